This is an optimization exercise on Yosys and OpenROAD, whose aim is a short achievable clock period and few clock cycles, not a production implementation.
The RTL was checked by simulation tests, not by an equivalence proof against the original design.
The runs stand in the order in which they began. Some may have run side by side, so a run need not build on the results above it, and the first need not be the original design.
The series may have gaps, and a smaller design here may also do less where the tests do not look.

==> design.v <==
module cs6461_core (
    input  wire        clk,
    input  wire        rst,           
    input  wire        start,         
    output reg         mem_en,
    output reg         mem_we,
    output reg  [10:0] mem_addr,
    output reg  [15:0] mem_wdata,
    input  wire [15:0] mem_rdata,
    output wire        in_ready,
    input  wire        in_valid,
    input  wire [15:0] in_data,
    output reg         out_valid,
    output reg  [15:0] out_base,
    output reg  [15:0] out_count,
    output wire        halted,
    output reg  [2:0]  fault_code,
    output wire [11:0] pc,
    output wire [15:0] gpr0,
    output wire [15:0] gpr1,
    output wire [15:0] gpr2,
    output wire [15:0] gpr3,
    output wire [15:0] ixr1,
    output wire [15:0] ixr2,
    output wire [15:0] ixr3,
    output wire [15:0] fr0,
    output wire [15:0] fr1,
    output wire [3:0]  cc,            
    output wire        carry,
    output reg  [15:0] bp_predictions,
    output reg  [15:0] bp_correct
);
    localparam [5:0] OP_HLT  = 6'o00, OP_LDR  = 6'o01, OP_STR  = 6'o02,
                     OP_LDA  = 6'o03, OP_AMR  = 6'o04, OP_SMR  = 6'o05,
                     OP_AIR  = 6'o06, OP_SIR  = 6'o07, OP_JZ   = 6'o10,
                     OP_JNE  = 6'o11, OP_JCC  = 6'o12, OP_JMA  = 6'o13,
                     OP_JSR  = 6'o14, OP_RFS  = 6'o15, OP_SOB  = 6'o16,
                     OP_JGE  = 6'o17, OP_MLT  = 6'o20, OP_DVD  = 6'o21,
                     OP_TRR  = 6'o22, OP_AND  = 6'o23, OP_ORR  = 6'o24,
                     OP_NOT  = 6'o25, OP_SRC  = 6'o31, OP_RRC  = 6'o32,
                     OP_FADD = 6'o33, OP_FSUB = 6'o34, OP_VADD = 6'o35,
                     OP_VSUB = 6'o36, OP_CNVRT= 6'o37, OP_LDX  = 6'o41,
                     OP_STX  = 6'o42, OP_LDFR = 6'o50, OP_STFR = 6'o51,
                     OP_IN   = 6'o61, OP_OUT  = 6'o62;
    localparam [2:0] F_NONE = 3'd0, F_OOR = 3'd1, F_RESERVED = 3'd2,
                     F_BADREG = 3'd3, F_BADIX = 3'd4, F_DIVZERO = 3'd5,
                     F_REFUSED = 3'd6;
    localparam [3:0] S_HALT  = 4'd0,  S_FETCH = 4'd1,  S_IR    = 4'd2,
                     S_DEC   = 4'd3,  S_IND   = 4'd4,  S_MEMOP = 4'd5,
                     S_OPND  = 4'd6,  S_VP1   = 4'd7,  S_VP2   = 4'd8,
                     S_VLOOP = 4'd9,  S_VX    = 4'd10, S_VY    = 4'd11,
                     S_DIV   = 4'd12, S_IN    = 4'd13;
    reg [3:0]  state;
    reg [15:0] gpr [0:3];
    reg [15:0] ixr [1:3];
    reg [15:0] fr  [0:1];
    reg [3:0]  ccr;
    reg        carry_r;
    reg [11:0] pc_r;            
    reg [15:0] ir;
    reg [1:0]  bht [0:127];
    reg [10:0] ia;              
    reg [10:0] ea;              
    reg [10:0] vp1, vp2;        
    reg [15:0] vcnt;            
    reg [15:0] vx;              
    reg [15:0] in_base;         
    reg [15:0] in_num;          
    reg [1:0]  in_dest;
    reg [4:0]  div_cnt;
    reg [15:0] div_q;           
    reg [16:0] div_r;           
    reg [15:0] div_d;           
    reg        div_qneg, div_rneg;
    assign halted   = (state == S_HALT);
    assign in_ready = (state == S_IN);
    assign pc    = pc_r;
    assign gpr0  = gpr[0];
    assign gpr1  = gpr[1];
    assign gpr2  = gpr[2];
    assign gpr3  = gpr[3];
    assign ixr1  = ixr[1];
    assign ixr2  = ixr[2];
    assign ixr3  = ixr[3];
    assign fr0   = fr[0];
    assign fr1   = fr[1];
    assign cc    = ccr;
    assign carry = carry_r;
    wire [5:0]  opc   = ir[15:10];
    wire [1:0]  f_r   = ir[9:8];
    wire [1:0]  f_ix  = ir[7:6];
    wire        f_i   = ir[5];
    wire [4:0]  f_adr = ir[4:0];
    wire [3:0]  f_cnt = ir[3:0];
    wire        f_al  = ir[7];
    wire        f_lr  = ir[6];
    wire [15:0] reg_r  = gpr[f_r];
    wire [15:0] reg_y  = gpr[f_ix];
    wire [15:0] reg_fr = fr[f_r[0]];
    wire uses_ea = (opc == OP_LDR)  || (opc == OP_STR)  || (opc == OP_LDA)  ||
                   (opc == OP_AMR)  || (opc == OP_SMR)  || (opc == OP_JZ)   ||
                   (opc == OP_JNE)  || (opc == OP_JCC)  || (opc == OP_JMA)  ||
                   (opc == OP_JSR)  || (opc == OP_SOB)  || (opc == OP_JGE)  ||
                   (opc == OP_FADD) || (opc == OP_FSUB) || (opc == OP_VADD) ||
                   (opc == OP_VSUB) || (opc == OP_LDX)  || (opc == OP_STX)  ||
                   (opc == OP_LDFR) || (opc == OP_STFR);
    wire fr_sel = (opc == OP_FADD) || (opc == OP_FSUB) || (opc == OP_VADD) ||
                  (opc == OP_VSUB) || (opc == OP_LDFR) || (opc == OP_STFR);
    wire [16:0] ea_direct = {12'd0, f_adr} + ((f_ix != 2'd0) ? {1'b0, ixr[f_ix]} : 17'd0);
    wire [11:0] fall_pc = {1'b0, ia} + 12'd1;
    wire [15:0] sob_val = reg_r - 16'd1;
    reg br_taken;
    always @(*) begin
        case (opc)
            OP_JZ:   br_taken = (reg_r == 16'd0);
            OP_JNE:  br_taken = (reg_r != 16'd0);
            OP_JCC:  br_taken = ccr[f_r];
            OP_SOB:  br_taken = !sob_val[15] && (sob_val != 16'd0);
            OP_JGE:  br_taken = !reg_r[15];
            default: br_taken = 1'b1;    
        endcase
    end
    wire [11:0] br_target = (opc == OP_RFS) ? gpr[3][11:0] : {1'b0, ea};
    wire [11:0] br_actual = br_taken ? br_target : fall_pc;
    wire [1:0]  bht_cur   = bht[ia[6:0]];
    wire [11:0] br_pred   = bht_cur[1] ? br_target : fall_pc;
    wire [1:0]  bht_next  = br_taken ? ((bht_cur == 2'd3) ? 2'd3 : bht_cur + 2'd1)
                                     : ((bht_cur == 2'd0) ? 2'd0 : bht_cur - 2'd1);
    wire [15:0] opnd    = mem_rdata;
    wire [15:0] amr_res = reg_r + opnd;
    wire [15:0] smr_res = reg_r - opnd;
    wire        amr_ovf = (reg_r[15] == opnd[15]) && (amr_res[15] != reg_r[15]);
    wire        smr_unf = (reg_r[15] != opnd[15]) && (smr_res[15] != reg_r[15]);
    wire [15:0] air_res = reg_r + {11'd0, f_adr};
    wire [15:0] sir_res = reg_r - {11'd0, f_adr};
    wire        sir_unf = reg_r[15] && !sir_res[15];
    wire signed [31:0] mlt_prod = $signed(reg_r) * $signed(reg_y);
    reg [15:0] sh_res;
    reg        sh_c;
    reg [16:0] ring;
    always @(*) begin
        sh_res = reg_r;
        sh_c   = carry_r;
        ring   = {carry_r, reg_r};
        if (opc == OP_SRC) begin
            if (f_lr) begin
                sh_res = reg_r << f_cnt;
                sh_c   = reg_r[4'd0 - f_cnt];
            end else begin
                if (f_al) sh_res = reg_r >> f_cnt;
                else      sh_res = $signed(reg_r) >>> f_cnt;
                sh_c = reg_r[f_cnt - 4'd1];
            end
        end else begin
            if (f_al) begin
                if (f_lr) sh_res = (reg_r << f_cnt) | (reg_r >> (5'd16 - {1'b0, f_cnt}));
                else      sh_res = (reg_r >> f_cnt) | (reg_r << (5'd16 - {1'b0, f_cnt}));
            end else begin
                if (f_lr) ring = ({carry_r, reg_r} << f_cnt) | ({carry_r, reg_r} >> (5'd17 - {1'b0, f_cnt}));
                else      ring = ({carry_r, reg_r} >> f_cnt) | ({carry_r, reg_r} << (5'd17 - {1'b0, f_cnt}));
                sh_res = ring[15:0];
                sh_c   = ring[16];
            end
        end
    end
    wire        fp_neg = (opc == OP_FSUB);
    wire [15:0] fa = reg_fr;
    wire [15:0] fb = opnd;
    wire        fsa = fa[15];
    wire        fsb = fb[15] ^ fp_neg;
    wire [6:0]  fea = fa[14:8];
    wire [6:0]  feb = fb[14:8];
    wire [8:0]  fma = {1'b1, fa[7:0]};
    wire [8:0]  fmb = {1'b1, fb[7:0]};
    wire        fa_ge = (fea >= feb);
    wire [6:0]  fdiff = fa_ge ? (fea - feb) : (feb - fea);
    wire [8:0]  fma_al = fa_ge ? fma : ((fdiff >= 7'd9) ? 9'd0 : (fma >> fdiff));
    wire [8:0]  fmb_al = fa_ge ? ((fdiff >= 7'd9) ? 9'd0 : (fmb >> fdiff)) : fmb;
    wire [6:0]  fe_big = fa_ge ? fea : feb;
    wire signed [10:0] fsum = (fsa ? -$signed({2'b00, fma_al}) : $signed({2'b00, fma_al})) +
                              (fsb ? -$signed({2'b00, fmb_al}) : $signed({2'b00, fmb_al}));
    wire        fs_res = fsum[10];
    wire [9:0]  fmag   = fs_res ? (-fsum[9:0]) : fsum[9:0];
    reg [3:0] f_lz;
    integer k;
    always @(*) begin
        f_lz = 4'd9;
        for (k = 0; k < 9; k = k + 1)
            if (fmag[k]) f_lz = 4'd8 - k[3:0];
    end
    reg [8:0]  fm_n;
    reg [8:0]  fe_n;            
    always @(*) begin
        if (fmag[9]) begin
            fm_n = fmag[9:1];
            fe_n = {2'b00, fe_big} + 9'd1;
        end else begin
            fm_n = fmag[8:0] << f_lz;
            fe_n = {2'b00, fe_big} - {5'd0, f_lz};
        end
    end
    wire fp_refuse = (fa[14:0] == 15'd0) || (fb[14:0] == 15'd0) || (fsum == 11'sd0) ||
                     fe_n[8] || fe_n[7] || ((fe_n[6:0] == 7'd0) && (fm_n[7:0] == 8'd0));
    wire [15:0] fp_res = {fs_res, fe_n[6:0], fm_n[7:0]};
    wire [16:0] va1 = {6'd0, vp1} + {1'b0, vcnt};
    wire [16:0] va2 = {6'd0, vp2} + {1'b0, vcnt};
    wire [15:0] vres = (opc == OP_VSUB) ? (vx - mem_rdata) : (vx + mem_rdata);
    wire [15:0] in_n_dec   = ($signed(gpr[3]) <= 0) ? 16'd20 : gpr[3];
    wire [16:0] in_last    = {1'b0, reg_r} + {1'b0, in_n_dec} - 17'd1;
    always @(*) begin
        mem_en    = 1'b0;
        mem_we    = 1'b0;
        mem_addr  = 11'd0;
        mem_wdata = 16'd0;
        case (state)
            S_FETCH: if (pc_r <= 12'd2047) begin
                mem_en   = 1'b1;
                mem_addr = pc_r[10:0];
            end
            S_DEC: if (uses_ea && f_i && ea_direct <= 17'd2047 && ea_direct > 17'd5 &&
                       !(fr_sel && f_r[1]) &&
                       !((opc == OP_LDX || opc == OP_STX) && f_ix == 2'd0)) begin
                mem_en   = 1'b1;
                mem_addr = ea_direct[10:0];
            end
            S_MEMOP: begin
                mem_addr = ea;
                case (opc)
                    OP_LDR, OP_AMR, OP_SMR, OP_LDX, OP_FADD, OP_FSUB, OP_LDFR:
                        mem_en = 1'b1;
                    OP_STR: begin
                        mem_en = 1'b1; mem_we = 1'b1; mem_wdata = reg_r;
                    end
                    OP_STX: begin
                        mem_en = 1'b1; mem_we = 1'b1; mem_wdata = ixr[f_ix];
                    end
                    OP_STFR: begin
                        mem_en = 1'b1; mem_we = 1'b1; mem_wdata = reg_fr;
                    end
                    OP_VADD, OP_VSUB:
                        mem_en = (ea != 11'd2047);
                    default: ;
                endcase
            end
            S_VP1: begin
                mem_en   = 1'b1;
                mem_addr = ea + 11'd1;
            end
            S_VLOOP: if (vcnt != reg_fr && va1 <= 17'd2047 && va1 > 17'd5 &&
                         va2 <= 17'd2047 && va2 > 17'd5) begin
                mem_en   = 1'b1;
                mem_addr = va1[10:0];
            end
            S_VX: begin
                mem_en   = 1'b1;
                mem_addr = vp2 + vcnt[10:0];
            end
            S_VY: begin
                mem_en    = 1'b1;
                mem_we    = 1'b1;
                mem_addr  = vp1 + vcnt[10:0];
                mem_wdata = vres;
            end
            S_IN: if (in_valid) begin
                mem_en    = 1'b1;
                mem_we    = 1'b1;
                mem_addr  = in_base[10:0] + vcnt[10:0];
                mem_wdata = in_data;
            end
            default: ;
        endcase
    end
    integer i;
    always @(posedge clk) begin
        out_valid <= 1'b0;
        if (rst) begin
            state          <= S_HALT;
            for (i = 0; i < 4; i = i + 1) gpr[i] <= 16'd0;
            for (i = 1; i < 4; i = i + 1) ixr[i] <= 16'd0;
            fr[0]          <= 16'd0;
            fr[1]          <= 16'd0;
            ccr            <= 4'd0;
            carry_r        <= 1'b0;
            pc_r           <= 12'd0;
            ir             <= 16'd0;
            for (i = 0; i < 128; i = i + 1) bht[i] <= 2'd1;
            bp_predictions <= 16'd0;
            bp_correct     <= 16'd0;
            fault_code     <= F_NONE;
            out_base       <= 16'd0;
            out_count      <= 16'd0;
            ia             <= 11'd0;
            ea             <= 11'd0;
            vp1            <= 11'd0;
            vp2            <= 11'd0;
            vcnt           <= 16'd0;
            vx             <= 16'd0;
            in_base        <= 16'd0;
            in_num         <= 16'd0;
            in_dest        <= 2'd0;
            div_cnt        <= 5'd0;
            div_q          <= 16'd0;
            div_r          <= 17'd0;
            div_d          <= 16'd0;
            div_qneg       <= 1'b0;
            div_rneg       <= 1'b0;
        end else begin
            case (state)
            S_HALT: begin
                if (start) begin
                    fault_code <= F_NONE;
                    state      <= S_FETCH;
                end
            end
            S_FETCH: begin
                if (pc_r > 12'd2047) begin
                    fault_code <= F_OOR;
                    state      <= S_HALT;
                end else begin
                    ia    <= pc_r[10:0];
                    state <= S_IR;
                end
            end
            S_IR: begin
                ir    <= mem_rdata;
                pc_r  <= pc_r + 12'd1;
                state <= S_DEC;
            end
            S_DEC: begin
                state <= S_FETCH;
                if (uses_ea) begin
                    if (fr_sel && f_r[1]) begin
                        fault_code <= F_BADREG;
                        state      <= S_HALT;
                    end else if ((opc == OP_LDX || opc == OP_STX) && f_ix == 2'd0) begin
                        fault_code <= F_BADIX;
                        state      <= S_HALT;
                    end else if (ea_direct > 17'd2047) begin
                        fault_code <= F_OOR;
                        state      <= S_HALT;
                    end else if (ea_direct <= 17'd5) begin
                        fault_code <= F_RESERVED;
                        state      <= S_HALT;
                    end else begin
                        ea    <= ea_direct[10:0];
                        state <= f_i ? S_IND : S_MEMOP;
                    end
                end else begin
                    case (opc)
                    OP_HLT: state <= S_HALT;
                    OP_AIR: if (f_adr != 5'd0) gpr[f_r] <= air_res;
                    OP_SIR: if (f_adr != 5'd0) begin
                        gpr[f_r] <= sir_res;
                        if (sir_unf) ccr[1] <= 1'b1;
                    end
                    OP_RFS: begin
                        if (gpr[3] > 16'd2047) begin
                            fault_code <= F_OOR;
                            state      <= S_HALT;
                        end else begin
                            gpr[0]         <= {11'd0, f_adr};
                            bp_predictions <= bp_predictions + 16'd1;
                            if (br_pred == br_actual) bp_correct <= bp_correct + 16'd1;
                            bht[ia[6:0]]   <= bht_next;
                            pc_r           <= br_actual;
                        end
                    end
                    OP_MLT: begin
                        if (f_r[0] || f_ix[0]) begin
                            fault_code <= F_BADREG;
                            state      <= S_HALT;
                        end else begin
                            gpr[f_r]        <= mlt_prod[31:16];
                            gpr[f_r | 2'd1] <= mlt_prod[15:0];
                        end
                    end
                    OP_DVD: begin
                        if (f_r[0] || f_ix[0]) begin
                            fault_code <= F_BADREG;
                            state      <= S_HALT;
                        end else if (reg_y == 16'd0) begin
                            ccr[2]     <= 1'b1;
                            fault_code <= F_DIVZERO;
                            state      <= S_HALT;
                        end else begin
                            div_q    <= reg_r[15] ? -reg_r : reg_r;
                            div_d    <= reg_y[15] ? -reg_y : reg_y;
                            div_r    <= 17'd0;
                            div_qneg <= reg_r[15] ^ reg_y[15];
                            div_rneg <= reg_r[15];
                            div_cnt  <= 5'd0;
                            state    <= S_DIV;
                        end
                    end
                    OP_TRR: if (reg_r == reg_y) ccr[3] <= 1'b1;
                    OP_AND: gpr[f_r] <= reg_r & reg_y;
                    OP_ORR: gpr[f_r] <= reg_r | reg_y;
                    OP_NOT: gpr[f_r] <= ~reg_r;
                    OP_SRC: if (f_cnt != 4'd0) begin
                        gpr[f_r] <= sh_res;
                        carry_r  <= sh_c;
                        ccr[3]   <= (sh_res == 16'd0);
                    end
                    OP_RRC: if (f_cnt != 4'd0) begin
                        gpr[f_r] <= sh_res;
                        carry_r  <= sh_c;
                    end
                    OP_CNVRT: begin
                        fault_code <= F_REFUSED;
                        state      <= S_HALT;
                    end
                    OP_IN: begin
                        if (f_adr != 5'd0) begin
                            fault_code <= F_REFUSED;
                            state      <= S_HALT;
                        end else if (reg_r > 16'd2047) begin
                            fault_code <= F_OOR;
                            state      <= S_HALT;
                        end else if (reg_r <= 16'd5) begin
                            fault_code <= F_RESERVED;
                            state      <= S_HALT;
                        end else if (in_last > 17'd2047) begin
                            fault_code <= F_OOR;
                            state      <= S_HALT;
                        end else begin
                            in_base <= reg_r;
                            in_num  <= in_n_dec;
                            in_dest <= f_r;
                            vcnt    <= 16'd0;
                            state   <= S_IN;
                        end
                    end
                    OP_OUT: begin
                        if (f_adr != 5'd1) begin
                            fault_code <= F_REFUSED;
                            state      <= S_HALT;
                        end else begin
                            out_valid <= 1'b1;
                            out_base  <= gpr[0];
                            out_count <= gpr[3];
                        end
                    end
                    default: ;    
                    endcase
                end
            end
            S_IND: begin
                if (mem_rdata[10:0] <= 11'd5) begin
                    fault_code <= F_RESERVED;
                    state      <= S_HALT;
                end else begin
                    ea    <= mem_rdata[10:0];
                    state <= S_MEMOP;
                end
            end
            S_MEMOP: begin
                state <= S_FETCH;
                case (opc)
                OP_LDR, OP_AMR, OP_SMR, OP_LDX, OP_FADD, OP_FSUB, OP_LDFR:
                    state <= S_OPND;
                OP_LDA: gpr[f_r] <= {5'd0, ea};
                OP_JZ, OP_JNE, OP_JCC, OP_JMA, OP_JSR, OP_SOB, OP_JGE: begin
                    if (opc == OP_JSR) gpr[3] <= {4'd0, fall_pc};
                    if (opc == OP_SOB) gpr[f_r] <= sob_val;
                    bp_predictions <= bp_predictions + 16'd1;
                    if (br_pred == br_actual) bp_correct <= bp_correct + 16'd1;
                    bht[ia[6:0]]   <= bht_next;
                    pc_r           <= br_actual;
                end
                OP_VADD, OP_VSUB: begin
                    if (ea == 11'd2047) begin
                        fault_code <= F_OOR;
                        state      <= S_HALT;
                    end else begin
                        state <= S_VP1;
                    end
                end
                default: ;    
                endcase
            end
            S_OPND: begin
                state <= S_FETCH;
                case (opc)
                OP_LDR:  gpr[f_r] <= opnd;
                OP_LDX:  ixr[f_ix] <= opnd;
                OP_LDFR: fr[f_r[0]] <= opnd;
                OP_AMR: begin
                    gpr[f_r] <= amr_res;
                    if (amr_ovf) ccr[0] <= 1'b1;
                end
                OP_SMR: begin
                    gpr[f_r] <= smr_res;
                    if (smr_unf) ccr[1] <= 1'b1;
                end
                OP_FADD, OP_FSUB: begin
                    if (fp_refuse) begin
                        fault_code <= F_REFUSED;
                        state      <= S_HALT;
                    end else begin
                        fr[f_r[0]] <= fp_res;
                    end
                end
                default: ;
                endcase
            end
            S_VP1: begin
                vp1   <= mem_rdata[10:0];
                state <= S_VP2;
            end
            S_VP2: begin
                vp2   <= mem_rdata[10:0];
                vcnt  <= 16'd0;
                state <= S_VLOOP;
            end
            S_VLOOP: begin
                if (vcnt == reg_fr) begin
                    state <= S_FETCH;
                end else if (va1 > 17'd2047) begin
                    fault_code <= F_OOR;
                    state      <= S_HALT;
                end else if (va1 <= 17'd5) begin
                    fault_code <= F_RESERVED;
                    state      <= S_HALT;
                end else if (va2 > 17'd2047) begin
                    fault_code <= F_OOR;
                    state      <= S_HALT;
                end else if (va2 <= 17'd5) begin
                    fault_code <= F_RESERVED;
                    state      <= S_HALT;
                end else begin
                    state <= S_VX;
                end
            end
            S_VX: begin
                vx    <= mem_rdata;
                state <= S_VY;
            end
            S_VY: begin
                vcnt  <= vcnt + 16'd1;
                state <= S_VLOOP;
            end
            S_DIV: begin
                if (div_cnt == 5'd16) begin
                    gpr[f_r]        <= div_qneg ? -div_q : div_q;
                    gpr[f_r | 2'd1] <= div_rneg ? -div_r[15:0] : div_r[15:0];
                    state           <= S_FETCH;
                end else begin
                    if ({div_r[15:0], div_q[15]} >= {1'b0, div_d}) begin
                        div_r <= {div_r[15:0], div_q[15]} - {1'b0, div_d};
                        div_q <= {div_q[14:0], 1'b1};
                    end else begin
                        div_r <= {div_r[15:0], div_q[15]};
                        div_q <= {div_q[14:0], 1'b0};
                    end
                    div_cnt <= div_cnt + 5'd1;
                end
            end
            S_IN: begin
                if (in_valid) begin
                    if (vcnt == 16'd0) gpr[in_dest] <= in_data;
                    vcnt <= vcnt + 16'd1;
                    if (vcnt + 16'd1 == in_num) state <= S_FETCH;
                end
            end
            default: state <= S_HALT;
            endcase
        end
    end
endmodule
==> run.sh <==
#!/bin/bash
# synth_recipe.tcl (not shown) runs the flow's synth.tcl, then flattens the netlist and writes it again
# the make line also repeats each setting of config.mk as NAME=value (left out here)
make -C /OpenROAD-flow-scripts/flow DESIGN_CONFIG=/design/flow/config.mk WORK_HOME=/design/flow/orfs CLKGATE_MAP_FILE= SYNTH_SCRIPT=/design/flow/synth_recipe.tcl finish
==> config.mk <==
export PLATFORM = sky130hd
export DESIGN_NAME = cs6461_core
export DESIGN_NICKNAME = cs6461_core
export VERILOG_FILES = /design/flow/design.v
export SDC_FILE = /design/flow/constraint.sdc
export NUM_CORES = 4
export LEC_CHECK = 0
export CAP_MARGIN = 20
export CORE_MARGIN = 2
export CORE_UTILIZATION = 40
export SLEW_MARGIN = 20
==> constraint.sdc <==
create_clock -name core_clock -period 12.0 [get_ports {clk}]
set_input_delay 2.4000 -clock core_clock [delete_from_list [all_inputs] [get_ports {clk}]]
set_output_delay 2.4000 -clock core_clock [all_outputs]
set_load 0.01 [all_outputs]
==> flow_summary.yaml, run 1 <==
place:
  placed_cells: 9516
  port_buffers: 295
  gp_congestion: 1.02
  dp_hpwl_um: 203000
sta:
  finalCriticalPeriod_ns: 11.27
  finalCritPeriodShare: 0.939
  rsz0062_at_grt: "yes"
  clock.fmax_mhz: 88.7
  finalHoldViolations: 0
  fin_skew_ns: 0.0664
  drv_slew: 0
  worstMarginPinSlew_ns: 1.14
  finalSetupViolCount: 0
  slew_headroom: 0.230
drt:
  wl_per_cell_um: 28.2
  drc: 0
  ant_nets: 0
  routed_wl_um: 273000
  drtPass1Iterations: 8
  vias: 59800
  drtIter0Drc: 7235
  via_per_inst: 6.19
clock_tree:
  cts.sinks: 692
  clk_latency_ns: 0.74
  hold_buffers: 0
  cts_tree: "built"
  cts.path.max_buffers: 3
  cts_buffers: 83
  path_clk_slew_ns: 0.06
  root_buffer: "clkbuf_16"
  postCtsSetupRepairBufs: 0
  h-tree-depth: 3
  postCtsResizedCells: 0
floorplanning:
  row_count: 144
  core_area_sq_um: 154000
  pin_count: 296
  start_util: 0.403
  fp.dieH_um: 398
  die_area_sq_um: 158000
  die_w_um: 398
global_routing:
  grt_first_pass_wirelength_um: 394000
  grt_start_max_net_pins: 81
  antenna_found_initial: 11
  gr-total-overflow: 0
  first_global_vias: 56800
  met3_usage: 0.0744
  use_met2: 0.506
  grt_util_all_layers: 0.335
  met1_usage: 0.450
  grt-busiest-layer: "met2"
worst_setup_path:
  critPathTopFamily: "simple AND/OR/NAND/NOR gates"
  critPathKind: "in2reg"
  crit_fanout: 16
  path_buf_inv: 3
  crit_slowest_cell: "or4_4"
  end_kind: "flop"
  r2r-end: "fr[0][5]"
  cpMostUsedCell: "a21oi_1"
  cp.required_ns: 12.35
  reg2reg_depth: 42
  max_stage_delay_ns: 0.60
  cp_data_arrival_time_ns: 11.63
  rrSetupSlack_ns: 1.25
  startpoint_type: "input port"
min_path:
  whs_path_depth: 2
  hold_class: "reg2reg"
  hold_path_end: "out_base[11]"
  min_from: "out_base[11]"
finish:
  fillers: 15200
  reg_top3: "bht: 256 flops, gpr: 64 flops, ixr: 64 flops"
  nNetsFinal: 8190
  final_cells: 9675
  largest_register_ff_count: 256
  area_growth_pct: 14.5
  drive_above_1_share: 0.0959
  final_common_cell: "nand2_1"
  regMostFlops: "bht"
  final_cell_mix: "nand2_1 (990), nor2_1 (765), a21oi_1 (498)"
synthesis:
  synth_area_sq_um: 62100
  yosysUniqueCellTypes: 104
  yosys_warnings: 1
  ys_ff_latch: 692
  synthCells: 7401
  seq_area_frac_synth: 0.290
  synth-edff-count: 416
  synthFlopType: "edfxtp_1"
  syn_avg_cell_area_sq_um: 8.39
  async_flop_share: 0
run_status:
  status: "finished clean"
job:
  cap_violations: 0
## Yosys cell counts, types with 13 or more instances
cell	instances	area, sq um
nand2_1	990	3720
nor2_1	768	2880
o21ai_0	501	2510
a21oi_1	500	2500
inv_1	492	1850
clkbuf_1	464	1740
edfxtp_1	416	12500
ha_1	317	3970
fa_1	278	5570
dfxtp_1	276	5530
nor3_1	267	1340
xnor2_1	250	2190
mux2i_1	141	1410
mux4_2	132	2970
nand3_1	131	656
xor2_1	103	902
a211oi_1	76	571
buf_1	74	278
nand4_1	74	463
a21o_1	70	526
and3_1	61	382
o22ai_1	61	382
nand2b_1	56	350
or3_1	55	344
a221oi_1	52	455
and2_1	51	319
mux2_2	51	574
nor4_1	48	300
a22oi_1	46	345
a31oi_1	45	282
nor2b_1	43	269
o21bai_1	42	315
o211ai_1	39	293
o31ai_1	37	278
o21ai_1	31	155
o221ai_1	30	263
o21a_1	29	218
nand3b_1	24	180
a21boi_0	22	165
a2111oi_0	20	175
or2_2	13	81.3
## cell type report
cell class	instances	area, sq um	share of cell area
Inverter	509	1910	0.0269
Multi-Input combinational cell	5652	40300	0.567
Timing Repair Buffer	621	5420	0.0762
Sequential cell	692	18000	0.254
Tap cell	2044	2560	0.0360
Antenna cell	2	5.00	0.0000704
Clock buffer	104	2220	0.0312
Clock inverter	51	646	0.00908
## layer usage
layer | part of all wire | routed length [um]
met1 | 0.40 | 109000
met2 | 0.43 | 118000
met3 | 0.11 | 29000
met4 | 0.062 | 17000
met5 | 0.00030 | 83
## per-stage QoR
step	setup TNS, ns	util	hold slack (ns)	worst slack, ns	cell area (sq um)
4_1_cts	0	0.461	0.453	0.805	71100
2_1_floorplan	0	-	0.436	0.0237	62100
6_report	0	0.461	0.450	0.728	71100
5_1_grt	-0.00480	0.461	0.471	-0.00184	71100
3_5_place_dp	0	0.442	0.446	0.143	68200
3_3_place_gp	0	0.442	0.437	0.157	68200
## worst min-delay path: stages (launching register included)
cell and delay [ns]:
dfxtp_1 0.31, nand2_1 0.05, a21oi_1 0.05
## worst max-delay path by stage
stage	start	end	slack, ns	depth (start not counted)
5_1_grt	mem_rdata[14]	fr[0][9]	-0.002	43
2_1_floorplan	mem_rdata[8]	fr[1][0]	0.02	42
6_report	mem_rdata[8]	fr[0][5]	0.73	40
3_5_place_dp	mem_rdata[8]	fr[0][14]	0.14	40
4_1_cts	mem_rdata[8]	fr[0][9]	0.81	40
3_3_place_gp	mem_rdata[8]	fr[0][2]	0.16	40
## cell families (layout without fill, tap and decap cells)
| logic type | Yosys count | in the layout | synth area share |
|---|---|---|---|
| simple gates | 2627 | 2627 | 0.188 |
| compound gates | 1747 | 1747 | 0.174 |
| buf+inv | 1057 | 1285 | 0.0642 |
| flops | 692 | 692 | 0.290 |
| fa+ha+maj | 596 | 596 | 0.154 |
| xor+xnor | 355 | 355 | 0.0505 |
| mux | 326 | 326 | 0.0803 |
| other cells | 1 | 3 | 0.0000604 |
Testbench counts, summed over its fixed seeds: cycles 580,008.
Power of run 1 is not shown: the default activity estimate is doubtful for this run.
==> run 2: changes to the inputs <==
==> design.v (replaced) <==
module cs6461_core (
    input  wire        clk,
    input  wire        rst,           
    input  wire        start,         
    output reg         mem_en,
    output reg         mem_we,
    output reg  [10:0] mem_addr,
    output reg  [15:0] mem_wdata,
    input  wire [15:0] mem_rdata,
    output wire        in_ready,
    input  wire        in_valid,
    input  wire [15:0] in_data,
    output reg         out_valid,
    output reg  [15:0] out_base,
    output reg  [15:0] out_count,
    output wire        halted,
    output reg  [2:0]  fault_code,
    output wire [11:0] pc,
    output wire [15:0] gpr0,
    output wire [15:0] gpr1,
    output wire [15:0] gpr2,
    output wire [15:0] gpr3,
    output wire [15:0] ixr1,
    output wire [15:0] ixr2,
    output wire [15:0] ixr3,
    output wire [15:0] fr0,
    output wire [15:0] fr1,
    output wire [3:0]  cc,            
    output wire        carry,
    output reg  [15:0] bp_predictions,
    output reg  [15:0] bp_correct
);
    localparam [5:0] OP_HLT  = 6'o00, OP_LDR  = 6'o01, OP_STR  = 6'o02,
                     OP_LDA  = 6'o03, OP_AMR  = 6'o04, OP_SMR  = 6'o05,
                     OP_AIR  = 6'o06, OP_SIR  = 6'o07, OP_JZ   = 6'o10,
                     OP_JNE  = 6'o11, OP_JCC  = 6'o12, OP_JMA  = 6'o13,
                     OP_JSR  = 6'o14, OP_RFS  = 6'o15, OP_SOB  = 6'o16,
                     OP_JGE  = 6'o17, OP_MLT  = 6'o20, OP_DVD  = 6'o21,
                     OP_TRR  = 6'o22, OP_AND  = 6'o23, OP_ORR  = 6'o24,
                     OP_NOT  = 6'o25, OP_SRC  = 6'o31, OP_RRC  = 6'o32,
                     OP_FADD = 6'o33, OP_FSUB = 6'o34, OP_VADD = 6'o35,
                     OP_VSUB = 6'o36, OP_CNVRT= 6'o37, OP_LDX  = 6'o41,
                     OP_STX  = 6'o42, OP_LDFR = 6'o50, OP_STFR = 6'o51,
                     OP_IN   = 6'o61, OP_OUT  = 6'o62;
    localparam [2:0] F_NONE = 3'd0, F_OOR = 3'd1, F_RESERVED = 3'd2,
                     F_BADREG = 3'd3, F_BADIX = 3'd4, F_DIVZERO = 3'd5,
                     F_REFUSED = 3'd6;
    localparam [4:0] S_HALT = 5'd0,  S_RUN  = 5'd1,  S_IND  = 5'd2,
                     S_MEMOP= 5'd3,  S_FPW  = 5'd4,  S_FPC  = 5'd5,
                     S_MLT2 = 5'd6,  S_DIV  = 5'd7,  S_DIVF = 5'd8,
                     S_VP1  = 5'd9,  S_VP2  = 5'd10, S_VY   = 5'd11,
                     S_VXW  = 5'd12, S_VW   = 5'd13, S_IN   = 5'd14,
                     S_INF  = 5'd15;
    localparam [2:0] W_LDR = 3'd1, W_AMR = 3'd2, W_SMR = 3'd3,
                     W_LDX = 3'd4, W_LDFR = 3'd5;
    reg [4:0]  state;
    reg [15:0] gpr [0:3];
    reg [15:0] ixr [1:3];
    reg [15:0] fr  [0:1];
    reg [3:0]  ccr;
    reg        carry_r;
    reg [11:0] pc_r;            
    reg [1:0]  bht [0:127];
    reg [11:0] fpc;             
    reg        fq_v;            
    reg [10:0] fq_addr;         
    reg [15:0] ir;              
    reg        ir_v;
    reg [10:0] ir_pc;
    reg [15:0] ir2;             
    reg        ir2_v;
    reg [10:0] ir2_pc;
    reg        smc;             
    reg [2:0]  w_kind;          
    reg [1:0]  w_r;
    reg [10:0] ea_reg;
    reg [15:0] fop;
    reg signed [24:0] mp0;
    reg signed [23:0] mp1;
    reg [15:0] dq;              
    reg [15:0] drm;             
    reg [15:0] dd;              
    reg [17:0] dd3;             
    reg        dqneg, drneg;
    reg [2:0]  dcnt;
    reg [16:0] va1, va2;        
    reg [15:0] vrem;            
    reg [15:0] vx, vy;
    reg [10:0] vwaddr;
    reg        vlast;
    reg        vfirst;
    reg [2:0]  vfault;
    reg [10:0] in_addr;
    reg [10:0] in_rem;
    reg        in_first;
    reg [1:0]  in_dest;
    reg [15:0] in_hold;
    reg [10:0] in_hold_addr;
    reg        in_hold_v;
    assign halted   = (state == S_HALT);
    assign in_ready = (state == S_IN);
    assign pc    = pc_r;
    assign gpr0  = gpr[0];
    assign gpr1  = gpr[1];
    assign gpr2  = gpr[2];
    assign gpr3  = gpr[3];
    assign ixr1  = ixr[1];
    assign ixr2  = ixr[2];
    assign ixr3  = ixr[3];
    assign fr0   = fr[0];
    assign fr1   = fr[1];
    assign cc    = ccr;
    assign carry = carry_r;
    wire [5:0]  opc   = ir[15:10];
    wire [1:0]  f_r   = ir[9:8];
    wire [1:0]  f_ix  = ir[7:6];
    wire        f_i   = ir[5];
    wire [4:0]  f_adr = ir[4:0];
    wire [3:0]  f_cnt = ir[3:0];
    wire        f_al  = ir[7];
    wire        f_lr  = ir[6];
    wire [15:0] reg_r  = gpr[f_r];
    wire [15:0] reg_y  = gpr[f_ix];
    wire [15:0] reg_fr = fr[f_r[0]];
    wire [15:0] reg_ix = (f_ix == 2'd1) ? ixr[1] : (f_ix == 2'd2) ? ixr[2] : ixr[3];
    wire op_ldr  = (opc == OP_LDR),  op_str  = (opc == OP_STR),  op_lda  = (opc == OP_LDA);
    wire op_amr  = (opc == OP_AMR),  op_smr  = (opc == OP_SMR),  op_air  = (opc == OP_AIR);
    wire op_sir  = (opc == OP_SIR),  op_jcc  = (opc == OP_JCC),  op_jsr  = (opc == OP_JSR);
    wire op_rfs  = (opc == OP_RFS),  op_sob  = (opc == OP_SOB),  op_mlt  = (opc == OP_MLT);
    wire op_dvd  = (opc == OP_DVD),  op_trr  = (opc == OP_TRR),  op_and  = (opc == OP_AND);
    wire op_orr  = (opc == OP_ORR),  op_not  = (opc == OP_NOT),  op_src  = (opc == OP_SRC);
    wire op_rrc  = (opc == OP_RRC),  op_fadd = (opc == OP_FADD), op_fsub = (opc == OP_FSUB);
    wire op_vadd = (opc == OP_VADD), op_vsub = (opc == OP_VSUB), op_ldx  = (opc == OP_LDX);
    wire op_stx  = (opc == OP_STX),  op_ldfr = (opc == OP_LDFR), op_stfr = (opc == OP_STFR);
    wire op_in   = (opc == OP_IN),   op_out  = (opc == OP_OUT),  op_hlt  = (opc == OP_HLT);
    wire op_cnv  = (opc == OP_CNVRT);
    wire op_br   = (opc[5:3] == 3'o1) && !op_rfs;       
    wire op_fp   = op_fadd || op_fsub;
    wire op_vec  = op_vadd || op_vsub;
    wire op_ld   = op_ldr || op_amr || op_smr || op_ldx || op_ldfr;
    wire op_st   = op_str || op_stx || op_stfr;
    wire uses_ea = op_ld || op_st || op_lda || op_br || op_fp || op_vec;
    wire fr_sel  = op_fp || op_vec || op_ldfr || op_stfr;
    wire [16:0] ea_direct = {12'd0, f_adr} + ((f_ix != 2'd0) ? {1'b0, reg_ix} : 17'd0);
    wire        ea_badreg = fr_sel && f_r[1];
    wire        ea_badix  = (op_ldx || op_stx) && (f_ix == 2'd0);
    wire        ea_oor    = ea_direct[16:11] != 6'd0;
    wire        ea_low    = !ea_oor && (ea_direct[10:0] <= 11'd5);
    wire        ea_fault  = ea_badreg || ea_badix || ea_oor || ea_low;
    wire w_gpr = (w_kind == W_LDR) || (w_kind == W_AMR) || (w_kind == W_SMR);
    wire uses_gpr_r = op_ldr || op_str || op_lda || op_amr || op_smr || op_air || op_sir ||
                      (opc == OP_JZ) || (opc == OP_JNE) || op_sob || (opc == OP_JGE) ||
                      op_mlt || op_dvd || op_trr || op_and || op_orr || op_not ||
                      op_src || op_rrc || op_in;
    wire uses_gpr_y = op_mlt || op_dvd || op_trr || op_and || op_orr;
    wire haz_gpr = w_gpr && ((uses_gpr_r && f_r == w_r) || (uses_gpr_y && f_ix == w_r) ||
                             ((op_mlt || op_dvd) && (f_r | 2'd1) == w_r) ||
                             (w_r == 2'd3 && (op_jsr || op_rfs || op_in || op_out)) ||
                             (w_r == 2'd0 && (op_rfs || op_out)));
    wire haz_ixr = (w_kind == W_LDX) && (uses_ea || op_stx) && (f_ix == w_r);
    wire haz_fr  = (w_kind == W_LDFR) && fr_sel && (f_r[0] == w_r[0]);
    wire haz_cc  = ((w_kind == W_AMR) || (w_kind == W_SMR)) && op_jcc;
    wire hazard  = haz_gpr || haz_ixr || haz_fr || haz_cc;
    wire e_go  = (state == S_RUN) && ir_v && !hazard;
    wire e_mem = (state == S_MEMOP) || (e_go && uses_ea && !ea_fault && !f_i);
    wire [10:0] ea_cur = (state == S_MEMOP) ? ea_reg : ea_direct[10:0];
    wire [11:0] fall_pc = {1'b0, ir_pc} + 12'd1;
    wire [15:0] sob_val = reg_r - 16'd1;
    reg br_taken;
    always @(*) begin
        case (opc)
            OP_JZ:   br_taken = (reg_r == 16'd0);
            OP_JNE:  br_taken = (reg_r != 16'd0);
            OP_JCC:  br_taken = ccr[f_r];
            OP_SOB:  br_taken = !sob_val[15] && (sob_val != 16'd0);
            OP_JGE:  br_taken = !reg_r[15];
            default: br_taken = 1'b1;    
        endcase
    end
    wire [11:0] br_target = op_rfs ? gpr[3][11:0] : {1'b0, ea_cur};
    wire [1:0]  bht_cur   = bht[ir_pc[6:0]];
    wire        br_ok     = (bht_cur[1] == br_taken) || (br_target == fall_pc);
    wire [1:0]  bht_next  = br_taken ? ((bht_cur == 2'd3) ? 2'd3 : bht_cur + 2'd1)
                                     : ((bht_cur == 2'd0) ? 2'd0 : bht_cur - 2'd1);
    wire rfs_go   = e_go && op_rfs && (gpr[3][15:11] == 5'd0);
    wire br_go    = (e_mem && op_br) || rfs_go;      
    wire redirect = br_go && br_taken;
    wire [15:0] air_res = reg_r + {11'd0, f_adr};
    wire [15:0] sir_res = reg_r - {11'd0, f_adr};
    wire        sir_unf = reg_r[15] && !sir_res[15];
    wire [15:0] w_old   = gpr[w_r];
    wire [15:0] amr_res = w_old + mem_rdata;
    wire [15:0] smr_res = w_old - mem_rdata;
    wire        amr_ovf = (w_old[15] == mem_rdata[15]) && (amr_res[15] != w_old[15]);
    wire        smr_unf = (w_old[15] != mem_rdata[15]) && (smr_res[15] != w_old[15]);
    wire signed [24:0] mp0_n = $signed(reg_r) * $signed({1'b0, reg_y[7:0]});
    wire signed [23:0] mp1_n = $signed(reg_r) * $signed(reg_y[15:8]);
    wire [31:0] mlt_prod = {{7{mp0[24]}}, mp0} + {mp1, 8'd0};
    reg [15:0] sh_res;
    reg        sh_c;
    reg [16:0] ring;
    always @(*) begin
        sh_res = reg_r;
        sh_c   = carry_r;
        ring   = {carry_r, reg_r};
        if (op_src) begin
            if (f_lr) begin
                sh_res = reg_r << f_cnt;
                sh_c   = reg_r[4'd0 - f_cnt];
            end else begin
                if (f_al) sh_res = reg_r >> f_cnt;
                else      sh_res = $signed(reg_r) >>> f_cnt;
                sh_c = reg_r[f_cnt - 4'd1];
            end
        end else begin
            if (f_al) begin
                if (f_lr) sh_res = (reg_r << f_cnt) | (reg_r >> (5'd16 - {1'b0, f_cnt}));
                else      sh_res = (reg_r >> f_cnt) | (reg_r << (5'd16 - {1'b0, f_cnt}));
            end else begin
                if (f_lr) ring = ({carry_r, reg_r} << f_cnt) | ({carry_r, reg_r} >> (5'd17 - {1'b0, f_cnt}));
                else      ring = ({carry_r, reg_r} >> f_cnt) | ({carry_r, reg_r} << (5'd17 - {1'b0, f_cnt}));
                sh_res = ring[15:0];
                sh_c   = ring[16];
            end
        end
    end
    wire        fp_neg = op_fsub;
    wire [15:0] fa = reg_fr;
    wire [15:0] fb = fop;
    wire        fsa = fa[15];
    wire        fsb = fb[15] ^ fp_neg;
    wire [6:0]  fea = fa[14:8];
    wire [6:0]  feb = fb[14:8];
    wire [8:0]  fma = {1'b1, fa[7:0]};
    wire [8:0]  fmb = {1'b1, fb[7:0]};
    wire        fa_ge = (fea >= feb);
    wire [6:0]  fdiff = fa_ge ? (fea - feb) : (feb - fea);
    wire [8:0]  fma_al = fa_ge ? fma : ((fdiff >= 7'd9) ? 9'd0 : (fma >> fdiff));
    wire [8:0]  fmb_al = fa_ge ? ((fdiff >= 7'd9) ? 9'd0 : (fmb >> fdiff)) : fmb;
    wire [6:0]  fe_big = fa_ge ? fea : feb;
    wire signed [10:0] fsum = (fsa ? -$signed({2'b00, fma_al}) : $signed({2'b00, fma_al})) +
                              (fsb ? -$signed({2'b00, fmb_al}) : $signed({2'b00, fmb_al}));
    wire        fs_res = fsum[10];
    wire [9:0]  fmag   = fs_res ? (-fsum[9:0]) : fsum[9:0];
    reg [3:0] f_lz;
    integer k;
    always @(*) begin
        f_lz = 4'd9;
        for (k = 0; k < 9; k = k + 1)
            if (fmag[k]) f_lz = 4'd8 - k[3:0];
    end
    reg [8:0]  fm_n;
    reg [8:0]  fe_n;
    always @(*) begin
        if (fmag[9]) begin
            fm_n = fmag[9:1];
            fe_n = {2'b00, fe_big} + 9'd1;
        end else begin
            fm_n = fmag[8:0] << f_lz;
            fe_n = {2'b00, fe_big} - {5'd0, f_lz};
        end
    end
    wire fp_refuse = (fa[14:0] == 15'd0) || (fb[14:0] == 15'd0) || (fsum == 11'sd0) ||
                     fe_n[8] || fe_n[7] || ((fe_n[6:0] == 7'd0) && (fm_n[7:0] == 8'd0));
    wire [15:0] fp_res = {fs_res, fe_n[6:0], fm_n[7:0]};
    wire [17:0] dr4  = {drm, dq[15:14]};
    wire [17:0] dsub1 = dr4 - {2'b00, dd};
    wire [17:0] dsub2 = dr4 - {1'b0, dd, 1'b0};
    wire [17:0] dsub3 = dr4 - dd3;
    wire [1:0]  ddig = !dsub3[17] ? 2'd3 : !dsub2[17] ? 2'd2 : !dsub1[17] ? 2'd1 : 2'd0;
    wire [17:0] drn  = !dsub3[17] ? dsub3 : !dsub2[17] ? dsub2 : !dsub1[17] ? dsub1 : dr4;
    wire [15:0] dva  = reg_r[15] ? -reg_r : reg_r;
    wire [15:0] dvb  = reg_y[15] ? -reg_y : reg_y;
    wire [15:0] in_n_dec = ($signed(gpr[3]) <= 0) ? 16'd20 : gpr[3];
    wire [16:0] in_last  = {1'b0, reg_r} + {1'b0, in_n_dec} - 17'd1;
    wire [15:0] vres = op_vsub ? (vx - vy) : (vx + vy);
    reg        e_port;          
    reg        e_we;
    reg [10:0] e_addr;
    reg [15:0] e_wdata;
    always @(*) begin
        e_port  = 1'b0;
        e_we    = 1'b0;
        e_addr  = ea_cur;
        e_wdata = reg_r;
        case (state)
            S_RUN, S_MEMOP: begin
                if ((state == S_MEMOP) || (ir_v && uses_ea && !hazard)) begin
                    if (state == S_RUN && f_i) begin
                        e_port = 1'b1;               
                    end else if (op_ld || op_fp || op_vec) begin
                        e_port = 1'b1;
                    end else if (op_st) begin
                        e_port = 1'b1;
                        e_we   = (state == S_MEMOP) || !ea_fault;
                    end
                end
                if (op_stx)  e_wdata = reg_ix;
                if (op_stfr) e_wdata = reg_fr;
            end
            S_VP1: begin
                e_port = 1'b1;
                e_addr = ea_reg + 11'd1;
            end
            S_VP2: begin
                e_port = 1'b1;
                e_addr = va1[10:0];
            end
            S_VY: begin
                e_port = 1'b1;
                e_addr = va2[10:0];
            end
            S_VXW: begin
                e_port = !vlast;
                e_addr = va1[10:0];
            end
            S_VW: begin
                e_port  = 1'b1;
                e_we    = 1'b1;
                e_addr  = vwaddr;
                e_wdata = vres;
            end
            S_IN, S_INF: begin
                e_port  = in_hold_v;
                e_we    = 1'b1;
                e_addr  = in_hold_addr;
                e_wdata = in_hold;
            end
            default: ;
        endcase
    end
    wire smc_hit = e_port && e_we &&
                   ((ir2_v && ir2_pc == e_addr) || (fq_v && fq_addr == e_addr));
    reg complete;
    always @(*) begin
        complete = 1'b0;
        case (state)
            S_RUN: if (e_go) begin
                if (uses_ea) complete = !f_i && !op_fp && !op_vec;
                else complete = !op_mlt && !op_dvd && !op_in;
            end
            S_MEMOP: complete = !op_fp && !op_vec;
            S_FPC:   complete = 1'b1;
            S_MLT2:  complete = 1'b1;
            S_DIVF:  complete = 1'b1;
            S_VP2:   complete = (reg_fr == 16'd0);
            S_VW:    complete = vlast;
            S_INF:   complete = 1'b1;
            default: ;
        endcase
    end
    wire refetch = complete && (smc || smc_hit);
    wire fetch_fault = (state == S_RUN) && !ir_v && !ir2_v && !fq_v && fpc[11];
    wire       q_flush = redirect || refetch;
    wire [1:0] q_cnt   = {1'b0, ir_v && !complete} + {1'b0, ir2_v} + {1'b0, fq_v};
    wire       f_go    = !halted && !e_port && !q_flush && !fpc[11] && (q_cnt <= 2'd1);
    always @(*) begin
        mem_en    = 1'b0;
        mem_we    = 1'b0;
        mem_addr  = fpc[10:0];
        mem_wdata = e_wdata;
        if (!halted) begin
            if (e_port) begin
                mem_en   = 1'b1;
                mem_we   = e_we;
                mem_addr = e_addr;
            end else if (redirect) begin
                mem_en   = 1'b1;
                mem_addr = br_target[10:0];
            end else if (f_go) begin
                mem_en   = 1'b1;
            end
        end
    end
    integer i;
    always @(posedge clk) begin
        out_valid <= 1'b0;
        if (rst) begin
            state          <= S_HALT;
            for (i = 0; i < 4; i = i + 1) gpr[i] <= 16'd0;
            for (i = 1; i < 4; i = i + 1) ixr[i] <= 16'd0;
            fr[0]          <= 16'd0;
            fr[1]          <= 16'd0;
            ccr            <= 4'd0;
            carry_r        <= 1'b0;
            pc_r           <= 12'd0;
            for (i = 0; i < 128; i = i + 1) bht[i] <= 2'd1;
            bp_predictions <= 16'd0;
            bp_correct     <= 16'd0;
            fault_code     <= F_NONE;
            out_base       <= 16'd0;
            out_count      <= 16'd0;
            fpc            <= 12'd0;
            fq_v           <= 1'b0;
            fq_addr        <= 11'd0;
            ir             <= 16'd0;
            ir_v           <= 1'b0;
            ir_pc          <= 11'd0;
            ir2            <= 16'd0;
            ir2_v          <= 1'b0;
            ir2_pc         <= 11'd0;
            smc            <= 1'b0;
            w_kind         <= 3'd0;
            w_r            <= 2'd0;
            ea_reg         <= 11'd0;
            fop            <= 16'd0;
            mp0            <= 25'sd0;
            mp1            <= 24'sd0;
            dq             <= 16'd0;
            drm            <= 16'd0;
            dd             <= 16'd0;
            dd3            <= 18'd0;
            dqneg          <= 1'b0;
            drneg          <= 1'b0;
            dcnt           <= 3'd0;
            va1            <= 17'd0;
            va2            <= 17'd0;
            vrem           <= 16'd0;
            vx             <= 16'd0;
            vy             <= 16'd0;
            vwaddr         <= 11'd0;
            vlast          <= 1'b0;
            vfirst         <= 1'b0;
            vfault         <= 3'd0;
            in_addr        <= 11'd0;
            in_rem         <= 11'd0;
            in_first       <= 1'b0;
            in_dest        <= 2'd0;
            in_hold        <= 16'd0;
            in_hold_addr   <= 11'd0;
            in_hold_v      <= 1'b0;
        end else if (state == S_HALT) begin
            if (start) begin
                fault_code <= F_NONE;
                state      <= S_RUN;
                fpc        <= pc_r;
                fq_v       <= 1'b0;
                ir_v       <= 1'b0;
                ir2_v      <= 1'b0;
                smc        <= 1'b0;
                w_kind     <= 3'd0;
            end
        end else begin
            w_kind <= 3'd0;
            case (w_kind)
                W_LDR:  gpr[w_r] <= mem_rdata;
                W_AMR: begin
                    gpr[w_r] <= amr_res;
                    if (amr_ovf) ccr[0] <= 1'b1;
                end
                W_SMR: begin
                    gpr[w_r] <= smr_res;
                    if (smr_unf) ccr[1] <= 1'b1;
                end
                W_LDX:  ixr[w_r] <= mem_rdata;
                W_LDFR: fr[w_r[0]] <= mem_rdata;
                default: ;
            endcase
            if (q_flush) begin
                ir_v  <= 1'b0;
                ir2_v <= 1'b0;
                smc   <= 1'b0;
            end else begin
                if (complete) begin
                    smc <= 1'b0;
                    if (ir2_v) begin
                        ir    <= ir2;
                        ir_pc <= ir2_pc;
                        ir_v  <= 1'b1;
                        ir2_v <= fq_v;
                        ir2   <= mem_rdata;
                        ir2_pc <= fq_addr;
                    end else begin
                        ir    <= mem_rdata;
                        ir_pc <= fq_addr;
                        ir_v  <= fq_v;
                    end
                end else begin
                    if (smc_hit) smc <= 1'b1;
                    if (!ir_v) begin
                        ir    <= mem_rdata;
                        ir_pc <= fq_addr;
                        ir_v  <= fq_v;
                    end else if (!ir2_v) begin
                        ir2    <= mem_rdata;
                        ir2_pc <= fq_addr;
                        ir2_v  <= fq_v;
                    end
                end
            end
            if (redirect) begin
                fq_v    <= 1'b1;
                fq_addr <= br_target[10:0];
                fpc     <= br_target + 12'd1;
            end else if (refetch) begin
                fq_v    <= 1'b0;
                fpc     <= fall_pc;
            end else if (f_go) begin
                fq_v    <= 1'b1;
                fq_addr <= fpc[10:0];
                fpc     <= fpc + 12'd1;
            end else begin
                fq_v    <= 1'b0;
            end
            if (fetch_fault) begin
                fault_code <= F_OOR;
                pc_r       <= 12'd2048;
                state      <= S_HALT;
            end
            if (br_go) begin
                bp_predictions <= bp_predictions + 16'd1;
                if (br_ok) bp_correct <= bp_correct + 16'd1;
                bht[ir_pc[6:0]] <= bht_next;
                if (op_jsr) gpr[3] <= {4'd0, fall_pc};
                if (op_sob) gpr[f_r] <= sob_val;
                if (op_rfs) gpr[0] <= {11'd0, f_adr};
            end
            case (state)
            S_RUN: if (e_go) begin
                if (uses_ea) begin
                    if (ea_badreg) begin
                        fault_code <= F_BADREG;
                        pc_r       <= fall_pc;
                        state      <= S_HALT;
                    end else if (ea_badix) begin
                        fault_code <= F_BADIX;
                        pc_r       <= fall_pc;
                        state      <= S_HALT;
                    end else if (ea_oor) begin
                        fault_code <= F_OOR;
                        pc_r       <= fall_pc;
                        state      <= S_HALT;
                    end else if (ea_low) begin
                        fault_code <= F_RESERVED;
                        pc_r       <= fall_pc;
                        state      <= S_HALT;
                    end else begin
                        ea_reg <= ea_direct[10:0];
                        if (f_i) state <= S_IND;
                    end
                end else begin
                    case (opc)
                    OP_HLT: begin
                        pc_r  <= fall_pc;
                        state <= S_HALT;
                    end
                    OP_AIR: if (f_adr != 5'd0) gpr[f_r] <= air_res;
                    OP_SIR: if (f_adr != 5'd0) begin
                        gpr[f_r] <= sir_res;
                        if (sir_unf) ccr[1] <= 1'b1;
                    end
                    OP_RFS: if (gpr[3][15:11] != 5'd0) begin
                        fault_code <= F_OOR;
                        pc_r       <= fall_pc;
                        state      <= S_HALT;
                    end
                    OP_MLT: begin
                        if (f_r[0] || f_ix[0]) begin
                            fault_code <= F_BADREG;
                            pc_r       <= fall_pc;
                            state      <= S_HALT;
                        end else begin
                            mp0   <= mp0_n;
                            mp1   <= mp1_n;
                            state <= S_MLT2;
                        end
                    end
                    OP_DVD: begin
                        if (f_r[0] || f_ix[0]) begin
                            fault_code <= F_BADREG;
                            pc_r       <= fall_pc;
                            state      <= S_HALT;
                        end else if (reg_y == 16'd0) begin
                            ccr[2]     <= 1'b1;
                            fault_code <= F_DIVZERO;
                            pc_r       <= fall_pc;
                            state      <= S_HALT;
                        end else begin
                            dq    <= dva;
                            dd    <= dvb;
                            dd3   <= {2'b00, dvb} + {1'b0, dvb, 1'b0};
                            drm   <= 16'd0;
                            dqneg <= reg_r[15] ^ reg_y[15];
                            drneg <= reg_r[15];
                            dcnt  <= 3'd0;
                            state <= S_DIV;
                        end
                    end
                    OP_TRR: if (reg_r == reg_y) ccr[3] <= 1'b1;
                    OP_AND: gpr[f_r] <= reg_r & reg_y;
                    OP_ORR: gpr[f_r] <= reg_r | reg_y;
                    OP_NOT: gpr[f_r] <= ~reg_r;
                    OP_SRC: if (f_cnt != 4'd0) begin
                        gpr[f_r] <= sh_res;
                        carry_r  <= sh_c;
                        ccr[3]   <= (sh_res == 16'd0);
                    end
                    OP_RRC: if (f_cnt != 4'd0) begin
                        gpr[f_r] <= sh_res;
                        carry_r  <= sh_c;
                    end
                    OP_CNVRT: begin
                        fault_code <= F_REFUSED;
                        pc_r       <= fall_pc;
                        state      <= S_HALT;
                    end
                    OP_IN: begin
                        if (f_adr != 5'd0) begin
                            fault_code <= F_REFUSED;
                            pc_r       <= fall_pc;
                            state      <= S_HALT;
                        end else if (reg_r > 16'd2047) begin
                            fault_code <= F_OOR;
                            pc_r       <= fall_pc;
                            state      <= S_HALT;
                        end else if (reg_r <= 16'd5) begin
                            fault_code <= F_RESERVED;
                            pc_r       <= fall_pc;
                            state      <= S_HALT;
                        end else if (in_last > 17'd2047) begin
                            fault_code <= F_OOR;
                            pc_r       <= fall_pc;
                            state      <= S_HALT;
                        end else begin
                            in_addr   <= reg_r[10:0];
                            in_rem    <= in_n_dec[10:0];
                            in_first  <= 1'b1;
                            in_dest   <= f_r;
                            in_hold_v <= 1'b0;
                            state     <= S_IN;
                        end
                    end
                    OP_OUT: begin
                        if (f_adr != 5'd1) begin
                            fault_code <= F_REFUSED;
                            pc_r       <= fall_pc;
                            state      <= S_HALT;
                        end else begin
                            out_valid <= 1'b1;
                            out_base  <= gpr[0];
                            out_count <= gpr[3];
                        end
                    end
                    default: ;    
                    endcase
                end
            end
            S_IND: begin
                if (mem_rdata[10:0] <= 11'd5) begin
                    fault_code <= F_RESERVED;
                    pc_r       <= fall_pc;
                    state      <= S_HALT;
                end else begin
                    ea_reg <= mem_rdata[10:0];
                    state  <= S_MEMOP;
                end
            end
            S_MEMOP: state <= S_RUN;
            S_FPW: begin
                fop   <= mem_rdata;
                state <= S_FPC;
            end
            S_FPC: begin
                if (fp_refuse) begin
                    fault_code <= F_REFUSED;
                    pc_r       <= fall_pc;
                    state      <= S_HALT;
                end else begin
                    fr[f_r[0]] <= fp_res;
                    state      <= S_RUN;
                end
            end
            S_MLT2: begin
                gpr[f_r]        <= mlt_prod[31:16];
                gpr[f_r | 2'd1] <= mlt_prod[15:0];
                state           <= S_RUN;
            end
            S_DIV: begin
                drm  <= drn[15:0];
                dq   <= {dq[13:0], ddig};
                dcnt <= dcnt + 3'd1;
                if (dcnt == 3'd7) state <= S_DIVF;
            end
            S_DIVF: begin
                gpr[f_r]        <= dqneg ? -dq : dq;
                gpr[f_r | 2'd1] <= drneg ? -drm : drm;
                state           <= S_RUN;
            end
            S_VP1: begin
                va1   <= {6'd0, mem_rdata[10:0]};
                state <= S_VP2;
            end
            S_VP2: begin
                va2  <= {6'd0, mem_rdata[10:0]};
                vrem <= reg_fr;
                vfirst <= 1'b1;
                if (reg_fr == 16'd0) begin
                    state <= S_RUN;
                end else if (va1[10:0] <= 11'd5) begin
                    fault_code <= F_RESERVED;
                    pc_r       <= fall_pc;
                    state      <= S_HALT;
                end else begin
                    state <= S_VY;
                end
            end
            S_VY: begin
                if (vfirst) vx <= mem_rdata;
                vfirst <= 1'b0;
                vwaddr <= va1[10:0];
                va1    <= va1 + 17'd1;
                vlast  <= (vrem == 16'd1);
                if (va2[16:11] != 6'd0) begin
                    fault_code <= F_OOR;
                    pc_r       <= fall_pc;
                    state      <= S_HALT;
                end else if (va2[10:0] <= 11'd5) begin
                    fault_code <= F_RESERVED;
                    pc_r       <= fall_pc;
                    state      <= S_HALT;
                end else begin
                    state <= S_VXW;
                end
            end
            S_VXW: begin
                vy     <= mem_rdata;
                vfault <= 3'd0;
                if (!vlast) begin
                    if (va1[16:11] != 6'd0)     vfault <= F_OOR;
                    else if (va1[10:0] <= 11'd5) vfault <= F_RESERVED;
                end
                state <= S_VW;
            end
            S_VW: begin
                vx   <= mem_rdata;
                va2  <= va2 + 17'd1;
                vrem <= vrem - 16'd1;
                if (vlast) begin
                    state <= S_RUN;
                end else if (vfault != 3'd0) begin
                    fault_code <= vfault;
                    pc_r       <= fall_pc;
                    state      <= S_HALT;
                end else begin
                    state <= S_VY;
                end
            end
            S_IN: begin
                in_hold_v <= 1'b0;
                if (in_valid) begin
                    in_hold      <= in_data;
                    in_hold_addr <= in_addr;
                    in_hold_v    <= 1'b1;
                    in_addr      <= in_addr + 11'd1;
                    in_rem       <= in_rem - 11'd1;
                    in_first     <= 1'b0;
                    if (in_first) gpr[in_dest] <= in_data;
                    if (in_rem == 11'd1) state <= S_INF;
                end
            end
            S_INF: begin
                in_hold_v <= 1'b0;
                state     <= S_RUN;
            end
            default: state <= S_HALT;
            endcase
            if (e_mem) begin
                if (op_ld) begin
                    w_r <= (op_ldx) ? f_ix : f_r;
                    w_kind <= op_ldr ? W_LDR : op_amr ? W_AMR : op_smr ? W_SMR :
                              op_ldx ? W_LDX : W_LDFR;
                end
                if (op_lda) gpr[f_r] <= {5'd0, ea_cur};
                if (op_fp)  state <= S_FPW;
                if (op_vec) begin
                    ea_reg <= ea_cur;
                    if (ea_cur == 11'd2047) begin
                        fault_code <= F_OOR;
                        pc_r       <= fall_pc;
                        state      <= S_HALT;
                    end else begin
                        state <= S_VP1;
                    end
                end
            end
        end
    end
endmodule
==> flow_summary.yaml, run 2 <==
worst_setup_path:
  startpoint_type: "flop"
  rrSetupSlack_ns: 0.70
  max_stage_delay_ns: 0.52
  cp_data_arrival_time_ns: 11.82
  crit_slowest_cell: "fa_1"
  end_kind: "flop"
  crit_fanout: 16
  r2r-end: "fr[1][4]"
  critPathKind: "reg2reg"
  cpMostUsedCell: "inv_1"
  reg2reg_depth: 45
  cp.required_ns: 12.52
floorplanning:
  core_area_sq_um: 183000
  row_count: 157
  die_w_um: 434
  pin_count: 296
  start_util: 0.403
  fp.dieH_um: 434
  die_area_sq_um: 188000
global_routing:
  grt_first_pass_wirelength_um: 476000
  antenna_found_initial: 17
  gr-total-overflow: 0
  grt_util_all_layers: 0.341
  grt_start_max_net_pins: 96
  first_global_vias: 69000
job:
  cap_violations: 0
sta:
  fin_tns_setup_ns: 0
  fin_skew_ns: 0.0748
  finalCriticalPeriod_ns: 11.30
  clock.fmax_mhz: 88.5
  finalCritPeriodShare: 0.942
  slew_headroom: 0.103
  drv_slew: 0
  finalHoldViolations: 0
  finalSetupViolCount: 0
  worstMarginPinSlew_ns: 1.31
drt:
  ant_nets: 0
  routed_wl_um: 329000
  drtIter0Drc: 8976
  via_per_inst: 6.19
  drc: 0
  vias: 72800
  wl_per_cell_um: 28.0
  drtPass1Iterations: 9
clock_tree:
  cts.path.max_buffers: 3
  cts.sinks: 885
  cts_buffers: 106
  root_buffer: "clkbuf_16"
  cts_tree: "built"
  clk_latency_ns: 0.79
  path_clk_slew_ns: 0.06
  h-tree-depth: 3
finish:
  multi_input_area_sq_um: 48000
  utilization: 0.459
  drive_above_1_share: 0.0875
  regMostFlops: "bht"
  fillers: 18000
  reg_top3: "bht: 256 flops, gpr: 64 flops, ixr: 48 flops"
  largest_register_ff_count: 256
  area_growth_pct: 13.9
  seqCellArea_sq_um: 21700
  nNetsFinal: 9824
  final_cell_mix: "nand2_1 (1288), nor2_1 (1056), a21oi_1 (746)"
  final_common_cell: "nand2_1"
min_path:
  whs_path_depth: 2
  hold_path_end: "out_count[5]"
  hold_class: "reg2reg"
  min_from: "out_count[5]"
synthesis:
  synth_top_area_cell: "edfxtp_1"
  syn_avg_cell_area_sq_um: 8.12
  synthTopCellsByArea: "edfxtp_1 (16%), dfxtp_1 (13%), nand2_1 (6.6%), ha_1 (6.3%), fa_1 (6.0%)"
  synth_area_sq_um: 73800
  synth.most_common_cell: "nand2_1"
  synthCells: 9097
  netlist.area_leader.share: 0.163
  synth-edff-count: 400
  seq_area_frac_synth: 0.294
  synth_common_cells: "nand2_1 (1290), nor2_1 (1067), a21oi_1 (749)"
  async_flop_share: 0
  ys_ff_latch: 885
  yosys_warnings: 1
  synthFlopType: "dfxtp_1"
  yosysUniqueCellTypes: 114
place:
  gp_congestion: 1.05
  port_buffers: 295
  dp_hpwl_um: 242000
run_status:
  status: "finished clean"
==> run 2: cell types whose count changed after synthesis, moves of 63 or more <==
cell      before   now
mux2i_1      141   259
nand2_1      990  1290
nor2_1       768  1067
a21oi_1      500   749
dfxtp_1      276   485
inv_1        492   573
nand3_1      131   194
nor3_1       267   181
a211oi_1      76   145
==> run 2: cells by family (layout without fill, tap and decap cells) <==
kind of cell    after synthesis  after routing  synth area share
compound gates             2322           2322             0.197
xor+xnor                    401            401            0.0484
fa+ha+maj                   593            593             0.123
buf+inv                    1193           1384            0.0617
flops                       885            885             0.294
mux                         449            449            0.0845
other cells                   2              9          0.000102
simple gates               3252           3252             0.192
==> run 2: metrics by stage <==
step                setup slack, ns  instance area [sq um]  instances  hold WS (ns)
floorplan                      1.29                  73800       9097         0.431
global placement              0.243                  80100      11500         0.442
detailed placement            0.222                  80100      11500         0.447
CTS                           0.166                  83900      11700         0.456
global route                -0.0200                  84100      11800         0.472
finish                        0.699                  84100      11800         0.455
==> run 2: worst max-delay path by stage <==
| stage | startpoint | depth (start not counted) | slack, ns | endpoint |
|---|---|---|---|---|
| final | flop | 45 | 0.70 | fr[1][4] |
| after global routing | flop | 46 | -0.02 | fr[1][4] |
| after CTS | flop | 45 | 0.17 | fr[1][4] |
| after detailed placement | flop | 45 | 0.22 | fr[1][4] |
| after global placement | flop | 46 | 0.24 | fr[1][4] |
| after floorplan | flop | 52 | 1.29 | fr[0][0] |
==> run 2: timing repair <==
item                       4_1_cts  5_1_grt
resized for setup                0       14
setup buffers                    0        4
setup endpoints to repair        0       80
hold buffers                     0        0
==> run 2: final cells by class <==
class	count	share of cell area
multi-input cells	7019	0.571
flip-flops and latches	885	0.259
repair buffers	598	0.0627
well taps	2464	0.0367
clock buffers	133	0.0342
inverters	587	0.0262
clock inverters	66	0.0110
diodes	7	0.000208
==> run 2: layer usage <==
layer / wire length [um] / global-route usage / vias to the layer above
met4: 24300 / 0.210 / 18
li1: - / - / 32300
met3: 30100 / 0.0582 / 1070
met1: 129000 / 0.440 / 35400
met5: 159 / 0 / -
met2: 145000 / 0.530 / 4031
==> run 2: critical path: cells and delay by family, from the launching register on <==
kind | cells | cell delay (ns)
AOI/OAI and AO/OA | 12 | 2.76
and+or+nand+nor | 12 | 2.44
adders and majority gates | 6 | 2.10
buffers and inverters | 10 | 1.62
muxes | 3 | 1.02
xor gates and xnor gates | 2 | 0.64
DFF | 1 | 0.42
Testbench counts for the RTL of run 2, summed over its fixed seeds: cycles 284,717.
Power of run 2 is not shown: the default activity estimate is doubtful for this run.
==> run 3: changes to the inputs <==
--- a/design.v
+++ b/design.v
@@ -74,7 +74,6 @@
     reg [2:0]  w_kind;          
     reg [1:0]  w_r;
     reg [10:0] ea_reg;
-    reg [15:0] fop;
     reg signed [24:0] mp0;
     reg signed [23:0] mp1;
     reg [15:0] dq;              
@@ -184,7 +183,7 @@
                                      : ((bht_cur == 2'd0) ? 2'd0 : bht_cur - 2'd1);
     wire rfs_go   = e_go && op_rfs && (gpr[3][15:11] == 5'd0);
     wire br_go    = (e_mem && op_br) || rfs_go;      
-    wire redirect = br_go && br_taken;
+    wire redirect = (((state == S_MEMOP) || (e_go && !f_i)) && op_br || (e_go && op_rfs)) && br_taken;
     wire [15:0] air_res = reg_r + {11'd0, f_adr};
     wire [15:0] sir_res = reg_r - {11'd0, f_adr};
     wire        sir_unf = reg_r[15] && !sir_res[15];
@@ -224,24 +223,32 @@
             end
         end
     end
-    wire        fp_neg = op_fsub;
     wire [15:0] fa = reg_fr;
-    wire [15:0] fb = fop;
+    wire [15:0] fb = mem_rdata;
     wire        fsa = fa[15];
-    wire        fsb = fb[15] ^ fp_neg;
+    wire        fsb = fb[15] ^ op_fsub;
     wire [6:0]  fea = fa[14:8];
     wire [6:0]  feb = fb[14:8];
-    wire [8:0]  fma = {1'b1, fa[7:0]};
-    wire [8:0]  fmb = {1'b1, fb[7:0]};
-    wire        fa_ge = (fea >= feb);
-    wire [6:0]  fdiff = fa_ge ? (fea - feb) : (feb - fea);
-    wire [8:0]  fma_al = fa_ge ? fma : ((fdiff >= 7'd9) ? 9'd0 : (fma >> fdiff));
-    wire [8:0]  fmb_al = fa_ge ? ((fdiff >= 7'd9) ? 9'd0 : (fmb >> fdiff)) : fmb;
-    wire [6:0]  fe_big = fa_ge ? fea : feb;
-    wire signed [10:0] fsum = (fsa ? -$signed({2'b00, fma_al}) : $signed({2'b00, fma_al})) +
-                              (fsb ? -$signed({2'b00, fmb_al}) : $signed({2'b00, fmb_al}));
-    wire        fs_res = fsum[10];
-    wire [9:0]  fmag   = fs_res ? (-fsum[9:0]) : fsum[9:0];
+    wire [7:0]  fdab = {1'b0, fea} - {1'b0, feb};
+    wire [7:0]  fdba = {1'b0, feb} - {1'b0, fea};
+    wire        fa_ge = !fdab[7];
+    wire [6:0]  fdiff = fa_ge ? fdab[6:0] : fdba[6:0];
+    wire [8:0]  fm_sml_in = fa_ge ? {1'b1, fb[7:0]} : {1'b1, fa[7:0]};
+    wire [8:0]  fw_big = fa_ge ? {1'b1, fa[7:0]} : {1'b1, fb[7:0]};
+    wire [8:0]  fw_sml = (fdiff >= 7'd9) ? 9'd0 : (fm_sml_in >> fdiff[3:0]);
+    wire        fw_sbig = fa_ge ? fsa : fsb;
+    wire        fw_ssml = fa_ge ? fsb : fsa;
+    wire [6:0]  fw_e    = fa_ge ? fea : feb;
+    wire        fw_zero = (fa[14:0] == 15'd0) || (fb[14:0] == 15'd0);
+    reg  [8:0]  fp_big, fp_sml;
+    reg         fp_sbig, fp_ssml, fp_zero;
+    reg  [6:0]  fp_e;
+    wire [9:0]  f_add  = {1'b0, fp_big} + {1'b0, fp_sml};
+    wire [9:0]  f_d1   = {1'b0, fp_big} - {1'b0, fp_sml};
+    wire [9:0]  f_d2   = {1'b0, fp_sml} - {1'b0, fp_big};
+    wire        f_same = (fp_sbig == fp_ssml);
+    wire [9:0]  fmag   = f_same ? f_add : (f_d1[9] ? f_d2 : f_d1);
+    wire        fs_res = f_same ? fp_sbig : (f_d1[9] ? fp_ssml : fp_sbig);
     reg [3:0] f_lz;
     integer k;
     always @(*) begin
@@ -254,13 +261,13 @@
     always @(*) begin
         if (fmag[9]) begin
             fm_n = fmag[9:1];
-            fe_n = {2'b00, fe_big} + 9'd1;
+            fe_n = {2'b00, fp_e} + 9'd1;
         end else begin
             fm_n = fmag[8:0] << f_lz;
-            fe_n = {2'b00, fe_big} - {5'd0, f_lz};
+            fe_n = {2'b00, fp_e} - {5'd0, f_lz};
         end
     end
-    wire fp_refuse = (fa[14:0] == 15'd0) || (fb[14:0] == 15'd0) || (fsum == 11'sd0) ||
+    wire fp_refuse = fp_zero || (fmag == 10'd0) ||
                      fe_n[8] || fe_n[7] || ((fe_n[6:0] == 7'd0) && (fm_n[7:0] == 8'd0));
     wire [15:0] fp_res = {fs_res, fe_n[6:0], fm_n[7:0]};
     wire [17:0] dr4  = {drm, dq[15:14]};
@@ -403,7 +410,12 @@
             w_kind         <= 3'd0;
             w_r            <= 2'd0;
             ea_reg         <= 11'd0;
-            fop            <= 16'd0;
+            fp_big         <= 9'd0;
+            fp_sml         <= 9'd0;
+            fp_sbig        <= 1'b0;
+            fp_ssml        <= 1'b0;
+            fp_zero        <= 1'b0;
+            fp_e           <= 7'd0;
             mp0            <= 25'sd0;
             mp1            <= 24'sd0;
             dq             <= 16'd0;
@@ -657,8 +669,13 @@
             end
             S_MEMOP: state <= S_RUN;
             S_FPW: begin
-                fop   <= mem_rdata;
-                state <= S_FPC;
+                fp_big  <= fw_big;
+                fp_sml  <= fw_sml;
+                fp_sbig <= fw_sbig;
+                fp_ssml <= fw_ssml;
+                fp_e    <= fw_e;
+                fp_zero <= fw_zero;
+                state   <= S_FPC;
             end
             S_FPC: begin
                 if (fp_refuse) begin
--- a/config.mk
+++ b/config.mk
@@ -8,4 +8,5 @@
 export CAP_MARGIN = 20
 export CORE_MARGIN = 2
 export CORE_UTILIZATION = 40
+export SETUP_SLACK_MARGIN = 5
 export SLEW_MARGIN = 20
==> flow_summary.yaml, run 3 <==
place:
  dpl-instance-area_sq_um: 81100
  pre_cts_ws_ns: 2.53
  port_buffers: 295
  gp_congestion: 1.07
  dp_hpwl_um: 304000
sta:
  drv_slew: 0
  fin_tns_setup_ns: 0
  rsz0062_at_grt: "yes"
  worst_slack_ns: 4.55
  fin_skew_ns: 0.0811
  finalHoldViolations: 0
  clock.fmax_mhz: 134
  finalCriticalPeriod_ns: 7.45
  finalSetupViolCount: 0
  finalCritPeriodShare: 0.621
  worstMarginPinSlew_ns: 1.28
  slew_headroom: 0.146
finish:
  final_common_cell: "nand2_1"
  drive_above_1_share: 0.143
  largest_register_ff_count: 256
  reg_top3: "bht: 256 flops, gpr: 64 flops, ixr: 48 flops"
  fin_area_sq_um: 88900
  nNetsFinal: 10100
  regMostFlops: "bht"
  area_growth_pct: 18.3
  final_cell_mix: "nand2_1 (1214), nor2_1 (1044), a21oi_1 (651)"
synthesis:
  async_flop_share: 0
  synth.most_common_cell: "nand2_1"
  synthCells: 9108
  synth_top_area_cell: "edfxtp_1"
  seq_area_frac_synth: 0.293
  synth_common_cells: "nand2_1 (1238), nor2_1 (1070), a21oi_1 (677)"
  yosys_warnings: 1
  yosysUniqueCellTypes: 124
  synth-edff-count: 400
  synth_area_sq_um: 75100
  syn_avg_cell_area_sq_um: 8.24
  synthTopCellsByArea: "edfxtp_1 (16%), dfxtp_1 (13%), ha_1 (6.4%), nand2_1 (6.2%), fa_1 (5.9%)"
  netlist.area_leader.share: 0.160
  ys_ff_latch: 897
  synthFlopType: "dfxtp_1"
drt:
  drtPass1Iterations: 9
  routed_wl_um: 402000
  vias: 77200
  drtIter0Drc: 10100
  wl_per_cell_um: 33.4
  ant_nets: 0
  via_per_inst: 6.42
  drc: 0
min_path:
  min_from: "out_count[13]"
  hold_path_end: "out_count[13]"
  hold_class: "reg2reg"
  whs_path_depth: 2
global_routing:
  grt_start_max_net_pins: 86
  first_global_vias: 71700
  antenna_found_initial: 36
  grt_util_all_layers: 0.405
  gr-total-overflow: 0
  grt_first_pass_wirelength_um: 556000
floorplanning:
  die_w_um: 437
  core_area_sq_um: 187000
  pin_count: 296
  die_area_sq_um: 191000
  start_util: 0.401
  fp.dieH_um: 437
  row_count: 159
worst_setup_path:
  max_stage_delay_ns: 0.66
  path_buf_inv: 5
  rrSetupSlack_ns: 4.97
  reg2reg_depth: 32
  cp.required_ns: 9.60
  end_kind: "output pin"
  critPathTopFamily: "simple AND/OR/NAND/NOR gates"
  cp_data_arrival_time_ns: 5.05
  cpMostUsedCell: "buf_12"
  crit_fanout: 7
  r2r-end: "mp1[22]"
  worstPathCellList: "buf_12 > mux4_2 > buf_8 > or3_4 > or2_4 > or4_4 > xnor2_2 > nand2_2 > o211ai_4 > buf_12 > nand2_8 > nor2_4 > nor3_4 > buf_12 > a221o_1 > buf_2"
  crit_slowest_cell: "mux4_2"
  startpoint_type: "flop"
  critPathKind: "reg2out"
clock_tree:
  hold_buffers: 0
  clk_latency_ns: 0.84
  h-tree-depth: 3
  cts.path.max_buffers: 3
  cts.sinks: 897
  root_buffer: "clkbuf_16"
  cts_buffers: 110
  cts_tree: "built"
  path_clk_slew_ns: 0.06
run_status:
  status: "finished clean"
job:
  cap_violations: 0
==> run 3: cell count changes in the layout (fill, tap and decap cells not counted), sizes merged, moves of 28 or more <==
cell and delta:
a21oi -70, o21ai -56, nand2 -49, xor2 -36
buf +234, o21bai -28, mux4 +32, a21o -28
==> run 3: cell type report <==
class	count	area, sq um
clock buffers	130	2930
repair buffers	816	7430
fillers	18100	98400
multi-input cells	7020	50100
diodes	10	25.0
clock inverters	77	943
well taps	2495	3120
inverters	584	2260
flip-flops and latches	897	22000
==> run 3: cells by family after synthesis <==
family	Yosys count	synth area share
AO/OA/AOI/OAI	2273	0.194
multiplexers	468	0.0907
other	2	0.000100
flip-flops	897	0.293
AND/OR/NAND/NOR	3307	0.196
adder cells (fa/ha/maj)	609	0.124
buffers and inverters	1198	0.0618
XOR/XNOR	354	0.0415
==> run 3: how the worst max path moves through the flow <==
stage	endpoint	start	cells after the start	slack [ns]
floorplan	mem_we	ir[7]	22	4.92
global placement	mem_addr[3]	flop	14	2.63
detailed placement	mem_addr[6]	flop	14	2.53
CTS	mem_addr[0]	flop	17	4.55
global route	mem_wdata[14]	ir[15]	22	4.45
finish	mem_addr[5]	flop	16	4.55
==> run 3: per-stage QoR <==
stage	hold WS, ns	instances	utilization
finish	0.452	12000	0.475
floorplan	0.432	9108	-
global placement	0.441	11600	0.433
global route	0.462	12000	0.475
detailed placement	0.446	11600	0.433
CTS	0.452	11900	0.467
==> run 3: what timing repair did <==
| item | CTS | global route |
|---|---|---|
| gates cloned | 11 | 0 |
| setup buffers | 157 | 79 |
| endpoints found under the setup margin | 332 | 214 |
| resized for setup | 359 | 180 |
| pin swaps | 81 | 97 |
==> run 3: worst register-to-register path: cells and delay by family, from the launching register on <==
| kind | cells | cell delay [ns] |
|---|---|---|
| AO/OA/AOI/OAI | 9 | 1.65 |
| adder cells (fa/ha/maj) | 5 | 2.40 |
| buffers and inverters | 13 | 1.42 |
| flip-flops | 1 | 0.36 |
| multiplexers | 1 | 0.65 |
| AND/OR/NAND/NOR | 4 | 0.41 |
==> run 3: layer usage <==
layer	track usage	vias to the layer above	part of all wire
li1	-	33100	-
met1	0.514	38000	0.38
met2	0.587	4886	0.41
met3	0.121	1216	0.12
met4	0.284	36	0.086
met5	0	-	0.00060
Testbench counts for the RTL of run 3, summed over its fixed seeds: cycles 284,717.
Power of run 3 is not shown: the default activity estimate is doubtful for this run.
==> run 4: changes to the inputs <==
--- a/design.v
+++ b/design.v
@@ -74,8 +74,9 @@
     reg [2:0]  w_kind;          
     reg [1:0]  w_r;
     reg [10:0] ea_reg;
-    reg signed [24:0] mp0;
-    reg signed [23:0] mp1;
+    reg [15:0] mll;
+    reg signed [16:0] mlh, mhl;
+    reg signed [15:0] mhh;
     reg [15:0] dq;              
     reg [15:0] drm;             
     reg [15:0] dd;              
@@ -140,14 +141,16 @@
     wire op_st   = op_str || op_stx || op_stfr;
     wire uses_ea = op_ld || op_st || op_lda || op_br || op_fp || op_vec;
     wire fr_sel  = op_fp || op_vec || op_ldfr || op_stfr;
-    wire [16:0] ea_direct = {12'd0, f_adr} + ((f_ix != 2'd0) ? {1'b0, reg_ix} : 17'd0);
+    reg  [10:0] ea_pre;
+    reg         ea_pre_oor, ea_pre_low;
+    wire [16:0] ea_direct = {6'd0, ea_pre};
     wire        ea_badreg = fr_sel && f_r[1];
     wire        ea_badix  = (op_ldx || op_stx) && (f_ix == 2'd0);
-    wire        ea_oor    = ea_direct[16:11] != 6'd0;
-    wire        ea_low    = !ea_oor && (ea_direct[10:0] <= 11'd5);
+    wire        ea_oor    = ea_pre_oor;
+    wire        ea_low    = ea_pre_low;
     wire        ea_fault  = ea_badreg || ea_badix || ea_oor || ea_low;
     wire w_gpr = (w_kind == W_LDR) || (w_kind == W_AMR) || (w_kind == W_SMR);
-    wire uses_gpr_r = op_ldr || op_str || op_lda || op_amr || op_smr || op_air || op_sir ||
+    wire uses_gpr_r = op_str || op_lda || op_air || op_sir ||
                       (opc == OP_JZ) || (opc == OP_JNE) || op_sob || (opc == OP_JGE) ||
                       op_mlt || op_dvd || op_trr || op_and || op_orr || op_not ||
                       op_src || op_rrc || op_in;
@@ -157,22 +160,34 @@
                              (w_r == 2'd3 && (op_jsr || op_rfs || op_in || op_out)) ||
                              (w_r == 2'd0 && (op_rfs || op_out)));
     wire haz_ixr = (w_kind == W_LDX) && (uses_ea || op_stx) && (f_ix == w_r);
-    wire haz_fr  = (w_kind == W_LDFR) && fr_sel && (f_r[0] == w_r[0]);
+    wire haz_fr  = (w_kind == W_LDFR) && op_stfr && (f_r[0] == w_r[0]);
     wire haz_cc  = ((w_kind == W_AMR) || (w_kind == W_SMR)) && op_jcc;
     wire hazard  = haz_gpr || haz_ixr || haz_fr || haz_cc;
     wire e_go  = (state == S_RUN) && ir_v && !hazard;
     wire e_mem = (state == S_MEMOP) || (e_go && uses_ea && !ea_fault && !f_i);
     wire [10:0] ea_cur = (state == S_MEMOP) ? ea_reg : ea_direct[10:0];
-    wire [11:0] fall_pc = {1'b0, ir_pc} + 12'd1;
-    wire [15:0] sob_val = reg_r - 16'd1;
+    wire [11:0] fall_pc;
+    wire [15:0] sob_val;
+    cs6461_add #(.W(12)) a_fall (.a({1'b0, ir_pc}), .b(12'd0), .ci(1'b1), .s(fall_pc), .co());
+    cs6461_add #(.W(16)) a_sob  (.a(reg_r), .b(16'hFFFF), .ci(1'b0), .s(sob_val), .co());
+    reg [3:0] g_zero, g_sob;
+    integer gi;
+    always @(*) begin
+        for (gi = 0; gi < 4; gi = gi + 1) begin
+            g_zero[gi] = (gpr[gi] == 16'd0);
+            g_sob[gi]  = (!gpr[gi][15] && (gpr[gi][14:1] != 14'd0)) ||
+                         (gpr[gi] == 16'h8000);    
+        end
+    end
+    wire [3:0] g_neg = {gpr[3][15], gpr[2][15], gpr[1][15], gpr[0][15]};
     reg br_taken;
     always @(*) begin
         case (opc)
-            OP_JZ:   br_taken = (reg_r == 16'd0);
-            OP_JNE:  br_taken = (reg_r != 16'd0);
+            OP_JZ:   br_taken = g_zero[f_r];
+            OP_JNE:  br_taken = !g_zero[f_r];
             OP_JCC:  br_taken = ccr[f_r];
-            OP_SOB:  br_taken = !sob_val[15] && (sob_val != 16'd0);
-            OP_JGE:  br_taken = !reg_r[15];
+            OP_SOB:  br_taken = g_sob[f_r];
+            OP_JGE:  br_taken = !g_neg[f_r];
             default: br_taken = 1'b1;    
         endcase
     end
@@ -184,17 +199,24 @@
     wire rfs_go   = e_go && op_rfs && (gpr[3][15:11] == 5'd0);
     wire br_go    = (e_mem && op_br) || rfs_go;      
     wire redirect = (((state == S_MEMOP) || (e_go && !f_i)) && op_br || (e_go && op_rfs)) && br_taken;
-    wire [15:0] air_res = reg_r + {11'd0, f_adr};
-    wire [15:0] sir_res = reg_r - {11'd0, f_adr};
+    wire [15:0] air_res, sir_res;
+    cs6461_add #(.W(16)) a_air (.a(reg_r), .b({11'd0, f_adr}), .ci(1'b0), .s(air_res), .co());
+    cs6461_add #(.W(16)) a_sir (.a(reg_r), .b(~{11'd0, f_adr}), .ci(1'b1), .s(sir_res), .co());
     wire        sir_unf = reg_r[15] && !sir_res[15];
     wire [15:0] w_old   = gpr[w_r];
-    wire [15:0] amr_res = w_old + mem_rdata;
-    wire [15:0] smr_res = w_old - mem_rdata;
+    wire [15:0] amr_res, smr_res;
+    cs6461_add #(.W(16)) a_amr (.a(w_old), .b(mem_rdata), .ci(1'b0), .s(amr_res), .co());
+    cs6461_add #(.W(16)) a_smr (.a(w_old), .b(~mem_rdata), .ci(1'b1), .s(smr_res), .co());
     wire        amr_ovf = (w_old[15] == mem_rdata[15]) && (amr_res[15] != w_old[15]);
     wire        smr_unf = (w_old[15] != mem_rdata[15]) && (smr_res[15] != w_old[15]);
-    wire signed [24:0] mp0_n = $signed(reg_r) * $signed({1'b0, reg_y[7:0]});
-    wire signed [23:0] mp1_n = $signed(reg_r) * $signed(reg_y[15:8]);
-    wire [31:0] mlt_prod = {{7{mp0[24]}}, mp0} + {mp1, 8'd0};
+    wire [15:0]        mll_n = reg_r[7:0] * reg_y[7:0];
+    wire signed [16:0] mlh_n = $signed({1'b0, reg_r[7:0]}) * $signed(reg_y[15:8]);
+    wire signed [16:0] mhl_n = $signed(reg_r[15:8]) * $signed({1'b0, reg_y[7:0]});
+    wire signed [15:0] mhh_n = $signed(reg_r[15:8]) * $signed(reg_y[15:8]);
+    wire [31:0] mlt_s1, mlt_s2, mlt_prod;
+    cs6461_add #(.W(32)) a_ml1 (.a({16'd0, mll}), .b({{7{mlh[16]}}, mlh, 8'd0}), .ci(1'b0), .s(mlt_s1), .co());
+    cs6461_add #(.W(32)) a_ml2 (.a({{7{mhl[16]}}, mhl, 8'd0}), .b({mhh, 16'd0}), .ci(1'b0), .s(mlt_s2), .co());
+    cs6461_add #(.W(32)) a_ml3 (.a(mlt_s1), .b(mlt_s2), .ci(1'b0), .s(mlt_prod), .co());
     reg [15:0] sh_res;
     reg        sh_c;
     reg [16:0] ring;
@@ -229,8 +251,9 @@
     wire        fsb = fb[15] ^ op_fsub;
     wire [6:0]  fea = fa[14:8];
     wire [6:0]  feb = fb[14:8];
-    wire [7:0]  fdab = {1'b0, fea} - {1'b0, feb};
-    wire [7:0]  fdba = {1'b0, feb} - {1'b0, fea};
+    wire [7:0]  fdab, fdba;
+    cs6461_add #(.W(8)) a_fdab (.a({1'b0, fea}), .b(~{1'b0, feb}), .ci(1'b1), .s(fdab), .co());
+    cs6461_add #(.W(8)) a_fdba (.a({1'b0, feb}), .b(~{1'b0, fea}), .ci(1'b1), .s(fdba), .co());
     wire        fa_ge = !fdab[7];
     wire [6:0]  fdiff = fa_ge ? fdab[6:0] : fdba[6:0];
     wire [8:0]  fm_sml_in = fa_ge ? {1'b1, fb[7:0]} : {1'b1, fa[7:0]};
@@ -243,9 +266,10 @@
     reg  [8:0]  fp_big, fp_sml;
     reg         fp_sbig, fp_ssml, fp_zero;
     reg  [6:0]  fp_e;
-    wire [9:0]  f_add  = {1'b0, fp_big} + {1'b0, fp_sml};
-    wire [9:0]  f_d1   = {1'b0, fp_big} - {1'b0, fp_sml};
-    wire [9:0]  f_d2   = {1'b0, fp_sml} - {1'b0, fp_big};
+    wire [9:0]  f_add, f_d1, f_d2;
+    cs6461_add #(.W(10)) a_fadd (.a({1'b0, fp_big}), .b({1'b0, fp_sml}), .ci(1'b0), .s(f_add), .co());
+    cs6461_add #(.W(10)) a_fd1  (.a({1'b0, fp_big}), .b(~{1'b0, fp_sml}), .ci(1'b1), .s(f_d1), .co());
+    cs6461_add #(.W(10)) a_fd2  (.a({1'b0, fp_sml}), .b(~{1'b0, fp_big}), .ci(1'b1), .s(f_d2), .co());
     wire        f_same = (fp_sbig == fp_ssml);
     wire [9:0]  fmag   = f_same ? f_add : (f_d1[9] ? f_d2 : f_d1);
     wire        fs_res = f_same ? fp_sbig : (f_d1[9] ? fp_ssml : fp_sbig);
@@ -271,16 +295,26 @@
                      fe_n[8] || fe_n[7] || ((fe_n[6:0] == 7'd0) && (fm_n[7:0] == 8'd0));
     wire [15:0] fp_res = {fs_res, fe_n[6:0], fm_n[7:0]};
     wire [17:0] dr4  = {drm, dq[15:14]};
-    wire [17:0] dsub1 = dr4 - {2'b00, dd};
-    wire [17:0] dsub2 = dr4 - {1'b0, dd, 1'b0};
-    wire [17:0] dsub3 = dr4 - dd3;
+    wire [17:0] dsub1, dsub2, dsub3;
+    cs6461_add #(.W(18)) a_ds1 (.a(dr4), .b(~{2'b00, dd}), .ci(1'b1), .s(dsub1), .co());
+    cs6461_add #(.W(18)) a_ds2 (.a(dr4), .b(~{1'b0, dd, 1'b0}), .ci(1'b1), .s(dsub2), .co());
+    cs6461_add #(.W(18)) a_ds3 (.a(dr4), .b(~dd3), .ci(1'b1), .s(dsub3), .co());
     wire [1:0]  ddig = !dsub3[17] ? 2'd3 : !dsub2[17] ? 2'd2 : !dsub1[17] ? 2'd1 : 2'd0;
     wire [17:0] drn  = !dsub3[17] ? dsub3 : !dsub2[17] ? dsub2 : !dsub1[17] ? dsub1 : dr4;
-    wire [15:0] dva  = reg_r[15] ? -reg_r : reg_r;
-    wire [15:0] dvb  = reg_y[15] ? -reg_y : reg_y;
+    wire [15:0] dva_n, dvb_n, dq_n, drm_n;
+    wire [17:0] dd3_n;
+    cs6461_add #(.W(16)) a_dva (.a(~reg_r), .b(16'd0), .ci(1'b1), .s(dva_n), .co());
+    cs6461_add #(.W(16)) a_dvb (.a(~reg_y), .b(16'd0), .ci(1'b1), .s(dvb_n), .co());
+    wire [15:0] dva  = reg_r[15] ? dva_n : reg_r;
+    wire [15:0] dvb  = reg_y[15] ? dvb_n : reg_y;
+    cs6461_add #(.W(18)) a_dd3 (.a({2'b00, dvb}), .b({1'b0, dvb, 1'b0}), .ci(1'b0), .s(dd3_n), .co());
+    cs6461_add #(.W(16)) a_dqn (.a(~dq), .b(16'd0), .ci(1'b1), .s(dq_n), .co());
+    cs6461_add #(.W(16)) a_drn (.a(~drm), .b(16'd0), .ci(1'b1), .s(drm_n), .co());
     wire [15:0] in_n_dec = ($signed(gpr[3]) <= 0) ? 16'd20 : gpr[3];
-    wire [16:0] in_last  = {1'b0, reg_r} + {1'b0, in_n_dec} - 17'd1;
-    wire [15:0] vres = op_vsub ? (vx - vy) : (vx + vy);
+    wire [16:0] in_last;
+    cs6461_add #(.W(17)) a_inl (.a({1'b0, reg_r}), .b({1'b0, in_n_dec} + 17'h1FFFF), .ci(1'b0), .s(in_last), .co());
+    wire [15:0] vres_n;
+    cs6461_add #(.W(16)) a_vres (.a(vx), .b(op_vsub ? ~mem_rdata : mem_rdata), .ci(op_vsub), .s(vres_n), .co());
     reg        e_port;          
     reg        e_we;
     reg [10:0] e_addr;
@@ -325,7 +359,7 @@
                 e_port  = 1'b1;
                 e_we    = 1'b1;
                 e_addr  = vwaddr;
-                e_wdata = vres;
+                e_wdata = vy;
             end
             S_IN, S_INF: begin
                 e_port  = in_hold_v;
@@ -359,8 +393,33 @@
     wire refetch = complete && (smc || smc_hit);
     wire fetch_fault = (state == S_RUN) && !ir_v && !ir2_v && !fq_v && fpc[11];
     wire       q_flush = redirect || refetch;
+    wire [11:0] tgt_p1, fpc_p1;
+    cs6461_add #(.W(12)) a_tgt (.a(br_target), .b(12'd0), .ci(1'b1), .s(tgt_p1), .co());
+    cs6461_add #(.W(12)) a_fpc (.a(fpc), .b(12'd0), .ci(1'b1), .s(fpc_p1), .co());
+    wire [15:0] bpp_p1, bpc_p1;
+    cs6461_add #(.W(16)) a_bpp (.a(bp_predictions), .b(16'd0), .ci(1'b1), .s(bpp_p1), .co());
+    cs6461_add #(.W(16)) a_bpc (.a(bp_correct), .b(16'd0), .ci(1'b1), .s(bpc_p1), .co());
+    wire [16:0] va1_p1, va2_p1;
+    wire [15:0] vrem_m1;
+    cs6461_add #(.W(17)) a_va1 (.a(va1), .b(17'd0), .ci(1'b1), .s(va1_p1), .co());
+    cs6461_add #(.W(17)) a_va2 (.a(va2), .b(17'd0), .ci(1'b1), .s(va2_p1), .co());
+    cs6461_add #(.W(16)) a_vrm (.a(vrem), .b(16'hFFFF), .ci(1'b0), .s(vrem_m1), .co());
+    wire [10:0] ina_p1, inr_m1;
+    cs6461_add #(.W(11)) a_ina (.a(in_addr), .b(11'd0), .ci(1'b1), .s(ina_p1), .co());
+    cs6461_add #(.W(11)) a_inr (.a(in_rem), .b(11'h7FF), .ci(1'b0), .s(inr_m1), .co());
     wire [1:0] q_cnt   = {1'b0, ir_v && !complete} + {1'b0, ir2_v} + {1'b0, fq_v};
     wire       f_go    = !halted && !e_port && !q_flush && !fpc[11] && (q_cnt <= 2'd1);
+    wire        take_next = complete || !ir_v;
+    wire [15:0] nxt_w  = !take_next ? ir : ir2_v ? ir2 : mem_rdata;
+    wire [1:0]  n_ix   = nxt_w[7:6];
+    wire        w_ldx  = (w_kind == W_LDX);
+    wire [15:0] ixf1   = (w_ldx && w_r == 2'd1) ? mem_rdata : ixr[1];
+    wire [15:0] ixf2   = (w_ldx && w_r == 2'd2) ? mem_rdata : ixr[2];
+    wire [15:0] ixf3   = (w_ldx && w_r == 2'd3) ? mem_rdata : ixr[3];
+    wire [15:0] n_ixv  = (n_ix == 2'd1) ? ixf1 : (n_ix == 2'd2) ? ixf2 : ixf3;
+    wire [16:0] n_ea;
+    cs6461_add #(.W(16)) a_nea (.a((n_ix != 2'd0) ? n_ixv : 16'd0), .b({11'd0, nxt_w[4:0]}), .ci(1'b0),
+                                .s(n_ea[15:0]), .co(n_ea[16]));
     always @(*) begin
         mem_en    = 1'b0;
         mem_we    = 1'b0;
@@ -410,14 +469,19 @@
             w_kind         <= 3'd0;
             w_r            <= 2'd0;
             ea_reg         <= 11'd0;
+            ea_pre         <= 11'd0;
+            ea_pre_oor     <= 1'b0;
+            ea_pre_low     <= 1'b0;
             fp_big         <= 9'd0;
             fp_sml         <= 9'd0;
             fp_sbig        <= 1'b0;
             fp_ssml        <= 1'b0;
             fp_zero        <= 1'b0;
             fp_e           <= 7'd0;
-            mp0            <= 25'sd0;
-            mp1            <= 24'sd0;
+            mll            <= 16'd0;
+            mlh            <= 17'sd0;
+            mhl            <= 17'sd0;
+            mhh            <= 16'sd0;
             dq             <= 16'd0;
             drm            <= 16'd0;
             dd             <= 16'd0;
@@ -453,6 +517,9 @@
                 w_kind     <= 3'd0;
             end
         end else begin
+            ea_pre     <= n_ea[10:0];
+            ea_pre_oor <= (n_ea[16:11] != 6'd0);
+            ea_pre_low <= (n_ea[16:11] == 6'd0) && (n_ea[10:0] <= 11'd5);
             w_kind <= 3'd0;
             case (w_kind)
                 W_LDR:  gpr[w_r] <= mem_rdata;
@@ -503,14 +570,14 @@
             if (redirect) begin
                 fq_v    <= 1'b1;
                 fq_addr <= br_target[10:0];
-                fpc     <= br_target + 12'd1;
+                fpc     <= tgt_p1;
             end else if (refetch) begin
                 fq_v    <= 1'b0;
                 fpc     <= fall_pc;
             end else if (f_go) begin
                 fq_v    <= 1'b1;
                 fq_addr <= fpc[10:0];
-                fpc     <= fpc + 12'd1;
+                fpc     <= fpc_p1;
             end else begin
                 fq_v    <= 1'b0;
             end
@@ -520,8 +587,8 @@
                 state      <= S_HALT;
             end
             if (br_go) begin
-                bp_predictions <= bp_predictions + 16'd1;
-                if (br_ok) bp_correct <= bp_correct + 16'd1;
+                bp_predictions <= bpp_p1;
+                if (br_ok) bp_correct <= bpc_p1;
                 bht[ir_pc[6:0]] <= bht_next;
                 if (op_jsr) gpr[3] <= {4'd0, fall_pc};
                 if (op_sob) gpr[f_r] <= sob_val;
@@ -572,8 +639,10 @@
                             pc_r       <= fall_pc;
                             state      <= S_HALT;
                         end else begin
-                            mp0   <= mp0_n;
-                            mp1   <= mp1_n;
+                            mll   <= mll_n;
+                            mlh   <= mlh_n;
+                            mhl   <= mhl_n;
+                            mhh   <= mhh_n;
                             state <= S_MLT2;
                         end
                     end
@@ -590,7 +659,7 @@
                         end else begin
                             dq    <= dva;
                             dd    <= dvb;
-                            dd3   <= {2'b00, dvb} + {1'b0, dvb, 1'b0};
+                            dd3   <= dd3_n;
                             drm   <= 16'd0;
                             dqneg <= reg_r[15] ^ reg_y[15];
                             drneg <= reg_r[15];
@@ -699,8 +768,8 @@
                 if (dcnt == 3'd7) state <= S_DIVF;
             end
             S_DIVF: begin
-                gpr[f_r]        <= dqneg ? -dq : dq;
-                gpr[f_r | 2'd1] <= drneg ? -drm : drm;
+                gpr[f_r]        <= dqneg ? dq_n : dq;
+                gpr[f_r | 2'd1] <= drneg ? drm_n : drm;
                 state           <= S_RUN;
             end
             S_VP1: begin
@@ -725,7 +794,7 @@
                 if (vfirst) vx <= mem_rdata;
                 vfirst <= 1'b0;
                 vwaddr <= va1[10:0];
-                va1    <= va1 + 17'd1;
+                va1    <= va1_p1;
                 vlast  <= (vrem == 16'd1);
                 if (va2[16:11] != 6'd0) begin
                     fault_code <= F_OOR;
@@ -740,7 +809,7 @@
                 end
             end
             S_VXW: begin
-                vy     <= mem_rdata;
+                vy     <= vres_n;
                 vfault <= 3'd0;
                 if (!vlast) begin
                     if (va1[16:11] != 6'd0)     vfault <= F_OOR;
@@ -750,8 +819,8 @@
             end
             S_VW: begin
                 vx   <= mem_rdata;
-                va2  <= va2 + 17'd1;
-                vrem <= vrem - 16'd1;
+                va2  <= va2_p1;
+                vrem <= vrem_m1;
                 if (vlast) begin
                     state <= S_RUN;
                 end else if (vfault != 3'd0) begin
@@ -768,8 +837,8 @@
                     in_hold      <= in_data;
                     in_hold_addr <= in_addr;
                     in_hold_v    <= 1'b1;
-                    in_addr      <= in_addr + 11'd1;
-                    in_rem       <= in_rem - 11'd1;
+                    in_addr      <= ina_p1;
+                    in_rem       <= inr_m1;
                     in_first     <= 1'b0;
                     if (in_first) gpr[in_dest] <= in_data;
                     if (in_rem == 11'd1) state <= S_INF;
@@ -803,3 +872,34 @@
         end
     end
 endmodule
+module cs6461_add #(parameter W = 16) (
+    input  wire [W-1:0] a,
+    input  wire [W-1:0] b,
+    input  wire         ci,
+    output wire [W-1:0] s,
+    output wire         co
+);
+    localparam L = (W <= 2) ? 1 : (W <= 4) ? 2 : (W <= 8) ? 3 : (W <= 16) ? 4 : (W <= 32) ? 5 : 6;
+    wire [W-1:0] p0 = a ^ b;
+    wire [W-1:0] gg [0:L];
+    wire [W-1:0] pp [0:L];
+    assign gg[0] = (a & b) | {{(W-1){1'b0}}, p0[0] & ci};
+    assign pp[0] = p0;
+    genvar l, j;
+    generate
+        for (l = 0; l < L; l = l + 1) begin : lvl
+            for (j = 0; j < W; j = j + 1) begin : bt
+                if (j >= (1 << l)) begin : cmb
+                    assign gg[l+1][j] = gg[l][j] | (pp[l][j] & gg[l][j - (1 << l)]);
+                    assign pp[l+1][j] = pp[l][j] & pp[l][j - (1 << l)];
+                end else begin : pas
+                    assign gg[l+1][j] = gg[l][j];
+                    assign pp[l+1][j] = pp[l][j];
+                end
+            end
+        end
+    endgenerate
+    wire [W-1:0] cy = {gg[L][W-2:0], ci};
+    assign s  = p0 ^ cy;
+    assign co = gg[L][W-1];
+endmodule
==> flow_summary.yaml, run 4 <==
synthesis:
  netlist.area_leader.share: 0.156
  synth.most_common_cell: "nand2_1"
  syn_avg_cell_area_sq_um: 8.20
  synth_top_area_cell: "edfxtp_1"
  synth_common_cells: "nand2_1 (1359), nor2_1 (985), a21oi_1 (790)"
  synth_area_sq_um: 76900
  synthTopCellsByArea: "edfxtp_1 (16%), dfxtp_1 (14%), ha_1 (7.3%), nand2_1 (6.6%), a21oi_1 (5.1%)"
  ys_ff_latch: 927
  yosysUniqueCellTypes: 113
  async_flop_share: 0
  synth-edff-count: 400
  synthFlopType: "dfxtp_1"
  synthCells: 9379
  seq_area_frac_synth: 0.293
  yosys_warnings: 9
sta:
  fin_tns_setup_ns: 0
  worst_hold_slack_ns: 0.453
  finalSetupViolCount: 0
  slew_headroom: 0.102
  fin_skew_ns: 0.0722
  clock.fmax_mhz: 143
  drv_slew: 0
  finalHoldViolations: 0
  rsz0062_at_grt: "yes"
  finalCriticalPeriod_ns: 7.00
  finalCritPeriodShare: 0.583
  worstMarginPinSlew_ns: 1.33
worst_setup_path:
  worstPathCellList: "buf_8 > nor2_1 > nand2_1 > buf_4 > nand2_1 > a21oi_1 > nand4b_1 > a21oi_1 > buf_4 > and2_1 > o2111ai_1 > or2_2 > nand3_1"
  critPathTopFamily: "simple AND/OR/NAND/NOR gates"
  crit_slowest_cell: "nand3_1"
  cp.required_ns: 12.40
  cp_data_arrival_time_ns: 7.40
  crit_fanout: 64
  end_kind: "flop"
  max_stage_delay_ns: 0.78
  startpoint_type: "input port"
  critPathKind: "in2reg"
  path_buf_inv: 3
clock_tree:
  cts_tree: "built"
  path_clk_slew_ns: 0.06
  cts.path.max_buffers: 3
  cts.sinks: 927
  hold_buffers: 0
  h-tree-depth: 3
  cts_buffers: 112
  root_buffer: "clkbuf_16"
  clk_latency_ns: 0.84
floorplanning:
  die_area_sq_um: 196000
  core_area_sq_um: 191000
  pin_count: 296
  row_count: 160
  fp.dieH_um: 442
  start_util: 0.404
  die_w_um: 442
drt:
  drc: 0
  wl_per_cell_um: 30.8
  vias: 77600
  drtIter0Drc: 9336
  drtPass1Iterations: 9
  ant_nets: 0
  routed_wl_um: 373000
  via_per_inst: 6.42
place:
  dp_hpwl_um: 275000
  gp_congestion: 1.05
  port_buffers: 295
finish:
  multi_input_area_sq_um: 50700
  largest_register_ff_count: 256
  drive_above_1_share: 0.101
  final_cell_mix: "nand2_1 (1349), nor2_1 (960), a21oi_1 (787)"
  area_growth_pct: 14.7
  regMostFlops: "bht"
  nNetsFinal: 10100
  fillers: 18800
  final_common_cell: "nand2_1"
  seqCellArea_sq_um: 22600
  reg_top3: "bht: 256 flops, gpr: 64 flops, ixr: 48 flops"
global_routing:
  gr-total-overflow: 0
  grt_start_max_net_pins: 193
  grt_util_all_layers: 0.368
  antenna_found_initial: 14
  first_global_vias: 73100
  grt_first_pass_wirelength_um: 528000
job:
  cap_violations: 0
min_path:
  hold_class: "reg2reg"
run_status:
  status: "finished clean"
run 4: logic make-up (layout without fill, tap and decap cells):
group | Yosys count | after routing | synth area share
AND/OR/NAND/NOR | 3356 | 3356 | 0.194
AO/OA/AOI/OAI | 2467 | 2468 | 0.206
buffers and inverters | 1171 | 1363 | 0.0585
flip-flops | 927 | 927 | 0.293
adder cells (fa/ha/maj) | 631 | 631 | 0.121
XOR/XNOR | 413 | 413 | 0.0471
multiplexers | 413 | 414 | 0.0803
other | 1 | 10 | 0.0000488
run 4: worst paths after layout:
kind | from | to | slack, ns | cells past startpoint
worst max-delay path | rst | gpr[1][4] | 5.00 | 13
worst max register to register | state[4] | gpr[1][4] | 5.05 | 15
worst min-delay path | mll[11] | mll[11] | 0.45 | 2
worst min register to register | mll[11] | mll[11] | 0.45 | 2
run 4: layout make-up:
cell class                      count  area share
Clock inverter                     48     0.00748
Sequential cell                   927       0.256
Inverter                          507      0.0225
Timing Repair Buffer              642      0.0668
Tap cell                         2511      0.0356
Multi-Input combinational cell   7284       0.575
Antenna cell                        8    0.000227
Clock buffer                      166      0.0365
run 4: what timing repair did:
| action | 4_1_cts | 5_1_grt |
|---|---|---|
| setup buffers | 37 | 63 |
| resized for setup | 125 | 106 |
| pin swaps | 9 | 13 |
| cloned | 0 | 4 |
| setup endpoints to repair | 222 | 173 |
run 4: per-layer routing:
layer	routed length [um]	part of all wire	up-vias	track usage
met5	54	0.00014	-	0
met3	40000	0.11	1233	0.0952
li1	-	-	33700	-
met1	138000	0.37	37700	0.448
met4	34600	0.093	10	0.281
met2	160000	0.43	4893	0.556
run 4: tightest hold or removal path: stages, from the launching register on:
cell and delay (ns):
dfxtp_1 0.31, nand2_1 0.05, a21oi_1 0.05
run 4: stage by stage:
stage               setup WS, ns  cells  cell area, sq um   util
finish                      5.00  12100             88200  0.463
global route                4.84  12100             88200  0.463
CTS                         4.54  12000             87200  0.457
detailed placement          3.72  11800             82500  0.433
global placement            3.79  11800             82500  0.433
floorplan                   5.49   9380             76900      -
Testbench counts for the RTL of run 4, summed over its fixed seeds: cycles 282,817.
Power of run 4 is not shown: the default activity estimate is doubtful for this run.
==> run 5: changes to the inputs <==
--- a/design.v
+++ b/design.v
@@ -50,7 +50,8 @@
                      S_MLT2 = 5'd6,  S_DIV  = 5'd7,  S_DIVF = 5'd8,
                      S_VP1  = 5'd9,  S_VP2  = 5'd10, S_VY   = 5'd11,
                      S_VXW  = 5'd12, S_VW   = 5'd13, S_IN   = 5'd14,
-                     S_INF  = 5'd15;
+                     S_INF  = 5'd15, S_MLT1 = 5'd16, S_FPA  = 5'd17,
+                     S_DRAIN= 5'd18, S_INCK = 5'd19, S_DIVP = 5'd20;
     localparam [2:0] W_LDR = 3'd1, W_AMR = 3'd2, W_SMR = 3'd3,
                      W_LDX = 3'd4, W_LDFR = 3'd5;
     reg [4:0]  state;
@@ -68,12 +69,19 @@
     reg        ir_v;
     reg [10:0] ir_pc;
     reg [15:0] ir2;             
-    reg        ir2_v;
+    reg        ir2_v;           
     reg [10:0] ir2_pc;
+    reg [15:0] ir3, ir4;
+    reg        ir3_v, ir4_v;
+    reg [10:0] ir3_pc, ir4_pc;
     reg        smc;             
     reg [2:0]  w_kind;          
     reg [1:0]  w_r;
+    reg [1:0]  w2_kind;         
+    reg [1:0]  w2_r;
+    reg [15:0] w2_data;
     reg [10:0] ea_reg;
+    reg [15:0] ma, mb;
     reg [15:0] mll;
     reg signed [16:0] mlh, mhl;
     reg signed [15:0] mhh;
@@ -89,8 +97,10 @@
     reg [10:0] vwaddr;
     reg        vlast;
     reg        vfirst;
+    reg        vsub_q;
     reg [2:0]  vfault;
     reg [10:0] in_addr;
+    reg [15:0] in_b16, in_n16;
     reg [10:0] in_rem;
     reg        in_first;
     reg [1:0]  in_dest;
@@ -162,7 +172,12 @@
     wire haz_ixr = (w_kind == W_LDX) && (uses_ea || op_stx) && (f_ix == w_r);
     wire haz_fr  = (w_kind == W_LDFR) && op_stfr && (f_r[0] == w_r[0]);
     wire haz_cc  = ((w_kind == W_AMR) || (w_kind == W_SMR)) && op_jcc;
-    wire hazard  = haz_gpr || haz_ixr || haz_fr || haz_cc;
+    wire w2_gpr  = (w2_kind != 2'd0);
+    wire haz_gpr2 = w2_gpr && ((uses_gpr_r && f_r == w2_r) || (uses_gpr_y && f_ix == w2_r) ||
+                               ((op_mlt || op_dvd) && (f_r | 2'd1) == w2_r) ||
+                               (w2_r == 2'd3 && (op_jsr || op_rfs || op_in || op_out)) ||
+                               (w2_r == 2'd0 && (op_rfs || op_out)) || op_jcc);
+    wire hazard  = haz_gpr || haz_gpr2 || haz_ixr || haz_fr || haz_cc;
     wire e_go  = (state == S_RUN) && ir_v && !hazard;
     wire e_mem = (state == S_MEMOP) || (e_go && uses_ea && !ea_fault && !f_i);
     wire [10:0] ea_cur = (state == S_MEMOP) ? ea_reg : ea_direct[10:0];
@@ -203,16 +218,16 @@
     cs6461_add #(.W(16)) a_air (.a(reg_r), .b({11'd0, f_adr}), .ci(1'b0), .s(air_res), .co());
     cs6461_add #(.W(16)) a_sir (.a(reg_r), .b(~{11'd0, f_adr}), .ci(1'b1), .s(sir_res), .co());
     wire        sir_unf = reg_r[15] && !sir_res[15];
-    wire [15:0] w_old   = gpr[w_r];
+    wire [15:0] w_old   = gpr[w2_r];
     wire [15:0] amr_res, smr_res;
-    cs6461_add #(.W(16)) a_amr (.a(w_old), .b(mem_rdata), .ci(1'b0), .s(amr_res), .co());
-    cs6461_add #(.W(16)) a_smr (.a(w_old), .b(~mem_rdata), .ci(1'b1), .s(smr_res), .co());
-    wire        amr_ovf = (w_old[15] == mem_rdata[15]) && (amr_res[15] != w_old[15]);
-    wire        smr_unf = (w_old[15] != mem_rdata[15]) && (smr_res[15] != w_old[15]);
-    wire [15:0]        mll_n = reg_r[7:0] * reg_y[7:0];
-    wire signed [16:0] mlh_n = $signed({1'b0, reg_r[7:0]}) * $signed(reg_y[15:8]);
-    wire signed [16:0] mhl_n = $signed(reg_r[15:8]) * $signed({1'b0, reg_y[7:0]});
-    wire signed [15:0] mhh_n = $signed(reg_r[15:8]) * $signed(reg_y[15:8]);
+    cs6461_add #(.W(16)) a_amr (.a(w_old), .b(w2_data), .ci(1'b0), .s(amr_res), .co());
+    cs6461_add #(.W(16)) a_smr (.a(w_old), .b(~w2_data), .ci(1'b1), .s(smr_res), .co());
+    wire        amr_ovf = (w_old[15] == w2_data[15]) && (amr_res[15] != w_old[15]);
+    wire        smr_unf = (w_old[15] != w2_data[15]) && (smr_res[15] != w_old[15]);
+    wire [15:0]        mll_n = ma[7:0] * mb[7:0];
+    wire signed [16:0] mlh_n = $signed({1'b0, ma[7:0]}) * $signed(mb[15:8]);
+    wire signed [16:0] mhl_n = $signed(ma[15:8]) * $signed({1'b0, mb[7:0]});
+    wire signed [15:0] mhh_n = $signed(ma[15:8]) * $signed(mb[15:8]);
     wire [31:0] mlt_s1, mlt_s2, mlt_prod;
     cs6461_add #(.W(32)) a_ml1 (.a({16'd0, mll}), .b({{7{mlh[16]}}, mlh, 8'd0}), .ci(1'b0), .s(mlt_s1), .co());
     cs6461_add #(.W(32)) a_ml2 (.a({{7{mhl[16]}}, mhl, 8'd0}), .b({mhh, 16'd0}), .ci(1'b0), .s(mlt_s2), .co());
@@ -246,7 +261,7 @@
         end
     end
     wire [15:0] fa = reg_fr;
-    wire [15:0] fb = mem_rdata;
+    wire [15:0] fb = fop;
     wire        fsa = fa[15];
     wire        fsb = fb[15] ^ op_fsub;
     wire [6:0]  fea = fa[14:8];
@@ -263,6 +278,7 @@
     wire        fw_ssml = fa_ge ? fsb : fsa;
     wire [6:0]  fw_e    = fa_ge ? fea : feb;
     wire        fw_zero = (fa[14:0] == 15'd0) || (fb[14:0] == 15'd0);
+    reg  [15:0] fop;
     reg  [8:0]  fp_big, fp_sml;
     reg         fp_sbig, fp_ssml, fp_zero;
     reg  [6:0]  fp_e;
@@ -307,14 +323,14 @@
     cs6461_add #(.W(16)) a_dvb (.a(~reg_y), .b(16'd0), .ci(1'b1), .s(dvb_n), .co());
     wire [15:0] dva  = reg_r[15] ? dva_n : reg_r;
     wire [15:0] dvb  = reg_y[15] ? dvb_n : reg_y;
-    cs6461_add #(.W(18)) a_dd3 (.a({2'b00, dvb}), .b({1'b0, dvb, 1'b0}), .ci(1'b0), .s(dd3_n), .co());
+    cs6461_add #(.W(18)) a_dd3 (.a({2'b00, dd}), .b({1'b0, dd, 1'b0}), .ci(1'b0), .s(dd3_n), .co());
     cs6461_add #(.W(16)) a_dqn (.a(~dq), .b(16'd0), .ci(1'b1), .s(dq_n), .co());
     cs6461_add #(.W(16)) a_drn (.a(~drm), .b(16'd0), .ci(1'b1), .s(drm_n), .co());
     wire [15:0] in_n_dec = ($signed(gpr[3]) <= 0) ? 16'd20 : gpr[3];
     wire [16:0] in_last;
-    cs6461_add #(.W(17)) a_inl (.a({1'b0, reg_r}), .b({1'b0, in_n_dec} + 17'h1FFFF), .ci(1'b0), .s(in_last), .co());
-    wire [15:0] vres_n;
-    cs6461_add #(.W(16)) a_vres (.a(vx), .b(op_vsub ? ~mem_rdata : mem_rdata), .ci(op_vsub), .s(vres_n), .co());
+    cs6461_add #(.W(17)) a_inl (.a({1'b0, in_b16}), .b({1'b0, in_n16} + 17'h1FFFF), .ci(1'b0), .s(in_last), .co());
+    wire [15:0] vres;
+    cs6461_add #(.W(16)) a_vres (.a(vx), .b(vy), .ci(vsub_q), .s(vres), .co());
     reg        e_port;          
     reg        e_we;
     reg [10:0] e_addr;
@@ -359,7 +375,7 @@
                 e_port  = 1'b1;
                 e_we    = 1'b1;
                 e_addr  = vwaddr;
-                e_wdata = vy;
+                e_wdata = vres;
             end
             S_IN, S_INF: begin
                 e_port  = in_hold_v;
@@ -371,7 +387,8 @@
         endcase
     end
     wire smc_hit = e_port && e_we &&
-                   ((ir2_v && ir2_pc == e_addr) || (fq_v && fq_addr == e_addr));
+                   ((ir2_v && ir2_pc == e_addr) || (ir3_v && ir3_pc == e_addr) ||
+                    (ir4_v && ir4_pc == e_addr) || (fq_v && fq_addr == e_addr));
     reg complete;
     always @(*) begin
         complete = 1'b0;
@@ -391,6 +408,7 @@
         endcase
     end
     wire refetch = complete && (smc || smc_hit);
+    wire [4:0] halt_st = ((w_kind == W_AMR) || (w_kind == W_SMR)) ? S_DRAIN : S_HALT;
     wire fetch_fault = (state == S_RUN) && !ir_v && !ir2_v && !fq_v && fpc[11];
     wire       q_flush = redirect || refetch;
     wire [11:0] tgt_p1, fpc_p1;
@@ -407,19 +425,39 @@
     wire [10:0] ina_p1, inr_m1;
     cs6461_add #(.W(11)) a_ina (.a(in_addr), .b(11'd0), .ci(1'b1), .s(ina_p1), .co());
     cs6461_add #(.W(11)) a_inr (.a(in_rem), .b(11'h7FF), .ci(1'b0), .s(inr_m1), .co());
-    wire [1:0] q_cnt   = {1'b0, ir_v && !complete} + {1'b0, ir2_v} + {1'b0, fq_v};
-    wire       f_go    = !halted && !e_port && !q_flush && !fpc[11] && (q_cnt <= 2'd1);
+    wire       q_a     = ir_v && !complete;
+    wire       q_two   = (ir4_v && (q_a || fq_v)) || (ir3_v && q_a && fq_v);
+    wire       f_go    = !halted && (state != S_DRAIN) && !e_port && !q_flush && !fpc[11] && !q_two;
     wire        take_next = complete || !ir_v;
-    wire [15:0] nxt_w  = !take_next ? ir : ir2_v ? ir2 : mem_rdata;
-    wire [1:0]  n_ix   = nxt_w[7:6];
     wire        w_ldx  = (w_kind == W_LDX);
     wire [15:0] ixf1   = (w_ldx && w_r == 2'd1) ? mem_rdata : ixr[1];
     wire [15:0] ixf2   = (w_ldx && w_r == 2'd2) ? mem_rdata : ixr[2];
     wire [15:0] ixf3   = (w_ldx && w_r == 2'd3) ? mem_rdata : ixr[3];
-    wire [15:0] n_ixv  = (n_ix == 2'd1) ? ixf1 : (n_ix == 2'd2) ? ixf2 : ixf3;
-    wire [16:0] n_ea;
-    cs6461_add #(.W(16)) a_nea (.a((n_ix != 2'd0) ? n_ixv : 16'd0), .b({11'd0, nxt_w[4:0]}), .ci(1'b0),
-                                .s(n_ea[15:0]), .co(n_ea[16]));
+    wire [15:0] x_ir   = (ir[7:6] == 2'd0) ? 16'd0 : (ir[7:6] == 2'd1) ? ixf1 :
+                         (ir[7:6] == 2'd2) ? ixf2 : ixf3;
+    wire [15:0] x_ir2  = (ir2[7:6] == 2'd0) ? 16'd0 : (ir2[7:6] == 2'd1) ? ixf1 :
+                         (ir2[7:6] == 2'd2) ? ixf2 : ixf3;
+    wire [15:0] x_rd   = (mem_rdata[7:6] == 2'd0) ? 16'd0 : (mem_rdata[7:6] == 2'd1) ? ixr[1] :
+                         (mem_rdata[7:6] == 2'd2) ? ixr[2] : ixr[3];
+    wire [16:0] ea_c0, ea_c1, ea_c2;
+    cs6461_add #(.W(16)) a_ea0 (.a(x_ir),  .b({11'd0, ir[4:0]}),        .ci(1'b0), .s(ea_c0[15:0]), .co(ea_c0[16]));
+    cs6461_add #(.W(16)) a_ea1 (.a(x_ir2), .b({11'd0, ir2[4:0]}),       .ci(1'b0), .s(ea_c1[15:0]), .co(ea_c1[16]));
+    cs6461_add #(.W(16)) a_ea2 (.a(x_rd),  .b({11'd0, mem_rdata[4:0]}), .ci(1'b0), .s(ea_c2[15:0]), .co(ea_c2[16]));
+    wire [3:0]  f_z11 = {ixf3[15:11] == 5'd0, ixf2[15:11] == 5'd0, ixf1[15:11] == 5'd0, 1'b1};
+    wire [3:0]  f_z3  = {ixf3[15:3] == 13'd0, ixf2[15:3] == 13'd0, ixf1[15:3] == 13'd0, 1'b1};
+    wire [3:0]  f_o6  = {ixf3[10:5] == 6'h3F, ixf2[10:5] == 6'h3F, ixf1[10:5] == 6'h3F, 1'b0};
+    wire [3:0]  r_z11 = {ixr[3][15:11] == 5'd0, ixr[2][15:11] == 5'd0, ixr[1][15:11] == 5'd0, 1'b1};
+    wire [3:0]  r_z3  = {ixr[3][15:3] == 13'd0, ixr[2][15:3] == 13'd0, ixr[1][15:3] == 13'd0, 1'b1};
+    wire [3:0]  r_o6  = {ixr[3][10:5] == 6'h3F, ixr[2][10:5] == 6'h3F, ixr[1][10:5] == 6'h3F, 1'b0};
+    wire [5:0]  l0 = {1'b0, x_ir[4:0]}  + {1'b0, ir[4:0]};
+    wire [5:0]  l1 = {1'b0, x_ir2[4:0]} + {1'b0, ir2[4:0]};
+    wire [5:0]  l2 = {1'b0, x_rd[4:0]}  + {1'b0, mem_rdata[4:0]};
+    wire        c0_oor = !f_z11[ir[7:6]] || (f_o6[ir[7:6]] && l0[5]);
+    wire        c1_oor = !f_z11[ir2[7:6]] || (f_o6[ir2[7:6]] && l1[5]);
+    wire        c2_oor = !r_z11[mem_rdata[7:6]] || (r_o6[mem_rdata[7:6]] && l2[5]);
+    wire        c0_low = f_z3[ir[7:6]] && (l0 <= 6'd5);
+    wire        c1_low = f_z3[ir2[7:6]] && (l1 <= 6'd5);
+    wire        c2_low = r_z3[mem_rdata[7:6]] && (l2 <= 6'd5);
     always @(*) begin
         mem_en    = 1'b0;
         mem_we    = 1'b0;
@@ -454,56 +492,14 @@
             bp_predictions <= 16'd0;
             bp_correct     <= 16'd0;
             fault_code     <= F_NONE;
-            out_base       <= 16'd0;
-            out_count      <= 16'd0;
-            fpc            <= 12'd0;
             fq_v           <= 1'b0;
-            fq_addr        <= 11'd0;
-            ir             <= 16'd0;
             ir_v           <= 1'b0;
-            ir_pc          <= 11'd0;
-            ir2            <= 16'd0;
             ir2_v          <= 1'b0;
-            ir2_pc         <= 11'd0;
+            ir3_v          <= 1'b0;
+            ir4_v          <= 1'b0;
             smc            <= 1'b0;
             w_kind         <= 3'd0;
-            w_r            <= 2'd0;
-            ea_reg         <= 11'd0;
-            ea_pre         <= 11'd0;
-            ea_pre_oor     <= 1'b0;
-            ea_pre_low     <= 1'b0;
-            fp_big         <= 9'd0;
-            fp_sml         <= 9'd0;
-            fp_sbig        <= 1'b0;
-            fp_ssml        <= 1'b0;
-            fp_zero        <= 1'b0;
-            fp_e           <= 7'd0;
-            mll            <= 16'd0;
-            mlh            <= 17'sd0;
-            mhl            <= 17'sd0;
-            mhh            <= 16'sd0;
-            dq             <= 16'd0;
-            drm            <= 16'd0;
-            dd             <= 16'd0;
-            dd3            <= 18'd0;
-            dqneg          <= 1'b0;
-            drneg          <= 1'b0;
-            dcnt           <= 3'd0;
-            va1            <= 17'd0;
-            va2            <= 17'd0;
-            vrem           <= 16'd0;
-            vx             <= 16'd0;
-            vy             <= 16'd0;
-            vwaddr         <= 11'd0;
-            vlast          <= 1'b0;
-            vfirst         <= 1'b0;
-            vfault         <= 3'd0;
-            in_addr        <= 11'd0;
-            in_rem         <= 11'd0;
-            in_first       <= 1'b0;
-            in_dest        <= 2'd0;
-            in_hold        <= 16'd0;
-            in_hold_addr   <= 11'd0;
+            w2_kind        <= 2'd0;
             in_hold_v      <= 1'b0;
         end else if (state == S_HALT) begin
             if (start) begin
@@ -513,24 +509,46 @@
                 fq_v       <= 1'b0;
                 ir_v       <= 1'b0;
                 ir2_v      <= 1'b0;
+                ir3_v      <= 1'b0;
+                ir4_v      <= 1'b0;
                 smc        <= 1'b0;
                 w_kind     <= 3'd0;
+                w2_kind    <= 2'd0;
             end
         end else begin
-            ea_pre     <= n_ea[10:0];
-            ea_pre_oor <= (n_ea[16:11] != 6'd0);
-            ea_pre_low <= (n_ea[16:11] == 6'd0) && (n_ea[10:0] <= 11'd5);
-            w_kind <= 3'd0;
-            case (w_kind)
-                W_LDR:  gpr[w_r] <= mem_rdata;
-                W_AMR: begin
-                    gpr[w_r] <= amr_res;
+            if (!take_next) begin
+                ea_pre     <= ea_c0[10:0];
+                ea_pre_oor <= c0_oor;
+                ea_pre_low <= c0_low;
+            end else if (ir2_v) begin
+                ea_pre     <= ea_c1[10:0];
+                ea_pre_oor <= c1_oor;
+                ea_pre_low <= c1_low;
+            end else begin
+                ea_pre     <= ea_c2[10:0];
+                ea_pre_oor <= c2_oor;
+                ea_pre_low <= c2_low;
+            end
+            w_kind  <= 3'd0;
+            w2_kind <= 2'd0;
+            case (w2_kind)
+                2'd1: begin
+                    gpr[w2_r] <= amr_res;
                     if (amr_ovf) ccr[0] <= 1'b1;
                 end
-                W_SMR: begin
-                    gpr[w_r] <= smr_res;
+                2'd2: begin
+                    gpr[w2_r] <= smr_res;
                     if (smr_unf) ccr[1] <= 1'b1;
                 end
+                default: ;
+            endcase
+            case (w_kind)
+                W_LDR:  gpr[w_r] <= mem_rdata;
+                W_AMR, W_SMR: begin
+                    w2_kind <= (w_kind == W_AMR) ? 2'd1 : 2'd2;
+                    w2_r    <= w_r;
+                    w2_data <= mem_rdata;
+                end
                 W_LDX:  ixr[w_r] <= mem_rdata;
                 W_LDFR: fr[w_r[0]] <= mem_rdata;
                 default: ;
@@ -538,6 +556,8 @@
             if (q_flush) begin
                 ir_v  <= 1'b0;
                 ir2_v <= 1'b0;
+                ir3_v <= 1'b0;
+                ir4_v <= 1'b0;
                 smc   <= 1'b0;
             end else begin
                 if (complete) begin
@@ -546,9 +566,25 @@
                         ir    <= ir2;
                         ir_pc <= ir2_pc;
                         ir_v  <= 1'b1;
-                        ir2_v <= fq_v;
-                        ir2   <= mem_rdata;
-                        ir2_pc <= fq_addr;
+                        if (ir3_v) begin
+                            ir2    <= ir3;
+                            ir2_pc <= ir3_pc;
+                        end else begin
+                            ir2    <= mem_rdata;
+                            ir2_pc <= fq_addr;
+                        end
+                        ir2_v <= ir3_v || fq_v;
+                        if (ir4_v) begin
+                            ir3    <= ir4;
+                            ir3_pc <= ir4_pc;
+                        end else begin
+                            ir3    <= mem_rdata;
+                            ir3_pc <= fq_addr;
+                        end
+                        ir3_v <= ir4_v || (ir3_v && fq_v);
+                        ir4    <= mem_rdata;
+                        ir4_pc <= fq_addr;
+                        ir4_v  <= ir4_v && fq_v;
                     end else begin
                         ir    <= mem_rdata;
                         ir_pc <= fq_addr;
@@ -564,6 +600,14 @@
                         ir2    <= mem_rdata;
                         ir2_pc <= fq_addr;
                         ir2_v  <= fq_v;
+                    end else if (!ir3_v) begin
+                        ir3    <= mem_rdata;
+                        ir3_pc <= fq_addr;
+                        ir3_v  <= fq_v;
+                    end else if (!ir4_v) begin
+                        ir4    <= mem_rdata;
+                        ir4_pc <= fq_addr;
+                        ir4_v  <= fq_v;
                     end
                 end
             end
@@ -584,7 +628,7 @@
             if (fetch_fault) begin
                 fault_code <= F_OOR;
                 pc_r       <= 12'd2048;
-                state      <= S_HALT;
+                state      <= halt_st;
             end
             if (br_go) begin
                 bp_predictions <= bpp_p1;
@@ -600,19 +644,19 @@
                     if (ea_badreg) begin
                         fault_code <= F_BADREG;
                         pc_r       <= fall_pc;
-                        state      <= S_HALT;
+                        state      <= halt_st;
                     end else if (ea_badix) begin
                         fault_code <= F_BADIX;
                         pc_r       <= fall_pc;
-                        state      <= S_HALT;
+                        state      <= halt_st;
                     end else if (ea_oor) begin
                         fault_code <= F_OOR;
                         pc_r       <= fall_pc;
-                        state      <= S_HALT;
+                        state      <= halt_st;
                     end else if (ea_low) begin
                         fault_code <= F_RESERVED;
                         pc_r       <= fall_pc;
-                        state      <= S_HALT;
+                        state      <= halt_st;
                     end else begin
                         ea_reg <= ea_direct[10:0];
                         if (f_i) state <= S_IND;
@@ -621,7 +665,7 @@
                     case (opc)
                     OP_HLT: begin
                         pc_r  <= fall_pc;
-                        state <= S_HALT;
+                        state <= halt_st;
                     end
                     OP_AIR: if (f_adr != 5'd0) gpr[f_r] <= air_res;
                     OP_SIR: if (f_adr != 5'd0) begin
@@ -631,40 +675,36 @@
                     OP_RFS: if (gpr[3][15:11] != 5'd0) begin
                         fault_code <= F_OOR;
                         pc_r       <= fall_pc;
-                        state      <= S_HALT;
+                        state      <= halt_st;
                     end
                     OP_MLT: begin
                         if (f_r[0] || f_ix[0]) begin
                             fault_code <= F_BADREG;
                             pc_r       <= fall_pc;
-                            state      <= S_HALT;
+                            state      <= halt_st;
                         end else begin
-                            mll   <= mll_n;
-                            mlh   <= mlh_n;
-                            mhl   <= mhl_n;
-                            mhh   <= mhh_n;
-                            state <= S_MLT2;
+                            ma    <= reg_r;
+                            mb    <= reg_y;
+                            state <= S_MLT1;
                         end
                     end
                     OP_DVD: begin
                         if (f_r[0] || f_ix[0]) begin
                             fault_code <= F_BADREG;
                             pc_r       <= fall_pc;
-                            state      <= S_HALT;
+                            state      <= halt_st;
                         end else if (reg_y == 16'd0) begin
                             ccr[2]     <= 1'b1;
                             fault_code <= F_DIVZERO;
                             pc_r       <= fall_pc;
-                            state      <= S_HALT;
+                            state      <= halt_st;
                         end else begin
                             dq    <= dva;
                             dd    <= dvb;
-                            dd3   <= dd3_n;
                             drm   <= 16'd0;
                             dqneg <= reg_r[15] ^ reg_y[15];
                             drneg <= reg_r[15];
-                            dcnt  <= 3'd0;
-                            state <= S_DIV;
+                            state <= S_DIVP;
                         end
                     end
                     OP_TRR: if (reg_r == reg_y) ccr[3] <= 1'b1;
@@ -683,39 +723,27 @@
                     OP_CNVRT: begin
                         fault_code <= F_REFUSED;
                         pc_r       <= fall_pc;
-                        state      <= S_HALT;
+                        state      <= halt_st;
                     end
                     OP_IN: begin
                         if (f_adr != 5'd0) begin
                             fault_code <= F_REFUSED;
                             pc_r       <= fall_pc;
-                            state      <= S_HALT;
-                        end else if (reg_r > 16'd2047) begin
-                            fault_code <= F_OOR;
-                            pc_r       <= fall_pc;
-                            state      <= S_HALT;
-                        end else if (reg_r <= 16'd5) begin
-                            fault_code <= F_RESERVED;
-                            pc_r       <= fall_pc;
-                            state      <= S_HALT;
-                        end else if (in_last > 17'd2047) begin
-                            fault_code <= F_OOR;
-                            pc_r       <= fall_pc;
-                            state      <= S_HALT;
+                            state      <= halt_st;
                         end else begin
-                            in_addr   <= reg_r[10:0];
-                            in_rem    <= in_n_dec[10:0];
+                            in_b16    <= reg_r;
+                            in_n16    <= in_n_dec;
                             in_first  <= 1'b1;
                             in_dest   <= f_r;
                             in_hold_v <= 1'b0;
-                            state     <= S_IN;
+                            state     <= S_INCK;
                         end
                     end
                     OP_OUT: begin
                         if (f_adr != 5'd1) begin
                             fault_code <= F_REFUSED;
                             pc_r       <= fall_pc;
-                            state      <= S_HALT;
+                            state      <= halt_st;
                         end else begin
                             out_valid <= 1'b1;
                             out_base  <= gpr[0];
@@ -730,7 +758,7 @@
                 if (mem_rdata[10:0] <= 11'd5) begin
                     fault_code <= F_RESERVED;
                     pc_r       <= fall_pc;
-                    state      <= S_HALT;
+                    state      <= halt_st;
                 end else begin
                     ea_reg <= mem_rdata[10:0];
                     state  <= S_MEMOP;
@@ -738,6 +766,10 @@
             end
             S_MEMOP: state <= S_RUN;
             S_FPW: begin
+                fop   <= mem_rdata;
+                state <= S_FPA;
+            end
+            S_FPA: begin
                 fp_big  <= fw_big;
                 fp_sml  <= fw_sml;
                 fp_sbig <= fw_sbig;
@@ -750,17 +782,37 @@
                 if (fp_refuse) begin
                     fault_code <= F_REFUSED;
                     pc_r       <= fall_pc;
-                    state      <= S_HALT;
+                    state      <= halt_st;
                 end else begin
                     fr[f_r[0]] <= fp_res;
                     state      <= S_RUN;
                 end
             end
+            S_MLT1: begin
+                mll   <= mll_n;
+                mlh   <= mlh_n;
+                mhl   <= mhl_n;
+                mhh   <= mhh_n;
+                state <= S_MLT2;
+            end
             S_MLT2: begin
                 gpr[f_r]        <= mlt_prod[31:16];
                 gpr[f_r | 2'd1] <= mlt_prod[15:0];
                 state           <= S_RUN;
             end
+            S_DIVP: begin
+                dd3 <= dd3_n;
+                if (dq[15:4] == 12'd0) begin
+                    dq   <= {dq[3:0], 12'd0};
+                    dcnt <= 3'd6;
+                end else if (dq[15:8] == 8'd0) begin
+                    dq   <= {dq[7:0], 8'd0};
+                    dcnt <= 3'd4;
+                end else begin
+                    dcnt <= 3'd0;
+                end
+                state <= S_DIV;
+            end
             S_DIV: begin
                 drm  <= drn[15:0];
                 dq   <= {dq[13:0], ddig};
@@ -785,7 +837,7 @@
                 end else if (va1[10:0] <= 11'd5) begin
                     fault_code <= F_RESERVED;
                     pc_r       <= fall_pc;
-                    state      <= S_HALT;
+                    state      <= halt_st;
                 end else begin
                     state <= S_VY;
                 end
@@ -799,17 +851,17 @@
                 if (va2[16:11] != 6'd0) begin
                     fault_code <= F_OOR;
                     pc_r       <= fall_pc;
-                    state      <= S_HALT;
+                    state      <= halt_st;
                 end else if (va2[10:0] <= 11'd5) begin
                     fault_code <= F_RESERVED;
                     pc_r       <= fall_pc;
-                    state      <= S_HALT;
+                    state      <= halt_st;
                 end else begin
                     state <= S_VXW;
                 end
             end
             S_VXW: begin
-                vy     <= vres_n;
+                vy     <= vsub_q ? ~mem_rdata : mem_rdata;
                 vfault <= 3'd0;
                 if (!vlast) begin
                     if (va1[16:11] != 6'd0)     vfault <= F_OOR;
@@ -826,7 +878,7 @@
                 end else if (vfault != 3'd0) begin
                     fault_code <= vfault;
                     pc_r       <= fall_pc;
-                    state      <= S_HALT;
+                    state      <= halt_st;
                 end else begin
                     state <= S_VY;
                 end
@@ -844,6 +896,26 @@
                     if (in_rem == 11'd1) state <= S_INF;
                 end
             end
+            S_DRAIN: state <= S_HALT;
+            S_INCK: begin
+                if (in_b16 > 16'd2047) begin
+                    fault_code <= F_OOR;
+                    pc_r       <= fall_pc;
+                    state      <= halt_st;
+                end else if (in_b16 <= 16'd5) begin
+                    fault_code <= F_RESERVED;
+                    pc_r       <= fall_pc;
+                    state      <= halt_st;
+                end else if (in_last > 17'd2047) begin
+                    fault_code <= F_OOR;
+                    pc_r       <= fall_pc;
+                    state      <= halt_st;
+                end else begin
+                    in_addr <= in_b16[10:0];
+                    in_rem  <= in_n16[10:0];
+                    state   <= S_IN;
+                end
+            end
             S_INF: begin
                 in_hold_v <= 1'b0;
                 state     <= S_RUN;
@@ -859,11 +931,12 @@
                 if (op_lda) gpr[f_r] <= {5'd0, ea_cur};
                 if (op_fp)  state <= S_FPW;
                 if (op_vec) begin
+                    vsub_q <= op_vsub;
                     ea_reg <= ea_cur;
                     if (ea_cur == 11'd2047) begin
                         fault_code <= F_OOR;
                         pc_r       <= fall_pc;
-                        state      <= S_HALT;
+                        state      <= halt_st;
                     end else begin
                         state <= S_VP1;
                     end
==> flow/run.sh (new file) <==
#!/bin/bash
# Layout flow: the standard ORFS flow (standard.sh) with two changes to
# timing repair only: the resizer may swap cells across footprints (the port
# buffers included), and it repairs setup to a larger margin. Synthesis is
# the standard one, unchanged. Each step's output goes to its own log here.
set -euo pipefail
MARGIN=6.5
cp standard.sh standard_sh.log
bash standard.sh synth > synth.log 2>&1
sed -e "s/SETUP_SLACK_MARGIN=[0-9.]*/SETUP_SLACK_MARGIN=${MARGIN} MATCH_CELL_FOOTPRINT=0/" standard.sh > my_standard.sh
grep -q "MATCH_CELL_FOOTPRINT=0" my_standard.sh
cp my_standard.sh my_standard_sh.log
bash my_standard.sh > layout.log 2>&1
==> standard.sh (new file) <==
#!/bin/bash
# synth_recipe.tcl (not shown) runs the flow's synth.tcl, then flattens the netlist and writes it again
# the make line also repeats each setting of config.mk as NAME=value (left out here)
make -C /OpenROAD-flow-scripts/flow DESIGN_CONFIG=/design/flow/config.mk WORK_HOME=/design/flow/orfs CLKGATE_MAP_FILE= SYNTH_SCRIPT=/design/flow/synth_recipe.tcl "${@:-finish}"
removed: run.sh
==> flow_summary.yaml, run 5 <==
clock_tree:
  h-tree-depth: 4
  root_buffer: "clkbuf_16"
  cts.sinks: 1084
  hold_buffers: 0
  cts.path.max_buffers: 3
  path_clk_slew_ns: 0.06
  cts_tree: "built"
  clk_latency_ns: 0.88
  cts_buffers: 132
finish:
  reg_top3: "bht: 256 flops, gpr: 64 flops, ixr: 48 flops"
  regMostFlops: "bht"
  largest_register_ff_count: 256
  final_cell_mix: "edfxtp_1 (1001), nand2_1 (916), nor2_1 (847)"
  fillers: 19600
  drive_above_1_share: 0.176
  utilization: 0.484
  final_cells: 12400
  nNetsFinal: 10200
  final_common_cell: "edfxtp_1"
  area_growth_pct: 20.6
global_routing:
  grt_first_pass_wirelength_um: 547000
  antenna_found_initial: 26
  first_global_vias: 74500
  gr-total-overflow: 0
  met3_usage: 0.0881
  grt_start_max_net_pins: 129
  met1_usage: 0.475
  grt-busiest-layer: "met2"
  grt_util_all_layers: 0.347
  use_met2: 0.508
synthesis:
  synth.most_common_cell: "edfxtp_1"
  seq_area_frac_synth: 0.373
  yosys_warnings: 9
  async_flop_share: 0
  syn_avg_cell_area_sq_um: 9.47
  synthTopCellsByArea: "edfxtp_1 (35%), ha_1 (6.6%), mux4_2 (4.4%), fa_1 (4.4%), nand2_1 (4.2%)"
  synth_area_sq_um: 85000
  netlist.area_leader.share: 0.354
  yosysUniqueCellTypes: 115
  ys_ff_latch: 1084
  synth_top_area_cell: "edfxtp_1"
  synth_common_cells: "edfxtp_1 (1001), nand2_1 (946), nor2_1 (879)"
  synth-edff-count: 1001
  synthCells: 8974
  synthFlopType: "edfxtp_1"
worst_setup_path:
  end_kind: "output pin"
  startpoint_type: "flop"
  crit_slowest_cell: "o221ai_1"
  max_stage_delay_ns: 0.55
  critPathTopFamily: "compound AO/OA/AOI/OAI gates"
  path_buf_inv: 1
  critPathKind: "reg2out"
  cp_data_arrival_time_ns: 4.36
  cp.required_ns: 9.60
  crit_fanout: 3
  worstPathCellList: "or4_1 > o21ai_1 > nand4_1 > o221ai_1 > a41o_4 > nor2_4 > a21o_1 > a221oi_4 > nand2_4 > o21ai_4 > buf_6"
place:
  dp_hpwl_um: 278000
  gp_congestion: 1.03
  placed_cells: 11800
  port_buffers: 295
drt:
  routed_wl_um: 390000
  drtIter0Drc: 10800
  wl_per_cell_um: 31.3
  drtPass1Iterations: 9
  vias: 79000
  via_per_inst: 6.35
  drc: 0
  ant_nets: 0
sta:
  fin_skew_ns: 0.108
  rsz0062_at_grt: "yes"
  finalSetupViolCount: 0
  finalHoldViolations: 0
  finalCritPeriodShare: 0.563
  worst_hold_slack_ns: 0.492
  drv_slew: 0
  finalCriticalPeriod_ns: 6.76
  slew_headroom: 0.198
  clock.fmax_mhz: 148
  fin_tns_setup_ns: 0
  worstMarginPinSlew_ns: 1.19
floorplanning:
  pin_count: 296
  core_area_sq_um: 212000
  fp.dieH_um: 465
  row_count: 169
  die_area_sq_um: 216000
  die_w_um: 465
  start_util: 0.402
min_path:
  hold_class: "reg2reg"
job:
  cap_violations: 0
run_status:
  status: "finished clean"
run 5: cell count changes in the layout (fill, tap and decap cells not counted), moves of 182 or more:
cell,change
dfxtp_1,-436
a21oi_1,-349
buf_4,+231
edfxtp_1,+601
and2_1,+182
nand2_1,-433
run 5: metal layers:
metal	wire length, um	vias up
met5	353	-
met1	157000	39300
met3	44500	998
met4	23100	14
li1	-	33800
met2	164000	4954
run 5: worst paths after layout:
kind / slack [ns] / cells past startpoint / startpoint / end
worst max-delay path: 5.24 / 11 / fr[0][8] / mem_en
worst min-delay path: 0.49 / 2 / smc / smc
worst max register to register: 5.77 / 27 / fp_sml[4] / fr[0][12]
worst min register to register: 0.49 / 2 / smc / smc
run 5: tightest hold or removal path: cells and delay by family (launching register included):
| kind | cells | cell delay [ns] |
|---|---|---|
| flip-flops | 1 | 0.31 |
| AO/OA/AOI/OAI | 2 | 0.13 |
run 5: cells by family (layout without fill, tap and decap cells):
| logic type | Yosys count | after routing | share of synthesized area |
|---|---|---|---|
| other cells | 1 | 10 | 0.0000441 |
| fa+ha+maj | 640 | 640 | 0.111 |
| flops | 1084 | 1084 | 0.373 |
| mux | 516 | 516 | 0.0874 |
| xor+xnor | 527 | 527 | 0.0547 |
| buf+inv | 1090 | 1720 | 0.0493 |
| compound gates | 2088 | 2091 | 0.158 |
| simple gates | 3028 | 3033 | 0.167 |
run 5: timing repair:
action / CTS / global route
setup buffers: 237 / 149
cloned: 13 / 8
gates resized for setup: 470 / 291
pin swaps: 149 / 135
endpoints found under the setup margin: 929 / 353
run 5: metrics by stage:
stage	setup slack [ns]	cell area [sq um]
finish	5.24	102000
global route	5.11	102000
CTS	5.23	99900
detailed placement	3.98	91700
global placement	4.03	91700
floorplan	6.19	85300
run 5: final cells by class:
class                      instances  area [sq um]  area share
clock inverter                    78           906     0.00884
inverter                         533          2060      0.0201
multi-input combinational       6808         52100       0.508
tap                             2821          3530      0.0344
antenna                            9          22.5    0.000220
timing repair buffer             946          8680      0.0847
sequential                      1084         31700       0.310
timing repair inverter             2          10.0   0.0000977
clock buffer                     161          3440      0.0336
Testbench counts for the RTL of run 5, summed over its fixed seeds: cycles 283,791.
Power of run 5 is not shown: the default activity estimate is doubtful for this run.
==> run 6: changes to the inputs <==
==> run.sh (new file) <==
#!/bin/bash
# synth_recipe.tcl (not shown) runs the flow's synth.tcl, then flattens the netlist and writes it again
# the make line also repeats each setting of config.mk as NAME=value (left out here)
make -C /OpenROAD-flow-scripts/flow DESIGN_CONFIG=/design/flow/config.mk WORK_HOME=/design/flow/orfs CLKGATE_MAP_FILE= SYNTH_SCRIPT=/design/flow/synth_recipe.tcl finish
removed: flow/run.sh
removed: standard.sh
==> flow_summary.yaml, run 6 <==
run_status:
  status: "finished clean"
synthesis:
  synthFlopType: "edfxtp_1"
  seq_area_frac_synth: 0.373
  synth_top_area_cell: "edfxtp_1"
  async_flop_share: 0
  synth.most_common_cell: "edfxtp_1"
  netlist.area_leader.share: 0.354
  synthTopCellsByArea: "edfxtp_1 (35%), ha_1 (6.6%), mux4_2 (4.4%), fa_1 (4.4%), nand2_1 (4.2%)"
  yosysUniqueCellTypes: 115
  synth_common_cells: "edfxtp_1 (1001), nand2_1 (946), nor2_1 (879)"
  synth-edff-count: 1001
  synthCells: 8974
  synth_area_sq_um: 85000
  yosys_warnings: 9
  syn_avg_cell_area_sq_um: 9.47
  ys_ff_latch: 1084
clock_tree:
  root_buffer: "clkbuf_16"
  cts_buffers: 132
  hold_buffers: 0
  cts_tree: "built"
  cts.sinks: 1084
  cts.path.max_buffers: 3
  clk_latency_ns: 0.84
  path_clk_slew_ns: 0.07
  h-tree-depth: 4
place:
  dp_hpwl_um: 276000
  port_buffers: 295
  gp_congestion: 1.02
drt:
  drc: 0
  via_per_inst: 6.32
  drtIter0Drc: 10200
  routed_wl_um: 378000
  wl_per_cell_um: 31.0
  ant_nets: 0
  vias: 77100
  drtPass1Iterations: 13
global_routing:
  grt_util_all_layers: 0.340
  grt_start_max_net_pins: 75
  antenna_found_initial: 25
  first_global_vias: 73600
  gr-total-overflow: 0
  grt_first_pass_wirelength_um: 535000
floorplanning:
  core_area_sq_um: 212000
  fp.dieH_um: 465
  die_w_um: 465
  die_area_sq_um: 216000
  pin_count: 296
  start_util: 0.402
  row_count: 169
worst_setup_path:
  crit_fanout: 25
  critPathKind: "reg2out"
  end_kind: "output pin"
  cp_data_arrival_time_ns: 4.61
  startpoint_type: "flop"
  reg2reg_depth: 18
  cp.required_ns: 9.60
sta:
  drv_slew: 0
  fin_tns_setup_ns: 0
  worstMarginPinSlew_ns: 1.19
  clock.fmax_mhz: 143
  finalCritPeriodShare: 0.584
  rsz0062_at_grt: "yes"
  slew_headroom: 0.206
  fin_skew_ns: 0.0533
  finalSetupViolCount: 0
  finalHoldViolations: 0
  finalCriticalPeriod_ns: 7.01
min_path:
  hold_class: "reg2reg"
  whs_path_depth: 2
finish:
  regMostFlops: "bht"
  area_growth_pct: 15.2
  drive_above_1_share: 0.126
  final_common_cell: "edfxtp_1"
  nNetsFinal: 9937
  reg_top3: "bht: 256 flops, gpr: 64 flops, ixr: 48 flops"
  final_cell_mix: "edfxtp_1 (1001), nand2_1 (934), nor2_1 (856)"
  largest_register_ff_count: 256
job:
  cap_violations: 0
-- run 6: cell families after synthesis --
| logic type | count (synthesis) | share of synthesized area |
|---|---|---|
| simple gates | 3028 | 0.167 |
| compound gates | 2088 | 0.158 |
| buf+inv | 1090 | 0.0493 |
| flops | 1084 | 0.373 |
| fa+ha+maj | 640 | 0.111 |
| xor+xnor | 527 | 0.0547 |
| mux | 516 | 0.0874 |
| other cells | 1 | 0.0000441 |
-- run 6: metal layers --
metal	vias up	global-route usage	share of wire
li1	33300	-	-
met1	38000	0.471	0.41
met2	4957	0.489	0.41
met3	823	0.0860	0.12
met4	14	0.172	0.060
met5	-	0	0.00029
-- run 6: metrics by stage --
stage | hold slack (ns) | std cells | setup slack [ns] | utilization | cell area [sq um]
3_5_place_dp | 0.482 | 11800 | 3.06 | 0.432 | 91500
6_report | 0.501 | 12200 | 4.99 | 0.463 | 97900
4_1_cts | 0.495 | 12100 | 4.85 | 0.458 | 97000
3_3_place_gp | 0.475 | 11800 | 3.14 | 0.432 | 91500
2_1_floorplan | 0.424 | 8974 | 5.84 | - | 85000
5_1_grt | 0.513 | 12200 | 4.94 | 0.462 | 97900
-- run 6: final timing paths --
path             start         to  slack [ns]
max           state[4]     mem_en        4.99
min          in_hold_v  in_hold_v        0.50
max reg2reg      ir[1]  gpr[3][0]        5.23
min reg2reg  in_hold_v  in_hold_v        0.50
-- run 6: timing repair --
action                     CTS  global route
pin swaps                   43            45
setup buffers               84            59
setup endpoints to repair   89            99
gates cloned                 2             4
gates resized for setup    163            72
-- run 6: area by class of cell --
type                    instances  area (sq um)
fillers                     20000        114000
multi-input cells            6801         50200
flip-flops and latches       1084         31700
repair buffers                711          6210
clock buffers                 172          3540
well taps                    2821          3530
inverters                     533          2010
clock inverters                63           692
diodes                         10          25.0
-- run 6: worst max-delay path, cell delays in order (launching register included) --
cell	delay (ns)
dfxtp_1	0.34
buf_8	0.22
and3b_2	0.33
and2_4	0.23
a222oi_1	0.54
a31o_2	0.39
xor2_1	0.09
nand4_1	0.13
nor3_1	0.08
nor4_2	0.38
a211oi_2	0.10
o21ai_2	0.21
buf_12	0.15
nand2_2	0.08
o21ai_4	0.32
buf_6	0.16
Power of run 6 is not shown: the default activity estimate is doubtful for this run.
==> run 7: changes to the inputs <==
--- a/design.v
+++ b/design.v
@@ -638,24 +638,21 @@
                 if (op_sob) gpr[f_r] <= sob_val;
                 if (op_rfs) gpr[0] <= {11'd0, f_adr};
             end
+            if (e_go) pc_r <= fall_pc;
             case (state)
             S_RUN: if (e_go) begin
                 if (uses_ea) begin
                     if (ea_badreg) begin
                         fault_code <= F_BADREG;
-                        pc_r       <= fall_pc;
                         state      <= halt_st;
                     end else if (ea_badix) begin
                         fault_code <= F_BADIX;
-                        pc_r       <= fall_pc;
                         state      <= halt_st;
                     end else if (ea_oor) begin
                         fault_code <= F_OOR;
-                        pc_r       <= fall_pc;
                         state      <= halt_st;
                     end else if (ea_low) begin
                         fault_code <= F_RESERVED;
-                        pc_r       <= fall_pc;
                         state      <= halt_st;
                     end else begin
                         ea_reg <= ea_direct[10:0];
@@ -664,7 +661,7 @@
                 end else begin
                     case (opc)
                     OP_HLT: begin
-                        pc_r  <= fall_pc;
+                        fault_code <= F_NONE;
                         state <= halt_st;
                     end
                     OP_AIR: if (f_adr != 5'd0) gpr[f_r] <= air_res;
@@ -674,13 +671,11 @@
                     end
                     OP_RFS: if (gpr[3][15:11] != 5'd0) begin
                         fault_code <= F_OOR;
-                        pc_r       <= fall_pc;
                         state      <= halt_st;
                     end
                     OP_MLT: begin
                         if (f_r[0] || f_ix[0]) begin
                             fault_code <= F_BADREG;
-                            pc_r       <= fall_pc;
                             state      <= halt_st;
                         end else begin
                             ma    <= reg_r;
@@ -691,12 +686,10 @@
                     OP_DVD: begin
                         if (f_r[0] || f_ix[0]) begin
                             fault_code <= F_BADREG;
-                            pc_r       <= fall_pc;
                             state      <= halt_st;
                         end else if (reg_y == 16'd0) begin
                             ccr[2]     <= 1'b1;
                             fault_code <= F_DIVZERO;
-                            pc_r       <= fall_pc;
                             state      <= halt_st;
                         end else begin
                             dq    <= dva;
@@ -722,13 +715,11 @@
                     end
                     OP_CNVRT: begin
                         fault_code <= F_REFUSED;
-                        pc_r       <= fall_pc;
                         state      <= halt_st;
                     end
                     OP_IN: begin
                         if (f_adr != 5'd0) begin
                             fault_code <= F_REFUSED;
-                            pc_r       <= fall_pc;
                             state      <= halt_st;
                         end else begin
                             in_b16    <= reg_r;
@@ -742,7 +733,6 @@
                     OP_OUT: begin
                         if (f_adr != 5'd1) begin
                             fault_code <= F_REFUSED;
-                            pc_r       <= fall_pc;
                             state      <= halt_st;
                         end else begin
                             out_valid <= 1'b1;
@@ -755,9 +745,8 @@
                 end
             end
             S_IND: begin
+                fault_code <= F_RESERVED;
                 if (mem_rdata[10:0] <= 11'd5) begin
-                    fault_code <= F_RESERVED;
-                    pc_r       <= fall_pc;
                     state      <= halt_st;
                 end else begin
                     ea_reg <= mem_rdata[10:0];
@@ -781,7 +770,6 @@
             S_FPC: begin
                 if (fp_refuse) begin
                     fault_code <= F_REFUSED;
-                    pc_r       <= fall_pc;
                     state      <= halt_st;
                 end else begin
                     fr[f_r[0]] <= fp_res;
@@ -836,7 +824,6 @@
                     state <= S_RUN;
                 end else if (va1[10:0] <= 11'd5) begin
                     fault_code <= F_RESERVED;
-                    pc_r       <= fall_pc;
                     state      <= halt_st;
                 end else begin
                     state <= S_VY;
@@ -850,11 +837,9 @@
                 vlast  <= (vrem == 16'd1);
                 if (va2[16:11] != 6'd0) begin
                     fault_code <= F_OOR;
-                    pc_r       <= fall_pc;
                     state      <= halt_st;
                 end else if (va2[10:0] <= 11'd5) begin
                     fault_code <= F_RESERVED;
-                    pc_r       <= fall_pc;
                     state      <= halt_st;
                 end else begin
                     state <= S_VXW;
@@ -877,7 +862,6 @@
                     state <= S_RUN;
                 end else if (vfault != 3'd0) begin
                     fault_code <= vfault;
-                    pc_r       <= fall_pc;
                     state      <= halt_st;
                 end else begin
                     state <= S_VY;
@@ -900,15 +884,12 @@
             S_INCK: begin
                 if (in_b16 > 16'd2047) begin
                     fault_code <= F_OOR;
-                    pc_r       <= fall_pc;
                     state      <= halt_st;
                 end else if (in_b16 <= 16'd5) begin
                     fault_code <= F_RESERVED;
-                    pc_r       <= fall_pc;
                     state      <= halt_st;
                 end else if (in_last > 17'd2047) begin
                     fault_code <= F_OOR;
-                    pc_r       <= fall_pc;
                     state      <= halt_st;
                 end else begin
                     in_addr <= in_b16[10:0];
@@ -935,7 +916,6 @@
                     ea_reg <= ea_cur;
                     if (ea_cur == 11'd2047) begin
                         fault_code <= F_OOR;
-                        pc_r       <= fall_pc;
                         state      <= halt_st;
                     end else begin
                         state <= S_VP1;
==> flow/run.sh (new file) <==
#!/bin/bash
# Layout flow: the standard ORFS flow (standard.sh) with two changes to
# timing repair only: the resizer may swap cells across footprints (the port
# buffers included), and it repairs setup to a larger margin. Synthesis is
# the standard one, unchanged. Each step's output goes to its own log here.
set -euo pipefail
MARGIN=6.5
cp standard.sh standard_sh.log
bash standard.sh synth > synth.log 2>&1
sed -e "s/SETUP_SLACK_MARGIN=[0-9.]*/SETUP_SLACK_MARGIN=${MARGIN} MATCH_CELL_FOOTPRINT=0/" standard.sh > my_standard.sh
grep -q "MATCH_CELL_FOOTPRINT=0" my_standard.sh
cp my_standard.sh my_standard_sh.log
bash my_standard.sh > layout.log 2>&1
==> standard.sh (new file) <==
#!/bin/bash
# synth_recipe.tcl (not shown) runs the flow's synth.tcl, then flattens the netlist and writes it again
# the make line also repeats each setting of config.mk as NAME=value (left out here)
make -C /OpenROAD-flow-scripts/flow DESIGN_CONFIG=/design/flow/config.mk WORK_HOME=/design/flow/orfs CLKGATE_MAP_FILE= SYNTH_SCRIPT=/design/flow/synth_recipe.tcl "${@:-finish}"
removed: run.sh
==> flow_summary.yaml, run 7 <==
sta:
  fin_skew_ns: 0.0580
  finalCritPeriodShare: 0.568
  slew_headroom: 0.128
  finalCriticalPeriod_ns: 6.81
  fin_tns_setup_ns: 0
  drv_slew: 0
  worstMarginPinSlew_ns: 1.30
  finalHoldViolations: 0
  clock.fmax_mhz: 147
  rsz0062_at_grt: "yes"
  finalSetupViolCount: 0
worst_setup_path:
  end_kind: "output pin"
  crit_fanout: 13
  critPathKind: "reg2out"
  startpoint_type: "flop"
  reg2reg_depth: 24
  cp.required_ns: 9.60
  cp_data_arrival_time_ns: 4.41
clock_tree:
  cts.sinks: 1084
  cts.path.max_buffers: 3
  cts_tree: "built"
  h-tree-depth: 4
  root_buffer: "clkbuf_16"
  clk_latency_ns: 0.84
  hold_buffers: 0
  cts_buffers: 138
  path_clk_slew_ns: 0.06
finish:
  drive_above_1_share: 0.176
  multi_input_area_sq_um: 51600
  regMostFlops: "bht"
  reg_top3: "bht: 256 flops, gpr: 64 flops, ixr: 48 flops"
  largest_register_ff_count: 256
  fillers: 19300
  final_common_cell: "edfxtp_1"
  final_cell_mix: "edfxtp_1 (1001), nor2_1 (835), nand2_1 (815)"
  area_growth_pct: 20.4
  seqCellArea_sq_um: 31700
  nNetsFinal: 9971
drt:
  vias: 77800
  ant_nets: 0
  drtPass1Iterations: 9
  wl_per_cell_um: 31.7
  via_per_inst: 6.36
  routed_wl_um: 388000
  drtIter0Drc: 11000
  drc: 0
synthesis:
  syn_avg_cell_area_sq_um: 9.60
  netlist.area_leader.share: 0.355
  synth-edff-count: 1001
  seq_area_frac_synth: 0.375
  async_flop_share: 0
  ys_ff_latch: 1084
  synthCells: 8822
  synth_common_cells: "edfxtp_1 (1001), nor2_1 (865), nand2_1 (831)"
  yosysUniqueCellTypes: 111
  yosys_warnings: 9
  synth_top_area_cell: "edfxtp_1"
  synthFlopType: "edfxtp_1"
  synthTopCellsByArea: "edfxtp_1 (35%), ha_1 (6.7%), mux4_2 (4.6%), fa_1 (4.4%), nor2_1 (3.8%)"
  synth_area_sq_um: 84700
  synth.most_common_cell: "edfxtp_1"
floorplanning:
  start_util: 0.403
  die_w_um: 464
  fp.dieH_um: 464
  pin_count: 296
  row_count: 168
  core_area_sq_um: 210000
  die_area_sq_um: 215000
global_routing:
  grt_start_max_net_pins: 110
  grt_first_pass_wirelength_um: 544000
  first_global_vias: 73700
  antenna_found_initial: 38
  grt_util_all_layers: 0.347
  gr-total-overflow: 0
place:
  port_buffers: 295
  gp_congestion: 1.08
  dp_hpwl_um: 276000
min_path:
  hold_class: "reg2reg"
  whs_path_depth: 2
run_status:
  status: "finished clean"
job:
  cap_violations: 0
-- run 7: what timing repair did --
item | CTS | global route
pin swaps | 97 | 101
cloned | 14 | 8
resized for setup | 446 | 266
setup buffers | 207 | 134
endpoints found under the setup margin | 407 | 299
-- run 7: metal layers --
layer,share of wire,GRT usage
met5,0.00014,0
met4,0.063,0.180
met3,0.11,0.0779
met2,0.43,0.519
met1,0.40,0.468
-- run 7: layout make-up --
cell class | count | area share
repair buffers | 885 | 0.0821
well taps | 2805 | 0.0344
clock inverters | 68 | 0.00824
clock buffers | 186 | 0.0377
inverters | 511 | 0.0192
diodes | 14 | 0.000344
flip-flops and latches | 1084 | 0.311
multi-input cells | 6677 | 0.507
-- run 7: logic make-up after synthesis --
group | count (synthesis) | synth area share
AND/OR/NAND/NOR | 2897 | 0.162
AO/OA/AOI/OAI | 2072 | 0.158
flip-flops | 1084 | 0.375
buffers and inverters | 1066 | 0.0484
adder cells (fa/ha/maj) | 639 | 0.111
multiplexers | 568 | 0.0951
XOR/XNOR | 495 | 0.0513
other | 1 | 0.0000443
-- run 7: worst paths after layout --
path / start / end / slack (ns)
worst min register to register: in_hold_v / in_hold_v / 0.50
worst min-delay path: in_hold_v / in_hold_v / 0.50
worst max-delay path: state[4] / mem_en / 5.19
worst max register to register: fp_big[1] / fr[0][6] / 5.89
-- run 7: per-stage QoR --
stage                     utilization  std cells  hold slack [ns]  setup WS [ns]  cell area [sq um]
final                           0.485      12200            0.495           5.19             102000
after floorplan                     -       8822            0.424           6.37              85100
after detailed placement        0.435      11600            0.472           4.23              91300
after global routing            0.485      12200            0.524           5.14             102000
after global placement          0.434      11600            0.473           4.21              91200
after CTS                       0.474      12100            0.492           5.11              99500
-- run 7: worst max-delay path, cell delays in order (launching register included) --
cell     delay (ns)
dfxtp_2        0.40
buf_12         0.17
and4b_2        0.32
a32oi_1        0.18
nand4_1        0.35
mux2i_4        0.28
buf_12         0.15
xor2_1         0.07
nand4_1        0.13
nor4_1         0.07
or4_4          0.53
a31o_4         0.28
a21oi_4        0.16
a211o_1        0.25
buf_2          0.17
Testbench counts for the RTL of run 7, summed over its fixed seeds: cycles 283,791.
Power of run 7 is not shown: the default activity estimate is doubtful for this run.
==> run 8: changes to the inputs <==
--- a/design.v
+++ b/design.v
@@ -51,7 +51,7 @@
                      S_VP1  = 5'd9,  S_VP2  = 5'd10, S_VY   = 5'd11,
                      S_VXW  = 5'd12, S_VW   = 5'd13, S_IN   = 5'd14,
                      S_INF  = 5'd15, S_MLT1 = 5'd16, S_FPA  = 5'd17,
-                     S_DRAIN= 5'd18, S_INCK = 5'd19, S_DIVP = 5'd20;
+                     S_DRAIN= 5'd18, S_INCK = 5'd19, S_DIVP = 5'd20, S_FPS = 5'd21;
     localparam [2:0] W_LDR = 3'd1, W_AMR = 3'd2, W_SMR = 3'd3,
                      W_LDX = 3'd4, W_LDFR = 3'd5;
     reg [4:0]  state;
@@ -287,8 +287,10 @@
     cs6461_add #(.W(10)) a_fd1  (.a({1'b0, fp_big}), .b(~{1'b0, fp_sml}), .ci(1'b1), .s(f_d1), .co());
     cs6461_add #(.W(10)) a_fd2  (.a({1'b0, fp_sml}), .b(~{1'b0, fp_big}), .ci(1'b1), .s(f_d2), .co());
     wire        f_same = (fp_sbig == fp_ssml);
-    wire [9:0]  fmag   = f_same ? f_add : (f_d1[9] ? f_d2 : f_d1);
-    wire        fs_res = f_same ? fp_sbig : (f_d1[9] ? fp_ssml : fp_sbig);
+    wire [9:0]  fmag_n = f_same ? f_add : (f_d1[9] ? f_d2 : f_d1);
+    wire        fs_n   = f_same ? fp_sbig : (f_d1[9] ? fp_ssml : fp_sbig);
+    reg  [9:0]  fmag;           
+    reg         fs_res;
     reg [3:0] f_lz;
     integer k;
     always @(*) begin
@@ -765,7 +767,12 @@
                 fp_ssml <= fw_ssml;
                 fp_e    <= fw_e;
                 fp_zero <= fw_zero;
-                state   <= S_FPC;
+                state   <= S_FPS;
+            end
+            S_FPS: begin
+                fmag   <= fmag_n;
+                fs_res <= fs_n;
+                state  <= S_FPC;
             end
             S_FPC: begin
                 if (fp_refuse) begin
==> flow_summary.yaml, run 8 <==
worst_setup_path:
  crit_fanout: 13
  critPathKind: "reg2out"
  end_kind: "output pin"
  cp_data_arrival_time_ns: 4.30
  cp.required_ns: 9.60
  startpoint_type: "flop"
sta:
  fin_skew_ns: 0.0691
  worst_slack_ns: 5.30
  rsz0062_at_grt: "yes"
  slew_headroom: 0.204
  finalHoldViolations: 0
  worstMarginPinSlew_ns: 1.19
  finalCritPeriodShare: 0.559
  clock.fmax_mhz: 149
  drv_slew: 0
  finalCriticalPeriod_ns: 6.70
  worst_hold_slack_ns: 0.506
  fin_tns_setup_ns: 0
  finalSetupViolCount: 0
floorplanning:
  fp.dieH_um: 473
  row_count: 172
  pin_count: 296
  start_util: 0.402
  die_area_sq_um: 224000
  core_area_sq_um: 219000
  die_w_um: 473
finish:
  reg_top3: "bht: 256 flops, gpr: 64 flops, ixr: 48 flops"
  utilization: 0.477
  area_growth_pct: 18.8
  fillers: 20300
  drive_above_1_share: 0.179
  regMostFlops: "bht"
  final_cell_mix: "edfxtp_1 (1012), nand2_1 (879), nor2_1 (769)"
  nNetsFinal: 10100
  largest_register_ff_count: 256
  final_common_cell: "edfxtp_1"
drt:
  ant_nets: 0
  via_per_inst: 6.42
  vias: 80000
  wl_per_cell_um: 31.0
  drc: 0
  drtIter0Drc: 11100
  drtPass1Iterations: 8
  routed_wl_um: 386000
global_routing:
  grt_first_pass_wirelength_um: 549000
  first_global_vias: 76300
  grt_start_max_net_pins: 183
  antenna_found_initial: 18
  gr-total-overflow: 0
  grt_util_all_layers: 0.334
synthesis:
  synthCells: 9015
  synthTopCellsByArea: "edfxtp_1 (34%), ha_1 (6.4%), mux4_2 (6.1%), fa_1 (4.2%), nand2_1 (3.8%)"
  synth.most_common_cell: "edfxtp_1"
  synth-edff-count: 1012
  synthFlopType: "edfxtp_1"
  syn_avg_cell_area_sq_um: 9.77
  async_flop_share: 0
  seq_area_frac_synth: 0.364
  synth_common_cells: "edfxtp_1 (1012), nand2_1 (894), nor2_1 (802)"
  yosysUniqueCellTypes: 131
  synth_area_sq_um: 88100
  yosys_warnings: 9
  synth_top_area_cell: "edfxtp_1"
  netlist.area_leader.share: 0.345
  ys_ff_latch: 1095
clock_tree:
  cts_tree: "built"
  hold_buffers: 0
  h-tree-depth: 4
  cts.sinks: 1095
  cts.path.max_buffers: 3
  root_buffer: "clkbuf_16"
  clk_latency_ns: 0.84
  cts_buffers: 133
  path_clk_slew_ns: 0.06
place:
  gp_congestion: 1.04
  dp_hpwl_um: 274000
  port_buffers: 295
  pre_cts_ws_ns: 3.73
run_status:
  status: "finished clean"
job:
  cap_violations: 0
min_path:
  hold_class: "reg2reg"
[run 8: cell count changes after synthesis, moves of 24 or more]
cell,before,now
a22oi_1,50,82
o21ai_0,572,412
buf_2,36,89
o21bai_1,37,79
a21oi_1,464,491
a21o_1,81,171
mux4_2,174,239
nand2_1,831,894
o22ai_1,118,63
nor2_1,865,802
clkbuf_1,453,407
mux2i_1,240,216
[run 8: timing repair]
action / in CTS / in global routing
setup buffers: 214 / 126
cloned: 23 / 2
pin swaps: 102 / 95
endpoints found under the hold margin: 0 / 0
resized for setup: 488 / 193
endpoints found under the setup margin: 401 / 186
[run 8: cell type report]
type,instances,area (sq um),share of cell area
multi-input combinational,6827,54000,0.516
sequential,1095,32100,0.307
timing repair buffer,888,8440,0.0807
tap,2871,3590,0.0343
clock buffer,155,3420,0.0327
inverter,509,1940,0.0185
clock inverter,92,1110,0.0106
antenna,12,30.0,0.000287
timing repair inverter,1,5.00,0.0000478
[run 8: critical path: stages (launching register included)]
cell,delay (ns)
edfxtp_1,0.35
buf_4,0.24
nor4_2,0.37
nand4_1,0.26
mux2i_1,0.17
mux4_2,0.56
a221oi_4,0.29
o21ai_4,0.16
o21ai_4,0.11
buf_6,0.17
buf_4,0.12
inv_1,0.19
a21oi_4,0.21
nand2_2,0.12
buf_6,0.17
[run 8: path summary, 6_finish.rpt]
path | slack, ns | start | endpoint | depth (start not counted)
min reg2reg | 0.51 | bp_correct[12] | bp_correct[12] | 2
max reg2reg | 6.37 | flop | gpr[2][15] | 20
max | 5.30 | gpr[3][1] | mem_en | 14
min | 0.51 | bp_correct[12] | bp_correct[12] | 2
[run 8: kinds of logic (layout without fill, tap and decap cells)]
group,count (synthesis),after routing,share of synthesized area
simple gates,2966,2972,0.161
compound gates,2082,2082,0.159
buf+inv,1099,1645,0.0504
flops,1095,1095,0.364
fa+ha+maj,639,639,0.107
mux,638,638,0.109
xor+xnor,495,495,0.0493
other cells,1,13,0.0000426
[run 8: routing by layer]
layer,up-vias,part of all wire,global-route usage
met5,-,0.000078,0
met4,4,0.059,0.168
met3,1055,0.13,0.104
met2,5295,0.42,0.487
met1,39600,0.39,0.445
li1,34100,-,-
[run 8: through the flow]
stage | instance area, sq um | std cells
after floorplan | 88200 | 9015
after global placement | 94200 | 11800
after detailed placement | 94300 | 11800
after CTS | 103000 | 12300
after global routing | 105000 | 12400
final | 105000 | 12500
Testbench counts for the RTL of run 8, summed over its fixed seeds: cycles 289,578.
Power of run 8 is not shown: the default activity estimate is doubtful for this run.
==> run 9: changes to the inputs <==
--- a/design.v
+++ b/design.v
@@ -51,7 +51,7 @@
                      S_VP1  = 5'd9,  S_VP2  = 5'd10, S_VY   = 5'd11,
                      S_VXW  = 5'd12, S_VW   = 5'd13, S_IN   = 5'd14,
                      S_INF  = 5'd15, S_MLT1 = 5'd16, S_FPA  = 5'd17,
-                     S_DRAIN= 5'd18, S_INCK = 5'd19, S_DIVP = 5'd20, S_FPS = 5'd21;
+                     S_DRAIN= 5'd18, S_INCK = 5'd19, S_DIVP = 5'd20;
     localparam [2:0] W_LDR = 3'd1, W_AMR = 3'd2, W_SMR = 3'd3,
                      W_LDX = 3'd4, W_LDFR = 3'd5;
     reg [4:0]  state;
@@ -287,10 +287,8 @@
     cs6461_add #(.W(10)) a_fd1  (.a({1'b0, fp_big}), .b(~{1'b0, fp_sml}), .ci(1'b1), .s(f_d1), .co());
     cs6461_add #(.W(10)) a_fd2  (.a({1'b0, fp_sml}), .b(~{1'b0, fp_big}), .ci(1'b1), .s(f_d2), .co());
     wire        f_same = (fp_sbig == fp_ssml);
-    wire [9:0]  fmag_n = f_same ? f_add : (f_d1[9] ? f_d2 : f_d1);
-    wire        fs_n   = f_same ? fp_sbig : (f_d1[9] ? fp_ssml : fp_sbig);
-    reg  [9:0]  fmag;           
-    reg         fs_res;
+    wire [9:0]  fmag   = f_same ? f_add : (f_d1[9] ? f_d2 : f_d1);
+    wire        fs_res = f_same ? fp_sbig : (f_d1[9] ? fp_ssml : fp_sbig);
     reg [3:0] f_lz;
     integer k;
     always @(*) begin
@@ -767,12 +765,7 @@
                 fp_ssml <= fw_ssml;
                 fp_e    <= fw_e;
                 fp_zero <= fw_zero;
-                state   <= S_FPS;
-            end
-            S_FPS: begin
-                fmag   <= fmag_n;
-                fs_res <= fs_n;
-                state  <= S_FPC;
+                state   <= S_FPC;
             end
             S_FPC: begin
                 if (fp_refuse) begin
--- a/config.mk
+++ b/config.mk
@@ -7,6 +7,6 @@
 export LEC_CHECK = 0
 export CAP_MARGIN = 20
 export CORE_MARGIN = 2
-export CORE_UTILIZATION = 40
+export CORE_UTILIZATION = 50
 export SETUP_SLACK_MARGIN = 5
 export SLEW_MARGIN = 20
==> flow_summary.yaml, run 9 <==
sta:
  slew_headroom: 0.176
  finalHoldViolations: 0
  clock.fmax_mhz: 147
  finalSetupViolCount: 0
  fin_tns_setup_ns: 0
  finalCriticalPeriod_ns: 6.80
  finalCritPeriodShare: 0.566
  drv_slew: 0
  worst_hold_slack_ns: 0.490
  worstMarginPinSlew_ns: 1.23
  rsz0062_at_grt: "yes"
  fin_skew_ns: 0.0289
place:
  port_buffers: 295
  dp_hpwl_um: 280000
  dpl-instance-area_sq_um: 90700
  gp_congestion: 1.09
finish:
  largest_register_ff_count: 256
  seqCellArea_sq_um: 31700
  regMostFlops: "bht"
  nNetsFinal: 10000
  fin_area_sq_um: 102000
  final_cell_mix: "edfxtp_1 (1001), nor2_1 (832), nand2_1 (814)"
  reg_top3: "bht: 256 flops, gpr: 64 flops, ixr: 48 flops"
  fillers: 14300
  final_common_cell: "edfxtp_1"
  area_growth_pct: 20.1
  multi_input_area_sq_um: 51900
  utilization: 0.602
  drive_above_1_share: 0.184
drt:
  drtIter0Drc: 12300
  drc: 0
  vias: 79600
  wl_per_cell_um: 33.6
  ant_nets: 0
  via_per_inst: 6.81
  routed_wl_um: 393000
  drtPass1Iterations: 9
global_routing:
  antenna_found_initial: 42
  grt_start_max_net_pins: 100
  first_global_vias: 75500
  grt_first_pass_wirelength_um: 551000
  gr-total-overflow: 0
  grt_util_all_layers: 0.443
worst_setup_path:
  path_buf_inv: 3
  end_kind: "output pin"
  max_stage_delay_ns: 0.46
  cp.required_ns: 9.60
  crit_fanout: 6
  cp_data_arrival_time_ns: 4.40
  crit_slowest_cell: "or3b_2"
  critPathTopFamily: "compound AO/OA/AOI/OAI gates"
  worstPathCellList: "buf_6 > buf_4 > or3b_2 > a21oi_1 > o211ai_1 > and3_1 > nand2_1 > o21ai_0 > a31o_2 > a31o_4 > a21oi_4 > a211o_1 > buf_2"
  startpoint_type: "flop"
  crit_start: "ir[14]"
  crit-reg2reg-launch: "fp_big[1]"
  critPathKind: "reg2out"
clock_tree:
  clk_latency_ns: 0.85
  path_clk_slew_ns: 0.06
  cts.sinks: 1084
  cts.path.max_buffers: 3
  root_buffer: "clkbuf_16"
  cts_buffers: 130
  hold_buffers: 0
  cts_tree: "built"
  h-tree-depth: 4
synthesis:
  synthCells: 8822
  netlist.area_leader.share: 0.355
  yosysUniqueCellTypes: 111
  yosys_warnings: 9
  synth_area_sq_um: 84700
  synthTopCellsByArea: "edfxtp_1 (35%), ha_1 (6.7%), mux4_2 (4.6%), fa_1 (4.4%), nor2_1 (3.8%)"
  ys_ff_latch: 1084
  synth_common_cells: "edfxtp_1 (1001), nor2_1 (865), nand2_1 (831)"
  synthFlopType: "edfxtp_1"
  async_flop_share: 0
  seq_area_frac_synth: 0.375
  synth_top_area_cell: "edfxtp_1"
  synth.most_common_cell: "edfxtp_1"
  syn_avg_cell_area_sq_um: 9.60
  synth-edff-count: 1001
job:
  cap_violations: 0
floorplanning:
  start_util: 0.501
  fp.dieH_um: 416
  row_count: 151
  die_w_um: 416
  die_area_sq_um: 173000
  core_area_sq_um: 169000
  pin_count: 296
min_path:
  min_from: "in_addr[10]"
  hold_class: "reg2reg"
run_status:
  status: "finished clean"
run 9: changes by cell type after synthesis, sizes merged, moves of 47 or more:
cell | before | now
a21o | 172 | 81
buf | 183 | 101
clkbuf | 407 | 454
mux4 | 239 | 174
nand2 | 898 | 831
nor2 | 805 | 865
o21ai | 441 | 577
o22ai | 63 | 118
run 9: logic make-up after synthesis:
kind of cell	synth area share
other cells	0.0000443
buf+inv	0.0484
fa+ha+maj	0.111
simple gates	0.162
compound gates	0.158
xor+xnor	0.0513
flops	0.375
mux	0.0951
run 9: what timing repair did:
item,in CTS,in global routing
endpoints found under the setup margin,599,265
setup buffers,244,132
cloned,17,1
resized for setup,534,274
pin swaps,109,135
run 9: metal layers:
| metal | track usage | part of all wire | up-vias |
|---|---|---|---|
| met5 | 0 | 0.00040 | - |
| met4 | 0.306 | 0.085 | 20 |
| met3 | 0.147 | 0.13 | 1488 |
| met2 | 0.644 | 0.42 | 5829 |
| met1 | 0.556 | 0.36 | 38800 |
| li1 | - | - | 33400 |
run 9: path summary, 6_finish.rpt:
kind / endpoint / slack (ns) / cells past startpoint
setup / recovery: mem_en / 5.20 / 13
setup reg to reg: fr[0][7] / 5.68 / 23
hold reg to reg: in_hold_addr[10] / 0.49 / 0
hold / removal: in_hold_addr[10] / 0.49 / 0
run 9: area by class of cell:
type | count | share of cell area
multi-input cells | 6675 | 0.511
inverters | 511 | 0.0191
clock inverters | 66 | 0.00875
diodes | 22 | 0.000541
well taps | 2218 | 0.0273
repair buffers | 942 | 0.0870
clock buffers | 172 | 0.0346
flip-flops and latches | 1084 | 0.312
run 9: per-stage QoR:
stage | setup WS, ns | cells
2_1_floorplan | 6.37 | 8822
3_3_place_gp | 4.31 | 11000
3_5_place_dp | 4.31 | 11000
4_1_cts | 5.15 | 11500
5_1_grt | 5.17 | 11700
6_report | 5.20 | 11700
Testbench counts for the RTL of run 9, summed over its fixed seeds: cycles 283,791.
Power of run 9 is not shown: the default activity estimate is doubtful for this run.

[what the ideal ports hide]
In the flow no input, the clock included, has a driving cell. The finished layouts below were timed again as built, in two steps. Step 1, drivers: a clkbuf_16 drives clk and a buf_2 each remaining input, both assumed. Step 2, shift: input delay + t, output delay - t, t = (earliest + latest rising clock arrival at the registers) / 2. This alone moves slack from input paths to output paths. a / b / c = ideal ports / drivers / drivers and shift; a / b = the first two.
| run | t, ns | setup slack, ns | worst setup path after step 2 | worst data-port slew with drivers (ns) |
|---|---|---|---|---|
| run 1 | 0.793 | 0.728 / 0.787 / -0.007 | input to register | 0.07 |
| run 2 | 0.853 | 0.699 / 0.699 / 0.699 | register to register | 0.09 |
| run 3 | 0.887 | 4.552 / 4.461 / 4.348 | input to register | 0.13 |
| run 4 | 0.899 | 5.004 / 4.921 / 4.142 | input to register | 0.05 |
| run 5 | 0.915 | 5.240 / 5.150 / 5.324 | input to register | 0.04 |
| run 6 | 0.908 | 4.995 / 4.901 / 4.331 | input to register | 0.08 |
| run 7 | 0.913 | 5.186 / 5.087 / 5.659 | input to register | 0.12 |
| run 8 | 0.891 | 5.298 / 5.207 / 5.558 | input to register | 0.12 |
| run 9 | 0.931 | 5.202 / 5.106 / 5.476 | input to register | 0.28 |
Met with ideal ports but missed after step 2: setup timing in run 1. The setup slack of run 4, which loses most, moves by -0.083 ns with the drivers and by -0.862 ns with both steps.
